Source: an optimization exercise on an open RTL-to-GDS flow (aim: small area). Production flows keep margins and buffers that such runs may drop.
At most, simulation tests tie the RTL to the original design; equivalence was not proved.
Order is by start time. A run may have started before the one above it ended, and the first run may already hold edits.
Some runs may be left out. An edit can pass the tests and still lose a function that they never use.
For run 3, only the layout was checked, not whether the RTL still works.
Power and IR drop assume default switching activity.

--- flow/config.mk ---
export PLATFORM = sky130hd
export DESIGN_NAME = hlm_top
export DESIGN_NICKNAME = hlm_top
export VERILOG_FILES = /design/flow/design.v
export SDC_FILE = /design/flow/constraint.sdc
export NUM_CORES = 4
export LEC_CHECK = 0
export CAP_MARGIN = 20
export CORE_MARGIN = 2
export CORE_UTILIZATION = 40
export SLEW_MARGIN = 20
--- flow/constraint.sdc ---
create_clock -name core_clock -period 6.0 [get_ports {clk}]
set_input_delay 1.2000 -clock core_clock [delete_from_list [all_inputs] [get_ports {clk}]]
set_output_delay 1.2000 -clock core_clock [all_outputs]
set_load 0.01 [all_outputs]
--- flow/design.v ---
module hlm_mii (
    input  wire        clk,
    input  wire        rst,
    input  wire        acc_we,       
    input  wire [15:0] acc_wdata,
    input  wire        data_we,      
    input  wire [15:0] data_wdata,
    output wire [31:0] acc_rdata,    
    output wire [31:0] data_rdata,   
    output wire        busy,
    output wire        mdc,
    output wire        mdio_o,
    output wire        mdio_oe,
    input  wire        mdio_i
);
    reg  [15:0] acc_q;        
    reg  [15:0] data_q;       
    reg         eng_busy;
    reg         eng_write;
    reg  [4:0]  eng_phy;
    reg  [4:0]  eng_reg;
    reg  [15:0] eng_wdata;
    reg  [5:0]  slot;
    reg  [1:0]  phase;
    reg  [15:0] shift;
    wire launch = acc_we && !eng_busy && acc_wdata[0];
    always @(posedge clk) begin
        if (rst) begin
            acc_q     <= 16'h0000;
            data_q    <= 16'h0000;
            eng_busy  <= 1'b0;
            eng_write <= 1'b0;
            eng_phy   <= 5'd0;
            eng_reg   <= 5'd0;
            eng_wdata <= 16'h0000;
            slot      <= 6'd0;
            phase     <= 2'd0;
            shift     <= 16'h0000;
        end else begin
            if (acc_we && !eng_busy)
                acc_q <= acc_wdata;
            if (data_we)
                data_q <= data_wdata;
            if (launch) begin
                eng_busy  <= 1'b1;
                eng_write <= acc_wdata[1];
                eng_phy   <= acc_wdata[15:11];
                eng_reg   <= acc_wdata[10:6];
                eng_wdata <= data_q;
                slot      <= 6'd0;
                phase     <= 2'd0;
            end else if (eng_busy) begin
                phase <= phase + 2'd1;
                if (phase == 2'd1 && slot >= 6'd48)
                    shift <= {shift[14:0], mdio_i};
                if (phase == 2'd3) begin
                    if (slot == 6'd63) begin
                        eng_busy <= 1'b0;
                        if (!eng_write)
                            data_q <= shift;
                    end else begin
                        slot <= slot + 6'd1;
                    end
                end
            end
        end
    end
    wire [5:0] slot_r6 = 6'd45 - slot;
    wire [2:0] slot_r  = slot_r6[2:0];
    wire [5:0] slot_p6 = 6'd40 - slot;
    wire [2:0] slot_p  = slot_p6[2:0];
    reg m_bit;
    reg m_drive;
    always @(*) begin
        m_bit   = 1'b1;
        m_drive = 1'b1;
        if (slot < 6'd32) begin
            m_bit = 1'b1;
        end else if (slot == 6'd32) begin
            m_bit = 1'b0;
        end else if (slot == 6'd33) begin
            m_bit = 1'b1;
        end else if (slot == 6'd34) begin
            m_bit = !eng_write;
        end else if (slot == 6'd35) begin
            m_bit = eng_write;
        end else if (slot <= 6'd40) begin
            m_bit = eng_phy[slot_p];
        end else if (slot <= 6'd45) begin
            m_bit = eng_reg[slot_r];
        end else if (slot == 6'd46) begin
            m_bit   = 1'b1;
            m_drive = eng_write;
        end else if (slot == 6'd47) begin
            m_bit   = 1'b0;
            m_drive = eng_write;
        end else begin
            m_bit   = eng_wdata[~slot[3:0]];
            m_drive = eng_write;
        end
    end
    assign mdc     = eng_busy && phase[1];
    assign mdio_oe = eng_busy && m_drive;
    assign mdio_o  = m_bit;
    assign busy    = eng_busy;
    assign acc_rdata  = {16'h0000, acc_q[15:1], eng_busy};
    assign data_rdata = {16'h0000, data_q};
endmodule
module hlm_seq (
    input  wire        clk,
    input  wire        rst,
    input  wire        cmd_valid,
    output wire        cmd_ready,
    input  wire [2:0]  cmd_len,
    input  wire [31:0] cmd_w0,
    input  wire [31:0] cmd_w1,
    input  wire [31:0] cmd_w2,
    input  wire [31:0] cmd_w3,
    input  wire [31:0] cmd_w4,
    output reg         rsp_valid,
    output reg  [31:0] rsp_status,
    output reg  [31:0] rsp_info,
    output reg  [31:0] rsp_res,
    output reg         bus_req,
    output reg         bus_we,
    output reg  [11:0] bus_addr,
    output reg  [31:0] bus_wdata,
    input  wire        bus_ack,
    input  wire [31:0] bus_rdata,
    input  wire        bus_err,
    output reg         acc_we,
    output reg  [15:0] acc_wdata,
    output reg         data_we,
    output reg  [15:0] data_wdata,
    input  wire [31:0] acc_rdata,
    input  wire [31:0] data_rdata,
    input  wire        mii_busy
);
    localparam [31:0] CMD_REG_READ  = 32'h08;
    localparam [31:0] CMD_REG_WRITE = 32'h09;
    localparam [31:0] CMD_C22_READ  = 32'h10;
    localparam [31:0] CMD_C22_WRITE = 32'h11;
    localparam [31:0] CMD_C45_READ  = 32'h12;
    localparam [31:0] CMD_C45_WRITE = 32'h13;
    localparam [5:0]  READ_OPCODE   = 6'h01;
    localparam [5:0]  WRITE_OPCODE  = 6'h03;
    localparam [11:0] MII_ACC_ADDR  = 12'h120;
    localparam [11:0] MII_DATA_ADDR = 12'h124;
    localparam [31:0] ST_VALIDATION = 32'd1;
    localparam [31:0] ST_IOERROR    = 32'd4;
    localparam [31:0] VE_REG_ADDR   = 32'd1;
    localparam [31:0] VE_PHY_ADDR   = 32'd2;
    localparam [31:0] VE_REG_INDEX  = 32'd3;
    localparam [31:0] VE_DEVAD      = 32'd4;
    localparam [31:0] VE_C45_INDEX  = 32'd5;
    localparam [31:0] VE_DATA       = 32'd6;
    localparam [31:0] VE_UNKNOWN    = 32'd7;
    localparam [31:0] VE_BAD_LENGTH = 32'd8;
    localparam [31:0] IO_EXCHANGE   = 32'd1;
    localparam [2:0] U_VALIDATE = 3'd0;
    localparam [2:0] U_POLL     = 3'd1;
    localparam [2:0] U_WRDATA   = 3'd2;
    localparam [2:0] U_WRACC    = 3'd3;
    localparam [2:0] U_RDDATA   = 3'd4;
    localparam [2:0] U_RDREG    = 3'd5;
    localparam [2:0] U_WRREG    = 3'd6;
    localparam [2:0] U_RET      = 3'd7;
    localparam [1:0] D_DATA  = 2'd0;
    localparam [1:0] D_DEV   = 2'd1;
    localparam [1:0] D_IDX   = 2'd2;
    localparam [1:0] D_DEVDM = 2'd3;
    reg         mode_run;
    reg  [4:0]  upc;
    reg  [31:0] cmd_q;
    reg  [2:0]  len_q;
    reg  [31:0] opa, opb, opc, opd;
    assign cmd_ready = !mode_run;
    wire is_reg_read  = (cmd_q == CMD_REG_READ);
    wire is_reg_write = (cmd_q == CMD_REG_WRITE);
    wire is_c22_read  = (cmd_q == CMD_C22_READ);
    wire is_c22_write = (cmd_q == CMD_C22_WRITE);
    wire is_c45_read  = (cmd_q == CMD_C45_READ);
    wire is_c45_write = (cmd_q == CMD_C45_WRITE);
    wire is_write_cmd = is_reg_write || is_c22_write || is_c45_write;
    reg [2:0] uop;
    reg [1:0] dsel;      
    reg [4:0] acc_reg;   
    reg       acc_wr;    
    always @(*) begin
        uop     = U_RET;
        dsel    = D_DATA;
        acc_reg = 5'h0D;
        acc_wr  = 1'b1;
        if (is_reg_read) begin
            case (upc)
                5'd0: uop = U_VALIDATE;
                5'd1: uop = U_RDREG;
                default: uop = U_RET;
            endcase
        end else if (is_reg_write) begin
            case (upc)
                5'd0: uop = U_VALIDATE;
                5'd1: uop = U_WRREG;
                default: uop = U_RET;
            endcase
        end else if (is_c22_write) begin
            case (upc)
                5'd0: uop = U_VALIDATE;
                5'd1: uop = U_POLL;
                5'd2: begin uop = U_WRDATA; dsel = D_DATA; end
                5'd3: begin uop = U_WRACC; acc_wr = 1'b1; end
                5'd4: uop = U_POLL;
                default: uop = U_RET;
            endcase
        end else if (is_c22_read) begin
            case (upc)
                5'd0: uop = U_VALIDATE;
                5'd1: uop = U_POLL;
                5'd2: begin uop = U_WRACC; acc_wr = 1'b0; end
                5'd3: uop = U_POLL;
                5'd4: uop = U_RDDATA;
                default: uop = U_RET;
            endcase
        end else if (is_c45_read || is_c45_write) begin
            case (upc)
                5'd0:  uop = U_VALIDATE;
                5'd1:  uop = U_POLL;
                5'd2:  begin uop = U_WRDATA; dsel = D_DEV; end
                5'd3:  begin uop = U_WRACC; acc_reg = 5'h0D; end
                5'd4:  uop = U_POLL;
                5'd5:  uop = U_POLL;
                5'd6:  begin uop = U_WRDATA; dsel = D_IDX; end
                5'd7:  begin uop = U_WRACC; acc_reg = 5'h0E; end
                5'd8:  uop = U_POLL;
                5'd9:  uop = U_POLL;
                5'd10: begin uop = U_WRDATA; dsel = D_DEVDM; end
                5'd11: begin uop = U_WRACC; acc_reg = 5'h0D; end
                5'd12: uop = U_POLL;
                5'd13: uop = U_POLL;
                5'd14: begin
                    if (is_c45_write) begin uop = U_WRDATA; dsel = D_DATA; end
                    else begin uop = U_WRACC; acc_reg = 5'h0E; acc_wr = 1'b0; end
                end
                5'd15: begin
                    if (is_c45_write) begin uop = U_WRACC; acc_reg = 5'h0E; end
                    else uop = U_POLL;
                end
                5'd16: begin
                    if (is_c45_write) uop = U_POLL;
                    else uop = U_RDDATA;
                end
                default: uop = U_RET;
            endcase
        end else begin
            uop = U_VALIDATE;
        end
    end
    wire [31:0] x_phy  = opa;
    wire [31:0] x_reg  = opb;
    wire [31:0] x_dev  = opb;
    wire [31:0] x_idx  = opc;
    wire [31:0] x_data = is_c22_write ? opc : opd;
    wire [31:0] x_addr = opa;
    wire [31:0] x_val  = opb;
    reg        v_fail;
    reg [31:0] v_info;
    reg [31:0] v_res;
    always @(*) begin
        v_fail = 1'b0;
        v_info = 32'd0;
        v_res  = 32'd0;
        if (!(is_reg_read || is_reg_write || is_c22_read || is_c22_write ||
              is_c45_read || is_c45_write)) begin
            v_fail = 1'b1; v_info = VE_UNKNOWN; v_res = cmd_q;
        end else if ((is_reg_read  && len_q != 3'd2) ||
                     (is_reg_write && len_q != 3'd3) ||
                     (is_c22_read  && len_q != 3'd3) ||
                     (is_c22_write && len_q != 3'd4) ||
                     (is_c45_read  && len_q != 3'd4) ||
                     (is_c45_write && len_q != 3'd5)) begin
            v_fail = 1'b1; v_info = VE_BAD_LENGTH; v_res = {29'd0, len_q};
        end else if (is_reg_read || is_reg_write) begin
            if (x_addr >= 32'h1000) begin
                v_fail = 1'b1; v_info = VE_REG_ADDR; v_res = x_addr;
            end
        end else if (is_c22_read || is_c22_write) begin
            if (x_phy >= 32'd32) begin
                v_fail = 1'b1; v_info = VE_PHY_ADDR; v_res = x_phy;
            end else if (x_reg >= 32'd32) begin
                v_fail = 1'b1; v_info = VE_REG_INDEX; v_res = x_reg;
            end else if (is_c22_write && x_data >= 32'h10000) begin
                v_fail = 1'b1; v_info = VE_DATA; v_res = x_data;
            end
        end else begin
            if (x_phy >= 32'd32) begin
                v_fail = 1'b1; v_info = VE_PHY_ADDR; v_res = x_phy;
            end else if (x_dev >= 32'd32) begin
                v_fail = 1'b1; v_info = VE_DEVAD; v_res = x_dev;
            end else if (x_idx >= 32'h10000) begin
                v_fail = 1'b1; v_info = VE_C45_INDEX; v_res = x_idx;
            end else if (is_c45_write && x_data >= 32'h10000) begin
                v_fail = 1'b1; v_info = VE_DATA; v_res = x_data;
            end
        end
    end
    reg [15:0] wrdata_val;
    always @(*) begin
        case (dsel)
            D_DATA:  wrdata_val = x_data[15:0];
            D_DEV:   wrdata_val = x_dev[15:0];
            D_IDX:   wrdata_val = x_idx[15:0];
            default: wrdata_val = x_dev[15:0] | 16'h4000;
        endcase
    end
    wire [4:0]  wracc_reg  = (is_c22_read || is_c22_write) ? x_reg[4:0] : acc_reg;
    wire [5:0]  wracc_op   = acc_wr ? WRITE_OPCODE : READ_OPCODE;
    wire [15:0] wracc_word = {x_phy[4:0], wracc_reg, wracc_op};
    wire addr_is_acc  = (x_addr[11:0] == MII_ACC_ADDR);
    wire addr_is_data = (x_addr[11:0] == MII_DATA_ADDR);
    always @(*) begin
        acc_we     = 1'b0;
        acc_wdata  = wracc_word;
        data_we    = 1'b0;
        data_wdata = wrdata_val;
        if (mode_run) begin
            case (uop)
                U_WRDATA: data_we = 1'b1;
                U_WRACC:  acc_we  = 1'b1;
                U_WRREG: begin
                    if (addr_is_acc) begin
                        acc_we    = 1'b1;
                        acc_wdata = x_val[15:0];
                    end else if (addr_is_data) begin
                        data_we    = 1'b1;
                        data_wdata = x_val[15:0];
                    end
                end
                default: ;
            endcase
        end
    end
    always @(posedge clk) begin
        if (rst) begin
            mode_run  <= 1'b0;
            upc       <= 5'd0;
            rsp_valid <= 1'b0;
            bus_req   <= 1'b0;
        end else begin
            rsp_valid <= 1'b0;
            if (!mode_run) begin
                if (cmd_valid) begin
                    cmd_q      <= cmd_w0;
                    len_q      <= cmd_len;
                    opa        <= cmd_w1;
                    opb        <= cmd_w2;
                    opc        <= cmd_w3;
                    opd        <= cmd_w4;
                    rsp_status <= 32'd0;
                    rsp_info   <= 32'd0;
                    rsp_res    <= 32'd0;
                    upc        <= 5'd0;
                    mode_run   <= 1'b1;
                end
            end else begin
                case (uop)
                    U_VALIDATE: begin
                        if (v_fail) begin
                            rsp_status <= ST_VALIDATION;
                            rsp_info   <= v_info;
                            rsp_res    <= v_res;
                            mode_run   <= 1'b0;
                            rsp_valid  <= 1'b1;
                        end else begin
                            upc <= upc + 5'd1;
                        end
                    end
                    U_POLL: begin
                        if (!mii_busy)
                            upc <= upc + 5'd1;
                    end
                    U_WRDATA, U_WRACC: begin
                        upc <= upc + 5'd1;
                    end
                    U_RDDATA: begin
                        rsp_res <= {16'h0000, data_rdata[15:0]};
                        upc     <= upc + 5'd1;
                    end
                    U_RDREG, U_WRREG: begin
                        if (addr_is_acc || addr_is_data) begin
                            if (uop == U_RDREG)
                                rsp_res <= addr_is_acc ? acc_rdata : data_rdata;
                            upc <= upc + 5'd1;
                        end else if (!bus_req) begin
                            bus_req   <= 1'b1;
                            bus_we    <= (uop == U_WRREG);
                            bus_addr  <= x_addr[11:0];
                            bus_wdata <= x_val;
                        end else if (bus_ack) begin
                            bus_req <= 1'b0;
                            if (bus_err) begin
                                rsp_status <= ST_IOERROR;
                                rsp_info   <= IO_EXCHANGE;
                                rsp_res    <= bus_rdata;
                                mode_run   <= 1'b0;
                                rsp_valid  <= 1'b1;
                            end else begin
                                if (uop == U_RDREG)
                                    rsp_res <= bus_rdata;
                                upc <= upc + 5'd1;
                            end
                        end
                    end
                    default: begin  
                        rsp_status <= 32'd0;
                        rsp_info   <= 32'd0;
                        if (is_write_cmd)
                            rsp_res <= 32'd0;
                        mode_run  <= 1'b0;
                        rsp_valid <= 1'b1;
                    end
                endcase
            end
        end
    end
endmodule
module hlm_top (
    input  wire        clk,
    input  wire        rst,
    input  wire        cmd_valid,
    output wire        cmd_ready,
    input  wire [2:0]  cmd_len,
    input  wire [31:0] cmd_w0,
    input  wire [31:0] cmd_w1,
    input  wire [31:0] cmd_w2,
    input  wire [31:0] cmd_w3,
    input  wire [31:0] cmd_w4,
    output wire        rsp_valid,
    output wire [31:0] rsp_status,
    output wire [31:0] rsp_info,
    output wire [31:0] rsp_res,
    output wire        bus_req,
    output wire        bus_we,
    output wire [11:0] bus_addr,
    output wire [31:0] bus_wdata,
    input  wire        bus_ack,
    input  wire [31:0] bus_rdata,
    input  wire        bus_err,
    output wire        mdc,
    output wire        mdio_o,
    output wire        mdio_oe,
    input  wire        mdio_i
);
    wire        acc_we, data_we, mii_busy;
    wire [15:0] acc_wdata, data_wdata;
    wire [31:0] acc_rdata, data_rdata;
    hlm_seq u_seq (
        .clk(clk), .rst(rst),
        .cmd_valid(cmd_valid), .cmd_ready(cmd_ready), .cmd_len(cmd_len),
        .cmd_w0(cmd_w0), .cmd_w1(cmd_w1), .cmd_w2(cmd_w2), .cmd_w3(cmd_w3), .cmd_w4(cmd_w4),
        .rsp_valid(rsp_valid), .rsp_status(rsp_status), .rsp_info(rsp_info), .rsp_res(rsp_res),
        .bus_req(bus_req), .bus_we(bus_we), .bus_addr(bus_addr), .bus_wdata(bus_wdata),
        .bus_ack(bus_ack), .bus_rdata(bus_rdata), .bus_err(bus_err),
        .acc_we(acc_we), .acc_wdata(acc_wdata), .data_we(data_we), .data_wdata(data_wdata),
        .acc_rdata(acc_rdata), .data_rdata(data_rdata), .mii_busy(mii_busy)
    );
    hlm_mii u_mii (
        .clk(clk), .rst(rst),
        .acc_we(acc_we), .acc_wdata(acc_wdata), .data_we(data_we), .data_wdata(data_wdata),
        .acc_rdata(acc_rdata), .data_rdata(data_rdata), .busy(mii_busy),
        .mdc(mdc), .mdio_o(mdio_o), .mdio_oe(mdio_oe), .mdio_i(mdio_i)
    );
endmodule
--- flow/run.sh ---
#!/bin/bash
# synth_recipe.tcl (not shown) runs the flow's synth.tcl, then flattens the netlist and writes it again
# the make line also repeats each setting of config.mk as NAME=value (left out here)
make -C /OpenROAD-flow-scripts/flow DESIGN_CONFIG=/design/flow/config.mk WORK_HOME=/design/flow/orfs CLKGATE_MAP_FILE= SYNTH_SCRIPT=/design/flow/synth_recipe.tcl finish
==> impl_metrics.sql, run 1 <==
INSERT INTO impl_metrics (metric_group, metric, value, unit) VALUES
('synth', 'netlist_top_cells_count', '246 x edfxtp_1, 120 x nand2_1, 98 x a21oi_1', ''),
('power_and_ir_drop', 'combinationalPowerShare', '6.2', '%'),
('outcome', 'outcome', 'timing/DRC/antenna clean', ''),
('clock_network', 'holdBufCountCts', '0', ''),
('global_route', 'global_route.usage.total', '26.7', '%'),
('drt', 'vias', '13000', ''),
('floorplan', 'die_height', '203', 'microns'),
('floorplan', 'fp-row-count', '72', ''),
('sta', 'setup_viol', '0', ''),
('synth', 'mux_share_of_post_synthesis_cell_area', '2.38', '%'),
('clock_network', 'cts-root-buf', 'clkbuf_16', ''),
('synth', 'synth-main-ff-cell', 'edfxtp_1', ''),
('clock_network', 'cts_resized', '0', ''),
('final_layout', 'nFillCells', '3391', ''),
('synth', 'synth.avg_cell_area', '11.4', 'sq um'),
('synth', 'synth.yosys.warnings', '2', ''),
('sta', 'hold_ws', '0.454', 'ns'),
('sta', 'max-slew-margin-rel', '26.1', '%'),
('final_layout', 'multi_input_area', '5970', 'sq um'),
('sta', 'totalNegativeSetupSlack', '0', 'ns'),
('worst_hold_path', 'worstHoldPathType', 'flip-flop to flip-flop', ''),
('placed_design', 'dpl-instance-area', '19000', 'sq um'),
('critical_path', 'crit_top_cell', 'ha_1', ''),
('clock_network', 'clkLatencyLatePin', '0.56', 'ns'),
('floorplan', 'die_w', '203', 'microns'),
('synth', 'yosys.cell_types.count', '99', ''),
('power_and_ir_drop', 'net-switching-power', '1.17', 'mW'),
('synth', 'yosys_register_bits', '337', ''),
('power_and_ir_drop', 'final_power', '5.24', 'mW'),
('synth', 'post-synth-top-count-cell', 'edfxtp_1', ''),
('synth', 'netlist_area', '15800', 'sq um'),
('synth', 'post-synth-top-area-fraction', '46.7', '%'),
('floorplan', 'design.die.area', '41100', 'sq um'),
('sta', 'grt_setup_unrepaired', 'no', ''),
('drt', 'post_drt_wl_per_cell', '25.3', 'microns'),
('placed_design', 'total_half_perimeter_wirelength_after_legalization_and_detailed_placement', '41.9', 'mm'),
('power_and_ir_drop', 'static-leakage-power', '6.74', 'nW'),
('critical_path', 'data_arrival_at_the_endpoint_of_the_critical_path', '5.05', 'ns'),
('final_layout', 'area.sequential', '9210', 'sq um'),
('floorplan', 'initial_utilization', '40.7', '%'),
('power_and_ir_drop', 'switching_share', '22.4', '%'),
('final_layout', 'area_growth', '28.2', '%'),
('sta', 'maxClockFrequency', '208', 'MHz'),
('placed_design', 'finalWeightedCongestion', '0.908', ''),
('sta', 'final_report_max_slew_violation_count', '0', ''),
('placed_design', 'place_ws', '1.25', 'ns'),
('global_route', 'grt_pass1_wl', '81.4', 'mm'),
('power_and_ir_drop', 'cell_internal_pwr', '4.07', 'mW'),
('clock_network', 'cts_buffer_depth', '3', ''),
('drt', 'totalWireLength', '55.9', 'mm'),
('power_and_ir_drop', 'share_clk_of_total_power', '43.6', '%'),
('final_layout', 'layout.cells.non_filler', '2210', ''),
('synth', 'synth_comb_area_leader', 'compound AO/OA/AOI/OAI gates', ''),
('clock_network', 'numCtsBuffers', '39', ''),
('critical_path', 'category_of_the_worst_setup_path_capture_point', 'flip-flop', ''),
('synth', 'fraction_of_the_mapped_netlist_area_in_adder_cells', '1.16', '%'),
('flow_run', 'cap_violations', '0', ''),
('sta', 'clock_skew', '0.0163', 'ns'),
('floorplan', 'ios', '348', ''),
('synth', 'synth_xor_area_share', '0.332', '%'),
('synth', 'yosysSeqAreaShare', '58.3', '%'),
('clock_network', 'cts_tree', 'done', ''),
('floorplan', 'total_core_area', '38800', 'sq um'),
('critical_path', 'worst_path_max_delay_cell', 'a2111oi_0', ''),
('final_layout', 'fin_nets', '1873', ''),
('global_route', 'grt_start_max_net_pins', '159', ''),
('critical_path', 'critical_path.cell_chain', 'ha_1 > and3_1 > ha_1 > or3_1 > o31ai_1 > a2111oi_0 > o31a_2 > nand4_2 > a2111oi_4 > buf_4 > nor3b_4 > buf_12', ''),
('global_route', 'initial_antenna_violation_count', '1', ''),
('placed_design', 'placed_cells_incl_taps', '2135', ''),
('synth', 'synth_edf_count', '246', ''),
('critical_path', 'crit_path_max_fanout', '40', '');
==> worst max-delay path, delay by kind of cell (launching register included) <==
kind,cells,cell delay [ns]
AO/OA/AOI/OAI,4,1.59
AND/OR/NAND/NOR,4,1.05
adder cells (fa/ha/maj),2,0.75
buffers and inverters,2,0.64
flip-flops,1,0.42
==> per-layer routing <==
| metal | wire [microns] | vias up | GRT usage [%] |
|---|---|---|---|
| li1 | - | 5827 | - |
| met1 | 22500 | 6286 | 35.1 |
| met2 | 25700 | 754 | 42.7 |
| met3 | 5660 | 122 | 6.93 |
| met4 | 2040 | 2 | 9.59 |
| met5 | 13 | - | 0 |
==> layout by cell type (no fill, tap or decap), types with 10 or more instances in the layout <==
cell	instances
nor4_1	31
dfxtp_1	91
mux2i_1	23
o211ai_1	13
clkdlybuf4s50_1	288
a21oi_1	97
nand4_1	10
nand3_1	31
a211oi_1	14
nand2_1	120
o21ai_0	92
buf_4	21
o2bb2ai_1	16
a22oi_1	30
edfxtp_1	246
o21ai_1	14
nor3_1	18
ha_1	13
clkbuf_16	41
inv_1	23
or3_1	10
a221oi_1	27
o21a_1	10
o21bai_1	12
and3_1	12
a22o_1	19
a32oi_1	16
clkbuf_1	10
nor2_1	78
conb_1	58
nor2b_1	11
==> power groups by stage <==
stage | Clock, mW | Sequential, mW | Combinational [mW]
final | 2.28 | 2.63 | 0.324
after global routing | 2.42 | 2.63 | 0.344
after CTS | 2.32 | 2.63 | 0.323
after floorplan | 0 | 2.66 | 0.129
after detailed placement | 0 | 2.68 | 0.322
after global placement | 0 | 2.68 | 0.322
==> worst paths after layout <==
check                        start                 end  slack (ns)  depth (start not counted)
setup / recovery      u_seq.upc[0]  u_seq.bus_wdata[8]        1.18                         12
hold / removal    u_mii.eng_reg[4]    u_mii.eng_reg[4]        0.45                          1
setup reg to reg      u_seq.upc[0]  u_seq.bus_wdata[8]        1.18                         12
hold reg to reg   u_mii.eng_reg[4]    u_mii.eng_reg[4]        0.45                          1
==> area by class of cell <==
class                           count  area share [%]
Sequential cell                   337            45.5
Multi-Input combinational cell    944            29.5
Timing Repair Buffer              313            15.3
Clock buffer                       53            5.39
Tap cell                          518            3.20
Clock inverter                     19           0.686
Inverter                           24           0.445
Antenna cell                        2          0.0247
==> kinds of logic after synthesis <==
kind of cell	Yosys count
AO/OA/AOI/OAI	457
XOR/XNOR	6
adder cells (fa/ha/maj)	15
buffers and inverters	166
flip-flops	337
multiplexers	30
other	1
AND/OR/NAND/NOR	378
==> inputs of run 2 (changes only) <==
==> flow/design.v (replaced) <==
module hlm_mii (
    input  wire        clk,
    input  wire        rst,
    input  wire        acc_we,       
    input  wire [15:0] acc_wdata,
    input  wire        data_we,      
    input  wire [15:0] data_wdata,
    output wire [15:0] acc_rdata,    
    output wire [15:0] data_rdata,   
    output wire        busy,
    output wire        mdc,
    output wire        mdio_o,
    output wire        mdio_oe,
    input  wire        mdio_i
);
    reg  [15:1] acc_q;       
    reg  [15:0] data_q;      
    reg         eng_busy;
    reg  [7:0]  cnt;         
    wire [5:0] slot = cnt[7:2];
    wire       wr   = acc_q[1];
    wire       data_slot = (slot[5:4] == 2'b11);
    always @(posedge clk) begin
        if (rst) begin
            acc_q    <= 15'd0;
            data_q   <= 16'd0;
            eng_busy <= 1'b0;
            cnt      <= 8'd0;
        end else begin
            if (acc_we && !eng_busy) begin
                acc_q <= acc_wdata[15:1];
                if (acc_wdata[0])
                    eng_busy <= 1'b1;
            end else if (cnt == 8'hFF) begin
                eng_busy <= 1'b0;
            end
            if (eng_busy)
                cnt <= cnt + 8'd1;
            if (data_we)
                data_q <= data_wdata;
            else if (eng_busy && data_slot && cnt[0] && (cnt[1] == wr))
                data_q <= {data_q[14:0], wr ? data_q[15] : mdio_i};
        end
    end
    reg hdr_bit;
    always @(*) begin
        case (slot[3:0])
            4'd0:  hdr_bit = 1'b0;
            4'd1:  hdr_bit = 1'b1;
            4'd2:  hdr_bit = !wr;
            4'd3:  hdr_bit = wr;
            4'd4:  hdr_bit = acc_q[15];
            4'd5:  hdr_bit = acc_q[14];
            4'd6:  hdr_bit = acc_q[13];
            4'd7:  hdr_bit = acc_q[12];
            4'd8:  hdr_bit = acc_q[11];
            4'd9:  hdr_bit = acc_q[10];
            4'd10: hdr_bit = acc_q[9];
            4'd11: hdr_bit = acc_q[8];
            4'd12: hdr_bit = acc_q[7];
            4'd13: hdr_bit = acc_q[6];
            4'd14: hdr_bit = 1'b1;
            default: hdr_bit = 1'b0;
        endcase
    end
    assign mdc     = cnt[1];
    assign mdio_o  = !slot[5] | (slot[4] ? (wr & data_q[15]) : hdr_bit);
    assign mdio_oe = eng_busy & (wr | !(data_slot | (slot[5:1] == 5'b10111)));
    assign busy    = eng_busy;
    assign acc_rdata  = {acc_q, eng_busy};
    assign data_rdata = data_q;
endmodule
module hlm_seq (
    input  wire        clk,
    input  wire        rst,
    input  wire        cmd_valid,
    output wire        cmd_ready,
    input  wire [2:0]  cmd_len,
    input  wire [31:0] cmd_w0,
    input  wire [31:0] cmd_w1,
    input  wire [31:0] cmd_w2,
    input  wire [31:0] cmd_w3,
    input  wire [31:0] cmd_w4,
    output reg         rsp_valid,
    output wire [31:0] rsp_status,
    output wire [31:0] rsp_info,
    output wire [31:0] rsp_res,
    output reg         bus_req,
    output wire        bus_we,
    output wire [11:0] bus_addr,
    output wire [31:0] bus_wdata,
    input  wire        bus_ack,
    input  wire [31:0] bus_rdata,
    input  wire        bus_err,
    output reg         acc_we,
    output reg  [15:0] acc_wdata,
    output reg         data_we,
    output reg  [15:0] data_wdata,
    input  wire [15:0] acc_rdata,
    input  wire [15:0] data_rdata,
    input  wire        mii_busy
);
    reg         st_int;      
    reg         st_mdio;     
    reg  [2:0]  step;        
    reg         wr;          
    reg         c45;         
    reg  [31:0] res_q;       
    reg  [11:0] addr_q;      
    reg  [3:0]  info_q;      
    reg         ioerr_q;     
    assign cmd_ready  = !(bus_req | st_int | st_mdio);
    assign rsp_status = {29'd0, ioerr_q, 1'b0, |info_q};
    assign rsp_info   = {28'd0, info_q[3:1], info_q[0] | ioerr_q};
    assign rsp_res    = res_q;
    assign bus_we     = wr;
    assign bus_addr   = addr_q;
    assign bus_wdata  = res_q;
    wire [4:0] code  = cmd_w0[4:0];
    wire known  = !(|cmd_w0[31:5]) &&
                  (code[4:1] == 4'b0100 || code[4:2] == 3'b100);
    wire is_reg = !code[4];
    wire is_c45 = code[1];
    wire [2:0] want_len = (is_reg ? 3'd2 : is_c45 ? 3'd4 : 3'd3) + {2'd0, code[0]};
    wire len_ok  = (cmd_len == want_len);
    wire w1_hi   = |cmd_w1[31:12];
    wire w1_ge32 = w1_hi | (|cmd_w1[11:5]);
    wire w2_ge32 = |cmd_w2[31:5];
    wire w3_big  = |cmd_w3[31:16];
    wire w4_big  = |cmd_w4[31:16];
    reg [3:0]  v_info;
    reg [31:0] v_res;
    always @(*) begin
        v_info = 4'd0;
        v_res  = cmd_w2;
        if (!known) begin
            v_info = 4'd7; v_res = cmd_w0;
        end else if (!len_ok) begin
            v_info = 4'd8; v_res = {29'd0, cmd_len};
        end else if (is_reg) begin
            if (w1_hi) begin v_info = 4'd1; v_res = cmd_w1; end
        end else if (w1_ge32) begin
            v_info = 4'd2; v_res = cmd_w1;
        end else if (w2_ge32) begin
            v_info = is_c45 ? 4'd4 : 4'd3; v_res = cmd_w2;
        end else if (is_c45 && w3_big) begin
            v_info = 4'd5; v_res = cmd_w3;
        end else if (code[0] && (is_c45 ? w4_big : w3_big)) begin
            v_info = 4'd6; v_res = is_c45 ? cmd_w4 : cmd_w3;
        end else begin
            v_res = {cmd_w4[15:0], cmd_w3[15:0]};
        end
    end
    wire v_fail = (v_info != 4'd0);
    wire is_mii = (cmd_w1[11:0] == 12'h120) || (cmd_w1[11:0] == 12'h124);
    wire [4:0]  phy   = addr_q[4:0];
    wire [4:0]  regad = addr_q[9:5];
    wire        last  = (step[1:0] == 2'd3);
    wire [4:0]  t_reg = (last && !c45) ? regad : (step[0] ? 5'h0E : 5'h0D);
    wire [15:0] t_acc = {phy, t_reg, 4'd0, !last | wr, 1'b1};
    reg  [15:0] t_data;
    always @(*) begin
        case (step[1:0])
            2'd0:    t_data = {11'd0, regad};
            2'd1:    t_data = res_q[15:0];
            2'd2:    t_data = {2'b01, 9'd0, regad};
            default: t_data = c45 ? res_q[31:16] : res_q[15:0];
        endcase
    end
    wire launch = st_mdio && !mii_busy && !step[2];
    always @(*) begin
        acc_we     = 1'b0;
        data_we    = 1'b0;
        acc_wdata  = t_acc;
        data_wdata = t_data;
        if (st_int) begin
            acc_wdata  = res_q[15:0];
            data_wdata = res_q[15:0];
            acc_we     = wr && !addr_q[2];
            data_we    = wr && addr_q[2];
        end else if (launch) begin
            acc_we  = 1'b1;
            data_we = 1'b1;
        end
    end
    always @(posedge clk) begin
        if (rst) begin
            st_int    <= 1'b0;
            st_mdio   <= 1'b0;
            bus_req   <= 1'b0;
            rsp_valid <= 1'b0;
        end else begin
            rsp_valid <= 1'b0;
            if (cmd_valid && cmd_ready) begin
                res_q   <= v_res;
                info_q  <= v_info;
                ioerr_q <= 1'b0;
                wr      <= code[0];
                c45     <= is_c45;
                addr_q  <= {cmd_w1[11:10], is_reg ? cmd_w1[9:5] : cmd_w2[4:0], cmd_w1[4:0]};
                step    <= is_c45 ? 3'd0 : 3'd3;
                if (v_fail)
                    rsp_valid <= 1'b1;
                else if (!is_reg)
                    st_mdio <= 1'b1;
                else if (is_mii)
                    st_int <= 1'b1;
                else
                    bus_req <= 1'b1;
            end
            if (st_int) begin
                st_int    <= 1'b0;
                rsp_valid <= 1'b1;
                res_q     <= wr ? 32'd0 :
                             {16'd0, addr_q[2] ? data_rdata : acc_rdata};
            end
            if (bus_req && bus_ack) begin
                bus_req   <= 1'b0;
                rsp_valid <= 1'b1;
                ioerr_q   <= bus_err;
                res_q     <= (wr && !bus_err) ? 32'd0 : bus_rdata;
            end
            if (st_mdio && !mii_busy) begin
                if (step[2]) begin
                    st_mdio   <= 1'b0;
                    rsp_valid <= 1'b1;
                    res_q     <= wr ? 32'd0 : {16'd0, data_rdata};
                end else begin
                    step <= step + 3'd1;
                end
            end
        end
    end
endmodule
module hlm_top (
    input  wire        clk,
    input  wire        rst,
    input  wire        cmd_valid,
    output wire        cmd_ready,
    input  wire [2:0]  cmd_len,
    input  wire [31:0] cmd_w0,
    input  wire [31:0] cmd_w1,
    input  wire [31:0] cmd_w2,
    input  wire [31:0] cmd_w3,
    input  wire [31:0] cmd_w4,
    output wire        rsp_valid,
    output wire [31:0] rsp_status,
    output wire [31:0] rsp_info,
    output wire [31:0] rsp_res,
    output wire        bus_req,
    output wire        bus_we,
    output wire [11:0] bus_addr,
    output wire [31:0] bus_wdata,
    input  wire        bus_ack,
    input  wire [31:0] bus_rdata,
    input  wire        bus_err,
    output wire        mdc,
    output wire        mdio_o,
    output wire        mdio_oe,
    input  wire        mdio_i
);
    wire        acc_we, data_we, mii_busy;
    wire [15:0] acc_wdata, data_wdata;
    wire [15:0] acc_rdata, data_rdata;
    hlm_seq u_seq (
        .clk(clk), .rst(rst),
        .cmd_valid(cmd_valid), .cmd_ready(cmd_ready), .cmd_len(cmd_len),
        .cmd_w0(cmd_w0), .cmd_w1(cmd_w1), .cmd_w2(cmd_w2), .cmd_w3(cmd_w3), .cmd_w4(cmd_w4),
        .rsp_valid(rsp_valid), .rsp_status(rsp_status), .rsp_info(rsp_info), .rsp_res(rsp_res),
        .bus_req(bus_req), .bus_we(bus_we), .bus_addr(bus_addr), .bus_wdata(bus_wdata),
        .bus_ack(bus_ack), .bus_rdata(bus_rdata), .bus_err(bus_err),
        .acc_we(acc_we), .acc_wdata(acc_wdata), .data_we(data_we), .data_wdata(data_wdata),
        .acc_rdata(acc_rdata), .data_rdata(data_rdata), .mii_busy(mii_busy)
    );
    hlm_mii u_mii (
        .clk(clk), .rst(rst),
        .acc_we(acc_we), .acc_wdata(acc_wdata), .data_we(data_we), .data_wdata(data_wdata),
        .acc_rdata(acc_rdata), .data_rdata(data_rdata), .busy(mii_busy),
        .mdc(mdc), .mdio_o(mdio_o), .mdio_oe(mdio_oe), .mdio_i(mdio_i)
    );
endmodule
==> impl_metrics.sql, run 2 <==
INSERT INTO impl_metrics (metric_group, metric, value, unit) VALUES
('outcome', 'outcome', 'timing/DRC/antenna clean', ''),
('clock_network', 'cts_tree', 'done', ''),
('synth', 'synth_top_cells_by_area', 'edfxtp_1 20%, dfxtp_1 11%, buf_4 8.8%, a21oi_1 7.7%, mux2i_1 6.9%', ''),
('power_and_ir_drop', 'final_power', '1.80', 'mW'),
('floorplan', 'die_w', '146', 'microns'),
('clock_network', 'post-cts-setup-buffers', '0', ''),
('global_route', 'via_count_of_the_first_global_routing_pass', '8536', ''),
('power_and_ir_drop', 'static-leakage-power', '3.99', 'nW'),
('drt', 'routed_via_density', '6.15', ''),
('drt', 'detailedRoute.firstPassIterationCount', '6', ''),
('floorplan', 'total_core_area', '19600', 'sq um'),
('sta', 'max-slew-margin-rel', '31.7', '%'),
('final_layout', 'diodes', '0', ''),
('flow_run', 'cap_violations', '0', ''),
('drt', 'route.detailed.drc', '0', ''),
('critical_path', 'category_of_the_worst_setup_path_capture_point', 'flip-flop', ''),
('synth', 'most_area_hungry_cell_type_in_the_yosys_netlist', 'edfxtp_1', ''),
('sta', 'finalHoldViolations', '0', ''),
('final_layout', 'area_growth', '36.1', '%'),
('synth', 'post-synth-top-area-fraction', '20.2', '%'),
('critical_path', 'worst_path_max_delay_cell', 'nor2_1', ''),
('global_route', 'grt_start_max_net_pins', '50', ''),
('sta', 'period_needed', '4.47', 'ns'),
('placed_design', 'total_half_perimeter_wirelength_after_legalization_and_detailed_placement', '31.5', 'mm'),
('synth', 'post_synth_inst_count', '996', ''),
('clock_network', 'cts_resized', '0', ''),
('sta', 'final_report_max_slew_violation_count', '0', ''),
('final_layout', 'most-common-layout-cells', '289 x clkdlybuf4s50_1, 122 x a21oi_1, 111 x nor2_1, 71 x nand2_1, 58 x conb_1', ''),
('critical_path', 'timing.critical_path.slowest_cell_delay', '0.75', 'ns'),
('sta', 'grt_setup_unrepaired', 'no', ''),
('final_layout', 'mostFrequentLayoutCell', 'clkdlybuf4s50_1', ''),
('placed_design', 'finalWeightedCongestion', '1.04', ''),
('floorplan', 'die_height', '146', 'microns'),
('drt', 'drt_first_iter_violations', '1220', ''),
('synth', 'yosys_register_bits', '98', ''),
('final_layout', 'fin_nets', '1414', ''),
('critical_path', 'data_arrival_at_the_endpoint_of_the_critical_path', '4.67', 'ns'),
('final_layout', 'multi_input_area', '4730', 'sq um'),
('drt', 'post_drt_wl_per_cell', '26.5', 'microns'),
('final_layout', 'nFillCells', '1884', ''),
('floorplan', 'fp-row-count', '51', ''),
('synth', 'synth_edf_count', '54', ''),
('sta', 'setup_viol', '0', ''),
('sta', 'totalNegativeSetupSlack', '0', 'ns'),
('synth', 'netlist_area', '8030', 'sq um'),
('critical_path', 'critical_path.cell_chain', 'clkdlybuf4s50_1 > nor4_1 > nand2_1 > nor4_4 > nand2_1 > nor2_1 > o2111ai_1 > a21oi_1', ''),
('final_layout', 'largestRegisters', 'u_seq.res_q (32), u_mii.data_q (16), u_mii.acc_q (15)', ''),
('drt', 'vias', '9085', ''),
('sta', 'maxClockFrequency', '224', 'MHz'),
('critical_path', 'crit_path_max_fanout', '12', ''),
('final_layout', 'layout-drive-gt1-share', '5.20', '%'),
('clock_network', 'tritoncts_num_sinks', '98', ''),
('placed_design', 'port-buffer-count', '289', ''),
('critical_path', 'crit_top_cell', 'nand2_1', ''),
('clock_network', 'cts-root-buf', 'clkbuf_16', ''),
('global_route', 'initial_antenna_violation_count', '0', ''),
('final_layout', 'largest-register', 'u_seq.res_q', ''),
('global_route', 'grt_pass1_wl', '56.7', 'mm'),
('clock_network', 'clkLatencyLatePin', '0.36', 'ns'),
('global_route', 'global_route.usage.total', '35.4', '%'),
('clock_network', 'cts_buffer_depth', '2', ''),
('critical_path', 'timing.setup.critical_path_class', 'input pin to flip-flop', ''),
('drt', 'totalWireLength', '39.1', 'mm'),
('synth', 'netlist_top_cells_count', '123 x a21oi_1, 111 x nor2_1, 94 x buf_4', ''),
('floorplan', 'ios', '348', ''),
('synth', 'yosysSeqAreaShare', '31.2', '%'),
('critical_path', 'worst-endpoint-required', '6.20', 'ns'),
('critical_path', 'critPathLaunchType', 'input pin', ''),
('synth', 'post-synth-top-count-cell', 'a21oi_1', ''),
('power_and_ir_drop', 'power.density', '165', 'nW/um^2'),
('synth', 'synth.yosys.warnings', '2', ''),
('sta', 'final_min_period_over_clock_period', '74.5', '%'),
('drt', 'postRouteAntennaNets', '0', ''),
('synth', 'synth-main-ff-cell', 'edfxtp_1', ''),
('final_layout', 'area.sequential', '2500', 'sq um'),
('clock_network', 'numCtsBuffers', '9', ''),
('sta', 'max_slew.worst_pin.slew', '1.02', 'ns'),
('floorplan', 'initial_utilization', '41.0', '%'),
('synth', 'yosys.cell_types.count', '67', ''),
('clock_network', 'clk_pin_slew', '0.07', 'ns'),
('floorplan', 'design.die.area', '21200', 'sq um'),
('synth', 'synth.avg_cell_area', '8.06', 'sq um'),
('global_route', 'grt-ovfl-total', '0', ''),
('final_layout', 'largest_register_ff_count', '32', ''),
('synth', 'synth_async_sr_flop_share', '0', '%'),
('power_and_ir_drop', 'ir_drop', '0.000101', 'V'),
('worst_hold_path', 'worstHoldPathType', 'flip-flop to flip-flop', ''),
('sta', 'clock_skew', '0.0167', 'ns'),
('clock_network', 'htreeDepth', '3', ''),
('clock_network', 'holdBufCountCts', '0', '');
-- run 2: cell types whose count changed after synthesis, moves of 17 or more --
| cell | before | now |
|---|---|---|
| nand2_1 | 120 | 71 |
| buf_4 | 61 | 94 |
| dfxtp_1 | 91 | 44 |
| edfxtp_1 | 246 | 54 |
| mux2i_1 | 23 | 55 |
| o21ai_1 | 14 | 31 |
| a211oi_1 | 15 | 32 |
| nor2_1 | 82 | 111 |
| a22oi_1 | 30 | 2 |
| o221ai_1 | 6 | 24 |
| a22o_1 | 19 | 1 |
| a21oi_1 | 98 | 123 |
| o21ai_0 | 92 | 33 |
-- run 2: metal layers --
metal | track usage [%] | wire length, microns | vias to the layer above
met4 | 11.2 | 1260 | 0
met2 | 56.1 | 17900 | 679
met3 | 5.02 | 3710 | 67
li1 | - | - | 4029
met1 | 50.0 | 16300 | 4310
met5 | 0 | 0 | -
-- run 2: final timing paths --
kind / from / endpoint / slack [ns] / cells after the start
worst max register to register: u_seq.st_int / u_seq.res_q[31] / 2.95 / 6
worst min-delay path: u_mii.acc_q[5] / u_mii.acc_q[5] / 0.47 / 2
worst max-delay path: cmd_w0[7] / u_seq.res_q[31] / 1.53 / 8
worst min register to register: u_mii.acc_q[5] / u_mii.acc_q[5] / 0.47 / 2
-- run 2: final cells by class --
class                   count  area share, %
well taps                 265           3.04
flip-flops and latches     98           22.9
clock buffers              11           2.22
multi-input cells         778           43.3
clock inverters             5          0.344
inverters                  13          0.447
repair buffers            307           27.7
-- run 2: cell families after synthesis --
kind of cell / count (synthesis) / synth area share, %
xor+xnor: 9 / 0.982
mux: 72 / 9.52
other cells: 1 / 0.0467
flops: 98 / 31.2
simple gates: 307 / 18.6
fa+ha+maj: 6 / 0.935
compound gates: 326 / 25.9
buf+inv: 177 / 12.8
-- run 2: power by group --
group | internal (mW) | switching (mW) | leakage [nW]
sequential | 0.737 | 0.0422 | 0.887
combinational | 0.231 | 0.218 | 2.96
clock | 0.296 | 0.273 | 0.140
-- run 2: stage by stage --
step | cell area, sq um | hold slack (ns) | util [%] | instances | setup slack (ns)
finish | 10900 | 0.465 | 55.8 | 1477 | 1.53
global route | 10900 | 0.489 | 55.8 | 1477 | 1.32
CTS | 10900 | 0.465 | 55.8 | 1477 | 1.66
detailed placement | 10600 | 0.448 | 54.3 | 1461 | 1.31
global placement | 10600 | 0.447 | 54.3 | 1461 | 1.43
floorplan | 8240 | 0.431 | - | 1053 | 2.45
-- run 2: worst max-delay path, delay by kind of cell --
| family | cells | cell delay, ns |
|---|---|---|
| buffers and inverters | 1 | 0.45 |
| AOI/OAI and AO/OA | 2 | 0.46 |
| and+or+nand+nor | 5 | 2.55 |
==> inputs of run 3 (changes only) <==
--- a/flow/design.v
+++ b/flow/design.v
@@ -21,13 +21,20 @@
     wire       wr   = acc_q[1];
     wire       data_slot = (slot[5:4] == 2'b11);
-    always @(posedge clk) begin
+    wire a_ld   = !rst && acc_we && !eng_busy;
+    wire a_hold = !rst && !(acc_we && !eng_busy);
+    wire shift  = eng_busy && data_slot && cnt[0] && (cnt[1] == wr);
+    wire d_ld    = !rst && data_we;
+    wire d_shift = !rst && !data_we && shift;
+    wire d_hold  = !rst && !data_we && !shift;
+    wire [15:0] d_in = {data_q[14:0], wr ? data_q[15] : mdio_i};
+    always @(posedge clk) begin
+        acc_q  <= ({15{a_ld}} & acc_wdata[15:1]) | ({15{a_hold}} & acc_q);
+        data_q <= ({16{d_ld}} & data_wdata) | ({16{d_shift}} & d_in) |
+                  ({16{d_hold}} & data_q);
         if (rst) begin
-            acc_q    <= 15'd0;
-            data_q   <= 16'd0;
             eng_busy <= 1'b0;
             cnt      <= 8'd0;
         end else begin
             if (acc_we && !eng_busy) begin
-                acc_q <= acc_wdata[15:1];
                 if (acc_wdata[0])
                     eng_busy <= 1'b1;
@@ -37,8 +44,4 @@
             if (eng_busy)
                 cnt <= cnt + 8'd1;
-            if (data_we)
-                data_q <= data_wdata;
-            else if (eng_busy && data_slot && cnt[0] && (cnt[1] == wr))
-                data_q <= {data_q[14:0], wr ? data_q[15] : mdio_i};
         end
     end
@@ -93,8 +96,8 @@
     input  wire [31:0] bus_rdata,
     input  wire        bus_err,
-    output reg         acc_we,
-    output reg  [15:0] acc_wdata,
-    output reg         data_we,
-    output reg  [15:0] data_wdata,
+    output wire        acc_we,
+    output wire [15:0] acc_wdata,
+    output wire        data_we,
+    output wire [15:0] data_wdata,
     input  wire [15:0] acc_rdata,
     input  wire [15:0] data_rdata,
@@ -129,29 +132,57 @@
     wire w3_big  = |cmd_w3[31:16];
     wire w4_big  = |cmd_w4[31:16];
-    reg [3:0]  v_info;
-    reg [31:0] v_res;
-    always @(*) begin
-        v_info = 4'd0;
-        v_res  = cmd_w2;
-        if (!known) begin
-            v_info = 4'd7; v_res = cmd_w0;
-        end else if (!len_ok) begin
-            v_info = 4'd8; v_res = {29'd0, cmd_len};
-        end else if (is_reg) begin
-            if (w1_hi) begin v_info = 4'd1; v_res = cmd_w1; end
-        end else if (w1_ge32) begin
-            v_info = 4'd2; v_res = cmd_w1;
-        end else if (w2_ge32) begin
-            v_info = is_c45 ? 4'd4 : 4'd3; v_res = cmd_w2;
-        end else if (is_c45 && w3_big) begin
-            v_info = 4'd5; v_res = cmd_w3;
-        end else if (code[0] && (is_c45 ? w4_big : w3_big)) begin
-            v_info = 4'd6; v_res = is_c45 ? cmd_w4 : cmd_w3;
-        end else begin
-            v_res = {cmd_w4[15:0], cmd_w3[15:0]};
-        end
-    end
-    wire v_fail = (v_info != 4'd0);
+    wire ok1     = known && len_ok;
+    wire mdio_ok = ok1 && !is_reg;
+    wire f_w0    = !known;
+    wire f_len   = known && !len_ok;
+    wire f_w1    = ok1 && (is_reg ? w1_hi : w1_ge32);
+    wire f_w2    = mdio_ok && !w1_ge32 && w2_ge32;
+    wire m_ok2   = mdio_ok && !w1_ge32 && !w2_ge32;
+    wire f_w3    = m_ok2 && w3_big && (is_c45 || code[0]);
+    wire f_w4    = m_ok2 && is_c45 && code[0] && !w3_big && w4_big;
+    wire m_pass  = m_ok2 && !f_w3 && !f_w4;
+    wire v_fail  = f_w0 || f_len || f_w1 || f_w2 || f_w3 || f_w4;
+    wire [3:0] v_info = f_w0  ? 4'd7 :
+                        f_len ? 4'd8 :
+                        f_w1  ? (is_reg ? 4'd1 : 4'd2) :
+                        f_w2  ? (is_c45 ? 4'd4 : 4'd3) :
+                        f_w3  ? (is_c45 ? 4'd5 : 4'd6) :
+                        f_w4  ? 4'd6 : 4'd0;
     wire is_mii = (cmd_w1[11:0] == 12'h120) || (cmd_w1[11:0] == 12'h124);
+    wire acc      = cmd_valid && cmd_ready;
+    wire bus_done = bus_req && bus_ack;
+    wire m_idle   = st_mdio && !mii_busy;
+    wire m_done   = m_idle && step[2];
+    wire launch   = m_idle && !step[2];
+    wire s_w0  = acc && f_w0;
+    wire s_len = acc && f_len;
+    wire s_w1  = acc && f_w1;
+    wire s_w2  = acc && (f_w2 || (ok1 && is_reg && !w1_hi));
+    wire s_w3  = acc && (f_w3 || m_pass);
+    wire s_w4l = acc && m_pass;
+    wire s_w4  = acc && f_w4;
+    wire s_bus = bus_done && (bus_err || !wr);
+    wire s_d   = !wr && ((st_int && addr_q[2]) || m_done);
+    wire s_a   = !wr && st_int && !addr_q[2];
+    wire s_hld = !(acc || st_int || bus_done || m_done);
+    always @(posedge clk) begin
+        res_q <= ({32{s_w0}} & cmd_w0) |
+                 ({32{s_len}} & {29'd0, cmd_len}) |
+                 ({32{s_w1}} & cmd_w1) |
+                 ({32{s_w2}} & cmd_w2) |
+                 ({32{s_w3}} & cmd_w3) |
+                 ({32{s_w4l}} & {cmd_w4[15:0], 16'd0}) |
+                 ({32{s_w4}} & cmd_w4) |
+                 ({32{s_bus}} & bus_rdata) |
+                 ({32{s_d}} & {16'd0, data_rdata}) |
+                 ({32{s_a}} & {16'd0, acc_rdata}) |
+                 ({32{s_hld}} & res_q);
+    end
+    always @(posedge clk) begin
+        addr_q <= ({12{acc}} & {cmd_w1[11:10], 5'd0, cmd_w1[4:0]}) |
+                  ({12{acc && is_reg}} & {2'd0, cmd_w1[9:5], 5'd0}) |
+                  ({12{acc && !is_reg}} & {2'd0, cmd_w2[4:0], 5'd0}) |
+                  ({12{!acc}} & addr_q);
+    end
     wire [4:0]  phy   = addr_q[4:0];
     wire [4:0]  regad = addr_q[9:5];
@@ -159,29 +190,14 @@
     wire [4:0]  t_reg = (last && !c45) ? regad : (step[0] ? 5'h0E : 5'h0D);
     wire [15:0] t_acc = {phy, t_reg, 4'd0, !last | wr, 1'b1};
-    reg  [15:0] t_data;
-    always @(*) begin
-        case (step[1:0])
-            2'd0:    t_data = {11'd0, regad};
-            2'd1:    t_data = res_q[15:0];
-            2'd2:    t_data = {2'b01, 9'd0, regad};
-            default: t_data = c45 ? res_q[31:16] : res_q[15:0];
-        endcase
-    end
-    wire launch = st_mdio && !mii_busy && !step[2];
-    always @(*) begin
-        acc_we     = 1'b0;
-        data_we    = 1'b0;
-        acc_wdata  = t_acc;
-        data_wdata = t_data;
-        if (st_int) begin
-            acc_wdata  = res_q[15:0];
-            data_wdata = res_q[15:0];
-            acc_we     = wr && !addr_q[2];
-            data_we    = wr && addr_q[2];
-        end else if (launch) begin
-            acc_we  = 1'b1;
-            data_we = 1'b1;
-        end
-    end
+    wire int_acc  = st_int && wr && !addr_q[2];
+    wire int_data = st_int && wr && addr_q[2];
+    wire d_lo  = st_int || (launch && step[0] && !(last && c45));
+    wire d_hi  = launch && last && c45;
+    wire d_dev = launch && !step[0];
+    assign acc_we     = int_acc || launch;
+    assign data_we    = int_data || launch;
+    assign acc_wdata  = ({16{st_int}} & res_q[15:0]) | ({16{launch}} & t_acc);
+    assign data_wdata = ({16{d_lo}} & res_q[15:0]) | ({16{d_hi}} & res_q[31:16]) |
+                        ({16{d_dev}} & {1'b0, step[1], 9'd0, regad});
     always @(posedge clk) begin
         if (rst) begin
@@ -192,11 +208,9 @@
         end else begin
             rsp_valid <= 1'b0;
-            if (cmd_valid && cmd_ready) begin
-                res_q   <= v_res;
+            if (acc) begin
                 info_q  <= v_info;
                 ioerr_q <= 1'b0;
                 wr      <= code[0];
                 c45     <= is_c45;
-                addr_q  <= {cmd_w1[11:10], is_reg ? cmd_w1[9:5] : cmd_w2[4:0], cmd_w1[4:0]};
                 step    <= is_c45 ? 3'd0 : 3'd3;
                 if (v_fail)
@@ -212,18 +226,14 @@
                 st_int    <= 1'b0;
                 rsp_valid <= 1'b1;
-                res_q     <= wr ? 32'd0 :
-                             {16'd0, addr_q[2] ? data_rdata : acc_rdata};
-            end
-            if (bus_req && bus_ack) begin
+            end
+            if (bus_done) begin
                 bus_req   <= 1'b0;
                 rsp_valid <= 1'b1;
                 ioerr_q   <= bus_err;
-                res_q     <= (wr && !bus_err) ? 32'd0 : bus_rdata;
-            end
-            if (st_mdio && !mii_busy) begin
+            end
+            if (m_idle) begin
                 if (step[2]) begin
                     st_mdio   <= 1'b0;
                     rsp_valid <= 1'b1;
-                    res_q     <= wr ? 32'd0 : {16'd0, data_rdata};
                 end else begin
                     step <= step + 3'd1;
==> flow/flow/run.sh (new file) <==
#!/bin/bash
# The standard layout, with the port buffers and the clock tree built from
# smaller cells. Every port still gets a buffer, and the clock tree is
# built by CTS as usual. Full tool output goes to logs in this folder.
set -euo pipefail
export BUFFER_PORTS_ARGS="-buffer_cell sky130_fd_sc_hd__buf_1"
export CTS_ARGS="-sink_clustering_enable -repair_clock_nets -buf_list sky130_fd_sc_hd__clkbuf_8 -dont_use_dummy_load"
bash standard.sh > standard_make.log 2>&1
==> flow/standard.sh (new file) <==
#!/bin/bash
# synth_recipe.tcl (not shown) runs the flow's synth.tcl, then flattens the netlist and writes it again
# the make line also repeats each setting of config.mk as NAME=value (left out here)
make -C /OpenROAD-flow-scripts/flow DESIGN_CONFIG=/design/flow/config.mk WORK_HOME=/design/flow/orfs CLKGATE_MAP_FILE= SYNTH_SCRIPT=/design/flow/synth_recipe.tcl "${@:-finish}"
removed: flow/run.sh
==> impl_metrics.sql, run 3 <==
INSERT INTO impl_metrics (metric_group, metric, value, unit) VALUES
('final_layout', 'largest_register_ff_count', '32', ''),
('floorplan', 'initial_utilization', '40.5', '%'),
('synth', 'post_synth_inst_count', '818', ''),
('sta', 'totalNegativeSetupSlack', '0', 'ns'),
('drt', 'post_drt_wl_per_cell', '24.3', 'microns'),
('final_layout', 'layout.cells.non_filler', '1267', ''),
('sta', 'grt_setup_unrepaired', 'no', ''),
('power_and_ir_drop', 'share_clk_of_total_power', '25.4', '%'),
('final_layout', 'most-common-layout-cells', '289 x buf_1, 101 x nand2_1, 81 x dfxtp_1, 60 x a21oi_1, 58 x conb_1', ''),
('synth', 'synth_edf_count', '17', ''),
('floorplan', 'fp-row-count', '48', ''),
('power_and_ir_drop', 'proportion_of_power_drawn_by_flip_flops_and_latches', '53.9', '%'),
('sta', 'maxClockFrequency', '246', 'MHz'),
('clock_network', 'clkLatencyLatePin', '0.40', 'ns'),
('global_route', 'grt_start_max_net_pins', '43', ''),
('drt', 'route.detailed.drc', '0', ''),
('placed_design', 'port-buffer-count', '289', ''),
('power_and_ir_drop', 'final_power', '1.42', 'mW'),
('sta', 'hold_ws', '0.459', 'ns'),
('final_layout', 'largestRegisters', 'u_seq.res_q (32), u_mii.data_q (16), u_mii.acc_q (15)', ''),
('sta', 'clock_skew', '0.0243', 'ns'),
('floorplan', 'die_height', '135', 'microns'),
('final_layout', 'layout-drive-gt1-share', '6.92', '%'),
('power_and_ir_drop', 'cell_internal_pwr', '0.935', 'mW'),
('synth', 'most_area_hungry_cell_type_in_the_yosys_netlist', 'dfxtp_1', ''),
('final_layout', 'fin_nets', '1247', ''),
('critical_path', 'timing.setup.critical_path_class', 'input pin to flip-flop', ''),
('synth', 'synth.yosys.warnings', '2', ''),
('critical_path', 'critPathLaunchType', 'input pin', ''),
('critical_path', 'worst_path_max_delay_cell', 'or2_1', ''),
('synth', 'yosys.cell_types.count', '80', ''),
('power_and_ir_drop', 'power.density', '183', 'nW/um^2'),
('global_route', 'global_route.usage.total', '32.3', '%'),
('synth', 'synth_async_sr_flop_share', '0', '%'),
('synth', 'post-synth-top-count-cell', 'nand2_1', ''),
('clock_network', 'cts_tree', 'done', ''),
('floorplan', 'design.die.area', '18300', 'sq um'),
('sta', 'finalHoldViolations', '0', ''),
('drt', 'routed_via_density', '5.91', ''),
('drt', 'postRouteAntennaNets', '0', ''),
('worst_hold_path', 'worstHoldPathType', 'flip-flop to flip-flop', ''),
('drt', 'detailedRoute.firstPassIterationCount', '6', ''),
('sta', 'setup_viol', '0', ''),
('critical_path', 'path_buf_inv', '3', ''),
('flow_run', 'cap_violations', '0', ''),
('final_layout', 'largest-register', 'u_seq.res_q', ''),
('placed_design', 'placed_cells_incl_taps', '1257', ''),
('power_and_ir_drop', 'net-switching-power', '0.481', 'mW'),
('synth', 'yosys_register_bits', '98', ''),
('power_and_ir_drop', 'ir_drop', '0.0000831', 'V'),
('clock_network', 'clk_pin_slew', '0.10', 'ns'),
('sta', 'max_slew.worst_pin.slew', '1.03', 'ns'),
('clock_network', 'cts_resized', '0', ''),
('sta', 'max-slew-margin-rel', '31.1', '%'),
('critical_path', 'critPathTopFamily', 'buffers and inverters', ''),
('final_layout', 'area_growth', '12.2', '%'),
('critical_path', 'data_arrival_at_the_endpoint_of_the_critical_path', '4.35', 'ns'),
('global_route', 'via_count_of_the_first_global_routing_pass', '6927', ''),
('floorplan', 'ios', '348', ''),
('outcome', 'outcome', 'timing/DRC/antenna clean', ''),
('placed_design', 'total_half_perimeter_wirelength_after_legalization_and_detailed_placement', '24.5', 'mm'),
('drt', 'vias', '7489', ''),
('critical_path', 'category_of_the_worst_setup_path_capture_point', 'flip-flop', ''),
('sta', 'period_needed', '4.06', 'ns'),
('clock_network', 'cts-root-buf', 'clkbuf_8', ''),
('final_layout', 'mostFrequentLayoutCell', 'buf_1', ''),
('floorplan', 'total_core_area', '17100', 'sq um'),
('synth', 'post-synth-top-area-fraction', '23.5', '%'),
('critical_path', 'crit_path_max_fanout', '18', ''),
('sta', 'final_report_max_slew_violation_count', '0', ''),
('placed_design', 'finalWeightedCongestion', '0.916', ''),
('synth', 'synth-main-ff-cell', 'dfxtp_1', ''),
('synth', 'synth_top_cells_by_area', 'dfxtp_1 23%, buf_4 10%, edfxtp_1 7.4%, mux2i_1 5.7%, nand2_1 5.5%', ''),
('clock_network', 'numCtsBuffers', '9', ''),
('drt', 'drt_first_iter_violations', '1057', ''),
('clock_network', 'htreeDepth', '3', ''),
('floorplan', 'die_w', '135', 'microns'),
('critical_path', 'worst-endpoint-required', '6.29', 'ns'),
('global_route', 'grt-ovfl-total', '0', ''),
('sta', 'final_min_period_over_clock_period', '67.6', '%'),
('critical_path', 'timing.critical_path.slowest_cell_delay', '0.76', 'ns'),
('critical_path', 'critical_path.cell_chain', 'buf_1 > inv_1 > nor2_1 > ha_1 > xor2_1 > nor3_1 > buf_4 > nand3_1 > or2_1 > o21ai_1 > a221o_1', ''),
('synth', 'yosysSeqAreaShare', '30.9', '%'),
('global_route', 'initial_antenna_violation_count', '1', ''),
('synth', 'synth.avg_cell_area', '8.44', 'sq um'),
('synth', 'netlist_area', '6900', 'sq um'),
('clock_network', 'tritoncts_num_sinks', '98', ''),
('clock_network', 'cts_buffer_depth', '2', ''),
('final_layout', 'final_core_area_utilization', '45.4', '%'),
('clock_network', 'post-cts-setup-buffers', '0', ''),
('global_route', 'grt_pass1_wl', '43.2', 'mm'),
('power_and_ir_drop', 'static-leakage-power', '2.54', 'nW'),
('drt', 'totalWireLength', '30.8', 'mm'),
('power_and_ir_drop', 'combinationalPowerShare', '20.8', '%'),
('clock_network', 'holdBufCountCts', '0', ''),
('power_and_ir_drop', 'switching_share', '34.0', '%'),
('synth', 'netlist_top_cells_count', '101 x nand2_1, 95 x buf_4, 81 x dfxtp_1', '');
-- run 3: changes by cell type in the layout (fill, tap and decap cells not counted), moves of 37 or more --
cell             before  now
a21oi_1             122   60
edfxtp_1             54   17
buf_1                 0  289
clkdlybuf4s50_1     289    0
nor2_1              111   35
dfxtp_1              44   81
-- run 3: final cells by class --
type,count,area (sq um)
Antenna cell,1,2.50
Inverter,22,87.6
Multi-Input combinational cell,614,3970
Timing Repair Buffer,298,1150
Tap cell,225,282
Fill cell,1863,9310
Sequential cell,98,2130
Clock buffer,9,124
-- run 3: kinds of logic (layout without fill, tap and decap cells) --
family,Yosys count,count (layout),synth area share (%)
DFF,98,98,30.9
adders and majority gates,3,3,0.544
muxes,40,40,5.98
and+or+nand+nor,245,245,19.3
buffers and inverters,163,329,14.9
AOI/OAI and AO/OA,258,258,27.1
xor gates and xnor gates,10,10,1.27
other,1,59,0.0543
-- run 3: metrics by stage --
step,worst slack (ns),area (sq um)
floorplan,2.79,7120
global placement,1.70,7620
detailed placement,1.63,7620
CTS,2.04,7740
global route,1.65,7740
finish,1.94,7740
-- run 3: path summary, 6_finish.rpt --
kind / depth (start not counted) / end / from / slack [ns]
hold reg to reg: 2 / u_mii.acc_q[2] / u_mii.acc_q[2] / 0.46
setup reg to reg: 9 / u_seq.res_q[28] / u_seq.st_int / 2.61
hold / removal: 2 / u_mii.acc_q[2] / u_mii.acc_q[2] / 0.46
setup / recovery: 11 / u_seq.res_q[28] / cmd_w0[4] / 1.94
-- run 3: worst reg2reg max path: stages (launching register included) --
cell and delay (ns):
dfxtp_1 1.01, nor3_4 0.11, nand2_4 0.21, clkinv_4 0.33, and3b_1 0.73, buf_4 0.38, a222oi_1 0.16, a21boi_1 0.17
o21ai_1 0.10, a221o_1 0.13
-- run 3: power by group through the flow --
stage | Clock [mW] | Combinational, mW | Sequential [mW]
floorplan | 0 | 0.186 | 0.752
global placement | 0 | 0.288 | 0.774
detailed placement | 0 | 0.288 | 0.774
CTS | 0.359 | 0.289 | 0.758
global route | 0.385 | 0.317 | 0.761
finish | 0.359 | 0.294 | 0.763
-- run 3: metal layers --
layer | part of all wire (%) | wire length [microns] | global-route usage, % | vias up
met3 | 9.5 | 2930 | 6.29 | 76
li1 | - | - | - | 3373
met4 | 3.7 | 1140 | 12.1 | 0
met1 | 39 | 12100 | 42.7 | 3536
met5 | 0 | 0 | 0 | -
met2 | 47 | 14500 | 52.3 | 504
==> inputs of run 4 (changes only) <==
--- a/flow/design.v
+++ b/flow/design.v
@@ -32,17 +32,7 @@
         data_q <= ({16{d_ld}} & data_wdata) | ({16{d_shift}} & d_in) |
                   ({16{d_hold}} & data_q);
-        if (rst) begin
-            eng_busy <= 1'b0;
-            cnt      <= 8'd0;
-        end else begin
-            if (acc_we && !eng_busy) begin
-                if (acc_wdata[0])
-                    eng_busy <= 1'b1;
-            end else if (cnt == 8'hFF) begin
-                eng_busy <= 1'b0;
-            end
-            if (eng_busy)
-                cnt <= cnt + 8'd1;
-        end
+        cnt      <= (cnt + 8'd1) & {8{eng_busy && !rst}};
+        eng_busy <= !rst && (eng_busy ? (cnt != 8'hFF)
+                                      : (acc_we && acc_wdata[0]));
     end
     reg hdr_bit;
@@ -180,8 +170,6 @@
     end
     always @(posedge clk) begin
-        addr_q <= ({12{acc}} & {cmd_w1[11:10], 5'd0, cmd_w1[4:0]}) |
-                  ({12{acc && is_reg}} & {2'd0, cmd_w1[9:5], 5'd0}) |
-                  ({12{acc && !is_reg}} & {2'd0, cmd_w2[4:0], 5'd0}) |
-                  ({12{!acc}} & addr_q);
+        if (acc)
+            addr_q <= {cmd_w1[11:10], is_reg ? cmd_w1[9:5] : cmd_w2[4:0], cmd_w1[4:0]};
     end
     wire [4:0]  phy   = addr_q[4:0];
@@ -201,4 +189,8 @@
                         ({16{d_dev}} & {1'b0, step[1], 9'd0, regad});
     always @(posedge clk) begin
+        info_q  <= {4{acc}} & v_info;
+        ioerr_q <= bus_done && bus_err;
+    end
+    always @(posedge clk) begin
         if (rst) begin
             st_int    <= 1'b0;
@@ -209,6 +201,4 @@
             rsp_valid <= 1'b0;
             if (acc) begin
-                info_q  <= v_info;
-                ioerr_q <= 1'b0;
                 wr      <= code[0];
                 c45     <= is_c45;
@@ -230,5 +220,4 @@
                 bus_req   <= 1'b0;
                 rsp_valid <= 1'b1;
-                ioerr_q   <= bus_err;
             end
             if (m_idle) begin
==> flow/flow/run.sh (replaced) <==
#!/bin/bash
# The standard layout with these changes:
#  - synthesis maps with an area-oriented ABC script (flow/abc_area.script);
#    everything else in synthesis is ORFS's and the standard flow's own script, so the
#    registers are the standard synthesis's
#  - port buffers are buf_1 (every port still gets one)
#  - the clock tree uses clkbuf_8 and no dummy loads
#  - constant outputs share the single tie cell synthesis makes
# Each tool's full output goes to a log in this folder (and ORFS's own logs
# under orfs/logs).
set -euo pipefail
HERE=$(pwd)
export BUFFER_PORTS_ARGS="-buffer_cell sky130_fd_sc_hd__buf_1"
export CTS_ARGS="-sink_clustering_enable -repair_clock_nets -buf_list sky130_fd_sc_hd__clkbuf_8 -dont_use_dummy_load"
export SKIP_REPAIR_TIE_FANOUT=1
rm -rf scripts_area
cp -r "$FLOW_HOME/scripts" scripts_area
cp flow/abc_area.script scripts_area/abc_speed.script
bash standard.sh SCRIPTS_DIR="$HERE/scripts_area" synth > synth_make.log 2>&1
bash standard.sh > standard_make.log 2>&1
==> flow/flow/abc_area.script (new file) <==
&get -n
&st
&deepsyn -T 60
&dch -f
&nf -p -F 10 -A 10 -C 32 -R 1000
&put
--- a/flow/config.mk
+++ b/flow/config.mk
@@ -8,4 +8,4 @@
 export CAP_MARGIN = 20
 export CORE_MARGIN = 2
-export CORE_UTILIZATION = 40
+export CORE_UTILIZATION = 30
 export SLEW_MARGIN = 20
==> impl_metrics.sql, run 4 <==
INSERT INTO impl_metrics (metric_group, metric, value, unit) VALUES
('global_route', 'grt-ovfl-total', '0', ''),
('placed_design', 'finalWeightedCongestion', '0.935', ''),
('power_and_ir_drop', 'net-switching-power', '0.513', 'mW'),
('critical_path', 'data_arrival_at_the_endpoint_of_the_critical_path', '4.86', 'ns'),
('power_and_ir_drop', 'power.density', '218', 'nW/um^2'),
('drt', 'totalWireLength', '30.3', 'mm'),
('outcome', 'outcome', 'timing/DRC/antenna clean', ''),
('placed_design', 'place_ws', '1.19', 'ns'),
('synth', 'post_synth_inst_count', '654', ''),
('sta', 'worst_slack', '1.47', 'ns'),
('final_layout', 'mostFrequentLayoutCell', 'buf_1', ''),
('critical_path', 'critPathLaunchType', 'input pin', ''),
('clock_network', 'clk_pin_slew', '0.09', 'ns'),
('final_layout', 'largest_register_ff_count', '32', ''),
('clock_network', 'numCtsBuffers', '9', ''),
('synth', 'synth-main-ff-cell', 'dfxtp_1', ''),
('critical_path', 'timing.reg2reg.setup_slack', '2.45', 'ns'),
('sta', 'final_report_max_slew_violation_count', '0', ''),
('critical_path', 'path_buf_inv', '1', ''),
('clock_network', 'post-cts-setup-buffers', '0', ''),
('final_layout', 'most-common-layout-cells', '289 x buf_1, 86 x nand2_1, 81 x dfxtp_1, 55 x a222oi_1, 41 x a221o_1', ''),
('clock_network', 'cts-root-buf', 'clkbuf_8', ''),
('drt', 'post_drt_wl_per_cell', '26.7', 'microns'),
('sta', 'totalNegativeSetupSlack', '0', 'ns'),
('synth', 'post-synth-top-count-cell', 'buf_4', ''),
('final_layout', 'area_growth', '16.8', '%'),
('critical_path', 'crit_top_cell', 'nand2b_1', ''),
('sta', 'maxClockFrequency', '221', 'MHz'),
('critical_path', 'timing.setup.critical_path_class', 'input pin to flip-flop', ''),
('synth', 'yosys_register_bits', '98', ''),
('worst_hold_path', 'worstHoldPathType', 'flip-flop to flip-flop', ''),
('global_route', 'global_route.usage.total', '28.6', '%'),
('sta', 'grt_setup_unrepaired', 'no', ''),
('critical_path', 'critical_path.reg2reg.startpoint', 'u_seq.st_int', ''),
('global_route', 'grt_pass1_wl', '42.0', 'mm'),
('clock_network', 'cts_buffer_depth', '2', ''),
('floorplan', 'initial_utilization', '30.8', '%'),
('critical_path', 'timing.critical_path.slowest_cell_delay', '0.78', 'ns'),
('critical_path', 'critPathTopFamily', 'simple AND/OR/NAND/NOR gates', ''),
('power_and_ir_drop', 'cell_internal_pwr', '0.964', 'mW'),
('synth', 'post-synth-top-area-fraction', '27.9', '%'),
('floorplan', 'design.die.area', '20500', 'sq um'),
('critical_path', 'critical_path.cell_chain', 'buf_1 > nor4_1 > nand4_1 > nor4_1 > nand4_1 > nand2b_1 > nand2b_1 > nand2b_1 > nor2_1 > a221o_1', ''),
('critical_path', 'worst_r2r_endpoint', 'u_seq.res_q[23]', ''),
('worst_hold_path', 'whs_path_depth', '2', ''),
('drt', 'detailedRoute.firstPassIterationCount', '10', ''),
('critical_path', 'crit_path_max_fanout', '20', ''),
('sta', 'period_needed', '4.53', 'ns'),
('synth', 'most_area_hungry_cell_type_in_the_yosys_netlist', 'dfxtp_1', ''),
('drt', 'route.detailed.drc', '0', ''),
('clock_network', 'tritoncts_num_sinks', '98', ''),
('power_and_ir_drop', 'combinationalPowerShare', '22.2', '%'),
('synth', 'netlist_top_cells_count', '94 x buf_4, 86 x nand2_1, 81 x dfxtp_1', ''),
('synth', 'synth_top_cells_by_area', 'dfxtp_1 28%, buf_4 12%, a222oi_1 9.5%, edfxtp_1 8.8%, a221o_1 7.1%', ''),
('sta', 'final_min_period_over_clock_period', '75.5', '%'),
('power_and_ir_drop', 'final_power', '1.48', 'mW'),
('floorplan', 'ios', '348', ''),
('floorplan', 'die_w', '143', 'microns'),
('sta', 'max-slew-margin-rel', '31.9', '%'),
('clock_network', 'cts_tree', 'done', ''),
('critical_path', 'worst-endpoint-required', '6.33', 'ns'),
('final_layout', 'largest-register', 'u_seq.res_q', ''),
('sta', 'setup_viol', '0', ''),
('synth', 'synth_async_sr_flop_share', '0', '%'),
('global_route', 'via_count_of_the_first_global_routing_pass', '6488', ''),
('critical_path', 'worst_path_max_delay_cell', 'nor2_1', ''),
('synth', 'synth.yosys.warnings', '2', ''),
('synth', 'yosysSeqAreaShare', '36.7', '%'),
('power_and_ir_drop', 'static-leakage-power', '2.38', 'nW'),
('clock_network', 'clkLatencyLatePin', '0.39', 'ns'),
('clock_network', 'htreeDepth', '3', ''),
('sta', 'clock_skew', '0.0245', 'ns'),
('synth', 'netlist_area', '5810', 'sq um'),
('sta', 'hold_ws', '0.471', 'ns'),
('drt', 'routed_via_density', '6.00', ''),
('floorplan', 'total_core_area', '18800', 'sq um'),
('floorplan', 'die_height', '143', 'microns'),
('final_layout', 'fin_nets', '1080', ''),
('synth', 'synth.avg_cell_area', '8.88', 'sq um'),
('clock_network', 'holdBufCountCts', '0', ''),
('placed_design', 'total_half_perimeter_wirelength_after_legalization_and_detailed_placement', '24.3', 'mm'),
('final_layout', 'largestRegisters', 'u_seq.res_q (32), u_mii.data_q (16), u_mii.acc_q (15)', ''),
('global_route', 'initial_antenna_violation_count', '4', ''),
('critical_path', 'cell_count_of_the_worst_reg_to_reg_path', '8', ''),
('drt', 'postRouteAntennaNets', '0', ''),
('power_and_ir_drop', 'ir_drop', '0.0000808', 'V'),
('placed_design', 'port-buffer-count', '289', ''),
('drt', 'vias', '6831', ''),
('sta', 'finalHoldViolations', '0', ''),
('power_and_ir_drop', 'proportion_of_power_drawn_by_flip_flops_and_latches', '53.1', '%'),
('flow_run', 'cap_violations', '0', ''),
('global_route', 'grt_start_max_net_pins', '59', ''),
('critical_path', 'category_of_the_worst_setup_path_capture_point', 'flip-flop', ''),
('worst_hold_path', 'hold_path_startpoint', 'u_mii.data_q[9]', ''),
('floorplan', 'fp-row-count', '50', ''),
('clock_network', 'cts_resized', '0', ''),
('power_and_ir_drop', 'switching_share', '34.7', '%'),
('sta', 'max_slew.worst_pin.slew', '1.02', 'ns'),
('synth', 'yosys.cell_types.count', '49', ''),
('power_and_ir_drop', 'share_clk_of_total_power', '24.6', '%'),
('drt', 'drt_first_iter_violations', '1011', ''),
('worst_hold_path', 'hold_path_end', 'u_mii.data_q[10]', ''),
('synth', 'synth_edf_count', '17', ''),
('final_layout', 'layout-drive-gt1-share', '3.32', '%');
[run 4: cell types whose count changed after synthesis, moves of 26 or more]
cell | previous run | this run
a21oi_1 | 61 | 32
a221o_1 | 5 | 41
a222oi_1 | 21 | 55
a22oi_1 | 31 | 5
clkbuf_1 | 27 | 0
mux2i_1 | 39 | 0
[run 4: through the flow]
stage                     util (%)  instance area (sq um)  cells
after CTS                     36.0                   6780   1134
final                         36.0                   6790   1138
after detailed placement      35.3                   6650   1125
after global routing          36.0                   6780   1134
after floorplan                  -                   5810    654
after global placement        35.3                   6650   1125
[run 4: cell families after synthesis]
| family | count (synthesis) | synth area share [%] |
|---|---|---|
| AO/OA/AOI/OAI | 203 | 28.2 |
| AND/OR/NAND/NOR | 232 | 19.5 |
| other | 1 | 0.0646 |
| XOR/XNOR | 5 | 0.754 |
| flip-flops | 98 | 36.7 |
| multiplexers | 6 | 1.16 |
| buffers and inverters | 106 | 12.9 |
| adder cells (fa/ha/maj) | 3 | 0.646 |
[run 4: cell type report]
cell class,instances,area (sq um)
fillers,2064,12000
multi-input cells,450,2940
flip-flops and latches,98,2130
repair buffers,305,1200
well taps,260,325
clock buffers,9,124
inverters,12,45.0
diodes,4,10.0
[run 4: how the worst max path moves through the flow]
stage               start               to  cells after the start
6_report       cmd_w0[22]  u_seq.res_q[23]                     10
5_1_grt        cmd_w0[10]  u_seq.res_q[29]                     11
4_1_cts        cmd_w0[10]  u_seq.res_q[23]                     10
3_5_place_dp   cmd_w0[10]  u_seq.res_q[23]                     10
3_3_place_gp   cmd_w0[10]  u_seq.res_q[29]                     11
2_1_floorplan  cmd_w1[25]  u_seq.res_q[10]                      7
[run 4: power by group through the flow]
stage | Combinational (mW) | Sequential [mW] | Clock [mW]
after global routing | 0.350 | 0.788 | 0.387
after detailed placement | 0.323 | 0.799 | 0
final | 0.329 | 0.785 | 0.364
after CTS | 0.324 | 0.783 | 0.366
after floorplan | 0.201 | 0.773 | 0
after global placement | 0.323 | 0.799 | 0
[run 4: layer usage]
| layer | part of all wire (%) | GRT usage (%) |
|---|---|---|
| met3 | 11 | 6.00 |
| met2 | 47 | 46.5 |
| met5 | 0.056 | 0 |
| met1 | 39 | 37.3 |
| met4 | 3.1 | 10.5 |
[run 4: worst register-to-register path, cell delays in order (launching register included)]
cell and delay (ns):
dfxtp_1 0.38, nor3_1 0.33, nand2_1 0.27, clkinv_1 0.22
buf_4 0.30, nand2b_1 0.47, nand2b_1 0.44, nor2_1 0.78
a221o_1 0.29
==> inputs of run 5 (changes only) <==
--- a/flow/config.mk
+++ b/flow/config.mk
@@ -9,3 +9,4 @@
 export CORE_MARGIN = 2
 export CORE_UTILIZATION = 30
+export GPL_TIMING_DRIVEN = 0
 export SLEW_MARGIN = 20
==> impl_metrics.sql, run 5 <==
INSERT INTO impl_metrics (metric_group, metric, value, unit) VALUES
('sta', 'maxClockFrequency', '196', 'MHz'),
('drt', 'detailedRoute.firstPassIterationCount', '8', ''),
('power_and_ir_drop', 'power.density', '204', 'nW/um^2'),
('synth', 'synth.avg_cell_area', '8.88', 'sq um'),
('critical_path', 'crit_path_max_fanout', '20', ''),
('floorplan', 'ios', '348', ''),
('power_and_ir_drop', 'final_power', '1.53', 'mW'),
('final_layout', 'largest_register_ff_count', '32', ''),
('synth', 'synth_top_cells_by_area', 'dfxtp_1 28%, buf_4 12%, a222oi_1 9.5%, edfxtp_1 8.8%, a221o_1 7.1%', ''),
('final_layout', 'largestRegisters', 'u_seq.res_q (32), u_mii.data_q (16), u_mii.acc_q (15)', ''),
('clock_network', 'numCtsBuffers', '9', ''),
('final_layout', 'layout.cell_area.non_filler', '7520', 'sq um'),
('final_layout', 'largest-register', 'u_seq.res_q', ''),
('drt', 'postRouteAntennaNets', '0', ''),
('sta', 'period_needed', '5.10', 'ns'),
('critical_path', 'timing.setup.critical_path_class', 'input pin to flip-flop', ''),
('clock_network', 'cts-root-buf', 'clkbuf_8', ''),
('clock_network', 'cts_buffer_depth', '2', ''),
('synth', 'synth_async_sr_flop_share', '0', '%'),
('drt', 'post_drt_wl_per_cell', '24.7', 'microns'),
('clock_network', 'holdBufCountCts', '0', ''),
('synth', 'synth_edf_count', '17', ''),
('final_layout', 'area_growth', '29.6', '%'),
('synth', 'post_synth_inst_count', '654', ''),
('sta', 'grt_setup_unrepaired', 'no', ''),
('synth', 'netlist_area', '5810', 'sq um'),
('critical_path', 'worst-endpoint-required', '6.32', 'ns'),
('global_route', 'grt_start_max_net_pins', '59', ''),
('sta', 'finalHoldViolations', '0', ''),
('power_and_ir_drop', 'ir_drop', '0.0000686', 'V'),
('global_route', 'globalRouteMet3Util', '5.63', '%'),
('synth', 'synth_xor_area_share', '0.754', '%'),
('final_layout', 'final_core_area_utilization', '40.0', '%'),
('drt', 'vias', '7032', ''),
('clock_network', 'clkLatencyLatePin', '0.39', 'ns'),
('synth', 'mux_share_of_post_synthesis_cell_area', '1.16', '%'),
('final_layout', 'fin_nets', '1165', ''),
('synth', 'synth_comb_area_leader', 'compound AO/OA/AOI/OAI gates', ''),
('critical_path', 'timing.critical_path.slowest_cell_delay', '0.85', 'ns'),
('critical_path', 'worst_path_max_delay_cell', 'nor2_1', ''),
('placed_design', 'port-buffer-count', '289', ''),
('synth', 'post-synth-top-count-cell', 'buf_4', ''),
('drt', 'routed_via_density', '5.76', ''),
('sta', 'max-slew-margin-rel', '25.5', '%'),
('final_layout', 'mostFrequentLayoutCell', 'buf_1', ''),
('sta', 'final_report_max_slew_violation_count', '0', ''),
('global_route', 'met2_usage', '46.0', '%'),
('clock_network', 'post-cts-setup-buffers', '0', ''),
('floorplan', 'initial_utilization', '30.8', '%'),
('outcome', 'outcome', 'timing/DRC/antenna clean', ''),
('power_and_ir_drop', 'static-leakage-power', '2.86', 'nW'),
('critical_path', 'critical_path.cell_chain', 'buf_1 > clkinv_1 > nor2_1 > ha_1 > xor2_1 > nor3_1 > nand2b_1 > nand2b_1 > nand2b_1 > nor2_1 > a221o_1', ''),
('clock_network', 'tritoncts_num_sinks', '98', ''),
('floorplan', 'total_core_area', '18800', 'sq um'),
('critical_path', 'data_arrival_at_the_endpoint_of_the_critical_path', '5.42', 'ns'),
('worst_hold_path', 'worstHoldPathType', 'flip-flop to flip-flop', ''),
('placed_design', 'total_half_perimeter_wirelength_after_legalization_and_detailed_placement', '24.4', 'mm'),
('synth', 'netlist_top_cells_count', '94 x buf_4, 86 x nand2_1, 81 x dfxtp_1', ''),
('floorplan', 'design.die.area', '20500', 'sq um'),
('critical_path', 'category_of_the_worst_setup_path_capture_point', 'flip-flop', ''),
('synth', 'yosysSeqAreaShare', '36.7', '%'),
('global_route', 'grt_pass1_wl', '41.8', 'mm'),
('synth', 'post-synth-top-area-fraction', '27.9', '%'),
('global_route', 'initial_antenna_violation_count', '1', ''),
('final_layout', 'most-common-layout-cells', '289 x buf_1, 97 x buf_4, 86 x nand2_1, 81 x dfxtp_1, 55 x a222oi_1', ''),
('flow_run', 'cap_violations', '0', ''),
('sta', 'setup_viol', '0', ''),
('synth', 'yosys_register_bits', '98', ''),
('placed_design', 'finalWeightedCongestion', '0.950', ''),
('synth', 'synth.yosys.warnings', '2', ''),
('sta', 'max_slew.worst_pin.slew', '1.12', 'ns'),
('synth', 'synth_simple_gate_area_share', '19.5', '%'),
('clock_network', 'clk_pin_slew', '0.09', 'ns'),
('final_layout', 'nFillCells', '2051', ''),
('sta', 'final_min_period_over_clock_period', '85.0', '%'),
('critical_path', 'critPathLaunchType', 'input pin', ''),
('floorplan', 'die_height', '143', 'microns'),
('synth', 'most_area_hungry_cell_type_in_the_yosys_netlist', 'dfxtp_1', ''),
('clock_network', 'cts_resized', '0', ''),
('synth', 'synth-compound-area-share', '28.2', '%'),
('global_route', 'grt.busiest_layer', 'met2', ''),
('placed_design', 'dpl-instance-area', '7400', 'sq um'),
('critical_path', 'crit_top_cell', 'nand2b_1', ''),
('synth', 'yosys.cell_types.count', '49', ''),
('drt', 'drt_first_iter_violations', '879', ''),
('final_layout', 'layout-drive-gt1-share', '13.0', '%'),
('global_route', 'grt_util_met1', '37.1', '%'),
('clock_network', 'cts_tree', 'done', ''),
('synth', 'fraction_of_the_mapped_netlist_area_in_adder_cells', '0.646', '%'),
('floorplan', 'fp-row-count', '50', ''),
('sta', 'clock_skew', '0.0299', 'ns'),
('global_route', 'grt-ovfl-total', '0', ''),
('floorplan', 'die_w', '143', 'microns'),
('synth', 'synth-main-ff-cell', 'dfxtp_1', ''),
('global_route', 'via_count_of_the_first_global_routing_pass', '6418', ''),
('clock_network', 'htreeDepth', '3', ''),
('global_route', 'global_route.usage.total', '28.0', '%'),
('drt', 'totalWireLength', '30.1', 'mm'),
('drt', 'route.detailed.drc', '0', '');
-- run 5: cell type report --
class                           instances  area [sq um]  share of cell area, %
Multi-Input combinational cell        450          2990                   39.8
Sequential cell                        98          2130                   28.3
Timing Repair Buffer                  296          1200                   15.9
Buffer                                 94           706                   9.38
Tap cell                              260           325                   4.32
Clock buffer                            9           124                   1.65
Inverter                               12          45.0                  0.599
Antenna cell                            1          2.50                 0.0333
-- run 5: metal layers --
layer,share of wire (%),up-vias,routed length [microns]
li1,-,3148,-
met1,40,3373,12100
met2,47,468,14200
met3,10,41,3080
met4,2.2,2,660
met5,0.043,-,13
-- run 5: path summary, 6_finish.rpt --
path / start / slack (ns) / cells after the start / endpoint
setup / recovery: cmd_w0[4] / 0.90 / 11 / u_seq.res_q[26]
hold / removal: u_mii.data_q[12] / 0.45 / 2 / u_mii.data_q[13]
setup reg to reg: u_seq.st_int / 2.10 / 7 / u_seq.res_q[26]
hold reg to reg: u_mii.data_q[12] / 0.45 / 2 / u_mii.data_q[13]
-- run 5: where the power goes --
| group | total (mW) | switching [mW] | internal (mW) |
|---|---|---|---|
| Sequential | 0.783 | 0.0726 | 0.711 |
| Clock | 0.363 | 0.227 | 0.135 |
| Combinational | 0.388 | 0.216 | 0.172 |
-- run 5: cell families (layout without fill, tap and decap cells) --
logic type,Yosys count,in the layout
other,1,2
xor gates and xnor gates,5,5
DFF,98,98
and+or+nand+nor,232,232
AOI/OAI and AO/OA,203,203
buffers and inverters,106,411
muxes,6,6
adders and majority gates,3,3
-- run 5: per-stage QoR --
stage	worst slack [ns]	instances	hold slack (ns)	setup TNS, ns
2_1_floorplan	1.75	654	0.425	0
3_3_place_gp	-0.595	1203	0.447	-11.37
3_5_place_dp	0.516	1210	0.451	0
4_1_cts	0.912	1219	0.453	0
5_1_grt	0.656	1219	0.475	0
6_report	0.899	1220	0.449	0
-- run 5: critical path: cells and delay by family --
kind,cells,cell delay (ns)
compound gates,1,0.29
xor+xnor,1,0.16
fa+ha+maj,1,0.25
buf+inv,2,0.91
simple gates,6,2.59
==> inputs of run 6 (changes only) <==
--- a/flow/flow/run.sh
+++ b/flow/flow/run.sh
@@ -14,4 +14,5 @@
 export CTS_ARGS="-sink_clustering_enable -repair_clock_nets -buf_list sky130_fd_sc_hd__clkbuf_8 -dont_use_dummy_load"
 export SKIP_REPAIR_TIE_FANOUT=1
+export GPL_KEEP_OVERFLOW=0
 rm -rf scripts_area
 cp -r "$FLOW_HOME/scripts" scripts_area
--- a/flow/config.mk
+++ b/flow/config.mk
@@ -9,4 +9,3 @@
 export CORE_MARGIN = 2
 export CORE_UTILIZATION = 30
-export GPL_TIMING_DRIVEN = 0
 export SLEW_MARGIN = 20
==> impl_metrics.sql, run 6 <==
INSERT INTO impl_metrics (metric_group, metric, value, unit) VALUES
('outcome', 'outcome', 'timing/DRC/antenna clean', ''),
('global_route', 'grt_start_max_net_pins', '59', ''),
('power_and_ir_drop', 'cell_internal_pwr', '0.966', 'mW'),
('synth', 'post-synth-top-count-cell', 'buf_4', ''),
('power_and_ir_drop', 'combinationalPowerShare', '22.4', '%'),
('final_layout', 'largest_register_ff_count', '32', ''),
('critical_path', 'crit_path_max_fanout', '20', ''),
('synth', 'synth-main-ff-cell', 'dfxtp_1', ''),
('drt', 'totalWireLength', '30.2', 'mm'),
('clock_network', 'tritoncts_num_sinks', '98', ''),
('clock_network', 'clkLatencyLatePin', '0.39', 'ns'),
('power_and_ir_drop', 'power.density', '216', 'nW/um^2'),
('critical_path', 'critical_path.reg2reg.startpoint', 'u_seq.st_int', ''),
('floorplan', 'initial_utilization', '30.8', '%'),
('sta', 'clock_skew', '0.0174', 'ns'),
('clock_network', 'post-cts-setup-buffers', '0', ''),
('synth', 'post_synth_inst_count', '654', ''),
('worst_hold_path', 'worstHoldPathType', 'flip-flop to flip-flop', ''),
('power_and_ir_drop', 'ir_drop', '0.0000798', 'V'),
('synth', 'netlist_top_cells_count', '94 x buf_4, 86 x nand2_1, 81 x dfxtp_1', ''),
('drt', 'routed_via_density', '5.99', ''),
('worst_hold_path', 'hold_path_startpoint', 'u_mii.cnt[0]', ''),
('final_layout', 'layout.cells.non_filler', '1127', ''),
('clock_network', 'clk_pin_slew', '0.09', 'ns'),
('drt', 'route.detailed.drc', '0', ''),
('floorplan', 'die_height', '143', 'microns'),
('sta', 'finalHoldViolations', '0', ''),
('synth', 'synth.avg_cell_area', '8.88', 'sq um'),
('power_and_ir_drop', 'net-switching-power', '0.508', 'mW'),
('sta', 'worst_slack', '0.922', 'ns'),
('placed_design', 'total_half_perimeter_wirelength_after_legalization_and_detailed_placement', '24.5', 'mm'),
('power_and_ir_drop', 'static-leakage-power', '2.37', 'nW'),
('placed_design', 'place_ws', '0.656', 'ns'),
('placed_design', 'placed_cells_incl_taps', '1117', ''),
('synth', 'yosysSeqAreaShare', '36.7', '%'),
('critical_path', 'critPathTopFamily', 'simple AND/OR/NAND/NOR gates', ''),
('final_layout', 'final_core_area_utilization', '36.2', '%'),
('drt', 'postRouteAntennaNets', '0', ''),
('sta', 'final_min_period_over_clock_period', '84.6', '%'),
('drt', 'vias', '6756', ''),
('power_and_ir_drop', 'proportion_of_power_drawn_by_flip_flops_and_latches', '53.2', '%'),
('synth', 'synth.yosys.warnings', '2', ''),
('final_layout', 'mostFrequentLayoutCell', 'buf_1', ''),
('global_route', 'grt-ovfl-total', '0', ''),
('synth', 'synth_async_sr_flop_share', '0', '%'),
('synth', 'yosys.cell_types.count', '49', ''),
('drt', 'post_drt_wl_per_cell', '26.8', 'microns'),
('synth', 'yosys_register_bits', '98', ''),
('power_and_ir_drop', 'share_clk_of_total_power', '24.4', '%'),
('sta', 'period_needed', '5.08', 'ns'),
('floorplan', 'fp-row-count', '50', ''),
('critical_path', 'worst-endpoint-required', '6.33', 'ns'),
('sta', 'final_report_max_slew_violation_count', '0', ''),
('critical_path', 'data_arrival_at_the_endpoint_of_the_critical_path', '5.41', 'ns'),
('clock_network', 'cts_buffer_depth', '2', ''),
('critical_path', 'timing.critical_path.slowest_cell_delay', '0.83', 'ns'),
('power_and_ir_drop', 'switching_share', '34.5', '%'),
('synth', 'synth_top_cells_by_area', 'dfxtp_1 28%, buf_4 12%, a222oi_1 9.5%, edfxtp_1 8.8%, a221o_1 7.1%', ''),
('clock_network', 'numCtsBuffers', '9', ''),
('final_layout', 'layout-drive-gt1-share', '3.58', '%'),
('final_layout', 'largestRegisters', 'u_seq.res_q (32), u_mii.data_q (16), u_mii.acc_q (15)', ''),
('global_route', 'grt_pass1_wl', '42.0', 'mm'),
('synth', 'most_area_hungry_cell_type_in_the_yosys_netlist', 'dfxtp_1', ''),
('clock_network', 'cts-root-buf', 'clkbuf_8', ''),
('floorplan', 'ios', '348', ''),
('critical_path', 'critical_path.cell_chain', 'buf_1 > clkinv_1 > nor2_1 > ha_1 > xor2_1 > nor3_1 > nand2b_1 > nand2b_1 > nand2b_1 > nor2_1 > a221o_1', ''),
('flow_run', 'cap_violations', '0', ''),
('final_layout', 'most-common-layout-cells', '289 x buf_1, 86 x nand2_1, 81 x dfxtp_1, 55 x a222oi_1, 41 x a221o_1', ''),
('clock_network', 'cts_tree', 'done', ''),
('floorplan', 'die_w', '143', 'microns'),
('global_route', 'via_count_of_the_first_global_routing_pass', '6415', ''),
('drt', 'detailedRoute.firstPassIterationCount', '9', ''),
('synth', 'synth_edf_count', '17', ''),
('synth', 'netlist_area', '5810', 'sq um'),
('floorplan', 'total_core_area', '18800', 'sq um'),
('global_route', 'initial_antenna_violation_count', '1', ''),
('sta', 'max-slew-margin-rel', '32.1', '%'),
('critical_path', 'crit_top_cell', 'nand2b_1', ''),
('sta', 'max_slew.worst_pin.slew', '1.01', 'ns'),
('critical_path', 'path_buf_inv', '2', ''),
('global_route', 'global_route.usage.total', '28.6', '%'),
('placed_design', 'finalWeightedCongestion', '0.938', ''),
('clock_network', 'holdBufCountCts', '0', ''),
('critical_path', 'worstSetupStartpoint', 'cmd_w0[4]', ''),
('clock_network', 'htreeDepth', '3', ''),
('critical_path', 'category_of_the_worst_setup_path_capture_point', 'flip-flop', ''),
('sta', 'setup_viol', '0', ''),
('sta', 'hold_ws', '0.470', 'ns'),
('final_layout', 'largest-register', 'u_seq.res_q', ''),
('floorplan', 'design.die.area', '20500', 'sq um'),
('synth', 'post-synth-top-area-fraction', '27.9', '%'),
('sta', 'grt_setup_unrepaired', 'no', ''),
('critical_path', 'timing.setup.critical_path_class', 'input pin to flip-flop', ''),
('placed_design', 'port-buffer-count', '289', ''),
('clock_network', 'cts_resized', '0', ''),
('final_layout', 'area_growth', '17.4', '%'),
('sta', 'maxClockFrequency', '197', 'MHz'),
('critical_path', 'critPathLaunchType', 'input pin', ''),
('drt', 'drt_first_iter_violations', '962', ''),
('final_layout', 'fin_nets', '1072', ''),
('critical_path', 'worst_path_max_delay_cell', 'nor2_1', '');
-- run 6: final cells by class --
class                      instances  area (sq um)
multi-input combinational        450          2990
inverter                          12          45.0
antenna                            1          2.50
clock buffer                       9           124
sequential                        98          2130
fill                            2056         12000
timing repair buffer             297          1200
tap                              260           325
-- run 6: stage by stage --
stage / cell area, sq um / power, mW / TNS (ns)
floorplan: 5810 / 0.973 / 0
global placement: 6510 / 1.12 / -1.42
detailed placement: 6690 / 1.13 / 0
CTS: 6810 / 1.47 / 0
global route: 6820 / 1.52 / 0
finish: 6820 / 1.47 / 0
-- run 6: power by group through the flow --
stage / registers, mW / clock network, mW / logic, mW
floorplan: 0.773 / 0 / 0.201
global placement: 0.800 / 0 / 0.322
detailed placement: 0.799 / 0 / 0.326
CTS: 0.784 / 0.362 / 0.327
global route: 0.789 / 0.382 / 0.354
finish: 0.785 / 0.359 / 0.330
-- run 6: cell families (layout without fill, tap and decap cells) --
kind of cell             Yosys count  in the layout  synth area share [%]
other                              1              2                0.0646
multiplexers                       6              6                  1.16
flip-flops                        98             98                  36.7
adder cells (fa/ha/maj)            3              3                 0.646
AO/OA/AOI/OAI                    203            203                  28.2
buffers and inverters            106            318                  12.9
XOR/XNOR                           5              5                 0.754
AND/OR/NAND/NOR                  232            232                  19.5
-- run 6: per-layer routing --
layer / GRT usage, % / wire length [microns]
met5: 0 / 0
met4: 8.96 / 815
met3: 7.68 / 3080
met2: 47.6 / 14300
met1: 36.1 / 12000
-- run 6: worst paths after layout --
path,endpoint,slack [ns],cells past startpoint
setup / recovery,u_seq.res_q[17],0.92,11
hold / removal,u_mii.cnt[0],0.47,1
setup reg to reg,u_seq.res_q[17],2.29,7
hold reg to reg,u_mii.cnt[0],0.47,1
-- run 6: worst reg2reg max path, cell delays in order, from the launching register on --
cell and delay, ns:
dfxtp_1 0.38, nor3_1 0.29, nand2_1 0.27, clkinv_1 0.51, nand2b_1 0.59, nand2b_1 0.48, nor2_1 0.83, a221o_1 0.30
==> inputs of run 7 (changes only) <==
--- a/flow/flow/run.sh
+++ b/flow/flow/run.sh
@@ -14,5 +14,4 @@
 export CTS_ARGS="-sink_clustering_enable -repair_clock_nets -buf_list sky130_fd_sc_hd__clkbuf_8 -dont_use_dummy_load"
 export SKIP_REPAIR_TIE_FANOUT=1
-export GPL_KEEP_OVERFLOW=0
 rm -rf scripts_area
 cp -r "$FLOW_HOME/scripts" scripts_area
--- a/flow/config.mk
+++ b/flow/config.mk
@@ -6,6 +6,6 @@
 export NUM_CORES = 4
 export LEC_CHECK = 0
-export CAP_MARGIN = 20
+export CAP_MARGIN = 0
 export CORE_MARGIN = 2
 export CORE_UTILIZATION = 30
-export SLEW_MARGIN = 20
+export SLEW_MARGIN = 0
==> impl_metrics.sql, run 7 <==
INSERT INTO impl_metrics (metric_group, metric, value, unit) VALUES
('synth', 'netlist_area', '5810', 'sq um'),
('clock_network', 'clk_pin_slew', '0.09', 'ns'),
('critical_path', 'data_arrival_at_the_endpoint_of_the_critical_path', '4.86', 'ns'),
('drt', 'drt_first_iter_violations', '1011', ''),
('global_route', 'via_count_of_the_first_global_routing_pass', '6488', ''),
('floorplan', 'die_height', '143', 'microns'),
('final_layout', 'layout-drive-gt1-share', '3.32', '%'),
('drt', 'route.detailed.drc', '0', ''),
('clock_network', 'cts-root-buf', 'clkbuf_8', ''),
('clock_network', 'cts_tree', 'done', ''),
('synth', 'post-synth-top-count-cell', 'buf_4', ''),
('final_layout', 'largest_register_ff_count', '32', ''),
('sta', 'grt_setup_unrepaired', 'no', ''),
('sta', 'final_min_period_over_clock_period', '75.5', '%'),
('sta', 'clock_skew', '0.0245', 'ns'),
('global_route', 'global_route.usage.total', '28.6', '%'),
('power_and_ir_drop', 'ir_drop', '0.0000808', 'V'),
('synth', 'synth.avg_cell_area', '8.88', 'sq um'),
('synth', 'synth-main-ff-cell', 'dfxtp_1', ''),
('power_and_ir_drop', 'switching_share', '34.7', '%'),
('global_route', 'grt-ovfl-total', '0', ''),
('clock_network', 'post-cts-setup-buffers', '0', ''),
('clock_network', 'cts_resized', '0', ''),
('critical_path', 'critical_path.cell_chain', 'buf_1 > nor4_1 > nand4_1 > nor4_1 > nand4_1 > nand2b_1 > nand2b_1 > nand2b_1 > nor2_1 > a221o_1', ''),
('synth', 'yosysSeqAreaShare', '36.7', '%'),
('critical_path', 'timing.critical_path.slowest_cell_delay', '0.78', 'ns'),
('synth', 'yosys_register_bits', '98', ''),
('critical_path', 'timing.setup.critical_path_class', 'input pin to flip-flop', ''),
('sta', 'totalNegativeSetupSlack', '0', 'ns'),
('final_layout', 'final_core_area_utilization', '36.0', '%'),
('floorplan', 'ios', '348', ''),
('critical_path', 'worst-endpoint-required', '6.33', 'ns'),
('power_and_ir_drop', 'share_clk_of_total_power', '24.6', '%'),
('synth', 'synth.yosys.warnings', '2', ''),
('global_route', 'initial_antenna_violation_count', '4', ''),
('sta', 'final_report_max_slew_violation_count', '0', ''),
('synth', 'post-synth-top-area-fraction', '27.9', '%'),
('synth', 'post_synth_inst_count', '654', ''),
('placed_design', 'port-buffer-count', '289', ''),
('clock_network', 'holdBufCountCts', '0', ''),
('synth', 'synth_async_sr_flop_share', '0', '%'),
('floorplan', 'total_core_area', '18800', 'sq um'),
('final_layout', 'largest-register', 'u_seq.res_q', ''),
('synth', 'netlist_top_cells_count', '94 x buf_4, 86 x nand2_1, 81 x dfxtp_1', ''),
('final_layout', 'nFillCells', '2064', ''),
('drt', 'routed_via_density', '6.00', ''),
('outcome', 'outcome', 'timing/DRC/antenna clean', ''),
('sta', 'finalHoldViolations', '0', ''),
('critical_path', 'category_of_the_worst_setup_path_capture_point', 'flip-flop', ''),
('drt', 'detailedRoute.firstPassIterationCount', '10', ''),
('final_layout', 'area_growth', '16.8', '%'),
('global_route', 'grt_start_max_net_pins', '59', ''),
('global_route', 'grt_pass1_wl', '42.0', 'mm'),
('clock_network', 'numCtsBuffers', '9', ''),
('critical_path', 'critPathLaunchType', 'input pin', ''),
('power_and_ir_drop', 'net-switching-power', '0.513', 'mW'),
('sta', 'max-slew-margin-rel', '31.9', '%'),
('floorplan', 'design.die.area', '20500', 'sq um'),
('floorplan', 'die_w', '143', 'microns'),
('power_and_ir_drop', 'cell_internal_pwr', '0.964', 'mW'),
('drt', 'totalWireLength', '30.3', 'mm'),
('power_and_ir_drop', 'combinationalPowerShare', '22.2', '%'),
('synth', 'yosys.cell_types.count', '49', ''),
('sta', 'maxClockFrequency', '221', 'MHz'),
('clock_network', 'cts_buffer_depth', '2', ''),
('critical_path', 'crit_path_max_fanout', '20', ''),
('clock_network', 'clkLatencyLatePin', '0.39', 'ns'),
('critical_path', 'worst_path_max_delay_cell', 'nor2_1', ''),
('critical_path', 'crit_top_cell', 'nand2b_1', ''),
('final_layout', 'fin_nets', '1080', ''),
('clock_network', 'tritoncts_num_sinks', '98', ''),
('drt', 'postRouteAntennaNets', '0', ''),
('clock_network', 'htreeDepth', '3', ''),
('worst_hold_path', 'worstHoldPathType', 'flip-flop to flip-flop', ''),
('final_layout', 'mostFrequentLayoutCell', 'buf_1', ''),
('synth', 'most_area_hungry_cell_type_in_the_yosys_netlist', 'dfxtp_1', ''),
('placed_design', 'total_half_perimeter_wirelength_after_legalization_and_detailed_placement', '24.3', 'mm'),
('floorplan', 'initial_utilization', '30.8', '%'),
('power_and_ir_drop', 'proportion_of_power_drawn_by_flip_flops_and_latches', '53.1', '%'),
('drt', 'vias', '6831', ''),
('placed_design', 'finalWeightedCongestion', '0.935', ''),
('power_and_ir_drop', 'static-leakage-power', '2.38', 'nW'),
('sta', 'period_needed', '4.53', 'ns'),
('sta', 'setup_viol', '0', ''),
('floorplan', 'fp-row-count', '50', ''),
('synth', 'synth_edf_count', '17', ''),
('flow_run', 'cap_violations', '0', ''),
('power_and_ir_drop', 'power.density', '218', 'nW/um^2'),
('final_layout', 'most-common-layout-cells', '289 x buf_1, 86 x nand2_1, 81 x dfxtp_1, 55 x a222oi_1, 41 x a221o_1', ''),
('synth', 'synth_top_cells_by_area', 'dfxtp_1 28%, buf_4 12%, a222oi_1 9.5%, edfxtp_1 8.8%, a221o_1 7.1%', ''),
('drt', 'post_drt_wl_per_cell', '26.7', 'microns'),
('sta', 'max_slew.worst_pin.slew', '1.02', 'ns'),
('final_layout', 'largestRegisters', 'u_seq.res_q (32), u_mii.data_q (16), u_mii.acc_q (15)', '');
run 7: changes by cell type in the layout (fill, tap and decap cells not counted), moves of 2 or more:
cell	delta
nor2_2	-3
buf_4	+14
nor2_1	+4
buf_6	-4
diode_2	+3
buf_16	-2
nor3_2	-2
nor3_1	+2
run 7: per-stage QoR:
| stage | cells | setup slack (ns) | cell area [sq um] | total power, mW | hold slack [ns] |
|---|---|---|---|---|---|
| floorplan | 654 | 1.75 | 5810 | 0.973 | 0.425 |
| global placement | 1125 | 1.27 | 6650 | 1.12 | 0.443 |
| detailed placement | 1125 | 1.19 | 6650 | 1.12 | 0.450 |
| CTS | 1134 | 1.58 | 6780 | 1.47 | 0.467 |
| global route | 1134 | 1.29 | 6780 | 1.53 | 0.496 |
| finish | 1138 | 1.47 | 6790 | 1.48 | 0.471 |
run 7: cell type report:
class	instances	area, sq um	area share, %
multi-input combinational	450	2940	43.4
sequential	98	2130	31.4
timing repair buffer	305	1200	17.8
tap	260	325	4.79
clock buffer	9	124	1.83
inverter	12	45.0	0.664
antenna	4	10.0	0.148
run 7: path summary, 6_finish.rpt:
path              startpoint               end  slack (ns)  cells after the start
min reg2reg  u_mii.data_q[9]  u_mii.data_q[10]        0.47                      2
max reg2reg     u_seq.st_int   u_seq.res_q[23]        2.45                      8
min          u_mii.data_q[9]  u_mii.data_q[10]        0.47                      2
max               cmd_w0[22]   u_seq.res_q[23]        1.47                     10
run 7: worst max-delay path, delay by kind of cell:
kind            cells  cell delay [ns]
buf+inv             1             0.09
simple gates        8             3.26
compound gates      1             0.29
run 7: layer usage:
| metal | GRT usage (%) | wire length (microns) | share of wire, % |
|---|---|---|---|
| met5 | 0 | 17 | 0.056 |
| met1 | 37.3 | 11900 | 39 |
| met4 | 10.5 | 928 | 3.1 |
| met2 | 46.5 | 14200 | 47 |
| met3 | 6.00 | 3370 | 11 |
run 7: logic make-up after synthesis:
logic type	count (synthesis)	share of synthesized area, %
xor+xnor	5	0.754
fa+ha+maj	3	0.646
other cells	1	0.0646
simple gates	232	19.5
compound gates	203	28.2
flops	98	36.7
mux	6	1.16
buf+inv	106	12.9
run 7: power groups by stage:
stage / Sequential [mW] / Combinational [mW] / Clock, mW
CTS: 0.783 / 0.324 / 0.366
floorplan: 0.773 / 0.201 / 0
detailed placement: 0.799 / 0.323 / 0
finish: 0.785 / 0.329 / 0.364
global route: 0.788 / 0.350 / 0.387
global placement: 0.799 / 0.323 / 0
==> inputs of run 8 (changes only) <==
--- a/flow/config.mk
+++ b/flow/config.mk
@@ -6,6 +6,6 @@
 export NUM_CORES = 4
 export LEC_CHECK = 0
-export CAP_MARGIN = 0
+export CAP_MARGIN = 20
 export CORE_MARGIN = 2
-export CORE_UTILIZATION = 30
-export SLEW_MARGIN = 0
+export CORE_UTILIZATION = 45
+export SLEW_MARGIN = 20
==> impl_metrics.sql, run 8 <==
INSERT INTO impl_metrics (metric_group, metric, value, unit) VALUES
('sta', 'setup_viol', '0', ''),
('sta', 'grt_setup_unrepaired', 'no', ''),
('clock_network', 'clkLatencyLatePin', '0.38', 'ns'),
('clock_network', 'cts_buffer_depth', '2', ''),
('placed_design', 'port-buffer-count', '289', ''),
('clock_network', 'cts-root-buf', 'clkbuf_8', ''),
('final_layout', 'largestRegisters', 'u_seq.res_q (32), u_mii.data_q (16), u_mii.acc_q (15)', ''),
('final_layout', 'layout-drive-gt1-share', '3.42', '%'),
('critical_path', 'critPathLaunchType', 'input pin', ''),
('sta', 'finalHoldViolations', '0', ''),
('critical_path', 'cell_count_of_the_worst_reg_to_reg_path', '9', ''),
('final_layout', 'area_growth', '15.0', '%'),
('clock_network', 'htreeDepth', '3', ''),
('synth', 'synth_edf_count', '17', ''),
('final_layout', 'mostFrequentLayoutCell', 'buf_1', ''),
('synth', 'post-synth-top-area-fraction', '27.9', '%'),
('critical_path', 'category_of_the_worst_setup_path_capture_point', 'flip-flop', ''),
('final_layout', 'layout.cell_area.non_filler', '6680', 'sq um'),
('clock_network', 'tritoncts_num_sinks', '98', ''),
('synth', 'synth_async_sr_flop_share', '0', '%'),
('synth', 'yosys_register_bits', '98', ''),
('clock_network', 'holdBufCountCts', '0', ''),
('global_route', 'initial_antenna_violation_count', '0', ''),
('placed_design', 'dpl-instance-area', '6560', 'sq um'),
('drt', 'post_drt_wl_per_cell', '26.6', 'microns'),
('critical_path', 'data_arrival_at_the_endpoint_of_the_critical_path', '4.63', 'ns'),
('drt', 'routed_via_density', '6.59', ''),
('synth', 'post_synth_inst_count', '654', ''),
('synth', 'yosys.cell_types.count', '49', ''),
('sta', 'maxClockFrequency', '232', 'MHz'),
('worst_hold_path', 'worstHoldPathType', 'flip-flop to flip-flop', ''),
('synth', 'most_area_hungry_cell_type_in_the_yosys_netlist', 'dfxtp_1', ''),
('sta', 'max_slew.worst_pin.slew', '1.07', 'ns'),
('drt', 'detailedRoute.firstPassIterationCount', '9', ''),
('clock_network', 'post-cts-setup-buffers', '0', ''),
('floorplan', 'ios', '348', ''),
('power_and_ir_drop', 'final_power', '1.46', 'mW'),
('drt', 'drt_first_iter_violations', '995', ''),
('placed_design', 'total_half_perimeter_wirelength_after_legalization_and_detailed_placement', '22.1', 'mm'),
('floorplan', 'total_core_area', '12600', 'sq um'),
('power_and_ir_drop', 'power.density', '219', 'nW/um^2'),
('critical_path', 'critical_path.reg2reg.startpoint', 'u_seq.st_int', ''),
('final_layout', 'diodes', '0', ''),
('power_and_ir_drop', 'ir_drop', '0.0000947', 'V'),
('drt', 'postRouteAntennaNets', '0', ''),
('synth', 'post-synth-top-count-cell', 'buf_4', ''),
('synth', 'synth.yosys.warnings', '2', ''),
('placed_design', 'finalWeightedCongestion', '1.04', ''),
('sta', 'clock_skew', '0.0224', 'ns'),
('sta', 'max-slew-margin-rel', '28.5', '%'),
('clock_network', 'cts_resized', '0', ''),
('critical_path', 'worst-endpoint-required', '6.32', 'ns'),
('sta', 'final_report_max_slew_violation_count', '0', ''),
('final_layout', 'final_core_area_utilization', '52.9', '%'),
('floorplan', 'fp-row-count', '41', ''),
('global_route', 'grt_pass1_wl', '40.7', 'mm'),
('floorplan', 'die_height', '118', 'microns'),
('global_route', 'grt-ovfl-total', '0', ''),
('final_layout', 'most-common-layout-cells', '289 x buf_1, 86 x nand2_1, 81 x dfxtp_1, 55 x a222oi_1, 41 x a221o_1', ''),
('drt', 'totalWireLength', '27.8', 'mm'),
('clock_network', 'clk_pin_slew', '0.09', 'ns'),
('floorplan', 'die_w', '118', 'microns'),
('drt', 'route.detailed.drc', '0', ''),
('global_route', 'global_route.usage.total', '38.7', '%'),
('floorplan', 'initial_utilization', '46.0', '%'),
('global_route', 'grt_start_max_net_pins', '59', ''),
('synth', 'synth.avg_cell_area', '8.88', 'sq um'),
('sta', 'final_min_period_over_clock_period', '71.9', '%'),
('sta', 'period_needed', '4.31', 'ns'),
('outcome', 'outcome', 'timing/DRC/antenna clean', ''),
('clock_network', 'cts_tree', 'done', ''),
('critical_path', 'worstSetupStartpoint', 'cmd_w0[4]', ''),
('synth', 'netlist_area', '5810', 'sq um'),
('final_layout', 'largest-register', 'u_seq.res_q', ''),
('final_layout', 'fin_nets', '1082', ''),
('critical_path', 'worst_r2r_endpoint', 'u_seq.res_q[25]', ''),
('critical_path', 'crit_path_max_fanout', '20', ''),
('power_and_ir_drop', 'static-leakage-power', '2.39', 'nW'),
('sta', 'totalNegativeSetupSlack', '0', 'ns'),
('synth', 'synth_top_cells_by_area', 'dfxtp_1 28%, buf_4 12%, a222oi_1 9.5%, edfxtp_1 8.8%, a221o_1 7.1%', ''),
('critical_path', 'timing.reg2reg.setup_slack', '2.81', 'ns'),
('critical_path', 'timing.setup.critical_path_class', 'input pin to flip-flop', ''),
('critical_path', 'critPathCapture', 'u_seq.res_q[25]', ''),
('final_layout', 'largest_register_ff_count', '32', ''),
('floorplan', 'design.die.area', '13800', 'sq um'),
('synth', 'synth-main-ff-cell', 'dfxtp_1', ''),
('drt', 'vias', '6909', ''),
('global_route', 'via_count_of_the_first_global_routing_pass', '6651', ''),
('synth', 'yosysSeqAreaShare', '36.7', '%'),
('clock_network', 'numCtsBuffers', '9', ''),
('flow_run', 'cap_violations', '0', ''),
('synth', 'netlist_top_cells_count', '94 x buf_4, 86 x nand2_1, 81 x dfxtp_1', '');
## run 8: cell types whose count changed in the layout (fill, tap and decap cells not counted)
cell,delta
buf_4,+2
and3_1,+1
diode_2,-4
and3_2,-1
## run 8: logic make-up (layout without fill, tap and decap cells)
logic type               Yosys count  in the layout  share of synthesized area (%)
AO/OA/AOI/OAI                    203            203                           28.2
XOR/XNOR                           5              5                          0.754
adder cells (fa/ha/maj)            3              3                          0.646
buffers and inverters            106            328                           12.9
AND/OR/NAND/NOR                  232            232                           19.5
multiplexers                       6              6                           1.16
other                              1              1                         0.0646
flip-flops                        98             98                           36.7
## run 8: through the flow
stage	hold WS, ns	setup slack, ns	std cells
after global placement	0.449	1.46	1039
after CTS	0.462	1.74	1048
after floorplan	0.425	1.75	654
after detailed placement	0.456	1.37	1039
after global routing	0.487	1.44	1048
final	0.466	1.69	1048
## run 8: layout make-up
type	instances	area, sq um
well taps	172	215
repair buffers	307	1220
multi-input cells	450	2940
inverters	12	45.0
flip-flops and latches	98	2130
clock buffers	9	124
fillers	1303	5940
## run 8: routing by layer
metal	routed length (microns)	part of all wire, %	GRT usage [%]
met1	10600	38	50.0
met4	734	2.6	12.6
met3	3480	12	9.40
met2	13000	47	63.5
met5	0	0	0
## run 8: worst min-delay path by stage
stage | start | to | slack, ns | cells past startpoint
after CTS | u_mii.data_q[7] | u_mii.data_q[8] | 0.46 | 2
after detailed placement | u_mii.data_q[8] | u_mii.data_q[9] | 0.46 | 2
after global placement | u_mii.data_q[7] | u_mii.data_q[8] | 0.45 | 2
final | u_mii.data_q[7] | u_mii.data_q[8] | 0.47 | 2
after global routing | u_mii.data_q[7] | u_mii.data_q[8] | 0.49 | 2
after floorplan | u_mii.cnt[0] | u_mii.cnt[0] | 0.43 | 1
## run 8: critical path, stage by stage
cell	delay, ns
buf_1	0.07
buf_4	0.19
clkinv_1	0.24
nor2_1	0.15
ha_1	0.25
xor2_1	0.16
nor3_1	0.41
nand2b_1	0.14
nand2b_1	0.17
buf_4	0.21
nand2b_1	0.28
nor2_1	0.86
a221o_1	0.29
## run 8: power by group
part	switching (mW)	internal [mW]	total, mW
Sequential	0.0725	0.710	0.783
Combinational	0.205	0.119	0.325
Clock	0.218	0.135	0.353
==> inputs of run 9 (changes only) <==
--- a/flow/design.v
+++ b/flow/design.v
@@ -98,5 +98,4 @@
     reg  [2:0]  step;        
     reg         wr;          
-    reg         c45;         
     reg  [31:0] res_q;       
     reg  [11:0] addr_q;      
@@ -143,6 +142,7 @@
     wire bus_done = bus_req && bus_ack;
     wire m_idle   = st_mdio && !mii_busy;
-    wire m_done   = m_idle && step[2];
-    wire launch   = m_idle && !step[2];
+    wire s_done   = step[2] && !step[0];
+    wire m_done   = m_idle && s_done;
+    wire launch   = m_idle && !s_done;
     wire s_w0  = acc && f_w0;
     wire s_len = acc && f_len;
@@ -175,11 +175,11 @@
     wire [4:0]  phy   = addr_q[4:0];
     wire [4:0]  regad = addr_q[9:5];
-    wire        last  = (step[1:0] == 2'd3);
-    wire [4:0]  t_reg = (last && !c45) ? regad : (step[0] ? 5'h0E : 5'h0D);
+    wire        last  = step[0] && (step[1] || step[2]);
+    wire [4:0]  t_reg = step[2] ? regad : (step[0] ? 5'h0E : 5'h0D);
     wire [15:0] t_acc = {phy, t_reg, 4'd0, !last | wr, 1'b1};
     wire int_acc  = st_int && wr && !addr_q[2];
     wire int_data = st_int && wr && addr_q[2];
-    wire d_lo  = st_int || (launch && step[0] && !(last && c45));
-    wire d_hi  = launch && last && c45;
+    wire d_lo  = st_int || (launch && step[0] && !(step[1:0] == 2'd3));
+    wire d_hi  = launch && (step[1:0] == 2'd3);
     wire d_dev = launch && !step[0];
     assign acc_we     = int_acc || launch;
@@ -202,6 +202,5 @@
             if (acc) begin
                 wr      <= code[0];
-                c45     <= is_c45;
-                step    <= is_c45 ? 3'd0 : 3'd3;
+                step    <= is_c45 ? 3'd0 : 3'd5;
                 if (v_fail)
                     rsp_valid <= 1'b1;
@@ -222,5 +221,5 @@
             end
             if (m_idle) begin
-                if (step[2]) begin
+                if (s_done) begin
                     st_mdio   <= 1'b0;
                     rsp_valid <= 1'b1;
--- a/flow/config.mk
+++ b/flow/config.mk
@@ -8,4 +8,4 @@
 export CAP_MARGIN = 20
 export CORE_MARGIN = 2
-export CORE_UTILIZATION = 45
+export CORE_UTILIZATION = 30
 export SLEW_MARGIN = 20
==> impl_metrics.sql, run 9 <==
INSERT INTO impl_metrics (metric_group, metric, value, unit) VALUES
('synth', 'netlist_top_cells_count', '112 x nand2_1, 94 x buf_4, 81 x dfxtp_1', ''),
('critical_path', 'timing.reg2reg.setup_slack', '2.36', 'ns'),
('global_route', 'met2_usage', '43.2', '%'),
('synth', 'synth-main-ff-cell', 'dfxtp_1', ''),
('drt', 'postRouteAntennaNets', '0', ''),
('clock_network', 'htreeDepth', '3', ''),
('floorplan', 'total_core_area', '18700', 'sq um'),
('synth', 'post-synth-top-count-cell', 'nand2_1', ''),
('global_route', 'grt_pass1_wl', '40.1', 'mm'),
('synth', 'most_area_hungry_cell_type_in_the_yosys_netlist', 'dfxtp_1', ''),
('sta', 'final_report_max_slew_violation_count', '0', ''),
('synth', 'yosysSeqAreaShare', '36.8', '%'),
('placed_design', 'total_half_perimeter_wirelength_after_legalization_and_detailed_placement', '22.8', 'mm'),
('clock_network', 'clkLatencyLatePin', '0.39', 'ns'),
('final_layout', 'layout-drive-gt1-share', '4.33', '%'),
('power_and_ir_drop', 'final_power', '1.38', 'mW'),
('sta', 'final_min_period_over_clock_period', '82.5', '%'),
('worst_hold_path', 'worstHoldPathType', 'flip-flop to flip-flop', ''),
('clock_network', 'cts_buffer_depth', '2', ''),
('sta', 'period_needed', '4.95', 'ns'),
('clock_network', 'cts-root-buf', 'clkbuf_8', ''),
('critical_path', 'worst_path_max_delay_cell', 'and2_0', ''),
('final_layout', 'largest-register', 'u_seq.res_q', ''),
('placed_design', 'finalWeightedCongestion', '0.938', ''),
('floorplan', 'fp-row-count', '50', ''),
('synth', 'yosys.cell_types.count', '46', ''),
('critical_path', 'crit_path_max_fanout', '18', ''),
('synth', 'synth_edf_count', '16', ''),
('drt', 'totalWireLength', '28.6', 'mm'),
('floorplan', 'design.die.area', '20200', 'sq um'),
('critical_path', 'worst-endpoint-required', '6.30', 'ns'),
('power_and_ir_drop', 'ir_drop', '0.0000791', 'V'),
('synth', 'yosys_register_bits', '97', ''),
('final_layout', 'largest_register_ff_count', '32', ''),
('sta', 'totalNegativeSetupSlack', '0', 'ns'),
('placed_design', 'placed_cells_incl_taps', '1079', ''),
('critical_path', 'timing.critical_path.slowest_cell_delay', '0.51', 'ns'),
('sta', 'max-slew-margin-rel', '29.6', '%'),
('global_route', 'grt.busiest_layer', 'met2', ''),
('clock_network', 'post-cts-setup-buffers', '0', ''),
('clock_network', 'clk_pin_slew', '0.09', 'ns'),
('sta', 'clock_skew', '0.0274', 'ns'),
('clock_network', 'tritoncts_num_sinks', '97', ''),
('final_layout', 'mostFrequentLayoutCell', 'buf_1', ''),
('final_layout', 'layout.cells.non_filler', '1089', ''),
('sta', 'grt_setup_unrepaired', 'no', ''),
('drt', 'vias', '6665', ''),
('floorplan', 'initial_utilization', '30.6', '%'),
('critical_path', 'critical_path.cell_chain', 'buf_1 > nor2b_1 > ha_1 > xor2_1 > nor3_1 > and4b_1 > nand2_1 > nor2_2 > and3_1 > and4b_1 > buf_4 > clkinv_1 > a41oi_2 > nor2b_2 > and2_0 > nand3b_1 > a211oi_1', ''),
('synth', 'synth.avg_cell_area', '9.06', 'sq um'),
('global_route', 'grt_util_met1', '37.3', '%'),
('final_layout', 'area_growth', '17.1', '%'),
('clock_network', 'holdBufCountCts', '0', ''),
('critical_path', 'path_buf_inv', '3', ''),
('drt', 'routed_via_density', '6.12', ''),
('drt', 'route.detailed.drc', '0', ''),
('floorplan', 'die_w', '142', 'microns'),
('placed_design', 'place_ws', '0.702', 'ns'),
('sta', 'hold_ws', '0.447', 'ns'),
('synth', 'synth.yosys.warnings', '2', ''),
('clock_network', 'cts_resized', '0', ''),
('global_route', 'globalRouteMet3Util', '5.25', '%'),
('global_route', 'initial_antenna_violation_count', '0', ''),
('final_layout', 'fin_nets', '1060', ''),
('global_route', 'grt-ovfl-total', '0', ''),
('floorplan', 'die_height', '142', 'microns'),
('power_and_ir_drop', 'power.density', '207', 'nW/um^2'),
('synth', 'netlist_area', '5720', 'sq um'),
('placed_design', 'port-buffer-count', '289', ''),
('floorplan', 'ios', '348', ''),
('synth', 'post-synth-top-area-fraction', '28.4', '%'),
('clock_network', 'cts_tree', 'done', ''),
('critical_path', 'data_arrival_at_the_endpoint_of_the_critical_path', '5.25', 'ns'),
('final_layout', 'largestRegisters', 'u_seq.res_q (32), u_mii.data_q (16), u_mii.acc_q (15)', ''),
('outcome', 'outcome', 'timing/DRC/antenna clean', ''),
('synth', 'post_synth_inst_count', '631', ''),
('critical_path', 'crit_top_cell', 'and4b_1', ''),
('critical_path', 'category_of_the_worst_setup_path_capture_point', 'flip-flop', ''),
('global_route', 'via_count_of_the_first_global_routing_pass', '6202', ''),
('global_route', 'grt_start_max_net_pins', '59', ''),
('critical_path', 'critPathLaunchType', 'input pin', ''),
('drt', 'post_drt_wl_per_cell', '26.2', 'microns'),
('flow_run', 'cap_violations', '0', ''),
('critical_path', 'critPathTopFamily', 'simple AND/OR/NAND/NOR gates', ''),
('clock_network', 'numCtsBuffers', '9', ''),
('sta', 'max_slew.worst_pin.slew', '1.05', 'ns'),
('drt', 'detailedRoute.firstPassIterationCount', '7', ''),
('final_layout', 'most-common-layout-cells', '289 x buf_1, 112 x nand2_1, 81 x dfxtp_1, 65 x a221o_1, 54 x a222oi_1', ''),
('sta', 'worst_slack', '1.05', 'ns'),
('power_and_ir_drop', 'static-leakage-power', '2.32', 'nW'),
('sta', 'setup_viol', '0', ''),
('critical_path', 'timing.setup.critical_path_class', 'input pin to flip-flop', ''),
('synth', 'synth_top_cells_by_area', 'dfxtp_1 28%, buf_4 12%, a221o_1 11%, a222oi_1 9.5%, edfxtp_1 8.4%', ''),
('synth', 'synth_async_sr_flop_share', '0', '%'),
('drt', 'drt_first_iter_violations', '930', ''),
('sta', 'finalHoldViolations', '0', ''),
('global_route', 'global_route.usage.total', '27.1', '%'),
('sta', 'maxClockFrequency', '202', 'MHz');
run 9: per-stage QoR:
stage | util [%] | instance area (sq um)
2_1_floorplan | - | 5730
3_3_place_gp | 35.1 | 6560
3_5_place_dp | 35.1 | 6560
4_1_cts | 35.7 | 6690
5_1_grt | 35.8 | 6690
6_report | 35.8 | 6690
run 9: tightest hold or removal path: stages (launching register included):
cell and delay (ns):
dfxtp_1 0.33, nand2_1 0.06, nand2_1 0.04
run 9: path summary, 6_finish.rpt:
| check | depth (start not counted) | start | to |
|---|---|---|---|
| max | 17 | cmd_w0[1] | u_seq.rsp_valid |
| min | 2 | u_mii.data_q[9] | u_mii.data_q[10] |
| min reg2reg | 2 | u_mii.data_q[9] | u_mii.data_q[10] |
| max reg2reg | 14 | u_seq.st_int | u_seq.rsp_valid |
run 9: where the power goes:
| group | internal, mW | switching, mW |
|---|---|---|
| logic | 0.104 | 0.171 |
| registers | 0.691 | 0.0558 |
| clock network | 0.135 | 0.226 |
run 9: cell families after synthesis:
family                   count (synthesis)  synth area share [%]
other                                    1                0.0656
flip-flops                              97                  36.8
XOR/XNOR                                 6                 0.919
AND/OR/NAND/NOR                        227                  18.8
buffers and inverters                  109                  13.3
AO/OA/AOI/OAI                          180                  27.9
multiplexers                             8                  1.53
adder cells (fa/ha/maj)                  3                 0.657
run 9: metal layers:
metal  vias to the layer above  wire, microns
li1                       2930              -
met1                      3183          11800
met2                       502          13200
met3                        50           2930
met4                         0            683
met5                         -              0
run 9: layout make-up:
cell class	instances	area, sq um
Fill cell	2042	12000
Multi-Input combinational cell	425	2890
Sequential cell	97	2100
Timing Repair Buffer	308	1230
Tap cell	234	293
Clock buffer	9	124
Inverter	15	56.3
Antenna cell	1	2.50
==> inputs of run 10 (changes only) <==
--- a/flow/flow/run.sh
+++ b/flow/flow/run.sh
@@ -12,5 +12,5 @@
 HERE=$(pwd)
 export BUFFER_PORTS_ARGS="-buffer_cell sky130_fd_sc_hd__buf_1"
-export CTS_ARGS="-sink_clustering_enable -repair_clock_nets -buf_list sky130_fd_sc_hd__clkbuf_8 -dont_use_dummy_load"
+export CTS_ARGS="-sink_clustering_enable -repair_clock_nets -buf_list sky130_fd_sc_hd__clkbuf_16 -sink_clustering_size 30 -sink_clustering_max_diameter 120 -dont_use_dummy_load"
 export SKIP_REPAIR_TIE_FANOUT=1
 rm -rf scripts_area
==> impl_metrics.sql, run 10 <==
INSERT INTO impl_metrics (metric_group, metric, value, unit) VALUES
('outcome', 'outcome', 'timing/DRC/antenna clean', ''),
('synth', 'post-synth-top-area-fraction', '28.4', '%'),
('sta', 'max_slew.worst_pin.slew', '1.04', 'ns'),
('clock_network', 'clkLatencyLatePin', '0.36', 'ns'),
('drt', 'routed_via_density', '6.11', ''),
('sta', 'worst_slack', '1.05', 'ns'),
('placed_design', 'total_half_perimeter_wirelength_after_legalization_and_detailed_placement', '22.8', 'mm'),
('floorplan', 'die_w', '142', 'microns'),
('drt', 'post_drt_wl_per_cell', '26.2', 'microns'),
('flow_run', 'cap_violations', '0', ''),
('synth', 'most_area_hungry_cell_type_in_the_yosys_netlist', 'dfxtp_1', ''),
('clock_network', 'cts_tree', 'done', ''),
('global_route', 'grt_pass1_wl', '40.1', 'mm'),
('placed_design', 'finalWeightedCongestion', '0.938', ''),
('critical_path', 'category_of_the_worst_setup_path_capture_point', 'flip-flop', ''),
('synth', 'synth.yosys.warnings', '2', ''),
('clock_network', 'clk_pin_slew', '0.07', 'ns'),
('clock_network', 'tritoncts_num_sinks', '97', ''),
('critical_path', 'worst-endpoint-required', '6.27', 'ns'),
('global_route', 'initial_antenna_violation_count', '0', ''),
('sta', 'maxClockFrequency', '202', 'MHz'),
('final_layout', 'mostFrequentLayoutCell', 'buf_1', ''),
('final_layout', 'largest_register_ff_count', '32', ''),
('synth', 'synth_top_cells_by_area', 'dfxtp_1 28%, buf_4 12%, a221o_1 11%, a222oi_1 9.5%, edfxtp_1 8.4%', ''),
('synth', 'post-synth-top-count-cell', 'nand2_1', ''),
('clock_network', 'htreeDepth', '3', ''),
('final_layout', 'most-common-layout-cells', '289 x buf_1, 112 x nand2_1, 81 x dfxtp_1, 65 x a221o_1, 54 x a222oi_1', ''),
('drt', 'totalWireLength', '28.5', 'mm'),
('global_route', 'grt.busiest_layer', 'met2', ''),
('critical_path', 'crit_path_max_fanout', '18', ''),
('clock_network', 'numCtsBuffers', '9', ''),
('critical_path', 'critPathLaunchType', 'input pin', ''),
('drt', 'vias', '6643', ''),
('drt', 'drt_first_iter_violations', '992', ''),
('final_layout', 'final_core_area_utilization', '36.3', '%'),
('sta', 'clock_skew', '0.0159', 'ns'),
('final_layout', 'area_growth', '18.8', '%'),
('synth', 'netlist_area', '5720', 'sq um'),
('drt', 'postRouteAntennaNets', '0', ''),
('global_route', 'grt-ovfl-total', '0', ''),
('final_layout', 'layout-drive-gt1-share', '4.33', '%'),
('sta', 'final_report_max_slew_violation_count', '0', ''),
('critical_path', 'data_arrival_at_the_endpoint_of_the_critical_path', '5.22', 'ns'),
('final_layout', 'layout.cells.non_filler', '1088', ''),
('drt', 'detailedRoute.firstPassIterationCount', '8', ''),
('global_route', 'via_count_of_the_first_global_routing_pass', '6217', ''),
('synth', 'synth-main-ff-cell', 'dfxtp_1', ''),
('placed_design', 'port-buffer-count', '289', ''),
('floorplan', 'design.die.area', '20200', 'sq um'),
('synth', 'yosys_register_bits', '97', ''),
('floorplan', 'die_height', '142', 'microns'),
('final_layout', 'largestRegisters', 'u_seq.res_q (32), u_mii.data_q (16), u_mii.acc_q (15)', ''),
('placed_design', 'dpl-instance-area', '6560', 'sq um'),
('sta', 'setup_viol', '0', ''),
('final_layout', 'diodes', '0', ''),
('floorplan', 'fp-row-count', '50', ''),
('synth', 'post_synth_inst_count', '631', ''),
('worst_hold_path', 'worstHoldPathType', 'flip-flop to flip-flop', ''),
('synth', 'synth_async_sr_flop_share', '0', '%'),
('global_route', 'grt_start_max_net_pins', '59', ''),
('sta', 'max-slew-margin-rel', '30.8', '%'),
('floorplan', 'ios', '348', ''),
('floorplan', 'initial_utilization', '30.6', '%'),
('synth', 'yosys.cell_types.count', '46', ''),
('synth', 'synth_edf_count', '16', ''),
('synth', 'yosysSeqAreaShare', '36.8', '%'),
('power_and_ir_drop', 'ir_drop', '0.000101', 'V'),
('global_route', 'globalRouteMet3Util', '4.81', '%'),
('clock_network', 'holdBufCountCts', '0', ''),
('placed_design', 'placed_cells_incl_taps', '1079', ''),
('final_layout', 'layout.cell_area.non_filler', '6790', 'sq um'),
('placed_design', 'place_ws', '0.702', 'ns'),
('sta', 'finalHoldViolations', '0', ''),
('floorplan', 'total_core_area', '18700', 'sq um'),
('sta', 'grt_setup_unrepaired', 'no', ''),
('clock_network', 'cts-root-buf', 'clkbuf_16', ''),
('synth', 'synth.avg_cell_area', '9.06', 'sq um'),
('final_layout', 'largest-register', 'u_seq.res_q', ''),
('critical_path', 'timing.setup.critical_path_class', 'input pin to flip-flop', ''),
('clock_network', 'cts_buffer_depth', '2', ''),
('power_and_ir_drop', 'static-leakage-power', '2.36', 'nW'),
('drt', 'route.detailed.drc', '0', ''),
('global_route', 'met2_usage', '43.5', '%'),
('synth', 'netlist_top_cells_count', '112 x nand2_1, 94 x buf_4, 81 x dfxtp_1', ''),
('clock_network', 'cts_resized', '0', ''),
('global_route', 'grt_util_met1', '37.3', '%'),
('global_route', 'global_route.usage.total', '27.2', '%'),
('clock_network', 'post-cts-setup-buffers', '0', ''),
('final_layout', 'fin_nets', '1060', ''),
('sta', 'final_min_period_over_clock_period', '82.5', '%'),
('sta', 'totalNegativeSetupSlack', '0', 'ns'),
('power_and_ir_drop', 'power.density', '226', 'nW/um^2'),
('sta', 'period_needed', '4.95', 'ns');
run 10: changes by cell type in the layout (fill, tap and decap cells not counted), sizes merged:
| cell | before | now |
|---|---|---|
| diode | 1 | 0 |
run 10: worst paths after layout:
path	depth (start not counted)	slack, ns	startpoint	end
worst max-delay path	17	1.05	cmd_w0[1]	u_seq.rsp_valid
worst min-delay path	2	0.46	u_mii.data_q[9]	u_mii.data_q[10]
worst max register to register	14	2.40	u_seq.st_int	u_seq.rsp_valid
worst min register to register	2	0.46	u_mii.data_q[9]	u_mii.data_q[10]
run 10: cell type report:
type,count,area (sq um)
Fill cell,2029,11900
Multi-Input combinational cell,425,2890
Timing Repair Buffer,308,1230
Clock buffer,9,225
Tap cell,234,293
Sequential cell,97,2100
Inverter,15,56.3
run 10: report_power, final:
part           internal [mW]  leakage [nW]  total [mW]  switching, mW
clock                  0.265         0.111       0.512          0.247
sequential             0.691         0.821       0.747         0.0557
combinational          0.104          1.43       0.274          0.170
total                   1.06          2.36        1.53          0.473
run 10: stage by stage:
step	hold WS [ns]	total power, mW
finish	0.458	1.53
global route	0.483	1.58
CTS	0.459	1.53
detailed placement	0.451	1.03
global placement	0.452	1.03
floorplan	0.430	0.911
run 10: per-layer routing:
metal	routed length [microns]	up-vias
li1	-	2928
met1	11800	3201
met2	13200	466
met3	2840	48
met4	689	0
met5	0	-
run 10: kinds of logic after synthesis:
logic type               count (synthesis)  share of synthesized area [%]
AO/OA/AOI/OAI                          180                           27.9
flip-flops                              97                           36.8
buffers and inverters                  109                           13.3
multiplexers                             8                           1.53
adder cells (fa/ha/maj)                  3                          0.657
other                                    1                         0.0656
AND/OR/NAND/NOR                        227                           18.8
XOR/XNOR                                 6                          0.919
run 10: worst max-delay path, stage by stage:
cell	delay, ns
buf_1	0.41
nor2b_1	0.11
ha_1	0.31
xor2_1	0.16
nor3_1	0.33
and4b_1	0.26
nand2_1	0.11
nor2_2	0.14
and3_1	0.24
and4b_1	0.21
buf_4	0.23
clkinv_1	0.11
a41oi_2	0.21
nor2b_2	0.07
and2_0	0.51
nand3b_1	0.37
a211oi_1	0.24
==> inputs of run 11 (changes only) <==
--- a/flow/flow/run.sh
+++ b/flow/flow/run.sh
@@ -7,4 +7,5 @@
 #  - the clock tree uses clkbuf_8 and no dummy loads
 #  - constant outputs share the single tie cell synthesis makes
+#  - after synthesis, repairs may not use buffers larger than buf_2
 # Each tool's full output goes to a log in this folder (and ORFS's own logs
 # under orfs/logs).
@@ -12,5 +13,5 @@
 HERE=$(pwd)
 export BUFFER_PORTS_ARGS="-buffer_cell sky130_fd_sc_hd__buf_1"
-export CTS_ARGS="-sink_clustering_enable -repair_clock_nets -buf_list sky130_fd_sc_hd__clkbuf_16 -sink_clustering_size 30 -sink_clustering_max_diameter 120 -dont_use_dummy_load"
+export CTS_ARGS="-sink_clustering_enable -repair_clock_nets -buf_list sky130_fd_sc_hd__clkbuf_8 -dont_use_dummy_load"
 export SKIP_REPAIR_TIE_FANOUT=1
 rm -rf scripts_area
@@ -18,3 +19,5 @@
 cp flow/abc_area.script scripts_area/abc_speed.script
 bash standard.sh SCRIPTS_DIR="$HERE/scripts_area" synth > synth_make.log 2>&1
+# after synthesis, repairs buffer with the smaller buffers only
+export DONT_USE_CELLS="sky130_fd_sc_hd__buf_4 sky130_fd_sc_hd__buf_6 sky130_fd_sc_hd__buf_8 sky130_fd_sc_hd__buf_12 sky130_fd_sc_hd__buf_16"
 bash standard.sh > standard_make.log 2>&1
==> impl_metrics.sql, run 11 <==
INSERT INTO impl_metrics (metric_group, metric, value, unit) VALUES
('final_layout', 'mostFrequentLayoutCell', 'buf_1', ''),
('critical_path', 'crit_path_max_fanout', '18', ''),
('floorplan', 'die_w', '142', 'microns'),
('drt', 'routed_via_density', '6.12', ''),
('final_layout', 'largestRegisters', 'u_seq.res_q (32), u_mii.data_q (16), u_mii.acc_q (15)', ''),
('clock_network', 'htreeDepth', '3', ''),
('synth', 'synth.yosys.warnings', '2', ''),
('synth', 'post_synth_inst_count', '631', ''),
('synth', 'yosys.cell_types.count', '46', ''),
('sta', 'final_min_period_over_clock_period', '82.5', '%'),
('outcome', 'outcome', 'timing/DRC/antenna clean', ''),
('drt', 'post_drt_wl_per_cell', '26.2', 'microns'),
('sta', 'grt_setup_unrepaired', 'no', ''),
('placed_design', 'port-buffer-count', '289', ''),
('drt', 'totalWireLength', '28.6', 'mm'),
('floorplan', 'die_height', '142', 'microns'),
('synth', 'synth_top_cells_by_area', 'dfxtp_1 28%, buf_4 12%, a221o_1 11%, a222oi_1 9.5%, edfxtp_1 8.4%', ''),
('synth', 'most_area_hungry_cell_type_in_the_yosys_netlist', 'dfxtp_1', ''),
('synth', 'post-synth-top-area-fraction', '28.4', '%'),
('clock_network', 'cts_buffer_depth', '2', ''),
('final_layout', 'most-common-layout-cells', '289 x buf_1, 112 x nand2_1, 81 x dfxtp_1, 65 x a221o_1, 54 x a222oi_1', ''),
('drt', 'detailedRoute.firstPassIterationCount', '7', ''),
('critical_path', 'timing.critical_path.slowest_cell_delay', '0.51', 'ns'),
('clock_network', 'cts-root-buf', 'clkbuf_8', ''),
('power_and_ir_drop', 'static-leakage-power', '2.32', 'nW'),
('sta', 'setup_viol', '0', ''),
('critical_path', 'data_arrival_at_the_endpoint_of_the_critical_path', '5.25', 'ns'),
('placed_design', 'total_half_perimeter_wirelength_after_legalization_and_detailed_placement', '22.8', 'mm'),
('final_layout', 'nFillCells', '2042', ''),
('clock_network', 'post-cts-setup-buffers', '0', ''),
('critical_path', 'critPathLaunchType', 'input pin', ''),
('critical_path', 'category_of_the_worst_setup_path_capture_point', 'flip-flop', ''),
('clock_network', 'cts_tree', 'done', ''),
('final_layout', 'layout.cell_area.non_filler', '6690', 'sq um'),
('synth', 'netlist_top_cells_count', '112 x nand2_1, 94 x buf_4, 81 x dfxtp_1', ''),
('flow_run', 'cap_violations', '0', ''),
('final_layout', 'area_growth', '17.1', '%'),
('final_layout', 'largest-register', 'u_seq.res_q', ''),
('drt', 'route.detailed.drc', '0', ''),
('sta', 'clock_skew', '0.0274', 'ns'),
('synth', 'netlist_area', '5720', 'sq um'),
('placed_design', 'finalWeightedCongestion', '0.938', ''),
('sta', 'max-slew-margin-rel', '29.6', '%'),
('floorplan', 'ios', '348', ''),
('final_layout', 'largest_register_ff_count', '32', ''),
('critical_path', 'crit_top_cell', 'and4b_1', ''),
('critical_path', 'worst_path_max_delay_cell', 'and2_0', ''),
('final_layout', 'fin_nets', '1060', ''),
('critical_path', 'critPathTopFamily', 'simple AND/OR/NAND/NOR gates', ''),
('drt', 'vias', '6665', ''),
('sta', 'finalHoldViolations', '0', ''),
('floorplan', 'total_core_area', '18700', 'sq um'),
('drt', 'drt_first_iter_violations', '930', ''),
('power_and_ir_drop', 'power.density', '207', 'nW/um^2'),
('clock_network', 'cts_resized', '0', ''),
('global_route', 'grt_pass1_wl', '40.1', 'mm'),
('clock_network', 'clkLatencyLatePin', '0.39', 'ns'),
('clock_network', 'tritoncts_num_sinks', '97', ''),
('synth', 'synth_edf_count', '16', ''),
('critical_path', 'timing.setup.critical_path_class', 'input pin to flip-flop', ''),
('synth', 'synth_async_sr_flop_share', '0', '%'),
('sta', 'max_slew.worst_pin.slew', '1.05', 'ns'),
('floorplan', 'fp-row-count', '50', ''),
('drt', 'postRouteAntennaNets', '0', ''),
('global_route', 'grt_start_max_net_pins', '59', ''),
('final_layout', 'area.sequential', '2100', 'sq um'),
('final_layout', 'multi_input_area', '2890', 'sq um'),
('floorplan', 'design.die.area', '20200', 'sq um'),
('critical_path', 'path_buf_inv', '3', ''),
('sta', 'maxClockFrequency', '202', 'MHz'),
('global_route', 'global_route.usage.total', '27.1', '%'),
('synth', 'yosysSeqAreaShare', '36.8', '%'),
('clock_network', 'numCtsBuffers', '9', ''),
('placed_design', 'dpl-instance-area', '6560', 'sq um'),
('worst_hold_path', 'worstHoldPathType', 'flip-flop to flip-flop', ''),
('clock_network', 'clk_pin_slew', '0.09', 'ns'),
('clock_network', 'holdBufCountCts', '0', ''),
('power_and_ir_drop', 'ir_drop', '0.0000791', 'V'),
('global_route', 'grt-ovfl-total', '0', ''),
('sta', 'period_needed', '4.95', 'ns'),
('sta', 'totalNegativeSetupSlack', '0', 'ns'),
('synth', 'yosys_register_bits', '97', ''),
('critical_path', 'critical_path.cell_chain', 'buf_1 > nor2b_1 > ha_1 > xor2_1 > nor3_1 > and4b_1 > nand2_1 > nor2_2 > and3_1 > and4b_1 > buf_4 > clkinv_1 > a41oi_2 > nor2b_2 > and2_0 > nand3b_1 > a211oi_1', ''),
('synth', 'synth-main-ff-cell', 'dfxtp_1', ''),
('final_layout', 'layout-drive-gt1-share', '4.33', '%'),
('global_route', 'via_count_of_the_first_global_routing_pass', '6202', ''),
('sta', 'final_report_max_slew_violation_count', '0', ''),
('synth', 'post-synth-top-count-cell', 'nand2_1', ''),
('global_route', 'initial_antenna_violation_count', '0', ''),
('synth', 'synth.avg_cell_area', '9.06', 'sq um'),
('floorplan', 'initial_utilization', '30.6', '%'),
('critical_path', 'worst-endpoint-required', '6.30', 'ns');
run 11: cell types whose count changed in the layout (fill, tap and decap cells not counted), sizes merged:
cell / change
diode: +1
run 11: routing by layer:
layer	wire length (microns)	up-vias	part of all wire, %	global-route usage [%]
li1	-	2930	-	-
met1	11800	3183	41	37.3
met2	13200	502	46	43.2
met3	2930	50	10	5.25
met4	683	0	2.4	7.95
met5	0	-	0	0
run 11: stage by stage:
stage / power [mW] / setup slack [ns] / hold WS [ns] / util [%] / std cells
floorplan: 0.911 / 0.224 / 0.430 / - / 631
global placement: 1.03 / 0.869 / 0.452 / 35.1 / 1079
detailed placement: 1.03 / 0.702 / 0.451 / 35.1 / 1079
CTS: 1.38 / 1.08 / 0.455 / 35.7 / 1088
global route: 1.44 / 0.802 / 0.482 / 35.8 / 1088
finish: 1.38 / 1.05 / 0.447 / 35.8 / 1089
run 11: worst paths after layout:
check | startpoint | endpoint | slack, ns | depth (start not counted)
min | u_mii.data_q[9] | u_mii.data_q[10] | 0.45 | 2
max | cmd_w0[1] | u_seq.rsp_valid | 1.05 | 17
max reg2reg | u_seq.st_int | u_seq.rsp_valid | 2.36 | 14
min reg2reg | u_mii.data_q[9] | u_mii.data_q[10] | 0.45 | 2
run 11: area by class of cell:
| cell class | instances | share of cell area, % |
|---|---|---|
| Tap cell | 234 | 4.37 |
| Clock buffer | 9 | 1.85 |
| Timing Repair Buffer | 308 | 18.3 |
| Inverter | 15 | 0.841 |
| Multi-Input combinational cell | 425 | 43.2 |
| Antenna cell | 1 | 0.0374 |
| Sequential cell | 97 | 31.4 |
run 11: cells by family (layout without fill, tap and decap cells):
| group | after synthesis | after routing | share of synthesized area, % |
|---|---|---|---|
| DFF | 97 | 97 | 36.8 |
| adders and majority gates | 3 | 3 | 0.657 |
| xor gates and xnor gates | 6 | 6 | 0.919 |
| buffers and inverters | 109 | 332 | 13.3 |
| muxes | 8 | 8 | 1.53 |
| other | 1 | 2 | 0.0656 |
| AOI/OAI and AO/OA | 180 | 180 | 27.9 |
| and+or+nand+nor | 227 | 227 | 18.8 |
run 11: tightest hold or removal path: cells and delay by family (launching register included):
kind             cells  cell delay [ns]
flip-flops           1             0.33
AND/OR/NAND/NOR      2             0.10
run 11: power breakdown:
group,switching [mW],internal [mW]
combinational,0.171,0.104
clock,0.226,0.135
sequential,0.0558,0.691
total,0.453,0.930
==> inputs of run 12 (changes only) <==
--- a/flow/design.v
+++ b/flow/design.v
@@ -100,9 +100,10 @@
     reg  [31:0] res_q;       
     reg  [11:0] addr_q;      
-    reg  [3:0]  info_q;      
+    reg         vfail_q;     
     reg         ioerr_q;     
     assign cmd_ready  = !(bus_req | st_int | st_mdio);
-    assign rsp_status = {29'd0, ioerr_q, 1'b0, |info_q};
-    assign rsp_info   = {28'd0, info_q[3:1], info_q[0] | ioerr_q};
+    wire [3:0] info   = {4{vfail_q}} & addr_q[3:0];
+    assign rsp_status = {29'd0, ioerr_q, 1'b0, vfail_q};
+    assign rsp_info   = {28'd0, info[3:1], info[0] | ioerr_q};
     assign rsp_res    = res_q;
     assign bus_we     = wr;
@@ -171,5 +172,6 @@
     always @(posedge clk) begin
         if (acc)
-            addr_q <= {cmd_w1[11:10], is_reg ? cmd_w1[9:5] : cmd_w2[4:0], cmd_w1[4:0]};
+            addr_q <= {cmd_w1[11:10], is_reg ? cmd_w1[9:5] : cmd_w2[4:0],
+                       cmd_w1[4], v_fail ? v_info : cmd_w1[3:0]};
     end
     wire [4:0]  phy   = addr_q[4:0];
@@ -189,5 +191,5 @@
                         ({16{d_dev}} & {1'b0, step[1], 9'd0, regad});
     always @(posedge clk) begin
-        info_q  <= {4{acc}} & v_info;
+        vfail_q <= acc && v_fail;
         ioerr_q <= bus_done && bus_err;
     end
--- a/flow/flow/run.sh
+++ b/flow/flow/run.sh
@@ -7,5 +7,4 @@
 #  - the clock tree uses clkbuf_8 and no dummy loads
 #  - constant outputs share the single tie cell synthesis makes
-#  - after synthesis, repairs may not use buffers larger than buf_2
 # Each tool's full output goes to a log in this folder (and ORFS's own logs
 # under orfs/logs).
@@ -19,5 +18,3 @@
 cp flow/abc_area.script scripts_area/abc_speed.script
 bash standard.sh SCRIPTS_DIR="$HERE/scripts_area" synth > synth_make.log 2>&1
-# after synthesis, repairs buffer with the smaller buffers only
-export DONT_USE_CELLS="sky130_fd_sc_hd__buf_4 sky130_fd_sc_hd__buf_6 sky130_fd_sc_hd__buf_8 sky130_fd_sc_hd__buf_12 sky130_fd_sc_hd__buf_16"
 bash standard.sh > standard_make.log 2>&1
==> impl_metrics.sql, run 12 <==
INSERT INTO impl_metrics (metric_group, metric, value, unit) VALUES
('outcome', 'outcome', 'timing/DRC/antenna clean', ''),
('global_route', 'via_count_of_the_first_global_routing_pass', '6350', ''),
('power_and_ir_drop', 'power.density', '200', 'nW/um^2'),
('floorplan', 'die_height', '143', 'microns'),
('drt', 'post_drt_wl_per_cell', '25.5', 'microns'),
('clock_network', 'numCtsBuffers', '9', ''),
('synth', 'netlist_area', '5770', 'sq um'),
('synth', 'yosysSeqAreaShare', '35.4', '%'),
('drt', 'route.detailed.drc', '0', ''),
('sta', 'max-slew-margin-rel', '30.0', '%'),
('drt', 'detailedRoute.firstPassIterationCount', '9', ''),
('synth', 'synth_top_cells_by_area', 'dfxtp_1 27%, buf_4 12%, a222oi_1 9.4%, edfxtp_1 8.3%, nand2_1 7.7%', ''),
('power_and_ir_drop', 'static-leakage-power', '2.32', 'nW'),
('global_route', 'met2_usage', '44.8', '%'),
('clock_network', 'htreeDepth', '3', ''),
('final_layout', 'diodes', '0', ''),
('power_and_ir_drop', 'cell_internal_pwr', '0.900', 'mW'),
('sta', 'grt_setup_unrepaired', 'no', ''),
('sta', 'maxClockFrequency', '209', 'MHz'),
('final_layout', 'multi_input_area', '3000', 'sq um'),
('global_route', 'grt_pass1_wl', '40.8', 'mm'),
('drt', 'vias', '6762', ''),
('power_and_ir_drop', 'ir_drop', '0.0000948', 'V'),
('final_layout', 'nFillCells', '2036', ''),
('placed_design', 'port-buffer-count', '289', ''),
('clock_network', 'holdBufCountCts', '0', ''),
('floorplan', 'design.die.area', '20400', 'sq um'),
('critical_path', 'worst-endpoint-required', '6.33', 'ns'),
('sta', 'final_report_max_slew_violation_count', '0', ''),
('power_and_ir_drop', 'proportion_of_power_drawn_by_flip_flops_and_latches', '53.9', '%'),
('critical_path', 'crit_path_max_fanout', '20', ''),
('clock_network', 'post-cts-setup-buffers', '0', ''),
('global_route', 'globalRouteMet3Util', '5.06', '%'),
('final_layout', 'mostFrequentLayoutCell', 'buf_1', ''),
('placed_design', 'dpl-instance-area', '6610', 'sq um'),
('synth', 'yosys_register_bits', '94', ''),
('synth', 'synth-main-ff-cell', 'dfxtp_1', ''),
('drt', 'drt_first_iter_violations', '1063', ''),
('floorplan', 'initial_utilization', '30.8', '%'),
('clock_network', 'clk_pin_slew', '0.11', 'ns'),
('clock_network', 'cts_resized', '0', ''),
('synth', 'post-synth-top-area-fraction', '27.1', '%'),
('final_layout', 'fin_nets', '1101', ''),
('clock_network', 'cts-root-buf', 'clkbuf_8', ''),
('final_layout', 'layout.cell_area.non_filler', '6740', 'sq um'),
('clock_network', 'cts_buffer_depth', '2', ''),
('synth', 'synth_async_sr_flop_share', '0', '%'),
('global_route', 'grt-ovfl-total', '0', ''),
('drt', 'totalWireLength', '28.8', 'mm'),
('flow_run', 'cap_violations', '0', ''),
('global_route', 'grt_start_max_net_pins', '59', ''),
('sta', 'period_needed', '4.78', 'ns'),
('global_route', 'initial_antenna_violation_count', '0', ''),
('final_layout', 'area.sequential', '2040', 'sq um'),
('critical_path', 'data_arrival_at_the_endpoint_of_the_critical_path', '5.12', 'ns'),
('sta', 'clock_skew', '0.0353', 'ns'),
('final_layout', 'largestRegisters', 'u_seq.res_q (32), u_mii.data_q (16), u_mii.acc_q (15)', ''),
('sta', 'totalNegativeSetupSlack', '0', 'ns'),
('final_layout', 'most-common-layout-cells', '289 x buf_1, 119 x nand2_1, 78 x dfxtp_1, 54 x a222oi_1, 35 x a221o_1', ''),
('clock_network', 'clkLatencyLatePin', '0.41', 'ns'),
('sta', 'final_min_period_over_clock_period', '79.7', '%'),
('synth', 'post_synth_inst_count', '672', ''),
('sta', 'finalHoldViolations', '0', ''),
('final_layout', 'area_growth', '16.7', '%'),
('synth', 'post-synth-top-count-cell', 'nand2_1', ''),
('synth', 'netlist_top_cells_count', '119 x nand2_1, 92 x buf_4, 78 x dfxtp_1', ''),
('floorplan', 'fp-row-count', '50', ''),
('floorplan', 'total_core_area', '18800', 'sq um'),
('placed_design', 'total_half_perimeter_wirelength_after_legalization_and_detailed_placement', '22.9', 'mm'),
('synth', 'most_area_hungry_cell_type_in_the_yosys_netlist', 'dfxtp_1', ''),
('global_route', 'grt_util_met1', '36.6', '%'),
('power_and_ir_drop', 'share_clk_of_total_power', '26.6', '%'),
('synth', 'synth.avg_cell_area', '8.59', 'sq um'),
('final_layout', 'largest_register_ff_count', '32', ''),
('drt', 'postRouteAntennaNets', '0', ''),
('final_layout', 'layout-drive-gt1-share', '3.69', '%'),
('critical_path', 'category_of_the_worst_setup_path_capture_point', 'flip-flop', ''),
('power_and_ir_drop', 'switching_share', '33.1', '%'),
('synth', 'synth_edf_count', '16', ''),
('critical_path', 'critPathLaunchType', 'input pin', ''),
('placed_design', 'finalWeightedCongestion', '0.977', ''),
('synth', 'yosys.cell_types.count', '51', ''),
('power_and_ir_drop', 'net-switching-power', '0.446', 'mW'),
('sta', 'max_slew.worst_pin.slew', '1.05', 'ns'),
('worst_hold_path', 'worstHoldPathType', 'flip-flop to flip-flop', ''),
('sta', 'setup_viol', '0', ''),
('global_route', 'global_route.usage.total', '27.2', '%'),
('synth', 'synth.yosys.warnings', '2', ''),
('clock_network', 'cts_tree', 'done', ''),
('critical_path', 'timing.setup.critical_path_class', 'input pin to flip-flop', ''),
('floorplan', 'die_w', '143', 'microns'),
('final_layout', 'largest-register', 'u_seq.res_q', ''),
('drt', 'routed_via_density', '5.99', ''),
('clock_network', 'tritoncts_num_sinks', '94', ''),
('floorplan', 'ios', '348', ''),
('global_route', 'grt.busiest_layer', 'met2', ''),
('power_and_ir_drop', 'combinationalPowerShare', '19.5', '%');
[run 12: cell count changes in the layout (fill, tap and decap cells not counted), moves of 6 or more]
cell      previous run  this run
o211ai_1             4        10
a221oi_1             1         8
nand3_1             21        30
a221o_1             65        35
nor2_1              14        34
a21oi_1              9        29
nand2_1            112       119
[run 12: layout make-up]
class	count	share of cell area, %
Clock buffer	9	1.84
Sequential cell	94	30.3
Tap cell	234	4.35
Inverter	17	0.947
Timing Repair Buffer	306	18.0
Multi-Input combinational cell	469	44.6
[run 12: per-stage QoR]
stage,std cells,hold WS [ns],util [%],power [mW],worst slack [ns]
2_1_floorplan,672,0.430,-,0.879,0.773
3_3_place_gp,1120,0.449,35.2,0.998,1.03
3_5_place_dp,1120,0.453,35.2,0.997,0.935
4_1_cts,1129,0.469,35.9,1.34,1.26
5_1_grt,1129,0.489,35.9,1.39,0.996
6_report,1129,0.467,35.9,1.35,1.22
[run 12: path summary, 6_finish.rpt]
path                                      start         endpoint  slack [ns]  cells after the start
worst max-delay path                  cmd_w0[4]  u_seq.res_q[31]        1.22                     13
worst min-delay path            u_mii.data_q[5]  u_mii.data_q[5]        0.47                      2
worst max register to register     u_seq.st_int  u_seq.res_q[31]        2.71                     11
worst min register to register  u_mii.data_q[5]  u_mii.data_q[5]        0.47                      2
[run 12: layer usage]
metal | wire length (microns) | vias to the layer above | share of wire, %
met5 | 0 | - | 0
met4 | 716 | 0 | 2.5
met3 | 2960 | 46 | 10
met2 | 13700 | 491 | 48
met1 | 11400 | 3202 | 40
li1 | - | 3023 | -
[run 12: cell families after synthesis]
family | count (synthesis) | synth area share, %
flops | 94 | 35.4
compound gates | 190 | 27.5
other cells | 1 | 0.0650
fa+ha+maj | 3 | 0.650
buf+inv | 109 | 13.1
mux | 6 | 1.17
simple gates | 263 | 21.3
xor+xnor | 6 | 0.910
[run 12: worst max-delay path, stage by stage]
cell and delay, ns:
buf_1 0.59, nor2b_1 0.25, ha_1 0.26, xor2_1 0.17
nor3_1 0.44, nand2_1 0.22, nor2_1 0.13, buf_4 0.22
nand2_1 0.07, nor2_1 0.10, buf_4 0.30, and2_0 0.86
a221o_1 0.29
[run 12: power groups by stage]
stage | Combinational (mW) | Clock, mW | Sequential, mW
floorplan | 0.160 | 0 | 0.719
global placement | 0.260 | 0 | 0.738
detailed placement | 0.259 | 0 | 0.738
CTS | 0.260 | 0.362 | 0.723
global route | 0.284 | 0.381 | 0.727
finish | 0.263 | 0.358 | 0.725
==> inputs of run 13 (changes only) <==
==> flow/flow/run.sh (replaced) <==
#!/bin/bash
# The standard layout with these changes:
#  - synthesis maps with an area-oriented ABC script (flow/abc_area.script);
#    it is run with three seeds of ABC's deepsyn and the smallest netlist is
#    kept; everything else in synthesis is ORFS's and the standard flow's own script, so
#    the registers are the standard synthesis's
#  - port buffers are buf_1 (every port still gets one)
#  - the clock tree uses clkbuf_8 and no dummy loads
#  - constant outputs share the single tie cell synthesis makes
# Each tool's full output goes to a log in this folder (and ORFS's own logs
# under orfs/logs and try*/logs).
set -euo pipefail
HERE=$(pwd)
export BUFFER_PORTS_ARGS="-buffer_cell sky130_fd_sc_hd__buf_1"
export CTS_ARGS="-sink_clustering_enable -repair_clock_nets -buf_list sky130_fd_sc_hd__clkbuf_8 -dont_use_dummy_load"
export SKIP_REPAIR_TIE_FANOUT=1
SEEDS="1 2 3"
for s in $SEEDS; do
  rm -rf "scripts_s$s" "try$s"
  cp -r "$FLOW_HOME/scripts" "scripts_s$s"
  sed "s/^&deepsyn .*/\&deepsyn -T 50 -S $s/" flow/abc_area.script > "scripts_s$s/abc_speed.script"
  bash standard.sh SCRIPTS_DIR="$HERE/scripts_s$s" WORK_HOME="$HERE/try$s" synth > "synth_try$s.log" 2>&1 &
done
wait
best=""
besta=""
for s in $SEEDS; do
  rpt="try$s/reports/$FLOW_PLATFORM/hlm_top/base/synth_stat.txt"
  [[ -f "try$s/results/$FLOW_PLATFORM/hlm_top/base/1_synth.odb" && -f "$rpt" ]] || continue
  a=$(sed -n "s/.*Chip area for module.*: *\([0-9.]*\).*/\1/p" "$rpt" | tail -n 1)
  echo "seed $s: synthesis area $a" >> synth_choice.log
  if [[ -z "$best" ]] || awk -v a="$a" -v b="$besta" 'BEGIN{exit !(a < b)}'; then
    best=$s
    besta=$a
  fi
done
echo "kept seed $best" >> synth_choice.log
rm -rf orfs
cp -rp "try$best" orfs
bash standard.sh > standard_make.log 2>&1
==> impl_metrics.sql, run 13 <==
INSERT INTO impl_metrics (metric_group, metric, value, unit) VALUES
('floorplan', 'design.die.area', '20300', 'sq um'),
('final_layout', 'largest_register_ff_count', '32', ''),
('drt', 'vias', '6942', ''),
('power_and_ir_drop', 'proportion_of_power_drawn_by_flip_flops_and_latches', '54.2', '%'),
('sta', 'grt_setup_unrepaired', 'no', ''),
('clock_network', 'cts_buffer_depth', '2', ''),
('synth', 'synth_async_sr_flop_share', '0', '%'),
('placed_design', 'dpl-instance-area', '6550', 'sq um'),
('power_and_ir_drop', 'static-leakage-power', '2.26', 'nW'),
('synth', 'yosys.cell_types.count', '46', ''),
('synth', 'synth.avg_cell_area', '8.47', 'sq um'),
('sta', 'max_slew.worst_pin.slew', '0.949', 'ns'),
('critical_path', 'category_of_the_worst_setup_path_capture_point', 'flip-flop', ''),
('final_layout', 'area.sequential', '2040', 'sq um'),
('worst_hold_path', 'worstHoldPathType', 'flip-flop to flip-flop', ''),
('final_layout', 'most-common-layout-cells', '289 x buf_1, 125 x nand2_1, 78 x dfxtp_1, 51 x a222oi_1, 41 x a21oi_1', ''),
('sta', 'final_min_period_over_clock_period', '75.6', '%'),
('global_route', 'grt_start_max_net_pins', '59', ''),
('global_route', 'global_route.usage.total', '27.3', '%'),
('drt', 'totalWireLength', '29.3', 'mm'),
('clock_network', 'cts-root-buf', 'clkbuf_8', ''),
('power_and_ir_drop', 'cell_internal_pwr', '0.894', 'mW'),
('global_route', 'via_count_of_the_first_global_routing_pass', '6388', ''),
('sta', 'final_report_max_slew_violation_count', '0', ''),
('critical_path', 'crit_top_cell', 'nor2b_1', ''),
('placed_design', 'port-buffer-count', '289', ''),
('final_layout', 'layout.cell_area.non_filler', '6680', 'sq um'),
('synth', 'synth_edf_count', '16', ''),
('power_and_ir_drop', 'combinationalPowerShare', '19.7', '%'),
('drt', 'routed_via_density', '6.13', ''),
('outcome', 'outcome', 'timing/DRC/antenna clean', ''),
('floorplan', 'die_w', '142', 'microns'),
('sta', 'period_needed', '4.54', 'ns'),
('sta', 'clock_skew', '0.0400', 'ns'),
('sta', 'setup_viol', '0', ''),
('synth', 'yosysSeqAreaShare', '35.6', '%'),
('power_and_ir_drop', 'switching_share', '33.4', '%'),
('global_route', 'grt-ovfl-total', '0', ''),
('critical_path', 'data_arrival_at_the_endpoint_of_the_critical_path', '4.84', 'ns'),
('drt', 'route.detailed.drc', '0', ''),
('placed_design', 'total_half_perimeter_wirelength_after_legalization_and_detailed_placement', '23.2', 'mm'),
('clock_network', 'clk_pin_slew', '0.07', 'ns'),
('clock_network', 'holdBufCountCts', '0', ''),
('synth', 'netlist_top_cells_count', '125 x nand2_1, 92 x buf_4, 78 x dfxtp_1', ''),
('power_and_ir_drop', 'net-switching-power', '0.447', 'mW'),
('clock_network', 'cts_tree', 'done', ''),
('critical_path', 'timing.reg2reg.setup_slack', '2.76', 'ns'),
('clock_network', 'post-cts-setup-buffers', '0', ''),
('floorplan', 'die_height', '142', 'microns'),
('critical_path', 'worst_path_max_delay_cell', 'nor4_1', ''),
('flow_run', 'cap_violations', '0', ''),
('critical_path', 'path_buf_inv', '1', ''),
('sta', 'max-slew-margin-rel', '36.7', '%'),
('final_layout', 'layout-drive-gt1-share', '3.34', '%'),
('critical_path', 'critPathLaunchType', 'input pin', ''),
('global_route', 'grt_pass1_wl', '40.6', 'mm'),
('floorplan', 'initial_utilization', '30.6', '%'),
('drt', 'post_drt_wl_per_cell', '25.9', 'microns'),
('critical_path', 'timing.critical_path.slowest_cell_delay', '0.69', 'ns'),
('power_and_ir_drop', 'ir_drop', '0.0000953', 'V'),
('clock_network', 'tritoncts_num_sinks', '94', ''),
('final_layout', 'largestRegisters', 'u_seq.res_q (32), u_mii.data_q (16), u_mii.acc_q (15)', ''),
('sta', 'finalHoldViolations', '0', ''),
('critical_path', 'worst-endpoint-required', '6.31', 'ns'),
('synth', 'post-synth-top-count-cell', 'nand2_1', ''),
('synth', 'synth.yosys.warnings', '2', ''),
('drt', 'detailedRoute.firstPassIterationCount', '10', ''),
('critical_path', 'crit_path_max_fanout', '16', ''),
('clock_network', 'numCtsBuffers', '9', ''),
('final_layout', 'multi_input_area', '2990', 'sq um'),
('clock_network', 'cts_resized', '0', ''),
('floorplan', 'fp-row-count', '50', ''),
('synth', 'post-synth-top-area-fraction', '27.2', '%'),
('critical_path', 'critPathTopFamily', 'simple AND/OR/NAND/NOR gates', ''),
('synth', 'most_area_hungry_cell_type_in_the_yosys_netlist', 'dfxtp_1', ''),
('critical_path', 'timing.setup.critical_path_class', 'input pin to flip-flop', ''),
('clock_network', 'htreeDepth', '3', ''),
('sta', 'totalNegativeSetupSlack', '0', 'ns'),
('final_layout', 'largest-register', 'u_seq.res_q', ''),
('placed_design', 'finalWeightedCongestion', '0.957', ''),
('sta', 'maxClockFrequency', '220', 'MHz'),
('final_layout', 'fin_nets', '1103', ''),
('synth', 'yosys_register_bits', '94', ''),
('synth', 'post_synth_inst_count', '678', ''),
('synth', 'synth_top_cells_by_area', 'dfxtp_1 27%, buf_4 12%, a222oi_1 8.9%, edfxtp_1 8.4%, nand2_1 8.2%', ''),
('critical_path', 'critical_path.cell_chain', 'buf_1 > nor4_1 > nand4_1 > nor2_1 > nand4_1 > nor2b_1 > nor2b_1 > nor2b_1 > nand3_1 > o211ai_1 > a221o_1', ''),
('power_and_ir_drop', 'power.density', '201', 'nW/um^2'),
('global_route', 'initial_antenna_violation_count', '3', ''),
('floorplan', 'total_core_area', '18800', 'sq um'),
('clock_network', 'clkLatencyLatePin', '0.39', 'ns'),
('synth', 'synth-main-ff-cell', 'dfxtp_1', ''),
('synth', 'netlist_area', '5740', 'sq um'),
('drt', 'drt_first_iter_violations', '1084', ''),
('power_and_ir_drop', 'share_clk_of_total_power', '26.1', '%'),
('final_layout', 'nFillCells', '2088', ''),
('drt', 'postRouteAntennaNets', '0', ''),
('floorplan', 'ios', '348', ''),
('final_layout', 'mostFrequentLayoutCell', 'buf_1', ''),
('final_layout', 'area_growth', '16.4', '%');
[run 13: cell count changes in the layout (fill, tap and decap cells not counted), sizes merged, moves of 5 or more]
| cell | change |
|---|---|
| o211ai | +5 |
| a21oi | +13 |
| nand3 | -5 |
| clkinv | -5 |
| nand4 | +8 |
| nor2 | -15 |
| o21ai | +7 |
| a221o | -24 |
| a221oi | +8 |
| a22oi | +18 |
| nand2 | +6 |
[run 13: kinds of logic (layout without fill, tap and decap cells)]
| kind of cell | Yosys count | count (layout) | share of synthesized area (%) |
|---|---|---|---|
| DFF | 94 | 94 | 35.6 |
| muxes | 6 | 6 | 1.18 |
| xor gates and xnor gates | 7 | 7 | 1.07 |
| other | 1 | 3 | 0.0653 |
| and+or+nand+nor | 264 | 264 | 22.0 |
| adders and majority gates | 3 | 3 | 0.654 |
| AOI/OAI and AO/OA | 199 | 199 | 26.7 |
| buffers and inverters | 104 | 323 | 12.8 |
[run 13: layout make-up]
type,count,area share (%)
Antenna cell,2,0.0749
Clock buffer,9,1.85
Inverter,12,0.674
Multi-Input combinational cell,480,44.8
Sequential cell,94,30.6
Tap cell,234,4.38
Timing Repair Buffer,302,17.7
[run 13: final timing paths]
| path | from | end | cells after the start |
|---|---|---|---|
| setup reg to reg | u_seq.st_int | u_seq.res_q[16] | 8 |
| setup / recovery | cmd_w0[17] | u_seq.res_q[31] | 11 |
| hold / removal | u_mii.cnt[0] | u_mii.cnt[0] | 1 |
| hold reg to reg | u_mii.cnt[0] | u_mii.cnt[0] | 1 |
[run 13: worst reg2reg max path: cells and delay by family (launching register included)]
kind / cells / cell delay, ns
compound gates: 3 / 0.98
simple gates: 3 / 1.08
buf+inv: 2 / 0.56
flops: 1 / 0.50
[run 13: power by group through the flow]
stage	combinational, mW	clock, mW	sequential [mW]
CTS	0.258	0.349	0.723
floorplan	0.156	0	0.719
global placement	0.258	0	0.739
global route	0.284	0.371	0.727
finish	0.264	0.351	0.727
detailed placement	0.257	0	0.738
[run 13: layer usage]
layer	routed length, microns	track usage [%]	up-vias
li1	-	-	3024
met1	11400	35.8	3287
met2	13800	44.5	553
met3	3120	6.02	78
met4	1000	9.54	0
met5	0	0	-
[run 13: stage by stage]
step | power [mW] | setup WS, ns | util, % | std cells | hold slack (ns)
floorplan | 0.874 | 0.750 | - | 678 | 0.437
global route | 1.38 | 1.24 | 35.6 | 1132 | 0.504
CTS | 1.33 | 1.68 | 35.5 | 1131 | 0.489
finish | 1.34 | 1.46 | 35.6 | 1133 | 0.487
global placement | 0.997 | 1.34 | 34.8 | 1121 | 0.462
detailed placement | 0.995 | 1.30 | 34.9 | 1122 | 0.464
==> inputs of run 14 (changes only) <==
--- a/flow/flow/run.sh
+++ b/flow/flow/run.sh
@@ -2,6 +2,6 @@
 # The standard layout with these changes:
 #  - synthesis maps with an area-oriented ABC script (flow/abc_area.script);
-#    it is run with three seeds of ABC's deepsyn and the smallest netlist is
-#    kept; everything else in synthesis is ORFS's and the standard flow's own script, so
+#    it is run with six seeds of ABC's deepsyn (SEED in the script) and the
+#    smallest netlist is kept; everything else in synthesis is ORFS's and the standard flow's own script, so
 #    the registers are the standard synthesis's
 #  - port buffers are buf_1 (every port still gets one)
@@ -15,9 +15,9 @@
 export CTS_ARGS="-sink_clustering_enable -repair_clock_nets -buf_list sky130_fd_sc_hd__clkbuf_8 -dont_use_dummy_load"
 export SKIP_REPAIR_TIE_FANOUT=1
-SEEDS="1 2 3"
+SEEDS="1 2 3 4 5 6"
 for s in $SEEDS; do
   rm -rf "scripts_s$s" "try$s"
   cp -r "$FLOW_HOME/scripts" "scripts_s$s"
-  sed "s/^&deepsyn .*/\&deepsyn -T 50 -S $s/" flow/abc_area.script > "scripts_s$s/abc_speed.script"
+  sed "s/SEED/$s/" flow/abc_area.script > "scripts_s$s/abc_speed.script"
   bash standard.sh SCRIPTS_DIR="$HERE/scripts_s$s" WORK_HOME="$HERE/try$s" synth > "synth_try$s.log" 2>&1 &
 done
==> flow/flow/abc_area.script (replaced) <==
&get -n
&st
&deepsyn -T 50 -S SEED
&dch -f
&nf -p -F 20 -A 20 -C 32 -R 1000 -E 20
&put
==> impl_metrics.sql, run 14 <==
INSERT INTO impl_metrics (metric_group, metric, value, unit) VALUES
('outcome', 'outcome', 'timing/DRC/antenna clean', ''),
('worst_hold_path', 'hold_path_startpoint', 'u_mii.data_q[6]', ''),
('drt', 'totalWireLength', '29.3', 'mm'),
('synth', 'synth-main-ff-cell', 'dfxtp_1', ''),
('sta', 'finalHoldViolations', '0', ''),
('synth', 'synth_edf_count', '16', ''),
('floorplan', 'fp-row-count', '50', ''),
('critical_path', 'critical_path.cell_chain', 'buf_1 > nor4_1 > nand4_1 > nor4_1 > o2111ai_1 > nor2b_1 > nand2_1 > nor2_1 > and2_0 > buf_4 > a222oi_1 > nand4_1', ''),
('floorplan', 'die_height', '141', 'microns'),
('placed_design', 'finalWeightedCongestion', '0.983', ''),
('global_route', 'grt_pass1_wl', '40.9', 'mm'),
('final_layout', 'mostFrequentLayoutCell', 'buf_1', ''),
('placed_design', 'total_half_perimeter_wirelength_after_legalization_and_detailed_placement', '23.4', 'mm'),
('synth', 'yosys_register_bits', '94', ''),
('power_and_ir_drop', 'final_power', '1.34', 'mW'),
('clock_network', 'cts-root-buf', 'clkbuf_8', ''),
('drt', 'postRouteAntennaNets', '0', ''),
('global_route', 'via_count_of_the_first_global_routing_pass', '6133', ''),
('critical_path', 'crit_path_max_fanout', '21', ''),
('critical_path', 'critPathLaunchType', 'input pin', ''),
('global_route', 'grt-ovfl-total', '0', ''),
('sta', 'totalNegativeSetupSlack', '0', 'ns'),
('global_route', 'initial_antenna_violation_count', '0', ''),
('final_layout', 'largestRegisters', 'u_seq.res_q (32), u_mii.data_q (16), u_mii.acc_q (15)', ''),
('power_and_ir_drop', 'ir_drop', '0.000101', 'V'),
('sta', 'max-slew-margin-rel', '35.0', '%'),
('final_layout', 'largest_register_ff_count', '32', ''),
('critical_path', 'worst-endpoint-required', '6.31', 'ns'),
('critical_path', 'category_of_the_worst_setup_path_capture_point', 'flip-flop', ''),
('clock_network', 'cts_resized', '0', ''),
('clock_network', 'holdBufCountCts', '0', ''),
('critical_path', 'timing.reg2reg.setup_slack', '2.41', 'ns'),
('final_layout', 'largest-register', 'u_seq.res_q', ''),
('synth', 'post-synth-top-area-fraction', '27.6', '%'),
('synth', 'post-synth-top-count-cell', 'nand2_1', ''),
('sta', 'final_report_max_slew_violation_count', '0', ''),
('synth', 'netlist_top_cells_count', '113 x nand2_1, 92 x buf_4, 78 x dfxtp_1', ''),
('drt', 'post_drt_wl_per_cell', '26.7', 'microns'),
('clock_network', 'clk_pin_slew', '0.08', 'ns'),
('synth', 'yosysSeqAreaShare', '36.1', '%'),
('global_route', 'global_route.usage.total', '28.0', '%'),
('drt', 'routed_via_density', '6.20', ''),
('synth', 'most_area_hungry_cell_type_in_the_yosys_netlist', 'dfxtp_1', ''),
('synth', 'synth.yosys.warnings', '2', ''),
('synth', 'synth_async_sr_flop_share', '0', '%'),
('synth', 'yosys.cell_types.count', '48', ''),
('clock_network', 'htreeDepth', '3', ''),
('final_layout', 'area_growth', '17.1', '%'),
('placed_design', 'port-buffer-count', '289', ''),
('synth', 'synth_top_cells_by_area', 'dfxtp_1 28%, a222oi_1 13%, buf_4 12%, edfxtp_1 8.5%, nand2_1 7.5%', ''),
('drt', 'vias', '6804', ''),
('final_layout', 'most-common-layout-cells', '289 x buf_1, 113 x nand2_1, 78 x dfxtp_1, 71 x a222oi_1', ''),
('floorplan', 'total_core_area', '18600', 'sq um'),
('drt', 'detailedRoute.firstPassIterationCount', '14', ''),
('global_route', 'grt_start_max_net_pins', '59', ''),
('final_layout', 'diodes', '0', ''),
('sta', 'max_slew.worst_pin.slew', '0.975', 'ns'),
('critical_path', 'critical_path.reg2reg.startpoint', 'u_seq.st_int', ''),
('clock_network', 'tritoncts_num_sinks', '94', ''),
('critical_path', 'timing.setup.critical_path_class', 'input pin to flip-flop', ''),
('power_and_ir_drop', 'power.density', '202', 'nW/um^2'),
('sta', 'period_needed', '4.38', 'ns'),
('floorplan', 'die_w', '141', 'microns'),
('sta', 'setup_viol', '0', ''),
('floorplan', 'design.die.area', '19900', 'sq um'),
('drt', 'route.detailed.drc', '0', ''),
('critical_path', 'data_arrival_at_the_endpoint_of_the_critical_path', '4.69', 'ns'),
('power_and_ir_drop', 'static-leakage-power', '2.23', 'nW'),
('flow_run', 'cap_violations', '0', ''),
('worst_hold_path', 'worstHoldPathType', 'flip-flop to flip-flop', ''),
('sta', 'final_min_period_over_clock_period', '73.0', '%'),
('floorplan', 'ios', '348', ''),
('clock_network', 'cts_buffer_depth', '2', ''),
('floorplan', 'initial_utilization', '30.4', '%'),
('synth', 'synth.avg_cell_area', '8.83', 'sq um'),
('synth', 'netlist_area', '5650', 'sq um'),
('sta', 'maxClockFrequency', '228', 'MHz'),
('final_layout', 'fin_nets', '1069', ''),
('critical_path', 'timing.critical_path.slowest_cell_delay', '0.72', 'ns'),
('clock_network', 'cts_tree', 'done', ''),
('clock_network', 'numCtsBuffers', '9', ''),
('final_layout', 'final_core_area_utilization', '35.6', '%'),
('critical_path', 'worstSetupStartpoint', 'cmd_w0[17]', ''),
('final_layout', 'layout-drive-gt1-share', '3.59', '%'),
('drt', 'drt_first_iter_violations', '1329', ''),
('clock_network', 'post-cts-setup-buffers', '0', ''),
('sta', 'grt_setup_unrepaired', 'no', ''),
('sta', 'clock_skew', '0.0185', 'ns'),
('clock_network', 'clkLatencyLatePin', '0.39', 'ns'),
('synth', 'post_synth_inst_count', '640', ''),
('critical_path', 'worst_path_max_delay_cell', 'nor4_1', '');
==> run 14: cell count changes after synthesis, sizes merged, moves of 10 or more <==
| cell | previous run | this run |
|---|---|---|
| a22oi | 27 | 17 |
| nand2 | 125 | 113 |
| a221oi | 16 | 4 |
| a21oi | 42 | 11 |
| o211ai | 15 | 2 |
| a222oi | 51 | 71 |
| a221o | 11 | 29 |
==> run 14: area by class of cell <==
cell class	instances	area [sq um]
clock buffer	9	124
inverter	14	52.6
multi-input combinational	440	2890
timing repair buffer	306	1210
fill	1997	12000
tap	234	293
sequential	94	2040
==> run 14: worst paths after layout <==
check        cells after the start              end
max                             12  u_seq.res_q[20]
min                              2  u_mii.data_q[7]
max reg2reg                      9  u_seq.res_q[24]
min reg2reg                      2  u_mii.data_q[7]
==> run 14: layer usage <==
| layer | up-vias | track usage (%) | part of all wire (%) |
|---|---|---|---|
| met3 | 58 | 5.74 | 11 |
| li1 | 2959 | - | - |
| met2 | 575 | 44.0 | 46 |
| met4 | 0 | 8.26 | 3.1 |
| met5 | - | 0 | 0 |
| met1 | 3212 | 38.7 | 40 |
==> run 14: report_power, final <==
part	switching, mW	internal, mW
Sequential	0.0563	0.669
Clock	0.218	0.135
Combinational	0.172	0.0887
==> run 14: metrics by stage <==
stage | hold WS (ns) | instances | setup WS [ns] | cell area (sq um)
finish | 0.484 | 1097 | 1.62 | 6610
floorplan | 0.431 | 640 | 0.565 | 5650
global route | 0.503 | 1097 | 1.21 | 6610
CTS | 0.480 | 1097 | 1.66 | 6600
global placement | 0.457 | 1087 | 1.40 | 6470
detailed placement | 0.468 | 1088 | 1.26 | 6480
==> run 14: cell families after synthesis <==
kind of cell / count (synthesis) / synth area share [%]
and+or+nand+nor: 254 / 21.4
AOI/OAI and AO/OA: 172 / 26.8
buffers and inverters: 106 / 13.2
DFF: 94 / 36.1
xor gates and xnor gates: 5 / 0.775
muxes: 5 / 0.997
adders and majority gates: 3 / 0.665
other: 1 / 0.0664
==> run 14: worst max-delay path, delay by kind of cell <==
family,cells,cell delay (ns)
buffers and inverters,2,0.47
AO/OA/AOI/OAI,2,0.49
AND/OR/NAND/NOR,8,2.52
==> inputs of run 15 (changes only) <==
--- a/flow/design.v
+++ b/flow/design.v
@@ -97,5 +97,4 @@
     reg         st_mdio;     
     reg  [2:0]  step;        
-    reg         wr;          
     reg  [31:0] res_q;       
     reg  [11:0] addr_q;      
@@ -107,5 +106,7 @@
     assign rsp_info   = {28'd0, info[3:1], info[0] | ioerr_q};
     assign rsp_res    = res_q;
-    assign bus_we     = wr;
+    wire   r_wr       = step[0];         
+    wire   m_wr       = addr_q[10];      
+    assign bus_we     = r_wr;
     assign bus_addr   = addr_q;
     assign bus_wdata  = res_q;
@@ -153,7 +154,7 @@
     wire s_w4l = acc && m_pass;
     wire s_w4  = acc && f_w4;
-    wire s_bus = bus_done && (bus_err || !wr);
-    wire s_d   = !wr && ((st_int && addr_q[2]) || m_done);
-    wire s_a   = !wr && st_int && !addr_q[2];
+    wire s_bus = bus_done && (bus_err || !r_wr);
+    wire s_d   = (!r_wr && st_int && addr_q[2]) || (!m_wr && m_done);
+    wire s_a   = !r_wr && st_int && !addr_q[2];
     wire s_hld = !(acc || st_int || bus_done || m_done);
     always @(posedge clk) begin
@@ -172,5 +173,6 @@
     always @(posedge clk) begin
         if (acc)
-            addr_q <= {cmd_w1[11:10], is_reg ? cmd_w1[9:5] : cmd_w2[4:0],
+            addr_q <= {cmd_w1[11], is_reg ? cmd_w1[10] : code[0],
+                       is_reg ? cmd_w1[9:5] : cmd_w2[4:0],
                        cmd_w1[4], v_fail ? v_info : cmd_w1[3:0]};
     end
@@ -179,7 +181,7 @@
     wire        last  = step[0] && (step[1] || step[2]);
     wire [4:0]  t_reg = step[2] ? regad : (step[0] ? 5'h0E : 5'h0D);
-    wire [15:0] t_acc = {phy, t_reg, 4'd0, !last | wr, 1'b1};
-    wire int_acc  = st_int && wr && !addr_q[2];
-    wire int_data = st_int && wr && addr_q[2];
+    wire [15:0] t_acc = {phy, t_reg, 4'd0, !last | m_wr, 1'b1};
+    wire int_acc  = st_int && r_wr && !addr_q[2];
+    wire int_data = st_int && r_wr && addr_q[2];
     wire d_lo  = st_int || (launch && step[0] && !(step[1:0] == 2'd3));
     wire d_hi  = launch && (step[1:0] == 2'd3);
@@ -203,6 +205,5 @@
             rsp_valid <= 1'b0;
             if (acc) begin
-                wr      <= code[0];
-                step    <= is_c45 ? 3'd0 : 3'd5;
+                step    <= is_reg ? {2'd0, code[0]} : is_c45 ? 3'd0 : 3'd5;
                 if (v_fail)
                     rsp_valid <= 1'b1;
--- a/flow/flow/run.sh
+++ b/flow/flow/run.sh
@@ -2,5 +2,5 @@
 # The standard layout with these changes:
 #  - synthesis maps with an area-oriented ABC script (flow/abc_area.script);
-#    it is run with six seeds of ABC's deepsyn (SEED in the script) and the
+#    it is run with eight seeds of ABC's deepsyn (SEED in the script) and the
 #    smallest netlist is kept; everything else in synthesis is ORFS's and the standard flow's own script, so
 #    the registers are the standard synthesis's
@@ -15,5 +15,5 @@
 export CTS_ARGS="-sink_clustering_enable -repair_clock_nets -buf_list sky130_fd_sc_hd__clkbuf_8 -dont_use_dummy_load"
 export SKIP_REPAIR_TIE_FANOUT=1
-SEEDS="1 2 3 4 5 6"
+SEEDS="1 2 3 4 5 6 7 8"
 for s in $SEEDS; do
   rm -rf "scripts_s$s" "try$s"
==> impl_metrics.sql, run 15 <==
INSERT INTO impl_metrics (metric_group, metric, value, unit) VALUES
('outcome', 'outcome', 'timing/DRC/antenna clean', ''),
('clock_network', 'cts_buffer_depth', '2', ''),
('drt', 'vias', '6907', ''),
('critical_path', 'critical_path.reg2reg.startpoint', 'u_seq.step[2]', ''),
('floorplan', 'total_core_area', '18700', 'sq um'),
('sta', 'max-slew-margin-rel', '32.4', '%'),
('synth', 'synth.yosys.warnings', '2', ''),
('critical_path', 'category_of_the_worst_setup_path_capture_point', 'flip-flop', ''),
('drt', 'totalWireLength', '29.0', 'mm'),
('final_layout', 'mostFrequentLayoutCell', 'buf_1', ''),
('sta', 'final_report_max_slew_violation_count', '0', ''),
('synth', 'synth_edf_count', '15', ''),
('drt', 'routed_via_density', '6.16', ''),
('global_route', 'initial_antenna_violation_count', '1', ''),
('floorplan', 'design.die.area', '20200', 'sq um'),
('drt', 'route.detailed.drc', '0', ''),
('placed_design', 'port-buffer-count', '289', ''),
('clock_network', 'clkLatencyLatePin', '0.38', 'ns'),
('final_layout', 'fin_nets', '1092', ''),
('clock_network', 'htreeDepth', '3', ''),
('sta', 'maxClockFrequency', '222', 'MHz'),
('synth', 'yosysSeqAreaShare', '35.2', '%'),
('clock_network', 'cts_resized', '0', ''),
('synth', 'post-synth-top-count-cell', 'nand2_1', ''),
('power_and_ir_drop', 'static-leakage-power', '2.26', 'nW'),
('worst_hold_path', 'worstHoldPathType', 'flip-flop to flip-flop', ''),
('synth', 'mux_share_of_post_synthesis_cell_area', '1.18', '%'),
('synth', 'most_area_hungry_cell_type_in_the_yosys_netlist', 'dfxtp_1', ''),
('critical_path', 'crit_path_max_fanout', '17', ''),
('drt', 'detailedRoute.firstPassIterationCount', '10', ''),
('placed_design', 'total_half_perimeter_wirelength_after_legalization_and_detailed_placement', '23.3', 'mm'),
('placed_design', 'place_ws', '1.22', 'ns'),
('floorplan', 'ios', '348', ''),
('sta', 'final_min_period_over_clock_period', '75.0', '%'),
('synth', 'synth-main-ff-cell', 'dfxtp_1', ''),
('drt', 'postRouteAntennaNets', '0', ''),
('clock_network', 'cts_tree', 'done', ''),
('flow_run', 'cap_violations', '0', ''),
('critical_path', 'worst_path_max_delay_cell', 'nor4_1', ''),
('final_layout', 'layout.cell_area.non_filler', '6670', 'sq um'),
('sta', 'totalNegativeSetupSlack', '0', 'ns'),
('sta', 'finalHoldViolations', '0', ''),
('critical_path', 'cell_count_of_the_worst_reg_to_reg_path', '9', ''),
('critical_path', 'critical_path.cell_chain', 'buf_1 > nor4_1 > nand4_1 > nor3_1 > nand2_1 > nor2_1 > nand3_1 > nor2_1 > o21ai_1 > buf_4 > o21a_1 > o21ai_0 > nor3_1 > nand2_1 > o221ai_1', ''),
('drt', 'post_drt_wl_per_cell', '25.9', 'microns'),
('final_layout', 'largest_register_ff_count', '32', ''),
('critical_path', 'worstSetupStartpoint', 'cmd_w0[18]', ''),
('critical_path', 'data_arrival_at_the_endpoint_of_the_critical_path', '4.59', 'ns'),
('global_route', 'via_count_of_the_first_global_routing_pass', '6390', ''),
('synth', 'yosys_register_bits', '93', ''),
('sta', 'grt_setup_unrepaired', 'no', ''),
('synth', 'synth_comb_area_leader', 'compound AO/OA/AOI/OAI gates', ''),
('final_layout', 'largest-register', 'u_seq.res_q', ''),
('clock_network', 'cts-root-buf', 'clkbuf_8', ''),
('critical_path', 'critPathCapture', 'u_seq.addr_q[1]', ''),
('floorplan', 'initial_utilization', '30.6', '%'),
('final_layout', 'area_growth', '16.6', '%'),
('clock_network', 'tritoncts_num_sinks', '93', ''),
('synth', 'synth_simple_gate_area_share', '19.9', '%'),
('sta', 'period_needed', '4.50', 'ns'),
('sta', 'clock_skew', '0.0262', 'ns'),
('floorplan', 'die_w', '142', 'microns'),
('clock_network', 'numCtsBuffers', '9', ''),
('synth', 'post-synth-top-area-fraction', '27.3', '%'),
('global_route', 'grt_start_max_net_pins', '59', ''),
('critical_path', 'critPathLaunchType', 'input pin', ''),
('drt', 'drt_first_iter_violations', '1179', ''),
('synth', 'netlist_top_cells_count', '109 x nand2_1, 93 x buf_4, 78 x dfxtp_1', ''),
('clock_network', 'post-cts-setup-buffers', '0', ''),
('placed_design', 'finalWeightedCongestion', '0.976', ''),
('power_and_ir_drop', 'power.density', '213', 'nW/um^2'),
('final_layout', 'final_core_area_utilization', '35.6', '%'),
('synth', 'synth_async_sr_flop_share', '0', '%'),
('sta', 'worst_slack', '1.50', 'ns'),
('global_route', 'grt-ovfl-total', '0', ''),
('synth', 'synth_top_cells_by_area', 'dfxtp_1 27%, buf_4 12%, a222oi_1 9.3%, edfxtp_1 7.9%, nand2_1 7.2%', ''),
('clock_network', 'holdBufCountCts', '0', ''),
('synth', 'synth-compound-area-share', '28.9', '%'),
('global_route', 'global_route.usage.total', '27.7', '%'),
('final_layout', 'nFillCells', '2056', ''),
('synth', 'fraction_of_the_mapped_netlist_area_in_adder_cells', '0.656', '%'),
('placed_design', 'dpl-instance-area', '6530', 'sq um'),
('global_route', 'grt_pass1_wl', '41.5', 'mm'),
('synth', 'post_synth_inst_count', '667', ''),
('sta', 'max_slew.worst_pin.slew', '1.01', 'ns'),
('final_layout', 'layout-drive-gt1-share', '3.50', '%'),
('critical_path', 'timing.reg2reg.setup_slack', '2.53', 'ns'),
('critical_path', 'timing.setup.critical_path_class', 'input pin to flip-flop', ''),
('final_layout', 'largestRegisters', 'u_seq.res_q (32), u_mii.data_q (16), u_mii.acc_q (15)', ''),
('synth', 'netlist_area', '5720', 'sq um'),
('critical_path', 'timing.critical_path.slowest_cell_delay', '0.75', 'ns'),
('final_layout', 'most-common-layout-cells', '289 x buf_1, 109 x nand2_1, 78 x dfxtp_1, 53 x a222oi_1, 35 x a221o_1', ''),
('floorplan', 'die_height', '142', 'microns'),
('synth', 'yosys.cell_types.count', '46', ''),
('synth', 'synth.avg_cell_area', '8.58', 'sq um'),
('sta', 'setup_viol', '0', ''),
('clock_network', 'clk_pin_slew', '0.09', 'ns'),
('floorplan', 'fp-row-count', '50', ''),
('power_and_ir_drop', 'ir_drop', '0.0000914', 'V'),
('critical_path', 'worst_r2r_endpoint', 'u_seq.res_q[1]', ''),
('sta', 'hold_ws', '0.466', 'ns'),
('synth', 'synth_xor_area_share', '0.612', '%'),
('critical_path', 'worst-endpoint-required', '6.09', 'ns');
run 15: cell type report:
| class | instances | area (sq um) | share of cell area (%) |
|---|---|---|---|
| Tap cell | 234 | 293 | 4.39 |
| Inverter | 20 | 75.1 | 1.13 |
| Timing Repair Buffer | 303 | 1190 | 17.8 |
| Sequential cell | 93 | 2010 | 30.2 |
| Multi-Input combinational cell | 461 | 2970 | 44.6 |
| Clock buffer | 9 | 124 | 1.86 |
| Antenna cell | 1 | 2.50 | 0.0375 |
run 15: routing by layer:
metal	up-vias	track usage, %	routed length, microns
li1	3014	-	-
met1	3258	36.1	11100
met2	559	45.1	13700
met3	74	6.43	3300
met4	2	9.32	983
met5	-	0	13
run 15: worst max-delay path, delay by kind of cell:
kind	cells	cell delay (ns)
AO/OA/AOI/OAI	4	0.46
buffers and inverters	2	0.33
AND/OR/NAND/NOR	9	2.58
run 15: kinds of logic (layout without fill, tap and decap cells):
kind of cell    Yosys count  count (layout)
buf+inv                 113             332
simple gates            241             241
compound gates          206             206
xor+xnor                  4               4
other cells               1               2
fa+ha+maj                 3               3
mux                       6               6
flops                    93              93
run 15: power by group:
group	switching (mW)	internal, mW
registers	0.0771	0.674
logic	0.202	0.119
clock network	0.211	0.135
total	0.490	0.928
run 15: worst min path at each step:
stage,start,endpoint,slack (ns),cells past startpoint
after detailed placement,u_mii.data_q[9],u_mii.data_q[9],0.45,2
final,u_mii.data_q[10],u_mii.data_q[10],0.47,2
after global placement,u_mii.data_q[10],u_mii.data_q[10],0.45,2
after global routing,u_mii.data_q[9],u_mii.data_q[9],0.48,2
after CTS,u_mii.data_q[7],u_mii.data_q[7],0.46,2
after floorplan,u_mii.data_q[10],u_mii.data_q[10],0.43,2
run 15: per-stage QoR:
stage | total power, mW | instances
CTS | 1.41 | 1120
detailed placement | 1.08 | 1111
finish | 1.42 | 1121
global route | 1.47 | 1120
floorplan | 0.939 | 667
global placement | 1.08 | 1111

[port drivers added, routing unchanged]
The flow's constraints put no driver on any port. The routed layouts listed below were extracted and timed again, unchanged, in two steps.
Step 1 assumes that a clkbuf_16 drives the clock port and a buf_2 every other input.
Step 2 times the ports against the registers' clock, not the clock port: input delays grow and output delays shrink by t, the midpoint of the rising clock arrivals with the driver on.
Slacks: no drivers / after step 1 / after step 2; pairs: no drivers / after step 1.
run	t (ns)	setup slack, ns	worst hold slack (ns)	worst setup path at the end	pins driven straight from the clock port
run 1	0.605	1.183 / 1.183 / 1.183	0.454 / 0.454 / 0.454	register to register	1
run 2	0.403	1.528 / 1.551 / 1.148	0.465 / 0.465 / 0.465	input to register	1
run 3	0.421	1.942 / 1.929 / 1.508	0.459 / 0.459 / 0.459	input to register	1
run 4	0.419	1.470 / 1.489 / 1.070	0.471 / 0.471 / 0.471	input to register	1
run 5	0.415	0.899 / 0.909 / 0.494	0.449 / 0.449 / 0.449	input to register	1
run 6	0.417	0.922 / 0.935 / 0.518	0.470 / 0.470 / 0.470	input to register	1
run 7	0.419	1.470 / 1.489 / 1.070	0.471 / 0.471 / 0.471	input to register	1
run 8	0.408	1.686 / 1.701 / 1.293	0.466 / 0.466 / 0.466	input to register	1
run 9	0.417	1.052 / 1.058 / 0.641	0.447 / 0.447 / 0.447	input to register	1
run 10	0.390	1.053 / 1.061 / 0.671	0.458 / 0.458 / 0.458	input to register	1
run 11	0.417	1.052 / 1.058 / 0.641	0.447 / 0.447 / 0.447	input to register	1
run 12	0.424	1.216 / 1.192 / 0.767	0.467 / 0.467 / 0.467	input to register	1
run 13	0.406	1.465 / 1.478 / 1.072	0.487 / 0.487 / 0.487	input to register	1
run 14	0.427	1.622 / 1.649 / 1.221	0.484 / 0.484 / 0.484	input to register	1
run 15	0.404	1.499 / 1.512 / 1.108	0.466 / 0.466 / 0.466	input to register	1
After both steps setup and hold are still met in every run listed. For run 12, which loses most, drivers alone change the setup slack by -0.024 ns; drivers and shift together by -0.449 ns.
